Context: an optimization exercise on an open-source flow, tuned for small area, a short achievable clock period and few clock cycles. The choices shown serve that exercise and are no tape-out recipe.
RTL that was checked went through simulation tests only; none was proved equivalent to the original.
The runs stand in the order in which they began. Some may have run side by side, so a run need not build on the results above it, and the first need not be the original design.
The series may have gaps, and a smaller design here may also do less where the tests do not look.
For runs 2, 3 and 5, only the layout was checked, not whether the RTL still works.

==> design/flow/design.v <==
module crc16_walk (
    input  wire        clk,
    input  wire        rst,         
    input  wire        cmd_valid,
    input  wire [31:0] cmd,
    output wire        cmd_ready,
    output wire [31:0] rsp
);
    localparam [15:0] CRC_SEED = 16'hAAAA;
    localparam [15:0] CRC_FB   = 16'hAAAA;
    localparam [7:0]  XSEED    = 8'hAA;
    localparam [3:0] ERR_OP  = 4'd1;
    localparam [3:0] ERR_RSV = 4'd2;
    localparam [3:0] ERR_REG = 4'd3;
    localparam [3:0] ERR_VAL = 4'd4;
    localparam [3:0] ERR_ADR = 4'd5;
    localparam [3:0] ERR_POS = 4'd6;
    localparam [1:0] M_CRC = 2'd0;
    localparam [1:0] M_ENC = 2'd1;
    localparam [1:0] M_DEC = 2'd2;
    reg [15:0] crc;
    reg [7:0]  x_or;
    reg [16:0] pos;
    reg [16:0] ln8;
    reg [16:0] klen;
    reg        dir;
    reg [7:0]  rot;
    reg [3:0]  err;
    reg [31:0] rsp_r;
    reg        ldb_mode;     
    reg [1:0]  ldb_lo;
    reg        busy;
    reg [1:0]  mode;
    reg        rph;          
    reg        half;         
    reg        one;          
    reg [6:0]  gleft;        
    reg        wdn;          
    reg [1:0]  p0l;          
    reg [5:0]  rrow [0:3];   
    reg [3:0]  krow [0:3];   
    reg [5:0]  wrow [0:3];   
    reg [7:0]  pfb  [0:3];   
    reg [7:0]  pfk  [0:3];   
    assign cmd_ready = ~busy;
    wire [7:0] ldb_byte = pfb[ldb_lo];
    assign rsp = ldb_mode ? {24'd0, ldb_byte} : rsp_r;
    function [7:0] rotl8(input [7:0] v, input [2:0] n);
        rotl8 = (v << n) | (v >> (4'd8 - {1'b0, n}));
    endfunction
    function [7:0] rotr8(input [7:0] v, input [2:0] n);
        rotr8 = (v >> n) | (v << (4'd8 - {1'b0, n}));
    endfunction
    function [15:0] crc_byte(input [15:0] r0, input [7:0] b);
        reg [15:0] r;
        integer i;
        begin
            r = r0;
            for (i = 7; i >= 0; i = i - 1)
                r = (r[15] ^ b[i]) ? ({r[14:0], 1'b0} ^ CRC_FB) : {r[14:0], 1'b0};
            crc_byte = r;
        end
    endfunction
    function [2:0] mod8(input [5:0] a, input [3:0] b);
        reg [9:0] r;
        integer s;
        begin
            r = {4'd0, a};
            for (s = 5; s >= 0; s = s - 1)
                if (r >= ({6'd0, b} << s))
                    r = r - ({6'd0, b} << s);
            mod8 = r[2:0];
        end
    endfunction
    function [7:0] enc_c(input [7:0] b, input [7:0] k, input [7:0] x);
        reg [7:0] bs;
        begin
            bs    = k ^ x;
            enc_c = rotr8(rotl8(b ^ bs, bs[2:0]), bs[6:4]);
        end
    endfunction
    function [7:0] dec_b(input [7:0] c, input [7:0] k, input [7:0] x);
        reg [7:0] bs;
        begin
            bs    = k ^ x;
            dec_b = rotr8(rotl8(c, bs[6:4]), bs[2:0]) ^ bs;
        end
    endfunction
    wire [5:0]  nib_sum = crc[15:12] + crc[11:8] + crc[7:4] + crc[3:0];
    wire [2:0]  iv      = nib_sum[2:0];
    wire        par     = ^crc;
    wire [7:0]  x0      = XSEED ^ crc[15:8] ^ crc[7:0];
    wire [4:0]  op   = cmd[31:27];
    wire [4:0]  f_r  = cmd[26:22];
    wire [16:0] f_v  = cmd[16:0];
    wire [16:0] f_a  = cmd[24:8];
    wire [7:0]  f_d  = cmd[7:0];
    wire        f_s  = cmd[16];
    wire [7:0]  f_rv = cmd[15:8];
    wire [7:0]  f_n  = cmd[7:0];
    reg  [3:0]  fault;
    always @(*) begin
        fault = 4'd0;
        case (op)
            5'h00, 5'h01, 5'h0A, 5'h0C, 5'h10: begin
                if (cmd[26:0] != 27'd0) fault = ERR_RSV;
            end
            5'h12, 5'h13, 5'h14, 5'h15: begin
                if (cmd[26:0] != 27'd0) fault = ERR_RSV;
                else if (pos >= ln8)    fault = ERR_POS;
            end
            5'h02: begin
                if (cmd[21:17] != 5'd0) fault = ERR_RSV;
                else if (f_r >= 5'd7)   fault = ERR_REG;
                else begin
                    case (f_r)
                        5'd0: if (f_v[16])         fault = ERR_VAL;
                        5'd1: if (f_v[16:8] != 0)  fault = ERR_VAL;
                        5'd3: if (f_v[2:0] != 0 || f_v < 17'd8 || f_v > 17'd256) fault = ERR_VAL;
                        5'd4: if (f_v[2:0] != 0 || f_v < 17'd8 || f_v > 17'd64)  fault = ERR_VAL;
                        5'd5: if (f_v[16:1] != 0)  fault = ERR_VAL;
                        5'd6: if (f_v[16:8] != 0)  fault = ERR_VAL;
                        default: ;
                    endcase
                end
            end
            5'h03: begin
                if (cmd[21:0] != 22'd0) fault = ERR_RSV;
                else if (f_r > 5'd10)   fault = ERR_REG;
            end
            5'h04, 5'h06: begin
                if (cmd[26:25] != 2'd0) fault = ERR_RSV;
                else if (op == 5'h06 ? (f_a >= 17'd64) : (f_a >= 17'd256)) fault = ERR_ADR;
            end
            5'h05: begin
                if (cmd[26:25] != 2'd0 || f_d != 8'd0) fault = ERR_RSV;
                else if (f_a >= 17'd256) fault = ERR_ADR;
            end
            5'h08, 5'h09: begin
                if (cmd[26:17] != 10'd0 || (f_s && f_rv != 8'd0)) fault = ERR_RSV;
            end
            5'h0B: if (cmd[26:8] != 19'd0) fault = ERR_RSV;
            5'h11: if (cmd[26:9] != 18'd0) fault = ERR_RSV;
            default: fault = ERR_OP;
        endcase
    end
    wire acc   = cmd_valid & ~busy;
    wire ok    = (fault == 4'd0);
    wire go    = acc & ok & (err == 4'd0);               
    wire go_f  = acc & ok;                                
    wire is_rst = (op == 5'h01);
    wire is_rdr = (op == 5'h03);
    wire is_ldb = (op == 5'h05);
    wire do_rst = go_f & is_rst;
    wire do_rdr = go_f & is_rdr;
    wire do_ldb = go_f & is_ldb;
    wire do_stb = go & (op == 5'h04);
    wire do_stk = go & (op == 5'h06);
    reg  [16:0] reg_val;
    always @(*) begin
        case (f_r)
            5'd0:    reg_val = {1'b0, crc};
            5'd1:    reg_val = {9'd0, x_or};
            5'd2:    reg_val = pos;
            5'd3:    reg_val = ln8;
            5'd4:    reg_val = klen;
            5'd5:    reg_val = {16'd0, dir};
            5'd6:    reg_val = {9'd0, rot};
            5'd7:    reg_val = {14'd0, iv};
            5'd8:    reg_val = {16'd0, par};
            5'd9:    reg_val = {9'd0, x0};
            5'd10:   reg_val = {13'd0, err};
            default: reg_val = 17'd0;
        endcase
    end
    wire [5:0] lastrow = ln8[7:2] - 6'd1;           
    wire [3:0] klast   = klen[5:2] - 4'd1;          
    wire [2:0] lmk8    = mod8(ln8[8:3], klen[6:3]);  
    wire [3:0] kwdn    = (lmk8 == 3'd0) ? klast : {lmk8, 1'b0} - 4'd1;
    function [9:0] gstep(input [5:0] row, input [3:0] kr, input dn,
                         input [5:0] lastrow, input [3:0] klast, input [3:0] kwdn);
        begin
            if (dn) begin
                if (row == 6'd0) gstep = {lastrow, kwdn};
                else             gstep = {row - 6'd1, (kr == 4'd0) ? klast : kr - 4'd1};
            end else begin
                if (row == lastrow) gstep = 10'd0;
                else                gstep = {row + 6'd1, (kr == klast) ? 4'd0 : kr + 4'd1};
            end
        end
    endfunction
    wire       enc_cmd = (op == 5'h12) | (op == 5'h14);
    wire       s_dn    = enc_cmd ? dir : ~dir;
    wire [5:0] kp0     = {mod8({1'b0, pos[7:3]}, klen[6:3]), pos[2:0]};
    wire [9:0] s_next  = gstep(pos[7:2], kp0[5:2], s_dn, lastrow, klast, kwdn);
    function [16:0] next_pos(input enc);
        if (dir == enc)
            next_pos = (pos == 17'd0) ? ln8 - 17'd1 : pos - 17'd1;
        else
            next_pos = (pos == ln8 - 17'd1) ? 17'd0 : pos + 17'd1;
    endfunction
    function [1:0] bank_of(input [1:0] j, input dn, input [1:0] p);
        bank_of = dn ? p - j : p + j;
    endfunction
    function [1:0] lane_of(input [1:0] r, input dn, input [1:0] p);
        lane_of = dn ? p - r : r - p;
    endfunction
    wire [511:0] bufv [0:3];
    wire [127:0] keyv [0:3];
    reg  [7:0]   bwd  [0:3];     
    reg  [3:0]   bwe;            
    wire [7:0]   brd  [0:3];
    wire [7:0]   krd  [0:3];
    genvar gr, gi;
    generate
        for (gr = 0; gr < 4; gr = gr + 1) begin : bk
            wire [5:0] rsel = busy ? rrow[gr] : cmd[15:10];
            assign brd[gr] = bufv[gr][rsel*8 +: 8];
            assign krd[gr] = keyv[gr][krow[gr]*8 +: 8];
            wire [7:0] wd  = busy ? bwd[gr] : f_d;
            wire stb_here  = do_stb & (cmd[9:8] == gr);
            wire stk_here  = do_stk & (cmd[9:8] == gr);
            for (gi = 0; gi < 64; gi = gi + 1) begin : by
                reg [7:0] q;
                always @(posedge clk)
                    if ((stb_here & (cmd[15:10] == gi)) | (bwe[gr] & (wrow[gr] == gi)))
                        q <= wd;
                assign bufv[gr][gi*8 +: 8] = q;
            end
            for (gi = 0; gi < 16; gi = gi + 1) begin : ky
                reg [7:0] q;
                always @(posedge clk)
                    if (stk_here & (cmd[13:10] == gi))
                        q <= f_d;
                assign keyv[gr][gi*8 +: 8] = q;
            end
        end
    endgenerate
    wire xph = busy & ~rph;
    reg [7:0] dc [0:3];
    reg [7:0] dk [0:3];
    reg [7:0] dx [0:3];
    reg [7:0] dout [0:3];
    integer j;
    always @(*) begin
        for (j = 0; j < 4; j = j + 1) begin
            dc[j] = pfb[bank_of(j[1:0], wdn, p0l)];
            dk[j] = pfk[bank_of(j[1:0], wdn, p0l)];
        end
        dx[0] = x_or ^ dc[0];
        dx[1] = dx[0] ^ dc[1];
        dx[2] = dx[1] ^ dc[2];
        dx[3] = dx[2] ^ dc[3];
        for (j = 0; j < 4; j = j + 1)
            dout[j] = dec_b(dc[j], dk[j], dx[j]);
    end
    wire [1:0] ebA = bank_of({half, 1'b0}, wdn, p0l);
    wire [1:0] ebB = bank_of({half, 1'b1}, wdn, p0l);
    wire [7:0] ecA = enc_c(pfb[ebA], pfk[ebA], x_or);
    wire [7:0] exA = x_or ^ ecA;
    wire [7:0] ecB = enc_c(pfb[ebB], pfk[ebB], exA);
    wire [7:0] exB = exA ^ ecB;
    wire [15:0] crc4 = crc_byte(crc_byte(crc_byte(crc_byte(crc, pfb[0]), pfb[1]), pfb[2]), pfb[3]);
    integer r;
    always @(*) begin
        for (r = 0; r < 4; r = r + 1) begin
            if (mode == M_DEC) begin
                bwd[r] = dout[lane_of(r[1:0], wdn, p0l)];
                bwe[r] = xph & (~one | (lane_of(r[1:0], wdn, p0l) == 2'd0));
            end else begin
                bwd[r] = lane_of(r[1:0], wdn, p0l) & 2'd1 ? ecB : ecA;
                bwe[r] = xph & (mode == M_ENC) & (lane_of(r[1:0], wdn, p0l) >> 1 == {1'b0, half}) &
                         (~one | (lane_of(r[1:0], wdn, p0l) == 2'd0));
            end
        end
    end
    wire adv  = xph & ((mode != M_ENC) | half);    
    wire done = xph & (one | (adv & (gleft == 7'd1)));
    wire pfld = ~busy | rph | adv;
    integer q;
    always @(posedge clk) begin
        if (pfld)
            for (q = 0; q < 4; q = q + 1) begin
                pfb[q] <= brd[q];
                pfk[q] <= krd[q];
            end
        if (busy & (rph | adv))
            for (q = 0; q < 4; q = q + 1) begin
                {rrow[q], krow[q]} <= gstep(rrow[q], krow[q], wdn, lastrow, klast, kwdn);
                wrow[q] <= rrow[q];
            end
        if (acc & ok & (err == 4'd0) & (op[4] | op == 5'h0C))
            for (q = 0; q < 4; q = q + 1) begin
                if (op == 5'h0C)
                    {rrow[q], krow[q]} <= 10'd0;
                else if (s_dn ? (q <= pos[1:0]) : (q >= pos[1:0]))
                    {rrow[q], krow[q]} <= {pos[7:2], kp0[5:2]};
                else
                    {rrow[q], krow[q]} <= s_next;
            end
    end
    always @(posedge clk) begin
        if (rst) begin
            crc      <= CRC_SEED;
            x_or     <= 8'd0;
            pos      <= 17'd0;
            ln8      <= 17'd8;
            klen     <= 17'd8;
            dir      <= 1'b0;
            rot      <= 8'd0;
            err      <= 4'd0;
            rsp_r    <= 32'd0;
            ldb_mode <= 1'b0;
            busy     <= 1'b0;
        end else begin
            ldb_mode <= 1'b0;
            if (ldb_mode)
                rsp_r <= {24'd0, ldb_byte};
            if (busy) begin
                rph <= 1'b0;
                if (xph) begin
                    half <= ~half;
                    case (mode)
                        M_CRC: crc  <= crc4;
                        M_DEC: x_or <= one ? dx[0] : dx[3];
                        default: x_or <= one ? exA : exB;
                    endcase
                    if (adv) gleft <= gleft - 7'd1;
                    if (done) busy <= 1'b0;
                end
            end else if (acc) begin
                if (!ok) begin
                    if (err == 4'd0) err <= fault;
                end else if (err != 4'd0) begin
                    if (is_rst) begin
                        crc <= CRC_SEED; x_or <= 8'd0; pos <= 17'd0;
                        ln8 <= 17'd8; klen <= 17'd8; dir <= 1'b0;
                        rot <= 8'd0; err <= 4'd0; rsp_r <= 32'd0;
                    end else if (is_rdr)
                        rsp_r <= {15'd0, reg_val};
                    else if (is_ldb) begin
                        ldb_mode <= 1'b1;
                        ldb_lo   <= cmd[9:8];
                    end
                end else begin
                    case (op)
                        5'h01: begin
                            crc <= CRC_SEED; x_or <= 8'd0; pos <= 17'd0;
                            ln8 <= 17'd8; klen <= 17'd8; dir <= 1'b0;
                            rot <= 8'd0; err <= 4'd0; rsp_r <= 32'd0;
                        end
                        5'h02: case (f_r)
                            5'd0: crc  <= f_v[15:0];
                            5'd1: x_or <= f_v[7:0];
                            5'd2: pos  <= f_v;
                            5'd3: ln8  <= f_v;
                            5'd4: klen <= f_v;
                            5'd5: dir  <= f_v[0];
                            default: rot <= f_v[7:0];
                        endcase
                        5'h03: rsp_r <= {15'd0, reg_val};
                        5'h05: begin
                            ldb_mode <= 1'b1;
                            ldb_lo   <= cmd[9:8];
                        end
                        5'h08: rot <= rotl8(f_s ? rot : f_rv, f_n[2:0]);
                        5'h09: rot <= rotr8(f_s ? rot : f_rv, f_n[2:0]);
                        5'h0A: crc <= CRC_SEED;
                        5'h0B: crc <= crc_byte(crc, f_d);
                        5'h0C: begin
                            crc   <= CRC_SEED;
                            busy  <= 1'b1;
                            rph   <= 1'b1;
                            mode  <= M_CRC;
                            one   <= 1'b0;
                            half  <= 1'b0;
                            gleft <= ln8[8:2];
                            wdn   <= 1'b0;
                            p0l   <= 2'd0;
                        end
                        5'h10: begin
                            pos  <= {14'd0, iv};
                            dir  <= par;
                            x_or <= x0;
                        end
                        5'h11: begin
                            dir  <= cmd[8];
                            x_or <= cmd[7:0];
                            if (cmd[8])
                                pos <= ({14'd0, iv} + 17'd1 == ln8) ? 17'd0 : {14'd0, iv} + 17'd1;
                            else
                                pos <= (iv == 3'd0) ? ln8 - 17'd1 : {14'd0, iv} - 17'd1;
                        end
                        5'h12, 5'h13, 5'h14, 5'h15: begin
                            busy  <= 1'b1;
                            rph   <= 1'b1;
                            mode  <= enc_cmd ? M_ENC : M_DEC;
                            one   <= ~op[2];
                            half  <= 1'b0;
                            gleft <= op[2] ? ln8[8:2] : 7'd1;
                            wdn   <= s_dn;
                            p0l   <= pos[1:0];
                            if (!op[2]) pos <= next_pos(enc_cmd);
                        end
                        default: ;    
                    endcase
                end
            end
        end
    end
endmodule
==> design/flow/run.sh <==
#!/bin/bash
# synth_recipe.tcl (not shown) runs the flow's synth.tcl, then flattens the netlist and writes it again
# the make line also repeats each setting of config.mk as NAME=value (left out here)
make -C /OpenROAD-flow-scripts/flow DESIGN_CONFIG=/design/flow/config.mk WORK_HOME=/design/flow/orfs CLKGATE_MAP_FILE= SYNTH_SCRIPT=/design/flow/synth_recipe.tcl finish
==> design/flow/config.mk <==
export PLATFORM = sky130hd
export DESIGN_NAME = crc16_walk
export DESIGN_NICKNAME = crc16_walk
export VERILOG_FILES = /design/flow/design.v
export SDC_FILE = /design/flow/constraint.sdc
export NUM_CORES = 4
export LEC_CHECK = 0
export CAP_MARGIN = 20
export CORE_MARGIN = 2
export CORE_UTILIZATION = 40
export SLEW_MARGIN = 20
==> design/flow/constraint.sdc <==
create_clock -name core_clock -period 16.0 [get_ports {clk}]
set_input_delay 3.2000 -clock core_clock [delete_from_list [all_inputs] [get_ports {clk}]]
set_output_delay 3.2000 -clock core_clock [all_outputs]
set_load 0.01 [all_outputs]
==> results_dict.tcl, run 1 <==
set metrics [dict create \
    drv_cap 0 \
    clock_sinks 2826 \
    crit_path_start_kind "register" \
    synth-edff-count 2705 \
    critical_path_class "reg2reg" \
    cts_setup_buffers 0 \
    drc 0 \
    max_freq_mhz 74.7 \
    synth_area_um2 137000 \
    ff2ff_setup_slack_ns 2.62 \
    slew_headroom_pct 17.8 \
    worst_pin_slew_ns 1.23 \
    wl_per_cell_um 32.4 \
    cpMaxStageDelayCell "nor3_1" \
    clkTransAtPathRegs_ns 0.06 \
    critPathRequiredTime_ns 16.59 \
    final_common_cell "edfxtp_1" \
    hold_viol 0 \
    fin_crit_ns 13.38 \
    maxSlewViolCount 0 \
    finalWeightedCongestion 0.992 \
    drtIter0Drc 11700 \
    clockBufferDepth 4 \
    syn_avg_cell_area_um2 14.3 \
    first_pass_iters 9 \
    die_w_um 589 \
    ant_nets 0 \
    grt_overflow 0 \
    totalWireLength_um 463000 \
    io_buffers 67 \
    fp.coreArea_um2 340000 \
    cts_tree "done" \
    clk-insertion-delay-late_ns 0.88 \
    path_max_fanout 14 \
    grt_pass1_wl_um 653000 \
    io_pins 68 \
    synthToLayoutAreaGrowth_pct 11.5 \
    die-area_um2 346000 \
    synthCells 9529 \
    critPathMaxStageDelay_ns 0.84 \
    layout.nets 9644 \
    grt_max_degree 129 \
    rsz0062_at_grt "no" \
    cts_resized 0 \
    synth-async-reset-ratio_pct 0 \
    hp-class "reg2reg" \
    ys_ff_latch 2826 \
    status "timing/DRC/antenna clean" \
    finalSetupViolations 0 \
    cts_made_buffers 297 \
    ys.flop_type "edfxtp_1" \
    finClkSkew_ns 0.0429 \
    ys_seq_area_share_pct 61.2 \
    dp_hpwl_um 316000 \
    cpMostUsedCell "ha_1" \
    row_count 214 \
    cts_hold_buf 0 \
    end_kind "register" \
    layout_common_cells "2705 x edfxtp_1, 837 x nand2_1, 725 x mux4_2" \
    initial_core_util_pct 40.2 \
    via_count 90100 \
    grt_pass1_vias 87700 \
    ctsRootBufferMaster "clkbuf_16" \
    die_h_um 589 \
    drive_above_1_share_pct 16.7 \
    cp.arrival_ns 13.97 \
    synth.distinct_cells 128 \
    ys_warn_count 11 \
    grt_usage_pct 26.1 \
    fillers 29900 \
    antenna_found_initial 47 \
    h-tree-depth 5 \
    fin_setup_tns_ns 0 \
    period_share_pct 83.7 \
    vias_per_cell 6.31 \
]
## final cells by class
type | count | area [um^2] | share of cell area, %
Sequential cell | 2826 | 83700 | 54.9
Multi-Input combinational cell | 5872 | 50500 | 33.2
Clock buffer | 361 | 7940 | 5.21
Tap cell | 4536 | 5680 | 3.73
Timing Repair Buffer | 313 | 2560 | 1.68
Clock inverter | 163 | 1300 | 0.851
Inverter | 160 | 602 | 0.395
Antenna cell | 44 | 110 | 0.0723
## cell families after synthesis
logic type | count (synthesis) | share of synthesized area [%]
DFF | 2826 | 61.2
and+or+nand+nor | 2160 | 7.30
AOI/OAI and AO/OA | 1999 | 9.92
muxes | 1019 | 14.2
buffers and inverters | 831 | 2.34
xor gates and xnor gates | 554 | 3.73
adders and majority gates | 140 | 1.35
## flip-flops by register name, indices dropped and copies added, names as in the netlist, 17 cells and up
register and count:
bk.ky.q 512, pos 17, rsp_r 32, pfk 32, pfb 32, bk.by.q 2048, klen 17, rrow 24
wrow 24, ln8 17
## cells in the mapped netlist, types with 154 or more instances
cell	count	area, um^2
mux2i_1	239	2390
nand2_1	841	3160
xor2_1	154	1350
edfxtp_1	2705	81200
mux4_2	725	16300
a21oi_1	380	1900
nand3_1	173	866
o21ai_0	296	1480
a211oi_1	202	1520
xnor2_1	381	3340
nor2_1	480	1800
o22ai_1	305	1910
clkbuf_1	524	1970
## worst max-delay path: cells and delay by family, from the launching register on
| kind | cells | cell delay (ns) |
|---|---|---|
| simple gates | 18 | 4.84 |
| mux | 3 | 1.38 |
| compound gates | 16 | 3.38 |
| fa+ha+maj | 7 | 2.39 |
| flops | 1 | 0.30 |
| buf+inv | 4 | 0.80 |
## final timing paths
check,startpoint,to,depth (start not counted)
worst max-delay path,pos[7],krow[1][3],48
worst min-delay path,klen[12],klen[12],1
worst max register to register,pos[7],krow[1][3],48
worst min register to register,klen[12],klen[12],1
## per-stage QoR
stage	util (%)	hold WS, ns	area, um^2	std cells	worst slack [ns]
6_report	44.8	0.486	152000	14300	2.62
2_1_floorplan	-	0.424	137000	9529	4.39
5_1_grt	44.8	0.492	152000	14300	1.66
3_5_place_dp	42.0	0.469	143000	13700	2.75
4_1_cts	44.8	0.486	152000	14200	2.73
3_3_place_gp	42.0	0.468	143000	13700	2.67
## layer usage
| layer | vias to the layer above | wire length [um] | GRT usage, % |
|---|---|---|---|
| met5 | - | 209 | 0.192 |
| met4 | 18 | 26600 | 14.2 |
| met3 | 1062 | 40800 | 5.09 |
| met2 | 5026 | 217000 | 41.3 |
| met1 | 46200 | 179000 | 33.8 |
| li1 | 37700 | - | - |
Testbench counts, summed over its fixed seeds: cycles 28,770.
Power of run 1 is not shown: the default activity estimate is doubtful for this run.
==> run 2, diff against run 1 <==
==> design/flow/design.v (replaced) <==
module crc16_walk (
    input  wire        clk,
    input  wire        rst,         
    input  wire        cmd_valid,
    input  wire [31:0] cmd,
    output wire        cmd_ready,
    output wire [31:0] rsp
);
    localparam [15:0] CRC_SEED = 16'hAAAA;
    localparam [15:0] CRC_FB   = 16'hAAAA;
    localparam [7:0]  XSEED    = 8'hAA;
    localparam [3:0] ERR_OP  = 4'd1;
    localparam [3:0] ERR_RSV = 4'd2;
    localparam [3:0] ERR_REG = 4'd3;
    localparam [3:0] ERR_VAL = 4'd4;
    localparam [3:0] ERR_ADR = 4'd5;
    localparam [3:0] ERR_POS = 4'd6;
    localparam [1:0] M_CRC = 2'd0;
    localparam [1:0] M_ENC = 2'd1;
    localparam [1:0] M_DEC = 2'd2;
    reg [15:0] crc;
    reg [7:0]  x_or;
    reg [16:0] pos;
    reg [16:0] ln8;
    reg [16:0] klen;
    reg        dir;
    reg [7:0]  rot;
    reg [3:0]  err;
    reg [31:0] rsp_r;
    reg        ldb_mode;     
    reg [7:0]  ldq;          
    reg        fwd;          
    reg        pend_b, pend_k;
    reg [7:0]  pend_a, pend_d;
    reg        busy;
    reg        rdy;          
    reg        sph;          
    reg [1:0]  mode;
    reg        rph;          
    reg        xph;          
    reg        wph;          
    reg        half;         
    reg        one;          
    reg [6:0]  gleft;        
    reg [5:0]  rr, sr;       
    reg [3:0]  rk, sk;       
    reg [5:0]  xr, xs;       
    reg [5:0]  wr, ws;       
    reg [3:0]  side;         
    reg        wdn;          
    reg [1:0]  bsel [0:3];   
    reg [1:0]  lsel [0:3];   
    reg [7:0]  pfb  [0:3];   
    reg [7:0]  pfk  [0:3];   
    reg [7:0]  wb   [0:3];   
    assign cmd_ready = rdy;
    wire [7:0] ldb_byte = fwd ? pend_d : ldq;
    assign rsp = ldb_mode ? {24'd0, ldb_byte} : rsp_r;
    function [7:0] rotl8(input [7:0] v, input [2:0] n);
        rotl8 = (v << n) | (v >> (4'd8 - {1'b0, n}));
    endfunction
    function [7:0] rotr8(input [7:0] v, input [2:0] n);
        rotr8 = (v >> n) | (v << (4'd8 - {1'b0, n}));
    endfunction
    function [15:0] crc_byte(input [15:0] r0, input [7:0] b);
        reg [15:0] r;
        integer i;
        begin
            r = r0;
            for (i = 7; i >= 0; i = i - 1)
                r = (r[15] ^ b[i]) ? ({r[14:0], 1'b0} ^ CRC_FB) : {r[14:0], 1'b0};
            crc_byte = r;
        end
    endfunction
    function [2:0] mod8(input [5:0] a, input [3:0] b);
        case (b)
            4'd2:    mod8 = a % 6'd2;
            4'd3:    mod8 = a % 6'd3;
            4'd4:    mod8 = a % 6'd4;
            4'd5:    mod8 = a % 6'd5;
            4'd6:    mod8 = a % 6'd6;
            4'd7:    mod8 = a % 6'd7;
            4'd8:    mod8 = a % 6'd8;
            default: mod8 = 3'd0;
        endcase
    endfunction
    function [2:0] sub3(input [2:0] a, input [2:0] b);
        reg br0, br1;
        begin
            br0     = ~a[0] & b[0];
            br1     = (~a[1] & b[1]) | (~(a[1] ^ b[1]) & br0);
            sub3[0] = a[0] ^ b[0];
            sub3[1] = a[1] ^ b[1] ^ br0;
            sub3[2] = a[2] ^ b[2] ^ br1;
        end
    endfunction
    function [7:0] rotl8s(input [7:0] v, input [2:0] n);
        reg [7:0] v1, v2;
        begin
            v1     = n[0] ? {v[6:0], v[7]}    : v;
            v2     = n[1] ? {v1[5:0], v1[7:6]} : v1;
            rotl8s = n[2] ? {v2[3:0], v2[7:4]} : v2;
        end
    endfunction
    function [7:0] enc_c(input [7:0] b, input [7:0] k, input [7:0] x);
        reg [7:0] bs;
        begin
            bs    = k ^ x;
            enc_c = rotl8s(b ^ bs, sub3(bs[2:0], bs[6:4]));
        end
    endfunction
    function [7:0] dec_b(input [7:0] c, input [7:0] k, input [7:0] x);
        reg [7:0] bs;
        begin
            bs    = k ^ x;
            dec_b = rotl8s(c, sub3(bs[6:4], bs[2:0])) ^ bs;
        end
    endfunction
    wire [5:0]  nib_sum = crc[15:12] + crc[11:8] + crc[7:4] + crc[3:0];
    wire [2:0]  iv      = nib_sum[2:0];
    wire        par     = ^crc;
    wire [7:0]  x0      = XSEED ^ crc[15:8] ^ crc[7:0];
    wire [4:0]  op   = cmd[31:27];
    wire [4:0]  f_r  = cmd[26:22];
    wire [16:0] f_v  = cmd[16:0];
    wire [16:0] f_a  = cmd[24:8];
    wire [7:0]  f_d  = cmd[7:0];
    wire        f_s  = cmd[16];
    wire [7:0]  f_rv = cmd[15:8];
    wire [7:0]  f_n  = cmd[7:0];
    wire pos_bad = (pos >= ln8);
    reg  [3:0]  fault;
    always @(*) begin
        fault = 4'd0;
        case (op)
            5'h00, 5'h01, 5'h0A, 5'h0C, 5'h10: begin
                if (cmd[26:0] != 27'd0) fault = ERR_RSV;
            end
            5'h12, 5'h13, 5'h14, 5'h15: begin
                if (cmd[26:0] != 27'd0) fault = ERR_RSV;
                else if (pos_bad)       fault = ERR_POS;
            end
            5'h02: begin
                if (cmd[21:17] != 5'd0) fault = ERR_RSV;
                else if (f_r >= 5'd7)   fault = ERR_REG;
                else begin
                    case (f_r)
                        5'd0: if (f_v[16])         fault = ERR_VAL;
                        5'd1: if (f_v[16:8] != 0)  fault = ERR_VAL;
                        5'd3: if (f_v[2:0] != 0 || f_v < 17'd8 || f_v > 17'd256) fault = ERR_VAL;
                        5'd4: if (f_v[2:0] != 0 || f_v < 17'd8 || f_v > 17'd64)  fault = ERR_VAL;
                        5'd5: if (f_v[16:1] != 0)  fault = ERR_VAL;
                        5'd6: if (f_v[16:8] != 0)  fault = ERR_VAL;
                        default: ;
                    endcase
                end
            end
            5'h03: begin
                if (cmd[21:0] != 22'd0) fault = ERR_RSV;
                else if (f_r > 5'd10)   fault = ERR_REG;
            end
            5'h04, 5'h06: begin
                if (cmd[26:25] != 2'd0) fault = ERR_RSV;
                else if (op == 5'h06 ? (f_a >= 17'd64) : (f_a >= 17'd256)) fault = ERR_ADR;
            end
            5'h05: begin
                if (cmd[26:25] != 2'd0 || f_d != 8'd0) fault = ERR_RSV;
                else if (f_a >= 17'd256) fault = ERR_ADR;
            end
            5'h08, 5'h09: begin
                if (cmd[26:17] != 10'd0 || (f_s && f_rv != 8'd0)) fault = ERR_RSV;
            end
            5'h0B: if (cmd[26:8] != 19'd0) fault = ERR_RSV;
            5'h11: if (cmd[26:9] != 18'd0) fault = ERR_RSV;
            default: fault = ERR_OP;
        endcase
    end
    wire z_26_25 = (cmd[26:25] == 2'd0);
    wire z_24_16 = (cmd[24:16] == 9'd0);
    wire z_24_14 = (cmd[24:14] == 11'd0);
    wire z_21_17 = (cmd[21:17] == 5'd0);
    wire z_16_8  = (cmd[16:8] == 9'd0);
    wire z_7_0   = (cmd[7:0] == 8'd0);
    wire z_26_22 = (cmd[26:22] == 5'd0);
    wire z_16_9  = (cmd[16:9] == 8'd0);
    wire z_26_0  = z_26_22 & z_21_17 & z_16_8 & z_7_0;
    wire o_n     = (op == 5'h00) | (op == 5'h01) | (op == 5'h0A) | (op == 5'h0C) | (op == 5'h10);
    wire o_walk  = (op == 5'h12) | (op == 5'h13) | (op == 5'h14) | (op == 5'h15);
    wire o_wrr   = (op == 5'h02);
    wire o_rdr   = (op == 5'h03);
    wire o_stb   = (op == 5'h04);
    wire o_ldb   = (op == 5'h05);
    wire o_stk   = (op == 5'h06);
    wire o_rot   = (op[4:1] == 4'b0100);                      
    wire o_crcb  = (op == 5'h0B);
    wire o_dinit = (op == 5'h11);
    reg wrr_val;
    always @(*) begin
        case (f_r[2:0])
            3'd0:    wrr_val = ~f_v[16];
            3'd1:    wrr_val = z_16_8;
            3'd2:    wrr_val = 1'b1;
            3'd3:    wrr_val = (f_v[2:0] == 3'd0) & ((f_v[16:8] == 9'd0) ? (f_v[7:3] != 5'd0) : (f_v == 17'd256));
            3'd4:    wrr_val = (f_v[2:0] == 3'd0) & (f_v[16:7] == 10'd0) & (f_v[6:3] != 4'd0) & (~f_v[6] | (f_v[5:3] == 3'd0));
            3'd5:    wrr_val = (f_v[16:1] == 16'd0);
            default: wrr_val = z_16_8;
        endcase
    end
    wire ok_n    = z_26_0;
    wire ok_walk = z_26_0 & ~pos_bad;
    wire ok_wrr  = z_21_17 & ~f_r[4] & ~f_r[3] & (f_r[2:0] != 3'd7) & wrr_val;
    wire ok_rdr  = z_21_17 & z_16_8 & z_7_0 & (f_r <= 5'd10);
    wire ok_stb  = z_26_25 & z_24_16;
    wire ok_ldb  = z_26_25 & z_24_16 & z_7_0;
    wire ok_stk  = z_26_25 & z_24_14;
    wire ok_rot  = z_26_22 & z_21_17 & (~f_s | (f_rv == 8'd0));
    wire ok_crcb = z_26_22 & z_21_17 & z_16_8;
    wire ok_din  = z_26_22 & z_21_17 & z_16_9;
    wire acc     = cmd_valid & ~busy;
    wire noerr   = (err == 4'd0);
    wire ok      = (o_n & ok_n) | (o_walk & ok_walk) | (o_wrr & ok_wrr) | (o_rdr & ok_rdr) |
                   (o_stb & ok_stb) | (o_ldb & ok_ldb) | (o_stk & ok_stk) | (o_rot & ok_rot) |
                   (o_crcb & ok_crcb) | (o_dinit & ok_din);
    wire go      = acc & noerr;                  
    wire do_stb  = go & o_stb & ok_stb;
    wire do_stk  = go & o_stk & ok_stk;
    wire do_ldb  = acc & o_ldb & ok_ldb;
    wire do_rdr  = acc & o_rdr & ok_rdr;
    wire do_rst  = acc & (op == 5'h01) & ok_n;   
    wire do_wrr  = go & o_wrr & ok_wrr;
    wire do_rot  = go & o_rot & ok_rot;
    wire do_n    = go & ok_n;                    
    wire do_walk = go & o_walk & ok_walk;
    wire do_crcb = go & o_crcb & ok_crcb;
    wire do_din  = go & o_dinit & ok_din;
    reg  [16:0] reg_val;
    always @(*) begin
        case (f_r)
            5'd0:    reg_val = {1'b0, crc};
            5'd1:    reg_val = {9'd0, x_or};
            5'd2:    reg_val = pos;
            5'd3:    reg_val = ln8;
            5'd4:    reg_val = klen;
            5'd5:    reg_val = {16'd0, dir};
            5'd6:    reg_val = {9'd0, rot};
            5'd7:    reg_val = {14'd0, iv};
            5'd8:    reg_val = {16'd0, par};
            5'd9:    reg_val = {9'd0, x0};
            5'd10:   reg_val = {13'd0, err};
            default: reg_val = 17'd0;
        endcase
    end
    reg [5:0] lastrow, g_lastrow;    
    reg [3:0] klast, g_klast;        
    reg [2:0] g_lmk8;                
    reg [3:0] kwdn;                  
    reg [7:0] p0, g_p0;              
    reg [2:0] g_kq;                  
    reg [5:0] kp0;                   
    reg [1:0] geo_age;
    always @(posedge clk) begin
        g_lastrow <= ln8[7:2] - 6'd1;
        g_klast   <= klen[5:2] - 4'd1;
        g_lmk8    <= mod8(ln8[8:3], klen[6:3]);
        g_p0      <= pos[7:0];
        g_kq      <= mod8({1'b0, pos[7:3]}, klen[6:3]);
        lastrow   <= g_lastrow;
        klast     <= g_klast;
        kwdn      <= (g_lmk8 == 3'd0) ? g_klast : {g_lmk8, 1'b0} - 4'd1;
        p0        <= g_p0;
        kp0       <= {g_kq, g_p0[2:0]};
    end
    function [9:0] gstep(input [5:0] row, input [3:0] kr, input dn,
                         input [5:0] lastrow, input [3:0] klast, input [3:0] kwdn);
        begin
            if (dn) begin
                if (row == 6'd0) gstep = {lastrow, kwdn};
                else             gstep = {row - 6'd1, (kr == 4'd0) ? klast : kr - 4'd1};
            end else begin
                if (row == lastrow) gstep = 10'd0;
                else                gstep = {row + 6'd1, (kr == klast) ? 4'd0 : kr + 4'd1};
            end
        end
    endfunction
    wire       enc_cmd = ~op[0];                  
    function [16:0] next_pos(input enc, input [16:0] pos, input [16:0] ln8, input dir);
        if (dir == enc)
            next_pos = (pos == 17'd0) ? ln8 - 17'd1 : pos - 17'd1;
        else
            next_pos = (pos == ln8 - 17'd1) ? 17'd0 : pos + 17'd1;
    endfunction
    wire [511:0] bufv [0:3];
    wire [127:0] keyv [0:3];
    wire [7:0]   brd  [0:3];
    wire [7:0]   krd  [0:3];
    genvar gr, gi;
    generate
        for (gr = 0; gr < 4; gr = gr + 1) begin : bk
            wire [5:0] rsel = busy ? (side[gr] ? rr : sr) : cmd[15:10];
            wire [3:0] ksel = side[gr] ? rk : sk;
            wire [63:0] rhot = 64'd1 << rsel;
            wire [15:0] khot = 16'd1 << ksel;
            reg  [7:0]  bor, kor;
            integer ii;
            always @(*) begin
                bor = 8'd0;
                for (ii = 0; ii < 64; ii = ii + 1)
                    bor = bor | ({8{rhot[ii]}} & bufv[gr][ii*8 +: 8]);
                kor = 8'd0;
                for (ii = 0; ii < 16; ii = ii + 1)
                    kor = kor | ({8{khot[ii]}} & keyv[gr][ii*8 +: 8]);
            end
            assign brd[gr] = bor;
            assign krd[gr] = kor;
            wire [7:0] wd   = busy ? wb[lsel[gr]] : pend_d;
            wire [5:0] wsel = busy ? (side[gr] ? wr : ws) : pend_a[7:2];
            wire       wen  = busy ? wph & (~one | (lsel[gr] == 2'd0))
                                   : pend_b & (pend_a[1:0] == gr);
            for (gi = 0; gi < 64; gi = gi + 1) begin : by
                reg [7:0] q;
                always @(posedge clk)
                    if (wen & (wsel == gi))
                        q <= wd;
                assign bufv[gr][gi*8 +: 8] = q;
            end
            for (gi = 0; gi < 16; gi = gi + 1) begin : ky
                reg [7:0] q;
                always @(posedge clk)
                    if (pend_k & (pend_a[1:0] == gr) & (pend_a[5:2] == gi))
                        q <= pend_d;
                assign keyv[gr][gi*8 +: 8] = q;
            end
        end
    endgenerate
    reg [7:0] dx [0:3];
    reg [7:0] dout [0:3];
    integer j;
    always @(*) begin
        dx[0] = x_or ^ pfb[0];
        dx[1] = dx[0] ^ pfb[1];
        dx[2] = dx[1] ^ pfb[2];
        dx[3] = dx[2] ^ pfb[3];
        for (j = 0; j < 4; j = j + 1)
            dout[j] = dec_b(pfb[j], pfk[j], dx[j]);
    end
    wire [7:0] ecA = enc_c(pfb[0], pfk[0], x_or);
    wire [7:0] exA = x_or ^ ecA;
    wire [7:0] ecB = enc_c(pfb[1], pfk[1], exA);
    wire [7:0] exB = exA ^ ecB;
    wire [15:0] crc4 = crc_byte(crc_byte(crc_byte(crc_byte(crc, pfb[0]), pfb[1]), pfb[2]), pfb[3]);
    wire enc   = (mode == M_ENC);
    wire adv   = xph & (~enc | half | one);              
    wire xlast = adv & (one | (gleft == 7'd1));          
    wire pfld  = rph | adv;
    wire fin   = (wph & ~xph) | (xlast & (mode == M_CRC));  
    wire [7:0] x_eng = (mode == M_DEC) ? (one ? dx[0] : dx[3]) : (one ? exA : exB);
    integer q;
    always @(posedge clk) begin
        if (pfld) begin
            for (q = 0; q < 4; q = q + 1) begin
                pfb[q] <= brd[bsel[q]];
                pfk[q] <= krd[bsel[q]];
            end
        end else if (xph & enc) begin
            pfb[0] <= pfb[2];
            pfb[1] <= pfb[3];
            pfk[0] <= pfk[2];
            pfk[1] <= pfk[3];
        end
        if (xph) begin
            if (~enc)
                for (q = 0; q < 4; q = q + 1)
                    wb[q] <= dout[q];
            else if (half) begin
                wb[2] <= ecA;
                wb[3] <= ecB;
            end else begin
                wb[0] <= ecA;
                wb[1] <= ecB;
            end
        end
        if (busy & (rph | adv)) begin
            {rr, rk} <= {sr, sk};
            {sr, sk} <= gstep(sr, sk, wdn, lastrow, klast, kwdn);
            xr <= rr;
            xs <= sr;
            wr <= xr;
            ws <= xs;
        end
        if (~busy) begin
            {rr, rk} <= 10'd0;
            {sr, sk} <= {6'd1, 4'd1};
            side     <= 4'b1111;
            wdn      <= o_walk & (enc_cmd ? dir : ~dir);
            for (q = 0; q < 4; q = q + 1) begin
                bsel[q] <= q;
                lsel[q] <= q;
            end
        end
        if (~busy)
            ldq <= brd[cmd[9:8]];
        if (sph & geo_age[1]) begin
            {rr, rk} <= {p0[7:2], kp0[5:2]};
            {sr, sk} <= gstep(p0[7:2], kp0[5:2], wdn, lastrow, klast, kwdn);
            for (q = 0; q < 4; q = q + 1) begin
                side[q] <= wdn ? (q <= p0[1:0]) : (q >= p0[1:0]);
                bsel[q] <= wdn ? p0[1:0] - q : p0[1:0] + q;
                lsel[q] <= wdn ? p0[1:0] - q : q - p0[1:0];
            end
        end
    end
    reg [7:0] x_idle;
    always @(*) begin
        x_idle = x_or;
        if (do_rst) x_idle = 8'd0;
        else if (do_wrr & (f_r[2:0] == 3'd1)) x_idle = f_v[7:0];
        else if (do_n & (op == 5'h10)) x_idle = x0;
        else if (do_din) x_idle = cmd[7:0];
    end
    reg xsel_b;      
    always @(posedge clk)
        xsel_b <= busy & ~fin & (rph | (xph & ~xlast)) & (mode == M_ENC) & ~one;
    always @(posedge clk) begin
        if (xsel_b)    x_or <= exB;
        else if (rst)  x_or <= 8'd0;
        else if (busy) begin
            if (xph & (mode != M_CRC)) x_or <= x_eng;
        end else       x_or <= x_idle;
    end
    wire geo_w = do_rst | (do_wrr & ((f_r[2:0] == 3'd2) | (f_r[2:0] == 3'd3) | (f_r[2:0] == 3'd4))) |
                 (do_n & (op == 5'h10)) | do_din | (busy & sph & geo_age[1] & one);
    always @(posedge clk) begin
        pend_b <= ~rst & do_stb;
        pend_k <= ~rst & do_stk;
        if (acc & (o_stb | o_stk))
            {pend_a, pend_d} <= cmd[15:0];
        if (rst | geo_w)
            geo_age <= 2'd0;
        else if (~geo_age[1])
            geo_age <= geo_age + 2'd1;
    end
    always @(posedge clk) begin
        if (rst) begin
            crc      <= CRC_SEED;
            pos      <= 17'd0;
            ln8      <= 17'd8;
            klen     <= 17'd8;
            dir      <= 1'b0;
            rot      <= 8'd0;
            err      <= 4'd0;
            rsp_r    <= 32'd0;
            ldb_mode <= 1'b0;
            busy     <= 1'b0;
            rdy      <= 1'b1;
            sph      <= 1'b0;
            rph      <= 1'b0;
            xph      <= 1'b0;
            wph      <= 1'b0;
        end else begin
            ldb_mode <= 1'b0;
            if (ldb_mode)
                rsp_r <= {24'd0, ldb_byte};
            if (busy) begin
                if (sph & geo_age[1]) begin
                    sph <= 1'b0;
                    rph <= 1'b1;
                    if (one) pos <= next_pos(mode == M_ENC, pos, ln8, dir);
                end else
                    rph <= 1'b0;
                wph <= adv & (mode != M_CRC);
                if (rph) xph <= 1'b1;
                if (xph) begin
                    half <= ~half;
                    if (mode == M_CRC) crc <= crc4;
                    if (adv) gleft <= gleft - 7'd1;
                    if (xlast) xph <= 1'b0;
                end
                if (fin) begin
                    busy <= 1'b0;
                    rdy  <= 1'b1;
                end
            end else if (acc) begin
                if (do_ldb) begin
                    ldb_mode <= 1'b1;
                    fwd      <= pend_b & (pend_a == cmd[15:8]);
                end
                if (do_rdr)
                    rsp_r <= {15'd0, reg_val};
                if (do_rst) begin
                    crc <= CRC_SEED; pos <= 17'd0;
                    ln8 <= 17'd8; klen <= 17'd8; dir <= 1'b0;
                    rot <= 8'd0; err <= 4'd0; rsp_r <= 32'd0;
                end
                if (noerr & ~ok)
                    err <= fault;
                if (do_wrr)
                    case (f_r[2:0])
                        3'd0: crc  <= f_v[15:0];
                        3'd2: pos  <= f_v;
                        3'd3: ln8  <= f_v;
                        3'd4: klen <= f_v;
                        3'd5: dir  <= f_v[0];
                        3'd6: rot  <= f_v[7:0];
                        default: ;
                    endcase
                if (do_rot)
                    rot <= op[0] ? rotr8(f_s ? rot : f_rv, f_n[2:0])
                                 : rotl8(f_s ? rot : f_rv, f_n[2:0]);
                if (do_crcb)
                    crc <= crc_byte(crc, f_d);
                if (do_n & (op == 5'h0A))
                    crc <= CRC_SEED;
                if (do_n & (op == 5'h0C)) begin
                    crc   <= CRC_SEED;
                    busy  <= 1'b1;
                    rdy   <= 1'b0;
                    rph   <= 1'b1;
                    mode  <= M_CRC;
                    one   <= 1'b0;
                    half  <= 1'b0;
                    gleft <= ln8[8:2];
                end
                if (do_n & (op == 5'h10)) begin
                    pos <= {14'd0, iv};
                    dir <= par;
                end
                if (do_din) begin
                    dir <= cmd[8];
                    if (cmd[8])
                        pos <= ({14'd0, iv} + 17'd1 == ln8) ? 17'd0 : {14'd0, iv} + 17'd1;
                    else
                        pos <= (iv == 3'd0) ? ln8 - 17'd1 : {14'd0, iv} - 17'd1;
                end
                if (do_walk) begin
                    busy  <= 1'b1;
                    rdy   <= 1'b0;
                    sph   <= 1'b1;
                    mode  <= enc_cmd ? M_ENC : M_DEC;
                    one   <= ~op[2];
                    half  <= 1'b0;
                    gleft <= op[2] ? ln8[8:2] : 7'd1;
                end
            end
        end
    end
endmodule
==> design/flow/flow/run.sh (new file) <==
#!/bin/bash
set -euo pipefail
bash standard.sh synth > synth.log 2>&1
bash standard.sh SETUP_SLACK_MARGIN=10 MATCH_CELL_FOOTPRINT=0 \
    "BUFFER_PORTS_ARGS=-buffer_cell sky130_fd_sc_hd__buf_4" finish > layout.log 2>&1
==> design/flow/standard.sh (new file) <==
#!/bin/bash
# synth_recipe.tcl (not shown) runs the flow's synth.tcl, then flattens the netlist and writes it again
# the make line also repeats each setting of config.mk as NAME=value (left out here)
make -C /OpenROAD-flow-scripts/flow DESIGN_CONFIG=/design/flow/config.mk WORK_HOME=/design/flow/orfs CLKGATE_MAP_FILE= SYNTH_SCRIPT=/design/flow/synth_recipe.tcl "${@:-finish}"
removed: design/flow/run.sh
==> run 2 against run 1 <==
- final cell count decreased by 4.8%
- wire length is 9.8% higher
- hold slack worse by 0.16 ns
- via count fell by 1.1%
- maximum frequency is 110% higher
- highest routed layer unchanged
- clock skew is 0.042 ns higher
- core utilization rose by 3.6 points
- die area is 9.0% lower
- count of clock-buffer cells in the layout increased by 30
- largest cell class unchanged
- worst setup slack better by 7.1 ns
- still clean
- first-iteration DRC count grew 25%
- critical path depth fell by 33
- critical endpoint is now pfb[1][7]
==> results_dict.tcl, run 2 <==
set metrics [dict create \
    drv_cap 0 \
    synth.distinct_cells 87 \
    grt_overflow 0 \
    yosysMostFrequentCell "edfxtp_1" \
    h-tree-depth 5 \
    yosys.area.top_type "edfxtp_1" \
    path_max_fanout 10 \
    drc 0 \
    finClkSkew_ns 0.0850 \
    clk-insertion-delay-late_ns 0.96 \
    clkTransAtPathRegs_ns 0.06 \
    slew_headroom_pct 17.3 \
    cts_made_buffers 318 \
    fin_setup_tns_ns 0 \
    via_count 89000 \
    die_w_um 562 \
    synth-edff-count 2759 \
    fp.coreArea_um2 309000 \
    layout.nets 9340 \
    synth-async-reset-ratio_pct 0 \
    dp_hpwl_um 340000 \
    ys_warn_count 8 \
    critPathRequiredTime_ns 16.70 \
    io_pins 68 \
    fin_crit_ns 6.28 \
    rsz0062_at_grt "yes" \
    die_h_um 562 \
    vias_per_cell 6.55 \
    max_freq_mhz 159 \
    ant_nets 0 \
    layout_common_cells "2759 x edfxtp_1, 785 x nor2_1, 573 x buf_4" \
    reg_top3 "bk.by.q x2048, bk.ky.q x512" \
    synthCells 8523 \
    cp.arrival_ns 6.98 \
    status "timing/DRC/antenna clean" \
    antenna_found_initial 19 \
    clockBufferDepth 4 \
    finalWeightedCongestion 1.03 \
    synth_area_um2 124000 \
    use_met1_pct 42.1 \
    maxSlewViolCount 0 \
    synth_area_leaders "edfxtp_1 67%, a221oi_1 3.8%, a22o_1 3.8%" \
    grtUsageMet2_pct 47.5 \
    grt_usage_pct 31.2 \
    max_flop_register "bk.by.q" \
    path_cells "buf_12, nor2_4, buf_12, a21oi_4, nand2_4, buf_4, buf_4, nor2_2, buf_6, a22o_1, a221oi_4, nand4_1, or4_4, mux4_2, mux2_4" \
    timing.final.ws_setup_ns 9.72 \
    finalSetupViolations 0 \
    ys.flop_type "edfxtp_1" \
    final_common_cell "edfxtp_1" \
    wl_per_cell_um 37.4 \
    die-area_um2 315000 \
    drive_above_1_share_pct 22.3 \
    ctsRootBufferMaster "clkbuf_16" \
    place_ws_ns 7.40 \
    hold_viol 0 \
    ys_seq_area_share_pct 69.4 \
    cts_hold_buf 0 \
    initial_core_util_pct 40.2 \
    io_buffers 67 \
    place_area_um2 133000 \
    end_kind "register" \
    row_count 204 \
    met3_usage_pct 7.97 \
    hp-class "reg2reg" \
    totalWireLength_um 508000 \
    ys_ff_latch 2931 \
    drtIter0Drc 14700 \
    hold_ws_ns 0.326 \
    synth_common_cells "2759 x edfxtp_1, 970 x nor2_1, 546 x a221oi_1" \
    period_share_pct 39.2 \
    clock_sinks 2931 \
    worst_pin_slew_ns 1.24 \
    synthToLayoutAreaGrowth_pct 20.4 \
    grt_max_degree 76 \
    syn_avg_cell_area_um2 14.6 \
    cts_tree "done" \
    postLayoutCellArea_um2 150000 \
    critical_path_class "in2reg" \
    crit_path_start_kind "input port" \
    critPathMaxStageDelay_ns 0.65 \
    grt_busiest_layer "met2" \
    grt_pass1_vias 84000 \
    synth_top_cell_area_share_pct 66.6 \
    ff2ff_setup_slack_ns 10.00 \
    cpMaxStageDelayCell "or4_4" \
    first_pass_iters 14 \
    grt_pass1_wl_um 689000 \
    largest_reg_flops 2048 \
]
run 2: cell types whose count changed after synthesis, moves of 277 or more:
| cell | delta |
|---|---|
| a221oi_1 | +482 |
| a22o_1 | +511 |
| mux4_2 | -605 |
| nand2_1 | -382 |
| nor2_1 | +490 |
| o22ai_1 | -277 |
run 2: area by class of cell:
| class | count | area, um^2 |
|---|---|---|
| Sequential cell | 2931 | 86300 |
| Tap cell | 4120 | 5150 |
| Inverter | 112 | 442 |
| Clock buffer | 391 | 8450 |
| Timing Repair Buffer | 695 | 6160 |
| Antenna cell | 9 | 22.5 |
| Fill cell | 26100 | 159000 |
| Clock inverter | 177 | 1810 |
| Multi-Input combinational cell | 5155 | 41300 |
run 2: cells by family after synthesis:
family                   Yosys count  synth area share, %
AO/OA/AOI/OAI                   2098                 12.9
AND/OR/NAND/NOR                 2143                 7.73
buffers and inverters            446                 1.36
multiplexers                     338                 3.97
flip-flops                      2931                 69.4
XOR/XNOR                         475                 3.65
adder cells (fa/ha/maj)           92                0.992
run 2: repair_timing:
action                     4_1_cts  5_1_grt
pin swaps                      110       81
resized for setup              542      192
gates cloned                     7        4
setup buffers                  172       69
hold endpoints to repair         0        0
setup endpoints to repair      201      141
run 2: worst paths after layout:
kind,from,endpoint,cells after the start
worst min-delay path,g_lastrow[3],lastrow[3],0
worst max-delay path,cmd[11],pfb[1][7],15
worst max register to register,busy,pfb[1][7],14
worst min register to register,g_lastrow[3],lastrow[3],0
run 2: worst max-delay path, delay by kind of cell:
family,cells,cell delay [ns]
simple gates,5,1.61
buf+inv,5,0.73
mux,2,0.78
compound gates,3,0.62
run 2: per-layer routing:
metal / up-vias / wire [um] / part of all wire [%]
met2: 6760 / 224000 / 44
met4: 18 / 28600 / 5.6
met1: 45200 / 193000 / 38
li1: 35600 / - / -
met5: - / 150 / 0.030
met3: 1385 / 62500 / 12
run 2: stage by stage:
stage	instances	utilization, %
6_report	13600	48.4
5_1_grt	13600	48.4
4_1_cts	13500	47.8
3_5_place_dp	12800	43.0
3_3_place_gp	12800	42.9
2_1_floorplan	8523	-
Power of run 2 is not shown: the default activity estimate is doubtful for this run.
==> run 3, diff against run 2 <==
==> design/flow/flow/run.sh (replaced) <==
#!/bin/bash
set -euo pipefail
bash standard.sh synth > synth.log 2>&1
bash standard.sh SETUP_SLACK_MARGIN=10 finish > layout.log 2>&1
==> run 3 against run 2 <==
- synthesized cell count unchanged
- wire length increased by 2.6%
- sequential share of layout area down 0.51 points
- first-iteration DRC count rose by 2.2%
- final area up 0.89%
- maximum frequency shrank 2.1%
- final cell count grew 0.65%
- critical path type unchanged
- critical endpoint is now pfb[1][1]
- largest cell class unchanged
==> results_dict.tcl, run 3 <==
set metrics [dict create \
    finalSetupViolations 0 \
    drtIter0Drc 15000 \
    ys_ff_latch 2931 \
    critPathRequiredTime_ns 16.69 \
    ys.flop_type "edfxtp_1" \
    regArea_um2 86300 \
    syn_avg_cell_area_um2 14.6 \
    io_buffers 67 \
    ys_warn_count 8 \
    met3_usage_pct 7.72 \
    dp_hpwl_um 347000 \
    die-area_um2 315000 \
    clkTransAtPathRegs_ns 0.06 \
    place_ws_ns 6.89 \
    synthCells 8523 \
    reg_top3 "bk.by.q x2048, bk.ky.q x512" \
    hp-class "reg2reg" \
    finalWeightedCongestion 1.05 \
    yosysMostFrequentCell "edfxtp_1" \
    grt_pass1_wl_um 705000 \
    ff2ff_setup_slack_ns 10.01 \
    first_pass_iters 8 \
    ctsRootBufferMaster "clkbuf_16" \
    worst-r2r-cell-count 16 \
    layout_common_cells "2759 x edfxtp_1, 783 x nor2_1, 573 x buf_4" \
    crit_path_start_kind "input port" \
    grtUsageMet2_pct 48.5 \
    clockBufferDepth 4 \
    status "timing/DRC/antenna clean" \
    maxSlewViolCount 0 \
    drive_above_1_share_pct 23.1 \
    r2r_end "wb[3][0]" \
    finClkSkew_ns 0.0804 \
    rr_startpoint "x_or[0]" \
    h-tree-depth 5 \
    path_max_fanout 7 \
    fin_setup_tns_ns 0 \
    wl_per_cell_um 38.1 \
    multiInputGateArea_um2 41800 \
    slew_headroom_pct 10.7 \
    synth_top_cell_area_share_pct 66.6 \
    use_met1_pct 43.3 \
    synth-async-reset-ratio_pct 0 \
    die_h_um 562 \
    ant_nets 0 \
    grt_overflow 0 \
    fin_crit_ns 6.41 \
    fp.coreArea_um2 309000 \
    max_flop_register "bk.by.q" \
    end_kind "register" \
    grt_usage_pct 32.0 \
    via_count 89200 \
    cts_tree "done" \
    startpoint "cmd[14]" \
    rsz0062_at_grt "yes" \
    max_freq_mhz 156 \
    worst_pin_slew_ns 1.33 \
    yosys.area.top_type "edfxtp_1" \
    timing.final.ws_setup_ns 9.59 \
    die_w_um 562 \
    ys_seq_area_share_pct 69.4 \
    synth_common_cells "2759 x edfxtp_1, 970 x nor2_1, 546 x a221oi_1" \
    synth_area_leaders "edfxtp_1 67%, a221oi_1 3.8%, a22o_1 3.8%" \
    cts_made_buffers 318 \
    clk-insertion-delay-late_ns 0.97 \
    antenna_found_initial 23 \
    period_share_pct 40.1 \
    critical_path_class "in2reg" \
    layout.nets 9419 \
    grt_busiest_layer "met2" \
    utilization_pct 48.8 \
    grt_pass1_vias 84500 \
    synthToLayoutAreaGrowth_pct 21.4 \
    vias_per_cell 6.52 \
    grt_max_degree 66 \
    initial_core_util_pct 40.2 \
    clock_sinks 2931 \
    drv_cap 0 \
    drc 0 \
    fillers 26200 \
    totalWireLength_um 521000 \
    cp.arrival_ns 7.10 \
    synth.distinct_cells 87 \
    synth-edff-count 2759 \
    synth_area_um2 124000 \
    endpoint "pfb[1][1]" \
    largest_reg_flops 2048 \
    hold_viol 0 \
    final_common_cell "edfxtp_1" \
    row_count 204 \
    io_pins 68 \
]
-- run 3: cell counts after synthesis --
No cell type changed its count.
-- run 3: timing repair --
item	in CTS	in global routing
setup buffers	184	74
gates resized for setup	717	179
gates cloned	14	4
endpoints found under the setup margin	203	130
pin swaps	132	79
hold buffers	0	0
-- run 3: cell families (layout without fill, tap and decap cells) --
| group | after synthesis | in the layout | share of synthesized area (%) |
|---|---|---|---|
| multiplexers | 338 | 338 | 3.97 |
| buffers and inverters | 446 | 1447 | 1.36 |
| adder cells (fa/ha/maj) | 92 | 92 | 0.992 |
| other | 0 | 21 | 0 |
| AO/OA/AOI/OAI | 2098 | 2098 | 12.9 |
| XOR/XNOR | 475 | 475 | 3.65 |
| flip-flops | 2931 | 2931 | 69.4 |
| AND/OR/NAND/NOR | 2143 | 2157 | 7.73 |
-- run 3: layout make-up --
cell class                 count  share of cell area [%]
tap                         4120                    3.41
inverter                     112                   0.296
timing repair buffer         769                    4.55
antenna                       21                  0.0348
sequential                  2931                    57.2
clock buffer                 374                    5.50
multi-input combinational   5160                    27.7
clock inverter               192                    1.35
-- run 3: worst min-delay path by stage --
stage | from | to | slack (ns) | depth (start not counted)
floorplan | g_p0[0] | kp0[0] | 0.31 | 0
global placement | g_p0[6] | p0[6] | 0.32 | 0
detailed placement | g_lastrow[0] | lastrow[0] | 0.31 | 0
CTS | g_kq[0] | kp0[3] | 0.33 | 0
global route | g_kq[0] | kp0[3] | 0.34 | 0
finish | g_kq[0] | kp0[3] | 0.33 | 0
-- run 3: through the flow --
step / cell area, um^2 / cells / hold WS (ns)
final: 151000 / 13700 / 0.330
after global routing: 151000 / 13700 / 0.337
after CTS: 149000 / 13600 / 0.331
after detailed placement: 134000 / 12800 / 0.312
after global placement: 133000 / 12800 / 0.316
after floorplan: 126000 / 8523 / 0.310
-- run 3: worst max-delay path, cell delays in order --
cell and delay, ns:
buf_6 0.09, buf_12 0.14, nor2_4 0.54, a21oi_2 0.20, nand2_4 0.22, buf_4 0.16
nor2_1 0.07, buf_4 0.20, a22o_1 0.24, a221oi_4 0.48, nand4_1 0.16, or4_4 0.60
mux4_2 0.48, mux2_2 0.27
-- run 3: layer usage --
metal	part of all wire, %	vias to the layer above
met4	5.9	8
met5	0.0086	-
li1	-	35800
met2	44	6690
met1	38	45300
met3	12	1377
Power of run 3 is not shown: the default activity estimate is doubtful for this run.
==> run 4, diff against run 3 <==
==> design/flow/design.v (replaced) <==
module crc16_walk (
    input  wire        clk,
    input  wire        rst,         
    input  wire        cmd_valid,
    input  wire [31:0] cmd,
    output wire        cmd_ready,
    output wire [31:0] rsp
);
    localparam [15:0] CRC_SEED = 16'hAAAA;
    localparam [15:0] CRC_FB   = 16'hAAAA;
    localparam [7:0]  XSEED    = 8'hAA;
    localparam [3:0] ERR_OP  = 4'd1;
    localparam [3:0] ERR_RSV = 4'd2;
    localparam [3:0] ERR_REG = 4'd3;
    localparam [3:0] ERR_VAL = 4'd4;
    localparam [3:0] ERR_ADR = 4'd5;
    localparam [3:0] ERR_POS = 4'd6;
    localparam [1:0] M_CRC = 2'd0;
    localparam [1:0] M_ENC = 2'd1;
    localparam [1:0] M_DEC = 2'd2;
    function [7:0] rotl8(input [7:0] v, input [2:0] n);
        rotl8 = (v << n) | (v >> (4'd8 - {1'b0, n}));
    endfunction
    function [7:0] rotr8(input [7:0] v, input [2:0] n);
        rotr8 = (v >> n) | (v << (4'd8 - {1'b0, n}));
    endfunction
    function [15:0] crc_byte(input [15:0] r0, input [7:0] b);
        reg [15:0] r;
        integer i;
        begin
            r = r0;
            for (i = 7; i >= 0; i = i - 1)
                r = (r[15] ^ b[i]) ? ({r[14:0], 1'b0} ^ CRC_FB) : {r[14:0], 1'b0};
            crc_byte = r;
        end
    endfunction
    function [383:0] crcmat1(input integer unused);
        integer p, i;
        reg [15:0] v;
        begin
            crcmat1 = 384'd0;
            for (p = 0; p < 24; p = p + 1) begin
                v = (p < 16) ? crc_byte(16'd1 << p, 8'd0) : crc_byte(16'd0, 8'd1 << (p - 16));
                for (i = 0; i < 16; i = i + 1)
                    crcmat1[i*24 + p] = v[i];
            end
        end
    endfunction
    function [767:0] crcmat4(input integer unused);
        integer p, i;
        reg [15:0] v;
        reg [31:0] d;
        begin
            crcmat4 = 768'd0;
            for (p = 0; p < 48; p = p + 1) begin
                d = (p < 16) ? 32'd0 : (32'd1 << (p - 16));
                v = crc_byte(crc_byte(crc_byte(crc_byte((p < 16) ? (16'd1 << p) : 16'd0,
                        d[7:0]), d[15:8]), d[23:16]), d[31:24]);
                for (i = 0; i < 16; i = i + 1)
                    crcmat4[i*48 + p] = v[i];
            end
        end
    endfunction
    localparam [383:0] CM1 = crcmat1(0);
    localparam [767:0] CM4 = crcmat4(0);
    function [15:0] crc1x(input [15:0] r, input [7:0] b);
        integer i;
        for (i = 0; i < 16; i = i + 1)
            crc1x[i] = ^(CM1[i*24 +: 24] & {b, r});
    endfunction
    function [15:0] crc4x(input [15:0] r, input [31:0] d);
        integer i;
        for (i = 0; i < 16; i = i + 1)
            crc4x[i] = ^(CM4[i*48 +: 48] & {d, r});
    endfunction
    function [191:0] modtab(input integer m);
        integer a;
        begin
            modtab = 192'd0;
            for (a = 0; a < 64; a = a + 1)
                modtab[a*3 +: 3] = a % m;
        end
    endfunction
    localparam [191:0] MOD3 = modtab(3);
    localparam [191:0] MOD5 = modtab(5);
    localparam [191:0] MOD6 = modtab(6);
    localparam [191:0] MOD7 = modtab(7);
    function [2:0] look(input [5:0] a, input [191:0] tab);
        integer i;
        begin
            look = 3'd0;
            for (i = 0; i < 64; i = i + 1)
                if (a == i) look = tab[i*3 +: 3];
        end
    endfunction
    function [2:0] mod8(input [5:0] a, input [3:0] b);
        case (b)
            4'd2:    mod8 = {2'd0, a[0]};
            4'd3:    mod8 = look(a, MOD3);
            4'd4:    mod8 = {1'd0, a[1:0]};
            4'd5:    mod8 = look(a, MOD5);
            4'd6:    mod8 = look(a, MOD6);
            4'd7:    mod8 = look(a, MOD7);
            4'd8:    mod8 = a[2:0];
            default: mod8 = 3'd0;
        endcase
    endfunction
    function [7:0] rotl8s(input [7:0] v, input [2:0] n);
        reg [7:0] v1, v2;
        begin
            v1     = n[0] ? {v[6:0], v[7]}    : v;
            v2     = n[1] ? {v1[5:0], v1[7:6]} : v1;
            rotl8s = n[2] ? {v2[3:0], v2[7:4]} : v2;
        end
    endfunction
    function [7:0] rotr8s(input [7:0] v, input [2:0] n);
        reg [7:0] v1, v2;
        begin
            v1     = n[0] ? {v[0], v[7:1]}    : v;
            v2     = n[1] ? {v1[1:0], v1[7:2]} : v1;
            rotr8s = n[2] ? {v2[3:0], v2[7:4]} : v2;
        end
    endfunction
    function [7:0] enc_c(input [7:0] b, input [7:0] k, input [7:0] x);
        reg [7:0] bs;
        begin
            bs    = k ^ x;
            enc_c = rotr8s(rotl8s(b ^ bs, bs[2:0]), bs[6:4]);
        end
    endfunction
    function [7:0] dec_b(input [7:0] c, input [7:0] k, input [7:0] x);
        reg [7:0] bs;
        begin
            bs    = k ^ x;
            dec_b = rotr8s(rotl8s(c, bs[6:4]), bs[2:0]) ^ bs;
        end
    endfunction
    function [9:0] gstep(input [5:0] row, input [3:0] kr, input dn,
                         input [5:0] lastrow, input [3:0] klast, input [3:0] kwdn);
        begin
            if (dn) begin
                if (row == 6'd0) gstep = {lastrow, kwdn};
                else             gstep = {row - 6'd1, (kr == 4'd0) ? klast : kr - 4'd1};
            end else begin
                if (row == lastrow) gstep = 10'd0;
                else                gstep = {row + 6'd1, (kr == klast) ? 4'd0 : kr + 4'd1};
            end
        end
    endfunction
    function [16:0] next_pos(input enc, input [16:0] pos, input [16:0] ln8, input dir);
        if (dir == enc)
            next_pos = (pos == 17'd0) ? ln8 - 17'd1 : pos - 17'd1;
        else
            next_pos = (pos == ln8 - 17'd1) ? 17'd0 : pos + 17'd1;
    endfunction
    reg [15:0] crc;
    reg [7:0]  x_or;
    reg [16:0] pos;
    reg [16:0] ln8;
    reg [16:0] klen;
    reg        dir;
    reg [7:0]  rot;
    reg [3:0]  err;
    reg [31:0] rsp_r;
    reg        ldb_mode;     
    reg [1:0]  ldb_lo;       
    reg        pend_b, pend_k;   
    reg [7:0]  pend_a, pend_d;
    reg        busy;
    reg        rdy;          
    reg        sph;          
    reg        rph;          
    reg        rph2;         
    reg        xph;          
    reg        wph;          
    reg        half;         
    reg        one;          
    reg [1:0]  mode;
    reg [6:0]  gleft;        
    reg [5:0]  rr, sr;       
    reg [3:0]  rk, sk;       
    reg [5:0]  r2r, r2s;     
    reg [3:0]  r2k, r2sk;    
    reg [5:0]  xr, xs;       
    reg [5:0]  wr, ws;       
    reg [3:0]  side;         
    reg        wdn;          
    reg [1:0]  bsel [0:3];   
    reg [1:0]  lsel [0:3];   
    reg [7:0]  pph  [0:3];   
    reg [7:0]  pfb  [0:3];   
    reg [7:0]  pfk  [0:3];   
    reg [7:0]  wb   [0:3];   
    wire [7:0] ldb_byte = pph[ldb_lo];
    assign cmd_ready = rdy;
    assign rsp = {rsp_r[31:8], rsp_r[7:0] | ({8{ldb_mode}} & ldb_byte)};
    wire [5:0]  nib_sum = crc[15:12] + crc[11:8] + crc[7:4] + crc[3:0];
    wire [2:0]  iv      = nib_sum[2:0];
    wire        par     = ^crc;
    wire [7:0]  x0      = XSEED ^ crc[15:8] ^ crc[7:0];
    wire        pos_bad = (pos >= ln8);
    wire [4:0]  op   = cmd[31:27];
    wire [4:0]  f_r  = cmd[26:22];
    wire [16:0] f_v  = cmd[16:0];
    wire [16:0] f_a  = cmd[24:8];
    wire [7:0]  f_d  = cmd[7:0];
    wire        f_s  = cmd[16];
    wire [7:0]  f_rv = cmd[15:8];
    wire [7:0]  f_n  = cmd[7:0];
    reg  [3:0]  fault;
    always @(*) begin
        fault = 4'd0;
        case (op)
            5'h00, 5'h01, 5'h0A, 5'h0C, 5'h10: begin
                if (cmd[26:0] != 27'd0) fault = ERR_RSV;
            end
            5'h12, 5'h13, 5'h14, 5'h15: begin
                if (cmd[26:0] != 27'd0) fault = ERR_RSV;
                else if (pos_bad)       fault = ERR_POS;
            end
            5'h02: begin
                if (cmd[21:17] != 5'd0) fault = ERR_RSV;
                else if (f_r >= 5'd7)   fault = ERR_REG;
                else begin
                    case (f_r)
                        5'd0: if (f_v[16])         fault = ERR_VAL;
                        5'd1: if (f_v[16:8] != 0)  fault = ERR_VAL;
                        5'd3: if (f_v[2:0] != 0 || f_v < 17'd8 || f_v > 17'd256) fault = ERR_VAL;
                        5'd4: if (f_v[2:0] != 0 || f_v < 17'd8 || f_v > 17'd64)  fault = ERR_VAL;
                        5'd5: if (f_v[16:1] != 0)  fault = ERR_VAL;
                        5'd6: if (f_v[16:8] != 0)  fault = ERR_VAL;
                        default: ;
                    endcase
                end
            end
            5'h03: begin
                if (cmd[21:0] != 22'd0) fault = ERR_RSV;
                else if (f_r > 5'd10)   fault = ERR_REG;
            end
            5'h04, 5'h06: begin
                if (cmd[26:25] != 2'd0) fault = ERR_RSV;
                else if (op == 5'h06 ? (f_a >= 17'd64) : (f_a >= 17'd256)) fault = ERR_ADR;
            end
            5'h05: begin
                if (cmd[26:25] != 2'd0 || f_d != 8'd0) fault = ERR_RSV;
                else if (f_a >= 17'd256) fault = ERR_ADR;
            end
            5'h08, 5'h09: begin
                if (cmd[26:17] != 10'd0 || (f_s && f_rv != 8'd0)) fault = ERR_RSV;
            end
            5'h0B: if (cmd[26:8] != 19'd0) fault = ERR_RSV;
            5'h11: if (cmd[26:9] != 18'd0) fault = ERR_RSV;
            default: fault = ERR_OP;
        endcase
    end
    wire z_26_25 = (cmd[26:25] == 2'd0);
    wire z_24_16 = (cmd[24:16] == 9'd0);
    wire z_24_14 = (cmd[24:14] == 11'd0);
    wire z_21_17 = (cmd[21:17] == 5'd0);
    wire z_16_8  = (cmd[16:8] == 9'd0);
    wire z_7_0   = (cmd[7:0] == 8'd0);
    wire z_26_22 = (cmd[26:22] == 5'd0);
    wire z_16_9  = (cmd[16:9] == 8'd0);
    wire z_26_0  = z_26_22 & z_21_17 & z_16_8 & z_7_0;
    wire o_rst   = (op == 5'h01);
    wire o_n     = (op == 5'h00) | o_rst | (op == 5'h0A) | (op == 5'h0C) | (op == 5'h10);
    wire o_walk  = (op == 5'h12) | (op == 5'h13) | (op == 5'h14) | (op == 5'h15);
    wire o_wrr   = (op == 5'h02);
    wire o_rdr   = (op == 5'h03);
    wire o_stb   = (op == 5'h04);
    wire o_ldb   = (op == 5'h05);
    wire o_stk   = (op == 5'h06);
    wire o_rot   = (op == 5'h08) | (op == 5'h09);
    wire o_crcb  = (op == 5'h0B);
    wire o_dinit = (op == 5'h11);
    wire o_einit = (op == 5'h10);
    wire o_crcr  = (op == 5'h0C);
    wire o_crci  = (op == 5'h0A);
    reg wrr_val;
    always @(*) begin
        case (f_r[2:0])
            3'd0:    wrr_val = ~f_v[16];
            3'd1:    wrr_val = z_16_8;
            3'd2:    wrr_val = 1'b1;
            3'd3:    wrr_val = (f_v[2:0] == 3'd0) & ((f_v[16:8] == 9'd0) ? (f_v[7:3] != 5'd0) : (f_v == 17'd256));
            3'd4:    wrr_val = (f_v[2:0] == 3'd0) & (f_v[16:7] == 10'd0) & (f_v[6:3] != 4'd0) & (~f_v[6] | (f_v[5:3] == 3'd0));
            3'd5:    wrr_val = (f_v[16:1] == 16'd0);
            default: wrr_val = z_16_8;
        endcase
    end
    wire ok_n    = z_26_0;
    wire ok_walk = z_26_0 & ~pos_bad;
    wire ok_wrr  = z_21_17 & ~f_r[4] & ~f_r[3] & (f_r[2:0] != 3'd7) & wrr_val;
    wire ok_rdr  = z_21_17 & z_16_8 & z_7_0 & (f_r <= 5'd10);
    wire ok_stb  = z_26_25 & z_24_16;
    wire ok_ldb  = z_26_25 & z_24_16 & z_7_0;
    wire ok_stk  = z_26_25 & z_24_14;
    wire ok_rot  = z_26_22 & z_21_17 & (~f_s | (f_rv == 8'd0));
    wire ok_crcb = z_26_22 & z_21_17 & z_16_8;
    wire ok_din  = z_26_22 & z_21_17 & z_16_9;
    wire acc     = cmd_valid & rdy;
    wire noerr   = (err == 4'd0);
    wire ok      = (o_n & ok_n) | (o_walk & ok_walk) | (o_wrr & ok_wrr) | (o_rdr & ok_rdr) |
                   (o_stb & ok_stb) | (o_ldb & ok_ldb) | (o_stk & ok_stk) | (o_rot & ok_rot) |
                   (o_crcb & ok_crcb) | (o_dinit & ok_din);
    wire go      = acc & noerr;
    wire do_stb  = go & o_stb & ok_stb;
    wire do_stk  = go & o_stk & ok_stk;
    wire do_ldb  = acc & o_ldb & ok_ldb;      
    wire do_rdr  = acc & o_rdr & ok_rdr;
    wire do_rst  = acc & o_rst & ok_n;
    wire do_wrr  = go & o_wrr & ok_wrr;
    wire do_rot  = go & o_rot & ok_rot;
    wire do_n    = go & ok_n;                 
    wire do_walk = go & o_walk & ok_walk;
    wire do_crcb = go & o_crcb & ok_crcb;
    wire do_din  = go & o_dinit & ok_din;
    wire start   = (do_n & o_crcr) | do_walk;
    wire wrr0 = do_wrr & (f_r[2:0] == 3'd0);
    wire wrr1 = do_wrr & (f_r[2:0] == 3'd1);
    wire wrr2 = do_wrr & (f_r[2:0] == 3'd2);
    wire wrr3 = do_wrr & (f_r[2:0] == 3'd3);
    wire wrr4 = do_wrr & (f_r[2:0] == 3'd4);
    wire wrr5 = do_wrr & (f_r[2:0] == 3'd5);
    wire wrr6 = do_wrr & (f_r[2:0] == 3'd6);
    reg  [16:0] reg_val;
    always @(*) begin
        case (f_r)
            5'd0:    reg_val = {1'b0, crc};
            5'd1:    reg_val = {9'd0, x_or};
            5'd2:    reg_val = pos;
            5'd3:    reg_val = ln8;
            5'd4:    reg_val = klen;
            5'd5:    reg_val = {16'd0, dir};
            5'd6:    reg_val = {9'd0, rot};
            5'd7:    reg_val = {14'd0, iv};
            5'd8:    reg_val = {16'd0, par};
            5'd9:    reg_val = {9'd0, x0};
            5'd10:   reg_val = {13'd0, err};
            default: reg_val = 17'd0;
        endcase
    end
    reg [5:0] lastrow, g_lastrow;    
    reg [3:0] klast, g_klast;        
    reg [2:0] g_lmk8;                
    reg [3:0] kwdn;                  
    reg [7:0] p0, g_p0;              
    reg [2:0] g_kq;                  
    reg [5:0] kp0;                   
    reg [1:0] geo_age;
    wire      geo_ok = geo_age[1];
    always @(posedge clk) begin
        g_lastrow <= ln8[7:2] - 6'd1;
        g_klast   <= klen[5:2] - 4'd1;
        g_lmk8    <= mod8(ln8[8:3], klen[6:3]);
        g_p0      <= pos[7:0];
        g_kq      <= mod8({1'b0, pos[7:3]}, klen[6:3]);
        lastrow   <= g_lastrow;
        klast     <= g_klast;
        kwdn      <= (g_lmk8 == 3'd0) ? g_klast : {g_lmk8, 1'b0} - 4'd1;
        p0        <= g_p0;
        kp0       <= {g_kq, g_p0[2:0]};
    end
    wire [511:0] bufv [0:3];
    wire [127:0] keyv [0:3];
    wire [7:0]   brd  [0:3];
    wire [7:0]   krd  [0:3];
    genvar gr, gi;
    generate
        for (gr = 0; gr < 4; gr = gr + 1) begin : bk
            wire [5:0] rsel = busy ? (side[gr] ? rr : sr) : cmd[15:10];
            wire [3:0] ksel = side[gr] ? r2k : r2sk;
            wire [63:0] rhot = 64'd1 << rsel;
            wire [15:0] khot = 16'd1 << ksel;
            reg  [7:0]  bor, kor;
            integer ii;
            always @(*) begin
                bor = 8'd0;
                for (ii = 0; ii < 64; ii = ii + 1)
                    bor = bor | ({8{rhot[ii]}} & bufv[gr][ii*8 +: 8]);
                kor = 8'd0;
                for (ii = 0; ii < 16; ii = ii + 1)
                    kor = kor | ({8{khot[ii]}} & keyv[gr][ii*8 +: 8]);
            end
            assign brd[gr] = bor;
            assign krd[gr] = kor;
            wire [7:0] wd   = wph ? wb[lsel[gr]] : pend_d;
            wire [5:0] wsel = wph ? (side[gr] ? wr : ws) : pend_a[7:2];
            wire       wen  = wph ? (~one | (lsel[gr] == 2'd0))
                                  : pend_b & (pend_a[1:0] == gr);
            for (gi = 0; gi < 64; gi = gi + 1) begin : by
                reg [7:0] q;
                always @(posedge clk)
                    if (wen & (wsel == gi))
                        q <= wd;
                assign bufv[gr][gi*8 +: 8] = q;
            end
            for (gi = 0; gi < 16; gi = gi + 1) begin : ky
                reg [7:0] q;
                always @(posedge clk)
                    if (pend_k & (pend_a[1:0] == gr) & (pend_a[5:2] == gi))
                        q <= pend_d;
                assign keyv[gr][gi*8 +: 8] = q;
            end
        end
    endgenerate
    reg [7:0] dx [0:3];
    reg [7:0] dout [0:3];
    integer j;
    always @(*) begin
        dx[0] = x_or ^ pfb[0];
        dx[1] = dx[0] ^ pfb[1];
        dx[2] = dx[1] ^ pfb[2];
        dx[3] = dx[2] ^ pfb[3];
        for (j = 0; j < 4; j = j + 1)
            dout[j] = dec_b(pfb[j], pfk[j], dx[j]);
    end
    wire [7:0] ecA = enc_c(pfb[0], pfk[0], x_or);
    wire [7:0] exA = x_or ^ ecA;
    wire [7:0] ecB = enc_c(pfb[1], pfk[1], exA);
    wire [7:0] exB = exA ^ ecB;
    wire [15:0] crc4 = crc4x(crc, {pph[3], pph[2], pph[1], pph[0]});
    wire enc   = (mode == M_ENC);
    wire adv   = xph & (~enc | half | one);              
    wire xlast = adv & (one | (gleft == 7'd1));          
    wire fin   = (wph & ~xph) | (xlast & (mode == M_CRC));  
    wire go_x  = sph & geo_ok;                           
    wire [7:0] x_eng = (mode == M_DEC) ? (one ? dx[0] : dx[3]) : exA;
    wire fwd_now = pend_b & (pend_a == cmd[15:8]);    
    wire r1  = ~busy | rph | rph2 | adv;               
    integer q;
    always @(posedge clk) begin
        if (r1)
            for (q = 0; q < 4; q = q + 1)
                pph[q] <= (~busy & fwd_now & (cmd[9:8] == q)) ? pend_d : brd[q];
        if (rph2 | adv) begin
            for (q = 0; q < 4; q = q + 1) begin
                pfb[q] <= pph[bsel[q]];
                pfk[q] <= krd[bsel[q]];
            end
        end else if (xph & enc) begin
            pfb[0] <= pfb[2];
            pfb[1] <= pfb[3];
            pfk[0] <= pfk[2];
            pfk[1] <= pfk[3];
        end
        if (xph) begin
            if (~enc)
                for (q = 0; q < 4; q = q + 1)
                    wb[q] <= dout[q];
            else if (half) begin
                wb[2] <= ecA;
                wb[3] <= ecB;
            end else begin
                wb[0] <= ecA;
                wb[1] <= ecB;
            end
        end
        if (busy) begin
            if (rph | rph2 | adv) begin
                {rr, rk} <= {sr, sk};
                {sr, sk} <= gstep(sr, sk, wdn, (mode == M_CRC) ? 6'd63 : lastrow, klast, kwdn);
                {r2r, r2s, r2k, r2sk} <= {rr, sr, rk, sk};
                xr <= r2r;
                xs <= r2s;
                wr <= xr;
                ws <= xs;
            end
            if (go_x) begin
                {rr, rk} <= {p0[7:2], kp0[5:2]};
                {sr, sk} <= gstep(p0[7:2], kp0[5:2], wdn, lastrow, klast, kwdn);
                for (q = 0; q < 4; q = q + 1) begin
                    side[q] <= wdn ? (q <= p0[1:0]) : (q >= p0[1:0]);
                    bsel[q] <= wdn ? p0[1:0] - q : p0[1:0] + q;
                    lsel[q] <= wdn ? p0[1:0] - q : q - p0[1:0];
                end
            end
            if (xph) half <= ~half;
            if (adv) gleft <= gleft - 7'd1;
        end else begin
            {rr, rk} <= 10'd0;
            {sr, sk} <= {6'd1, 4'd1};
            side     <= 4'b1111;
            wdn      <= o_walk & (op[0] ? ~dir : dir);
            for (q = 0; q < 4; q = q + 1) begin
                bsel[q] <= q;
                lsel[q] <= q;
            end
            half  <= 1'b0;
            mode  <= o_crcr ? M_CRC : op[0] ? M_DEC : M_ENC;
            one   <= ~op[2];
            gleft <= (o_crcr | op[2]) ? ln8[8:2] : 7'd1;
        end
    end
    always @(posedge clk) begin
        if (rst) begin
            busy <= 1'b0;
            rdy  <= 1'b1;
            sph  <= 1'b0;
            rph  <= 1'b0;
            rph2 <= 1'b0;
            xph  <= 1'b0;
            wph  <= 1'b0;
        end else if (busy) begin
            if (fin) begin
                busy <= 1'b0;
                rdy  <= 1'b1;
            end
            sph <= sph & ~geo_ok;
            rph  <= go_x;
            rph2 <= rph & (mode != M_CRC);
            xph  <= (rph & (mode == M_CRC)) | rph2 | (xph & ~xlast);
            wph <= adv & (mode != M_CRC);
        end else begin
            busy <= start;
            rdy  <= ~start;
            sph  <= o_walk;
            rph  <= o_crcr;
            rph2 <= 1'b0;
            xph  <= 1'b0;
            wph  <= 1'b0;
        end
    end
    reg xsel_b;
    always @(posedge clk)
        xsel_b <= busy & (rph2 | (xph & ~xlast)) & enc & ~one;
    always @(posedge clk) begin
        if (xsel_b)
            x_or <= exB;
        else if (busy) begin
            if (xph & (mode != M_CRC)) x_or <= x_eng;
        end else if (rst)
            x_or <= 8'd0;
        else if (wrr1 | (do_n & o_einit) | do_din | do_rst)
            x_or <= o_wrr ? f_v[7:0] : o_einit ? x0 : o_dinit ? f_d : 8'd0;
    end
    always @(posedge clk) begin
        if (busy & xph & (mode == M_CRC))
            crc <= crc4;
        else if (rst)
            crc <= CRC_SEED;
        else if (wrr0 | do_crcb | (do_n & (o_crci | o_crcr)) | do_rst)
            crc <= o_wrr ? f_v[15:0] : o_crcb ? crc1x(crc, f_d) : CRC_SEED;
    end
    wire [16:0] iv1 = {14'd0, iv} + 17'd1;
    always @(posedge clk) begin
        if (busy & go_x & one)
            pos <= next_pos(mode == M_ENC, pos, ln8, dir);
        else if (rst)
            pos <= 17'd0;
        else if (wrr2 | (do_n & o_einit) | do_din | do_rst)
            pos <= o_wrr   ? f_v :
                   o_einit ? {14'd0, iv} :
                   o_dinit ? (cmd[8] ? ((iv1 == ln8) ? 17'd0 : iv1)
                                     : ((iv == 3'd0) ? ln8 - 17'd1 : {14'd0, iv} - 17'd1)) :
                   17'd0;
    end
    always @(posedge clk) begin
        if (rst)
            ln8 <= 17'd8;
        else if (wrr3 | do_rst)
            ln8 <= o_wrr ? f_v : 17'd8;
        if (rst)
            klen <= 17'd8;
        else if (wrr4 | do_rst)
            klen <= o_wrr ? f_v : 17'd8;
        if (rst)
            dir <= 1'b0;
        else if (wrr5 | (do_n & o_einit) | do_din | do_rst)
            dir <= o_wrr ? f_v[0] : o_einit ? par : o_dinit ? cmd[8] : 1'b0;
        if (rst)
            rot <= 8'd0;
        else if (wrr6 | do_rot | do_rst)
            rot <= o_wrr ? f_v[7:0] :
                   o_rot ? (op[0] ? rotr8(f_s ? rot : f_rv, f_n[2:0])
                                  : rotl8(f_s ? rot : f_rv, f_n[2:0])) :
                   8'd0;
        if (rst)
            err <= 4'd0;
        else if ((acc & noerr & ~ok) | do_rst)
            err <= (o_rst & ok_n) ? 4'd0 : fault;
    end
    always @(posedge clk) begin
        if (rst)
            rsp_r <= 32'd0;
        else if (do_rdr)
            rsp_r <= {15'd0, reg_val};
        else if (do_rst | do_ldb)
            rsp_r <= 32'd0;
        else if (ldb_mode)
            rsp_r <= {24'd0, ldb_byte};
        ldb_mode <= ~rst & do_ldb;
    end
    always @(posedge clk) begin
        if (~busy)
            ldb_lo <= cmd[9:8];
        if (~busy & (o_stb | o_stk))
            {pend_a, pend_d} <= cmd[15:0];
        pend_b <= ~rst & do_stb;
        pend_k <= ~rst & do_stk;
    end
    wire geo_w = do_rst | wrr2 | wrr3 | wrr4 | (do_n & o_einit) | do_din | (busy & go_x & one);
    always @(posedge clk) begin
        if (rst | geo_w)
            geo_age <= 2'd0;
        else if (~geo_age[1])
            geo_age <= geo_age + 2'd1;
    end
endmodule
==> design/flow/flow/run.sh (replaced) <==
#!/bin/bash
# Standard synthesis, then the standard layout (standard.sh) with:
# - buf_4 as the port buffer;
# - clkbuf_8 as the clock tree buffer.
set -euo pipefail
bash standard.sh synth > synth.log 2>&1
bash standard.sh SETUP_SLACK_MARGIN=10.5 MATCH_CELL_FOOTPRINT=0 \
    "BUFFER_PORTS_ARGS=-buffer_cell sky130_fd_sc_hd__buf_4" \
    CTS_BUF_LIST=sky130_fd_sc_hd__clkbuf_8 finish > layout.log 2>&1
==> run 4 against run 3 <==
- still clean
- critical path depth down 9
- via count rose by 4.3%
- count of clock-buffer cells in the layout increased by 122
- wire length grew 2.0%
- non-clock buffer count down 170
- die area up 2.1%
- final cell count rose by 5.9%
- synthesized cell count rose by 8.1%
- critical path type is now reg2out
==> results_dict.tcl, run 4 <==
set metrics [dict create \
    wl_per_cell_um 36.7 \
    finClkSkew_ns 0.106 \
    hold_start "g_p0[5]" \
    path_max_fanout 2 \
    via_count 93100 \
    status "timing/DRC/antenna clean" \
    synth-edff-count 2801 \
    synth_area_leaders "edfxtp_1 66%, a22oi_1 4.7%, nor2_1 3.1%" \
    vias_per_cell 6.42 \
    synth-async-reset-ratio_pct 0 \
    crit_path_start_kind "register" \
    startpoint "pph[2][2]" \
    synth_common_cells "2801 x edfxtp_1, 1040 x nor2_1, 803 x a22oi_1" \
    initial_core_util_pct 40.2 \
    yosys.area.top_type "edfxtp_1" \
    synth-simple-area-share_pct 8.67 \
    first_pass_iters 7 \
    reg_top3 "bk.by.q x2048, bk.ky.q x512" \
    die-area_um2 322000 \
    clockBufferDepth 4 \
    finalSetupViolations 0 \
    die_w_um 567 \
    final_common_cell "edfxtp_1" \
    synthMuxAreaShare_pct 3.82 \
    cts_made_buffers 483 \
    period_share_pct 37.5 \
    synth_top_cell_area_share_pct 66.2 \
    row_count 206 \
    rsz0062_at_grt "yes" \
    layout_common_cells "2801 x edfxtp_1, 871 x nor2_1, 801 x a22oi_1" \
    max_freq_mhz 167 \
    drtIter0Drc 15600 \
    ys_warn_count 9 \
    ys_ff_latch 2962 \
    syn_avg_cell_area_um2 13.8 \
    hp-class "reg2reg" \
    rr_startpoint "pfk[0][4]" \
    finalWeightedCongestion 0.997 \
    clk-insertion-delay-late_ns 1.18 \
    ys_seq_area_share_pct 68.8 \
    synth-adder-area-share_pct 0.615 \
    dp_hpwl_um 360000 \
    grt_max_degree 68 \
    synth-xor-area-share_pct 3.45 \
    clock_sinks 2962 \
    die_h_um 567 \
    grt_overflow 0 \
    drv_cap 0 \
    utilization_pct 46.6 \
    drc 0 \
    maxSlewViolCount 0 \
    fin_setup_tns_ns 0 \
    antenna_found_initial 30 \
    cp.arrival_ns 2.79 \
    hold_viol 0 \
    ctsRootBufferMaster "clkbuf_8" \
    fin_crit_ns 5.99 \
    cts_tree "done" \
    totalWireLength_um 532000 \
    critPathRequiredTime_ns 12.80 \
    ant_nets 0 \
    synthToLayoutAreaGrowth_pct 15.7 \
    largest_reg_flops 2048 \
    layout.nets 9998 \
    grt_pass1_vias 87200 \
    end_kind "output pin" \
    grt_pass1_wl_um 720000 \
    synth_area_um2 127000 \
    io_buffers 52 \
    clkTransAtPathRegs_ns 0.06 \
    grt_usage_pct 31.9 \
    fp.coreArea_um2 315000 \
    slew_headroom_pct 17.7 \
    synth_comb_area_leader "compound AO/OA/AOI/OAI gates" \
    yosysMostFrequentCell "edfxtp_1" \
    max_flop_register "bk.by.q" \
    ys.flop_type "edfxtp_1" \
    drive_above_1_share_pct 17.3 \
    io_pins 68 \
    synthCells 9210 \
    critical_path_class "reg2out" \
    synth.distinct_cells 95 \
    fillers 27900 \
    worst_pin_slew_ns 1.23 \
    h-tree-depth 5 \
    synth_compound_area_share_pct 13.1 \
]
[run 4: changes by cell type after synthesis, sizes merged, moves of 54 or more]
cell    delta
mux4      -77
nand4     +69
nand2    +142
o21ai    +150
clkbuf    +54
nor2      +71
a221oi   -305
a22o     -302
mux2i    +138
a22oi    +524
[run 4: cell families after synthesis]
kind of cell,Yosys count
buffers and inverters,503
other,1
xor gates and xnor gates,475
muxes,422
DFF,2962
and+or+nand+nor,2462
adders and majority gates,61
AOI/OAI and AO/OA,2324
[run 4: path summary, 6_finish.rpt]
path | to | slack, ns | depth (start not counted)
worst max-delay path | rsp[2] | 10.01 | 5
worst min-delay path | p0[5] | 0.32 | 0
worst max register to register | wb[1][4] | 10.60 | 14
worst min register to register | p0[5] | 0.32 | 0
[run 4: worst max-delay path, stage by stage (launching register included)]
cell	delay, ns
edfxtp_1	0.58
buf_12	0.24
mux4_2	0.54
nand2_2	0.11
nand2_2	0.06
buf_6	0.12
[run 4: cell type report]
| class | instances | area (um^2) | area share, % |
|---|---|---|---|
| Timing Repair Buffer | 599 | 4810 | 3.27 |
| Antenna cell | 18 | 45.0 | 0.0307 |
| Multi-Input combinational cell | 5762 | 39700 | 27.0 |
| Clock buffer | 496 | 6830 | 4.65 |
| Tap cell | 4160 | 5200 | 3.54 |
| Sequential cell | 2962 | 87300 | 59.5 |
| Clock inverter | 396 | 2590 | 1.76 |
| Inverter | 96 | 364 | 0.248 |
[run 4: metal layers]
metal / vias to the layer above / share of wire (%) / GRT usage (%)
met5: - / 0.016 / 0
met4: 12 / 4.8 / 13.2
met3: 1170 / 11 / 7.41
met2: 6794 / 44 / 48.6
met1: 47200 / 39 / 43.9
li1: 37800 / - / -
[run 4: repair_timing]
action	CTS	global route
resized for setup	134	90
gates cloned	0	3
pin swaps	12	33
endpoints found under the setup margin	90	138
hold buffers	0	0
setup buffers	46	62
[run 4: through the flow]
stage	instance area [um^2]	setup slack [ns]	cells	hold slack [ns]
global route	147000	9.96	14500	0.332
CTS	146000	9.95	14400	0.328
floorplan	127000	10.31	9224	0.310
detailed placement	135000	8.31	13500	0.314
global placement	135000	8.24	13500	0.313
finish	147000	10.01	14500	0.324
Testbench counts for the RTL of run 4, summed over its fixed seeds: cycles 28,994.
Power of run 4 is not shown: the default activity estimate is doubtful for this run.
==> run 5, diff against run 4 <==
--- a/design/flow/design.v
+++ b/design/flow/design.v
@@ -123,2 +123,16 @@
     endfunction
+    function automatic [7:0] rotlr(input [7:0] t, input [2:0] a, input [2:0] b);
+        reg [7:0] dh;
+        integer i, k;
+        begin
+            for (k = 0; k < 8; k = k + 1) begin
+                dh[k] = 1'b0;
+                for (i = 0; i < 8; i = i + 1)
+                    dh[k] = dh[k] | ((a == i) & (b == ((i - k) & 7)));
+            end
+            rotlr = 8'd0;
+            for (k = 0; k < 8; k = k + 1)
+                rotlr = rotlr | ({8{dh[k]}} & ((t << k) | (t >> (8 - k))));
+        end
+    endfunction
     function [7:0] enc_c(input [7:0] b, input [7:0] k, input [7:0] x);
@@ -165,3 +179,3 @@
     reg        ldb_mode;     
-    reg [1:0]  ldb_lo;       
+    reg [3:0]  ldb_sel;      
     reg        pend_b, pend_k;   
@@ -193,5 +207,8 @@
     reg [7:0]  wb   [0:3];   
-    wire [7:0] ldb_byte = pph[ldb_lo];
+    reg  [7:0] ldb_byte;
+    always @(*)
+        ldb_byte = ({8{ldb_sel[0]}} & pph[0]) | ({8{ldb_sel[1]}} & pph[1]) |
+                   ({8{ldb_sel[2]}} & pph[2]) | ({8{ldb_sel[3]}} & pph[3]);
     assign cmd_ready = rdy;
-    assign rsp = {rsp_r[31:8], rsp_r[7:0] | ({8{ldb_mode}} & ldb_byte)};
+    assign rsp = {rsp_r[31:8], rsp_r[7:0] | ldb_byte};
     wire [5:0]  nib_sum = crc[15:12] + crc[11:8] + crc[7:4] + crc[3:0];
@@ -417,7 +434,14 @@
     end
-    wire [7:0] ecA = enc_c(pfb[0], pfk[0], x_or);
-    wire [7:0] exA = x_or ^ ecA;
-    wire [7:0] ecB = enc_c(pfb[1], pfk[1], exA);
-    wire [7:0] exB = exA ^ ecB;
-    wire [15:0] crc4 = crc4x(crc, {pph[3], pph[2], pph[1], pph[0]});
+    reg  [7:0] bsA, ecA, exA, bsB, ecB, exB;
+    always @(*) begin
+        bsA = pfk[0] ^ x_or;
+        ecA = rotlr((pfb[0] ^ pfk[0]) ^ x_or, bsA[2:0], bsA[6:4]);
+        exA = x_or ^ ecA;
+        bsB = (pfk[1] ^ x_or) ^ ecA;
+        ecB = rotlr((pfb[1] ^ pfk[1] ^ x_or) ^ ecA, bsB[2:0], bsB[6:4]);
+        exB = exA ^ ecB;
+    end
+    reg  [15:0] crc4;
+    always @(*)
+        crc4 = crc4x(crc, {pph[3], pph[2], pph[1], pph[0]});
     wire enc   = (mode == M_ENC);
@@ -593,5 +617,6 @@
     end
+    integer lq;
     always @(posedge clk) begin
-        if (~busy)
-            ldb_lo <= cmd[9:8];
+        for (lq = 0; lq < 4; lq = lq + 1)
+            ldb_sel[lq] <= ~rst & do_ldb & (cmd[9:8] == lq);
         if (~busy & (o_stb | o_stk))
--- a/design/flow/flow/run.sh
+++ b/design/flow/flow/run.sh
@@ -6,3 +6,3 @@
 bash standard.sh synth > synth.log 2>&1
-bash standard.sh SETUP_SLACK_MARGIN=10.5 MATCH_CELL_FOOTPRINT=0 \
+bash standard.sh SETUP_SLACK_MARGIN=10.4 MATCH_CELL_FOOTPRINT=0 \
     "BUFFER_PORTS_ARGS=-buffer_cell sky130_fd_sc_hd__buf_4" \
==> run 5 against run 4 <==
- still clean
- final area decreased by 0.25%
- wire length increased by 0.75%
- core utilization decreased by 0.45 points
- via count increased by 1.2%
- critical path type unchanged
==> results_dict.tcl, run 5 <==
set metrics [dict create \
    status "timing/DRC/antenna clean" \
    path_max_fanout 2 \
    ys_warn_count 9 \
    dp_hpwl_um 366000 \
    ant_nets 0 \
    synth.distinct_cells 97 \
    max_freq_mhz 170 \
    grt_pass1_vias 89100 \
    grt_pass1_wl_um 730000 \
    hold_ws_ns 0.308 \
    clkTransAtPathRegs_ns 0.07 \
    drtIter0Drc 14600 \
    cts_tree "done" \
    clk-insertion-delay-late_ns 1.20 \
    max_flop_register "bk.by.q" \
    clockBufferDepth 4 \
    slew_headroom_pct 15.0 \
    largest_reg_flops 2048 \
    antenna_found_initial 26 \
    io_pins 68 \
    hold_viol 0 \
    end_kind "output pin" \
    die_w_um 569 \
    synth_common_cells "2799 x edfxtp_1, 1066 x nor2_1, 678 x a22oi_1" \
    worst_pin_slew_ns 1.27 \
    layout.nets 10000 \
    period_share_pct 36.8 \
    fillers 28100 \
    hp-class "reg2reg" \
    drive_above_1_share_pct 15.7 \
    ys.flop_type "edfxtp_1" \
    die_h_um 569 \
    synthCells 9333 \
    via_count 94100 \
    final_common_cell "edfxtp_1" \
    finalSetupViolations 0 \
    clock_sinks 2964 \
    ys_ff_latch 2964 \
    grt_overflow 0 \
    synth_top_cell_area_share_pct 65.8 \
    io_buffers 52 \
    drc 0 \
    h-tree-depth 5 \
    rsz0062_at_grt "yes" \
    maxSlewViolCount 0 \
    synth-edff-count 2799 \
    critical_path_class "reg2out" \
    drv_cap 0 \
    fp.coreArea_um2 318000 \
    yosysMostFrequentCell "edfxtp_1" \
    ys_seq_area_share_pct 68.4 \
    die-area_um2 324000 \
    synth-async-reset-ratio_pct 0 \
    layout_common_cells "2799 x edfxtp_1, 917 x nor2_1, 674 x a22oi_1" \
    synthToLayoutAreaGrowth_pct 14.8 \
    totalWireLength_um 536000 \
    synth_area_leaders "edfxtp_1 66%, a22oi_1 4.0%, nor2_1 3.1%" \
    syn_avg_cell_area_um2 13.7 \
    fin_crit_ns 5.88 \
    cts_made_buffers 479 \
    row_count 207 \
    reg_top3 "bk.by.q x2048, bk.ky.q x512" \
    finalWeightedCongestion 1.02 \
    grt_usage_pct 32.2 \
    first_pass_iters 9 \
    synth_area_um2 128000 \
    cp.arrival_ns 2.68 \
    grt_max_degree 70 \
    finClkSkew_ns 0.132 \
    ctsRootBufferMaster "clkbuf_8" \
    ff2ff_setup_slack_ns 10.52 \
    critPathRequiredTime_ns 12.80 \
    crit_path_start_kind "register" \
    wl_per_cell_um 36.9 \
    cts_hold_buf 0 \
    yosys.area.top_type "edfxtp_1" \
    vias_per_cell 6.49 \
    initial_core_util_pct 40.2 \
    fin_setup_tns_ns 0 \
]
==> run 5: repair_timing <==
action | in CTS | in global routing
gates cloned | 0 | 0
endpoints found under the setup margin | 93 | 115
setup buffers | 71 | 21
pin swaps | 11 | 9
resized for setup | 117 | 62
==> run 5: per-stage QoR <==
step	utilization [%]	worst slack [ns]	area (um^2)	instances
2_1_floorplan	-	10.33	128000	9347
3_3_place_gp	42.5	7.70	135000	13500
3_5_place_dp	42.6	7.77	135000	13500
4_1_cts	45.9	10.03	146000	14500
5_1_grt	46.1	10.09	146000	14500
6_report	46.1	10.12	146000	14500
==> run 5: worst max-delay path: stages, from the launching register on <==
cell and delay (ns):
edfxtp_1 0.50, a22o_1 0.29, a221oi_4 0.31, nand2b_1 0.19
buf_4 0.19
==> run 5: kinds of logic after synthesis <==
logic type                 count (synthesis)  share of synthesized area, %
AOI/OAI and AO/OA                       2354                          13.3
xor gates and xnor gates                 473                          3.36
adders and majority gates                 61                         0.610
buffers and inverters                    499                          1.58
DFF                                     2964                          68.4
muxes                                    443                          3.74
other                                      1                       0.00294
and+or+nand+nor                         2538                          8.93
==> run 5: final cells by class <==
class	instances	area, um^2	area share (%)
antenna	11	27.5	0.0188
sequential	2964	87400	59.6
clock buffer	497	6840	4.67
inverter	81	313	0.214
tap	4180	5230	3.57
multi-input combinational	5884	40200	27.5
clock inverter	378	2280	1.56
timing repair buffer	513	4200	2.87
==> run 5: path summary, 6_finish.rpt <==
path | startpoint | end | depth (start not counted)
min | g_kq[2] | kp0[5] | 0
max reg2reg | x_or[6] | wb[3][2] | 15
max | pph[0][3] | rsp[3] | 4
min reg2reg | g_kq[2] | kp0[5] | 0
==> run 5: metal layers <==
metal	GRT usage, %	share of wire, %	vias to the layer above
met2	49.0	44	6956
met3	6.61	11	1538
met4	18.1	6.7	10
met5	0	0.013	-
met1	42.9	38	47400
li1	-	-	38200
Power of run 5 is not shown: the default activity estimate is doubtful for this run.
==> run 6, diff against run 5 <==
--- a/design/flow/design.v
+++ b/design/flow/design.v
@@ -172,4 +172,6 @@
     reg [16:0] pos;
-    reg [16:0] ln8;
-    reg [16:0] klen;
+    reg [8:0]  ln8r;         
+    reg [6:0]  klenr;
+    wire [16:0] ln8  = {8'd0, ln8r};
+    wire [16:0] klen = {10'd0, klenr};
     reg        dir;
@@ -177,3 +179,4 @@
     reg [3:0]  err;
-    reg [31:0] rsp_r;
+    reg [16:0] rsp_lo;       
+    wire [31:0] rsp_r = {15'd0, rsp_lo};
     reg        ldb_mode;     
@@ -204,2 +207,3 @@
     reg [7:0]  pph  [0:3];   
+    reg [7:0]  ppo  [0:3];   
     reg [7:0]  pfb  [0:3];   
@@ -209,4 +213,4 @@
     always @(*)
-        ldb_byte = ({8{ldb_sel[0]}} & pph[0]) | ({8{ldb_sel[1]}} & pph[1]) |
-                   ({8{ldb_sel[2]}} & pph[2]) | ({8{ldb_sel[3]}} & pph[3]);
+        ldb_byte = ({8{ldb_sel[0]}} & ppo[0]) | ({8{ldb_sel[1]}} & ppo[1]) |
+                   ({8{ldb_sel[2]}} & ppo[2]) | ({8{ldb_sel[3]}} & ppo[3]);
     assign cmd_ready = rdy;
@@ -456,5 +460,7 @@
     always @(posedge clk) begin
-        if (r1)
-            for (q = 0; q < 4; q = q + 1)
+        for (q = 0; q < 4; q = q + 1) begin
+            if (r1)
                 pph[q] <= (~busy & fwd_now & (cmd[9:8] == q)) ? pend_d : brd[q];
+            ppo[q] <= (fwd_now & (cmd[9:8] == q)) ? pend_d : brd[q];
+        end
         if (rph2 | adv) begin
@@ -583,9 +589,9 @@
         if (rst)
-            ln8 <= 17'd8;
+            ln8r <= 9'd8;
         else if (wrr3 | do_rst)
-            ln8 <= o_wrr ? f_v : 17'd8;
+            ln8r <= o_wrr ? f_v[8:0] : 9'd8;
         if (rst)
-            klen <= 17'd8;
+            klenr <= 7'd8;
         else if (wrr4 | do_rst)
-            klen <= o_wrr ? f_v : 17'd8;
+            klenr <= o_wrr ? f_v[6:0] : 7'd8;
         if (rst)
@@ -608,9 +614,9 @@
         if (rst)
-            rsp_r <= 32'd0;
+            rsp_lo <= 17'd0;
         else if (do_rdr)
-            rsp_r <= {15'd0, reg_val};
+            rsp_lo <= reg_val;
         else if (do_rst | do_ldb)
-            rsp_r <= 32'd0;
+            rsp_lo <= 17'd0;
         else if (ldb_mode)
-            rsp_r <= {24'd0, ldb_byte};
+            rsp_lo <= {9'd0, ldb_byte};
         ldb_mode <= ~rst & do_ldb;
--- a/design/flow/flow/run.sh
+++ b/design/flow/flow/run.sh
@@ -6,3 +6,3 @@
 bash standard.sh synth > synth.log 2>&1
-bash standard.sh SETUP_SLACK_MARGIN=10.4 MATCH_CELL_FOOTPRINT=0 \
+bash standard.sh SETUP_SLACK_MARGIN=10.5 MATCH_CELL_FOOTPRINT=0 \
     "BUFFER_PORTS_ARGS=-buffer_cell sky130_fd_sc_hd__buf_4" \
==> run 6 against run 5 <==
- die area up 0.24%
- wire length down 0.88%
- final area up 0.92%
- flip-flop and latch count up 14
- core utilization up 0.39 points
- global-route usage down 0.44 points
- largest cell class unchanged
- synthesized cell count up 0.42%
- clock skew down 0.022 ns
==> results_dict.tcl, run 6 <==
set metrics [dict create \
    reg_top3 "bk.by.q x2048, bk.ky.q x512" \
    finalSetupViolations 0 \
    grt_max_degree 74 \
    critPathMaxStageDelay_ns 0.37 \
    ys_warn_count 10 \
    clock_sinks 2978 \
    slew_headroom_pct 12.1 \
    hold_start "g_lastrow[5]" \
    finalWeightedCongestion 1.03 \
    row_count 207 \
    clockBufferDepth 4 \
    h-tree-depth 5 \
    cpMaxStageDelayCell "dfxtp_4" \
    io_buffers 52 \
    synth_area_um2 128000 \
    yosysMostFrequentCell "edfxtp_1" \
    synthToLayoutAreaGrowth_pct 15.5 \
    max_flop_register "bk.by.q" \
    grt_pass1_vias 88800 \
    yosys.area.top_type "edfxtp_1" \
    path_cells "a22o_1, a221oi_4, nand2b_4, buf_6" \
    ff2ff_setup_slack_ns 10.78 \
    grt_pass1_wl_um 723000 \
    cts_tree "done" \
    layout_common_cells "2799 x edfxtp_1, 1067 x nor2_1, 590 x nand2_1" \
    drive_above_1_share_pct 17.6 \
    max_freq_mhz 175 \
    grt_usage_pct 31.7 \
    worst_pin_slew_ns 1.30 \
    wl_per_cell_um 36.4 \
    first_pass_iters 8 \
    synth_top_cell_area_share_pct 65.7 \
    fin_setup_tns_ns 0 \
    synth.distinct_cells 83 \
    fin_crit_ns 5.73 \
    die_w_um 570 \
    layout.nets 10100 \
    synthCells 9372 \
    grt_overflow 0 \
    worst-r2r-cell-count 14 \
    critical_path_class "reg2out" \
    ys_seq_area_share_pct 68.5 \
    ant_nets 0 \
    synth_area_leaders "edfxtp_1 66%, nor2_1 3.6%, a221oi_1 3.5%" \
    synth-async-reset-ratio_pct 0 \
    die_h_um 570 \
    status "timing/DRC/antenna clean" \
    hold_path_end "lastrow[5]" \
    drtIter0Drc 15900 \
    finClkSkew_ns 0.110 \
    ys_ff_latch 2978 \
    drv_cap 0 \
    ctsRootBufferMaster "clkbuf_8" \
    synth-edff-count 2799 \
    hold_viol 0 \
    fp.coreArea_um2 318000 \
    final_common_cell "edfxtp_1" \
    end_kind "output pin" \
    clkTransAtPathRegs_ns 0.07 \
    critPathRequiredTime_ns 12.80 \
    vias_per_cell 6.51 \
    r2r_end "wb[1][0]" \
    cp.arrival_ns 2.53 \
    largest_reg_flops 2048 \
    synth_common_cells "2799 x edfxtp_1, 1235 x nor2_1, 616 x nand2_1" \
    dp_hpwl_um 363000 \
    via_count 95100 \
    maxSlewViolCount 0 \
    crit_path_start_kind "register" \
    path_max_fanout 8 \
    antenna_found_initial 22 \
    hp-class "reg2reg" \
    whs_path_depth 0 \
    clk-insertion-delay-late_ns 1.22 \
    rsz0062_at_grt "yes" \
    drc 0 \
    io_pins 68 \
    period_share_pct 35.8 \
    totalWireLength_um 531000 \
    rr_startpoint "x_or[2]" \
    cts_made_buffers 477 \
    die-area_um2 324000 \
    syn_avg_cell_area_um2 13.7 \
    initial_core_util_pct 40.2 \
    ys.flop_type "edfxtp_1" \
]
-- run 6: cell types whose count changed in the layout (fill, tap and decap cells not counted), moves of 72 or more --
cell | previous run | this run
a221oi_2 | 19 | 101
buf_4 | 466 | 538
nor2_1 | 917 | 1067
a22o_1 | 289 | 476
a22oi_1 | 674 | 302
a221oi_1 | 278 | 386
-- run 6: metal layers --
metal  global-route usage, %  wire length (um)  vias to the layer above
li1                        -                 -                    38400
met1                    45.0            212000                    48200
met2                    46.3            227000                     7225
met3                    7.71             65800                     1202
met4                    13.7             25700                       14
met5                       0                80                        -
-- run 6: final cells by class --
type,instances,area (um^2)
timing repair buffer,573,4530
clock inverter,389,2150
fill,28100,170000
antenna,9,22.5
tap,4180,5230
multi-input combinational,5915,41200
sequential,2978,87700
clock buffer,492,6770
inverter,73,279
-- run 6: worst max path at each step --
stage,cells past startpoint,to,startpoint
after floorplan,15,rsp_lo[8],cmd[10]
after global placement,12,pph[0][3],cmd[15]
after detailed placement,11,pph[0][5],cmd[15]
after CTS,4,rsp[6],ldb_sel[0]
after global routing,4,rsp[7],ldb_sel[0]
final,4,rsp[7],ldb_sel[0]
-- run 6: what timing repair did --
action,4_1_cts,5_1_grt
gates cloned,0,0
pin swaps,20,42
hold buffers,0,0
endpoints found under the hold margin,0,0
resized for setup,216,164
setup buffers,20,37
endpoints found under the setup margin,137,165
-- run 6: kinds of logic after synthesis --
logic type / after synthesis / share of synthesized area, %
flops: 2978 / 68.5
simple gates: 2597 / 8.89
compound gates: 2355 / 13.6
buf+inv: 493 / 1.54
mux: 455 / 3.83
xor+xnor: 438 / 3.11
fa+ha+maj: 55 / 0.546
other cells: 1 / 0.00293
-- run 6: critical path: cells and delay by family, from the launching register on --
family	cells	cell delay [ns]
simple gates	1	0.17
flops	1	0.37
compound gates	2	0.61
buf+inv	1	0.16
-- run 6: per-stage QoR --
stage	instance area [um^2]	util [%]	hold WS, ns	std cells	setup slack, ns
after floorplan	128000	-	0.310	9386	10.09
after global placement	136000	42.8	0.317	13600	7.93
after detailed placement	136000	42.9	0.316	13700	7.93
after CTS	147000	46.1	0.335	14600	10.29
after global routing	148000	46.5	0.340	14600	10.30
final	148000	46.5	0.333	14600	10.27
Testbench counts for the RTL of run 6, summed over its fixed seeds: cycles 28,994.
Power of run 6 is not shown: the default activity estimate is doubtful for this run.
==> run 7, diff against run 6 <==
--- a/design/flow/design.v
+++ b/design/flow/design.v
@@ -211,6 +211,9 @@
     reg [7:0]  wb   [0:3];   
-    reg  [7:0] ldb_byte;
-    always @(*)
+    reg  [7:0] ldb_byte, ldb_keep;
+    always @(*) begin
         ldb_byte = ({8{ldb_sel[0]}} & ppo[0]) | ({8{ldb_sel[1]}} & ppo[1]) |
                    ({8{ldb_sel[2]}} & ppo[2]) | ({8{ldb_sel[3]}} & ppo[3]);
+        ldb_keep = ({8{ldb_sel[0]}} & pph[0]) | ({8{ldb_sel[1]}} & pph[1]) |
+                   ({8{ldb_sel[2]}} & pph[2]) | ({8{ldb_sel[3]}} & pph[3]);
+    end
     assign cmd_ready = rdy;
@@ -620,3 +623,3 @@
         else if (ldb_mode)
-            rsp_lo <= {9'd0, ldb_byte};
+            rsp_lo <= {9'd0, ldb_keep};
         ldb_mode <= ~rst & do_ldb;
==> design/flow/flow/run.sh (replaced) <==
#!/bin/bash
# Standard synthesis, then the standard layout (standard.sh) with:
# - buf_4 as the port buffer;
# - a clock tree of clkbuf_8 with sinks clustered 12 at most, 60 um across.
# CORE_UTILIZATION comes from config.mk through config.mk.
set -euo pipefail
bash standard.sh synth > synth.log 2>&1
bash standard.sh SETUP_SLACK_MARGIN=10.5 MATCH_CELL_FOOTPRINT=0 \
    "BUFFER_PORTS_ARGS=-buffer_cell sky130_fd_sc_hd__buf_4" \
    CTS_BUF_LIST=sky130_fd_sc_hd__clkbuf_8 CTS_CLUSTER_SIZE=12 CTS_CLUSTER_DIAMETER=60 \
    finish > layout.log 2>&1
--- a/design/flow/config.mk
+++ b/design/flow/config.mk
@@ -9,3 +9,3 @@
 export CORE_MARGIN = 2
-export CORE_UTILIZATION = 40
+export CORE_UTILIZATION = 45
 export SLEW_MARGIN = 20
==> run 7 against run 6 <==
- maximum frequency down 0.66%
- synthesized cell count down 0.70%
- flip-flop and latch count unchanged
- largest cell class unchanged
- area after synthesis is 0.28% lower
- count of clock-buffer cells in the layout shrank 181
- highest routed layer unchanged
- worst setup slack worse by 0.038 ns
==> results_dict.tcl, run 7 <==
set metrics [dict create \
    maxSlewViolCount 0 \
    slew_headroom_pct 16.8 \
    path_delay_family "compound AO/OA/AOI/OAI gates" \
    synth_area_leaders "edfxtp_1 66%, nor2_1 3.7%, a221oi_1 3.3%" \
    reg_top3 "bk.by.q x2048, bk.ky.q x512" \
    grt_pass1_wl_um 714000 \
    totalWireLength_um 524000 \
    finalSetupViolations 0 \
    hold_ws_ns 0.315 \
    wl_per_cell_um 38.4 \
    dpl.cell_count 13100 \
    die_w_um 537 \
    cts_made_buffers 304 \
    end_kind "output pin" \
    initial_core_util_pct 45.2 \
    fillers 24100 \
    grt_usage_pct 35.6 \
    fin_setup_tns_ns 0 \
    clk-insertion-delay-late_ns 1.11 \
    grt_overflow 0 \
    critPathBufInv 2 \
    first_pass_iters 10 \
    clock_sinks 2978 \
    ctsRootBufferMaster "clkbuf_8" \
    cts_tree "done" \
    fin_crit_ns 5.77 \
    ant_nets 0 \
    fp.coreArea_um2 282000 \
    status "timing/DRC/antenna clean" \
    layout_common_cells "2799 x edfxtp_1, 1055 x nor2_1, 504 x nand2_1" \
    synth_common_cells "2799 x edfxtp_1, 1252 x nor2_1, 553 x nand2_1" \
    ys.flop_type "edfxtp_1" \
    ys_ff_latch 2978 \
    hp-class "reg2reg" \
    ys_seq_area_share_pct 68.7 \
    grt_max_degree 74 \
    vias_per_cell 6.80 \
    regArea_um2 87700 \
    period_share_pct 36.0 \
    rsz0062_at_grt "yes" \
    finalWeightedCongestion 1.02 \
    via_count 92900 \
    utilization_pct 50.9 \
    ys_warn_count 10 \
    stdcell_count 13700 \
    worst_pin_slew_ns 1.24 \
    dp_hpwl_um 360000 \
    antenna_found_initial 20 \
    synth-async-reset-ratio_pct 0 \
    synth_area_um2 128000 \
    drc 0 \
    layout.nets 9866 \
    drtIter0Drc 15700 \
    synth.distinct_cells 93 \
    synth_top_cell_area_share_pct 65.9 \
    io_pins 68 \
    clockBufferDepth 4 \
    path_cells "buf_12, a222oi_1, nand2_2, buf_6" \
    max_freq_mhz 173 \
    synthToLayoutAreaGrowth_pct 12.5 \
    synthCells 9306 \
    synth-edff-count 2799 \
    grt_pass1_vias 86400 \
    yosysMostFrequentCell "edfxtp_1" \
    row_count 195 \
    path_max_fanout 6 \
    critical_path_class "reg2out" \
    critPathMaxStageDelay_ns 0.52 \
    syn_avg_cell_area_um2 13.7 \
    final_common_cell "edfxtp_1" \
    crit_path_start_kind "register" \
    h-tree-depth 5 \
    multiInputGateArea_um2 41300 \
    hold_viol 0 \
    critPathRequiredTime_ns 12.80 \
    cpMaxStageDelayCell "a222oi_1" \
    finClkSkew_ns 0.110 \
    clkTransAtPathRegs_ns 0.09 \
    cp.arrival_ns 2.57 \
    drv_cap 0 \
    max_flop_register "bk.by.q" \
    largest_reg_flops 2048 \
    drive_above_1_share_pct 16.2 \
    io_buffers 52 \
    yosys.area.top_type "edfxtp_1" \
    die-area_um2 288000 \
    die_h_um 537 \
]
==> run 7: changes by cell type after synthesis, moves of 30 or more <==
cell / previous run / this run
a22o_1: 476 / 440
a221oi_1: 507 / 474
nand4_1: 189 / 219
nand2_1: 616 / 553
nand3_1: 106 / 149
a22oi_1: 307 / 406
nor3_1: 171 / 132
==> run 7: layout make-up <==
cell class | instances | area share, %
Antenna cell | 10 | 0.0174
Clock buffer | 311 | 2.98
Clock inverter | 121 | 0.588
Inverter | 86 | 0.228
Multi-Input combinational cell | 5870 | 28.8
Sequential cell | 2978 | 61.1
Tap cell | 3743 | 3.26
Timing Repair Buffer | 541 | 3.08
==> run 7: cells by family after synthesis <==
kind of cell / Yosys count / share of synthesized area [%]
AND/OR/NAND/NOR: 2555 / 8.80
AO/OA/AOI/OAI: 2384 / 13.8
adder cells (fa/ha/maj): 53 / 0.531
flip-flops: 2978 / 68.7
XOR/XNOR: 439 / 3.13
buffers and inverters: 473 / 1.49
multiplexers: 423 / 3.54
other: 1 / 0.00294
==> run 7: routing by layer <==
metal / GRT usage [%] / wire (um) / part of all wire [%] / vias up
li1: - / - / - / 37700
met1: 51.2 / 213000 / 41 / 47300
met2: 52.3 / 226000 / 43 / 6711
met3: 7.52 / 59900 / 11 / 1212
met4: 15.0 / 26200 / 5.0 / 8
met5: 0 / 53 / 0.010 / -
==> run 7: metrics by stage <==
stage	worst slack (ns)	instance area [um^2]
3_3_place_gp	8.17	135000
3_5_place_dp	8.33	135000
2_1_floorplan	10.38	128000
5_1_grt	10.22	144000
4_1_cts	10.23	142000
6_report	10.23	144000
==> run 7: final timing paths <==
path	startpoint	endpoint	slack (ns)	cells past startpoint
worst min-delay path	g_lastrow[1]	lastrow[1]	0.31	0
worst max-delay path	ldb_sel[1]	rsp[4]	10.23	4
worst min register to register	g_lastrow[1]	lastrow[1]	0.31	0
worst max register to register	x_or[6]	wb[1][5]	10.66	15
==> run 7: what timing repair did <==
item / CTS / global route
pin swaps: 55 / 71
hold endpoints to repair: 0 / 0
cloned: 0 / 1
hold buffers: 0 / 0
endpoints found under the setup margin: 164 / 140
resized for setup: 229 / 195
setup buffers: 64 / 51
Testbench counts for the RTL of run 7, summed over its fixed seeds: cycles 28,994.
Power of run 7 is not shown: the default activity estimate is doubtful for this run.
==> run 8, diff against run 7 <==
--- a/design/flow/design.v
+++ b/design/flow/design.v
@@ -182,3 +182,4 @@
     reg        ldb_mode;     
-    reg [3:0]  ldb_sel;      
+    reg [1:0]  ldb_sel;      
+    reg        ldb_lo;       
     reg        pend_b, pend_k;   
@@ -207,3 +208,3 @@
     reg [7:0]  pph  [0:3];   
-    reg [7:0]  ppo  [0:3];   
+    reg [7:0]  ppo  [0:1];   
     reg [7:0]  pfb  [0:3];   
@@ -213,6 +214,4 @@
     always @(*) begin
-        ldb_byte = ({8{ldb_sel[0]}} & ppo[0]) | ({8{ldb_sel[1]}} & ppo[1]) |
-                   ({8{ldb_sel[2]}} & ppo[2]) | ({8{ldb_sel[3]}} & ppo[3]);
-        ldb_keep = ({8{ldb_sel[0]}} & pph[0]) | ({8{ldb_sel[1]}} & pph[1]) |
-                   ({8{ldb_sel[2]}} & pph[2]) | ({8{ldb_sel[3]}} & pph[3]);
+        ldb_byte = ({8{ldb_sel[0]}} & ppo[0]) | ({8{ldb_sel[1]}} & ppo[1]);
+        ldb_keep = ppo[ldb_lo];
     end
@@ -460,3 +459,9 @@
     wire fwd_now = pend_b & (pend_a == cmd[15:8]);    
-    wire r1  = ~busy | rph | rph2 | adv;               
+    wire r1  = rph | rph2 | adv;                       
+    wire [1:0] pf_sel = {2{fwd_now}} & {cmd[8], ~cmd[8]};
+    wire       pl_hi  = cmd[9];
+    integer    oq;
+    always @(posedge clk)
+        for (oq = 0; oq < 2; oq = oq + 1)
+            ppo[oq] <= pf_sel[oq] ? pend_d : (pl_hi ? brd[oq + 2] : brd[oq]);
     integer q;
@@ -465,4 +470,3 @@
             if (r1)
-                pph[q] <= (~busy & fwd_now & (cmd[9:8] == q)) ? pend_d : brd[q];
-            ppo[q] <= (fwd_now & (cmd[9:8] == q)) ? pend_d : brd[q];
+                pph[q] <= brd[q];
         end
@@ -628,4 +632,5 @@
     always @(posedge clk) begin
-        for (lq = 0; lq < 4; lq = lq + 1)
-            ldb_sel[lq] <= ~rst & do_ldb & (cmd[9:8] == lq);
+        ldb_sel[0] <= ~rst & do_ldb & ~cmd[8];
+        ldb_sel[1] <= ~rst & do_ldb & cmd[8];
+        ldb_lo <= cmd[8];
         if (~busy & (o_stb | o_stk))
==> run 8 against run 7 <==
- still clean on timing, DRC and antenna
- hold slack got worse by 0.025 ns
- count of clock-buffer cells in the layout rose by 2
- synthesized cell count fell by 1.5%
- core utilization rose by 0.054 points
- flip-flop and latch count fell by 17
- critical path depth rose by 10
- first-iteration DRC count rose by 1.5%
- register-to-register slack improved by 0.06 ns
- final cell count fell by 0.56%
- critical path type is now in2reg
==> results_dict.tcl, run 8 <==
set metrics [dict create \
    largest_reg_flops 2048 \
    cts_tree "done" \
    drive_above_1_share_pct 16.8 \
    grt_overflow 0 \
    fp.coreArea_um2 282000 \
    max_flop_register "bk.by.q" \
    critPathBufInv 4 \
    ys_ff_latch 2961 \
    io_buffers 52 \
    drv_cap 0 \
    die_h_um 535 \
    critical_path_class "in2reg" \
    ff2ff_setup_slack_ns 10.72 \
    antenna_found_initial 26 \
    synth_top_cell_area_share_pct 66.2 \
    synthCells 9168 \
    cts_made_buffers 305 \
    grt_usage_pct 36.4 \
    cp.arrival_ns 6.64 \
    ys_seq_area_share_pct 68.7 \
    final_common_cell "edfxtp_1" \
    cpMaxStageDelayCell "nor3_1" \
    clkTransAtPathRegs_ns 0.09 \
    row_count 195 \
    layout_common_cells "2799 x edfxtp_1, 750 x nor2_1, 728 x a22oi_1" \
    ys.flop_type "edfxtp_1" \
    fin_setup_tns_ns 0 \
    critPathMaxStageDelay_ns 0.92 \
    initial_core_util_pct 45.1 \
    synth_area_leaders "edfxtp_1 66%, a22oi_1 4.4%, mux2i_1 2.8%" \
    path_max_fanout 16 \
    path_delay_family "simple AND/OR/NAND/NOR gates" \
    regArea_um2 87300 \
    fin_crit_ns 5.66 \
    end_kind "register" \
    totalWireLength_um 535000 \
    status "timing/DRC/antenna clean" \
    synthToLayoutAreaGrowth_pct 12.9 \
    drtIter0Drc 16000 \
    finalWeightedCongestion 1.08 \
    synth-edff-count 2799 \
    critPathRequiredTime_ns 16.98 \
    via_count 92500 \
    hold_path_end "kp0[0]" \
    ctsRootBufferMaster "clkbuf_8" \
    hold_viol 0 \
    crit_path_start_kind "input port" \
    die-area_um2 287000 \
    period_share_pct 35.3 \
    wl_per_cell_um 39.4 \
    yosysMostFrequentCell "edfxtp_1" \
    synth-async-reset-ratio_pct 0 \
    maxSlewViolCount 0 \
    yosys.area.top_type "edfxtp_1" \
    hp-class "reg2reg" \
    whs_path_depth 0 \
    synth_area_um2 127000 \
    dpl.cell_count 13000 \
    finClkSkew_ns 0.0790 \
    worst-r2r-cell-count 13 \
    h-tree-depth 5 \
    io_pins 68 \
    grt_pass1_wl_um 724000 \
    r2r_end "wb[3][6]" \
    rsz0062_at_grt "yes" \
    clk-insertion-delay-late_ns 1.09 \
    clockBufferDepth 4 \
    synth_common_cells "2799 x edfxtp_1, 892 x nor2_1, 737 x a22oi_1" \
    fillers 24000 \
    multiInputGateArea_um2 40900 \
    ys_warn_count 10 \
    syn_avg_cell_area_um2 13.9 \
    vias_per_cell 6.81 \
    slew_headroom_pct 14.8 \
    die_w_um 535 \
    cpMostUsedCell "buf_4" \
    cts_hold_buf 0 \
    ant_nets 0 \
    layout.nets 9806 \
    grt_max_degree 68 \
    first_pass_iters 10 \
    stdcell_count 13600 \
    hold_start "g_p0[0]" \
    max_freq_mhz 177 \
    path_cells "buf_4, nor2_4, buf_12, a21o_1, nand2_1, buf_8, nor3_1, buf_4, a22oi_1, nand4_1, nor4_4, nand2_2, mux2i_1, o21ai_0" \
    clock_sinks 2961 \
    finalSetupViolations 0 \
    worst_pin_slew_ns 1.28 \
    dp_hpwl_um 373000 \
    reg_top3 "bk.by.q x2048, bk.ky.q x512" \
    drc 0 \
    rr_startpoint "x_or[2]" \
    synth.distinct_cells 105 \
    grt_pass1_vias 86200 \
]
run 8: changes by cell type after synthesis, moves of 26 or more:
cell / previous run / this run
nor2_1: 1252 / 892
a22oi_1: 406 / 737
a221oi_1: 474 / 317
nor3_1: 132 / 287
a22o_1: 440 / 297
nand3_1: 149 / 230
a21oi_1: 341 / 273
nand4_1: 219 / 172
o21ai_0: 277 / 319
nor4_1: 33 / 69
a31oi_1: 52 / 26
run 8: timing repair:
item | 4_1_cts | 5_1_grt
hold endpoints to repair | 0 | 0
resized for setup | 211 | 154
setup endpoints to repair | 145 | 137
setup buffers | 22 | 97
pin swaps | 28 | 44
cloned | 1 | 2
run 8: cell families (layout without fill, tap and decap cells):
logic type / Yosys count / in the layout / share of synthesized area [%]
xor+xnor: 447 / 448 / 3.22
simple gates: 2413 / 2415 / 8.65
compound gates: 2361 / 2361 / 13.5
other cells: 1 / 28 / 0.00295
fa+ha+maj: 52 / 52 / 0.526
mux: 436 / 436 / 3.67
flops: 2961 / 2961 / 68.7
buf+inv: 497 / 1140 / 1.66
run 8: stage by stage:
| stage | worst slack, ns | area (um^2) | util, % | hold slack, ns |
|---|---|---|---|---|
| final | 10.34 | 143000 | 50.9 | 0.289 |
| after global routing | 10.44 | 143000 | 50.9 | 0.282 |
| after CTS | 10.45 | 141000 | 50.3 | 0.290 |
| after detailed placement | 7.90 | 135000 | 48.0 | 0.313 |
| after global placement | 7.92 | 135000 | 47.8 | 0.313 |
| after floorplan | 10.42 | 127000 | - | 0.310 |
run 8: area by class of cell:
cell class                 instances  share of cell area (%)
sequential                      2961                    60.9
multi-input combinational       5727                    28.5
timing repair buffer             636                    3.58
tap                             3743                    3.27
clock buffer                     313                    3.00
clock inverter                   101                   0.489
inverter                          90                   0.239
antenna                           13                  0.0227
run 8: worst max-delay path by stage:
stage / from / end / slack, ns / cells after the start
2_1_floorplan: cmd[12] / crc[5] / 10.42 / 13
3_3_place_gp: cmd[14] / ppo[1][6] / 7.92 / 12
3_5_place_dp: cmd[13] / ppo[0][4] / 7.90 / 13
4_1_cts: cmd[13] / ppo[0][4] / 10.45 / 15
5_1_grt: cmd[15] / ppo[1][0] / 10.44 / 13
6_report: cmd[13] / ppo[1][5] / 10.34 / 14
run 8: per-layer routing:
metal | track usage [%] | part of all wire (%)
met5 | 0 | 0.013
met1 | 50.2 | 39
met3 | 8.24 | 11
met4 | 17.4 | 6.0
met2 | 54.5 | 44
Testbench counts for the RTL of run 8, summed over its fixed seeds: cycles 28,994.
Power of run 8 is not shown: the default activity estimate is doubtful for this run.
==> run 9, diff against run 8 <==
--- a/design/flow/flow/run.sh
+++ b/design/flow/flow/run.sh
@@ -7,3 +7,3 @@
 bash standard.sh synth > synth.log 2>&1
-bash standard.sh SETUP_SLACK_MARGIN=10.5 MATCH_CELL_FOOTPRINT=0 \
+bash standard.sh SETUP_SLACK_MARGIN=10.8 MATCH_CELL_FOOTPRINT=0 \
     "BUFFER_PORTS_ARGS=-buffer_cell sky130_fd_sc_hd__buf_4" \
==> run 9 against run 8 <==
- still clean
- register-to-register slack improved by 0.14 ns
- flip-flop and latch count unchanged
- clock skew increased by 0.032 ns
- final area increased by 2.5%
- non-clock buffer count increased by 161
- worst setup slack improved by 0.22 ns
- die area unchanged
- first-iteration DRC count decreased by 3.0%
- area after synthesis unchanged
- sequential share of layout area decreased by 1.4 points
- critical endpoint is now ppo[1][7]
==> results_dict.tcl, run 9 <==
set metrics [dict create \
    status "timing/DRC/antenna clean" \
    finalSetupViolations 0 \
    path_max_fanout 8 \
    h-tree-depth 5 \
    fin_setup_tns_ns 0 \
    synth_common_cells "2799 x edfxtp_1, 892 x nor2_1, 737 x a22oi_1" \
    clk-insertion-delay-late_ns 1.12 \
    synthCells 9168 \
    synth_area_leaders "edfxtp_1 66%, a22oi_1 4.4%, mux2i_1 2.8%" \
    yosys.area.top_type "edfxtp_1" \
    ant_nets 0 \
    drtIter0Drc 15500 \
    rsz0062_at_grt "yes" \
    max_freq_mhz 184 \
    crit_path_start_kind "input port" \
    wl_per_cell_um 39.2 \
    place_ws_ns 8.14 \
    totalWireLength_um 539000 \
    drive_above_1_share_pct 20.3 \
    layout.nets 9967 \
    grt_usage_pct 36.3 \
    hp-class "reg2reg" \
    final_common_cell "edfxtp_1" \
    cpMaxStageDelayCell "a221oi_1" \
    clock_sinks 2961 \
    critPathRequiredTime_ns 16.92 \
    io_buffers 52 \
    critPathMaxStageDelay_ns 0.40 \
    max_flop_register "bk.by.q" \
    ys.flop_type "edfxtp_1" \
    fin_crit_ns 5.43 \
    synth_top_cell_area_share_pct 66.2 \
    finalWeightedCongestion 1.02 \
    row_count 195 \
    path_cells "buf_16, nor2_4, buf_6, a21oi_4, nand4_1, buf_4, nor2_1, buf_4, a22o_1, a221oi_1, nand4_1, nor3_2, nand2_4, mux2i_1, o21ai_0" \
    ys_seq_area_share_pct 68.7 \
    io_pins 68 \
    cp.arrival_ns 6.35 \
    finClkSkew_ns 0.111 \
    syn_avg_cell_area_um2 13.9 \
    fp.coreArea_um2 282000 \
    yosysMostFrequentCell "edfxtp_1" \
    slew_headroom_pct 16.9 \
    hold_viol 0 \
    vias_per_cell 6.76 \
    initial_core_util_pct 45.1 \
    timing.final.ws_setup_ns 10.57 \
    grt_pass1_vias 85300 \
    die_h_um 535 \
    dp_hpwl_um 370000 \
    fillers 23700 \
    reg_top3 "bk.by.q x2048, bk.ky.q x512" \
    first_pass_iters 7 \
    largest_reg_flops 2048 \
    synthToLayoutAreaGrowth_pct 15.7 \
    layout_common_cells "2799 x edfxtp_1, 746 x nor2_1, 700 x a22oi_1" \
    ys_warn_count 10 \
    critical_path_class "in2reg" \
    die_w_um 535 \
    ctsRootBufferMaster "clkbuf_8" \
    antenna_found_initial 19 \
    cts_tree "done" \
    synth.distinct_cells 105 \
    drc 0 \
    synth-edff-count 2799 \
    grt_max_degree 68 \
    die-area_um2 287000 \
    cts_made_buffers 302 \
    grt_pass1_wl_um 721000 \
    clockBufferDepth 4 \
    via_count 92900 \
    dpl.cell_count 13000 \
    synth_area_um2 127000 \
    cts_hold_buf 0 \
    period_share_pct 34.0 \
    synth-async-reset-ratio_pct 0 \
    worst_pin_slew_ns 1.23 \
    maxSlewViolCount 0 \
    end_kind "register" \
    ys_ff_latch 2961 \
    clkTransAtPathRegs_ns 0.09 \
    hold_ws_ns 0.332 \
    stdcell_count 13700 \
    drv_cap 0 \
    grt_overflow 0 \
]
-- run 9: cell counts after synthesis --
Identical to the previous run, type by type.
-- run 9: final cells by class --
class,instances,area (um^2),area share [%]
clock buffers,309,4250,2.89
repair buffers,797,6910,4.70
inverters,90,352,0.239
well taps,3743,4680,3.19
diodes,8,20.0,0.0136
flip-flops and latches,2961,87300,59.4
clock inverters,99,828,0.564
multi-input cells,5730,42600,29.0
-- run 9: path summary, 6_finish.rpt --
path                            slack [ns]   endpoint  depth (start not counted)    start
worst min register to register        0.33     kp0[3]                          0  g_kq[0]
worst min-delay path                  0.33     kp0[3]                          0  g_kq[0]
worst max-delay path                 10.57  ppo[1][7]                         15  cmd[14]
worst max register to register       10.86   wb[3][1]                         13  x_or[2]
-- run 9: per-layer routing --
metal	part of all wire [%]	wire, um	global-route usage, %	vias up
met5	0.017	94	0	-
met4	5.4	29000	15.8	14
met2	43	232000	53.4	6688
met3	12	63800	8.14	1205
li1	-	-	-	37700
met1	40	214000	51.8	47200
-- run 9: repair_timing --
| action | 4_1_cts | 5_1_grt |
|---|---|---|
| setup buffers | 107 | 192 |
| pin swaps | 63 | 121 |
| resized for setup | 407 | 285 |
| endpoints found under the setup margin | 219 | 145 |
| gates cloned | 3 | 5 |
-- run 9: cell families (layout without fill, tap and decap cells) --
kind of cell / Yosys count / after routing / synth area share [%]
flip-flops: 2961 / 2961 / 68.7
AND/OR/NAND/NOR: 2413 / 2417 / 8.65
buffers and inverters: 497 / 1295 / 1.66
multiplexers: 436 / 436 / 3.67
XOR/XNOR: 447 / 448 / 3.22
other: 1 / 23 / 0.00295
AO/OA/AOI/OAI: 2361 / 2362 / 13.5
adder cells (fa/ha/maj): 52 / 52 / 0.526
-- run 9: critical path, delay by kind of cell --
kind / cells / cell delay [ns]
AOI/OAI and AO/OA: 4 / 0.81
and+or+nand+nor: 6 / 1.39
buffers and inverters: 4 / 0.75
muxes: 1 / 0.18
-- run 9: per-stage QoR --
step	util [%]	instance area (um^2)
6_report	52.2	147000
3_5_place_dp	48.0	135000
3_3_place_gp	47.9	135000
4_1_cts	51.0	144000
5_1_grt	52.2	147000
2_1_floorplan	-	128000
Power of run 9 is not shown: the default activity estimate is doubtful for this run.
==> run 10, diff against run 9 <==
--- a/design/flow/flow/run.sh
+++ b/design/flow/flow/run.sh
@@ -7,3 +7,3 @@
 bash standard.sh synth > synth.log 2>&1
-bash standard.sh SETUP_SLACK_MARGIN=10.8 MATCH_CELL_FOOTPRINT=0 \
+bash standard.sh SETUP_SLACK_MARGIN=10.65 MATCH_CELL_FOOTPRINT=0 \
     "BUFFER_PORTS_ARGS=-buffer_cell sky130_fd_sc_hd__buf_4" \
--- a/design/flow/config.mk
+++ b/design/flow/config.mk
@@ -9,3 +9,3 @@
 export CORE_MARGIN = 2
-export CORE_UTILIZATION = 45
+export CORE_UTILIZATION = 48
 export SLEW_MARGIN = 20
==> run 10 against run 9 <==
- still clean
- via count increased by 0.14%
- core utilization increased by 2.7 points
- area after synthesis unchanged
- flip-flop and latch count unchanged
- final cell count decreased by 2.3%
- synthesized cell count unchanged
- worst setup slack got worse by 0.17 ns
- critical path depth unchanged
- hold slack improved by 0.010 ns
==> results_dict.tcl, run 10 <==
set metrics [dict create \
    status "timing/DRC/antenna clean" \
    grt_max_degree 68 \
    synth_area_leaders "edfxtp_1 66%, a22oi_1 4.4%, mux2i_1 2.8%" \
    fillers 21500 \
    ys.flop_type "edfxtp_1" \
    layout.nets 9863 \
    synth_common_cells "2799 x edfxtp_1, 892 x nor2_1, 737 x a22oi_1" \
    maxSlewViolCount 0 \
    ys_seq_area_share_pct 68.7 \
    place_ws_ns 7.78 \
    drc 0 \
    fin_crit_ns 5.60 \
    hold_ws_ns 0.342 \
    final_common_cell "edfxtp_1" \
    yosys.area.top_type "edfxtp_1" \
    drv_cap 0 \
    synth-edff-count 2799 \
    io_pins 68 \
    largest_reg_flops 2048 \
    grt_overflow 0 \
    wl_per_cell_um 39.6 \
    finalSetupViolations 0 \
    initial_core_util_pct 48.3 \
    regArea_um2 87300 \
    ctsRootBufferMaster "clkbuf_8" \
    ys_warn_count 10 \
    worst_pin_slew_ns 1.25 \
    rsz0062_at_grt "yes" \
    h-tree-depth 5 \
    die_h_um 518 \
    grt_usage_pct 38.3 \
    clock_sinks 2961 \
    clkTransAtPathRegs_ns 0.08 \
    clockBufferDepth 4 \
    end_kind "register" \
    die_w_um 518 \
    clk-insertion-delay-late_ns 1.07 \
    drtIter0Drc 15000 \
    max_flop_register "bk.by.q" \
    slew_headroom_pct 16.5 \
    dp_hpwl_um 368000 \
    timing.final.ws_setup_ns 10.40 \
    layout_common_cells "2799 x edfxtp_1, 763 x nor2_1, 708 x a22oi_1" \
    row_count 188 \
    grt_pass1_wl_um 720000 \
    synth-async-reset-ratio_pct 0 \
    cts_made_buffers 306 \
    finalWeightedCongestion 1.03 \
    syn_avg_cell_area_um2 13.9 \
    hp-class "reg2reg" \
    critical_path_class "in2reg" \
    ant_nets 0 \
    path_max_fanout 16 \
    period_share_pct 35.0 \
    vias_per_cell 6.93 \
    finClkSkew_ns 0.134 \
    yosysMostFrequentCell "edfxtp_1" \
    synthCells 9168 \
    via_count 93000 \
    synth_area_um2 127000 \
    die-area_um2 269000 \
    fp.coreArea_um2 263000 \
    critPathRequiredTime_ns 16.85 \
    synth.distinct_cells 105 \
    totalWireLength_um 532000 \
    grt_pass1_vias 87200 \
    multiInputGateArea_um2 41400 \
    synth_top_cell_area_share_pct 66.2 \
    crit_path_start_kind "input port" \
    fin_setup_tns_ns 0 \
    first_pass_iters 9 \
    io_buffers 52 \
    hold_viol 0 \
    antenna_found_initial 33 \
    ys_ff_latch 2961 \
    cts_tree "done" \
    drive_above_1_share_pct 17.9 \
    reg_top3 "bk.by.q x2048, bk.ky.q x512" \
    synthToLayoutAreaGrowth_pct 13.6 \
    max_freq_mhz 179 \
    cp.arrival_ns 6.45 \
]
[run 10: cell counts after synthesis]
No cell type changed its count.
[run 10: cell type report]
class                   count  area share, %
diodes                     20         0.0347
clock buffers             312           2.98
clock inverters           108          0.576
inverters                  90          0.238
multi-input cells        5731           28.7
flip-flops and latches   2961           60.5
well taps                3515           3.05
repair buffers            688           3.91
[run 10: repair_timing]
item                       in CTS  in global routing
setup endpoints to repair     170                128
gates resized for setup       335                133
hold endpoints to repair        0                  0
pin swaps                      47                 55
hold buffers                    0                  0
cloned                          2                  5
setup buffers                  91                113
[run 10: worst paths after layout]
kind | start | end | slack, ns | cells past startpoint
worst max-delay path | cmd[12] | ppo[0][0] | 10.40 | 15
worst min-delay path | g_lastrow[1] | lastrow[1] | 0.34 | 0
worst max register to register | x_or[5] | wb[3][0] | 10.74 | 13
worst min register to register | g_lastrow[1] | lastrow[1] | 0.34 | 0
[run 10: kinds of logic (layout without fill, tap and decap cells)]
family                   count (synthesis)  after routing  synth area share, %
AND/OR/NAND/NOR                       2413           2420                 8.65
AO/OA/AOI/OAI                         2361           2361                 13.5
multiplexers                           436            436                 3.67
flip-flops                            2961           2961                 68.7
XOR/XNOR                               447            447                 3.22
buffers and inverters                  497           1198                 1.66
adder cells (fa/ha/maj)                 52             52                0.526
other                                    1             35              0.00295
[run 10: per-stage QoR]
stage	area, um^2	util (%)	std cells
after floorplan	127000	-	9182
after global placement	134000	51.1	12800
after detailed placement	135000	51.2	12800
after CTS	142000	54.2	13300
after global routing	144000	54.9	13400
final	144000	54.9	13400
[run 10: critical path, stage by stage]
cell	delay (ns)
buf_6	0.15
nor2_4	0.13
buf_12	0.19
a21oi_4	0.05
buf_4	0.23
nand2_4	0.20
nor3_1	0.11
buf_4	0.20
a22o_1	0.18
a221oi_1	0.52
nand4_1	0.25
nor3_1	0.46
nand2_1	0.24
o21ai_0	0.21
o21ai_0	0.10
[run 10: layer usage]
layer / share of wire, % / wire length (um) / track usage [%] / vias up
met2: 46 / 244000 / 60.5 / 6912
met3: 11 / 56600 / 7.67 / 1575
met4: 7.1 / 38000 / 22.3 / 18
met5: 0.017 / 93 / 0 / -
li1: - / - / - / 37600
met1: 36 / 193000 / 49.4 / 47000
Power of run 10 is not shown: the default activity estimate is doubtful for this run.
==> run 11, diff against run 10 <==
--- a/design/flow/flow/run.sh
+++ b/design/flow/flow/run.sh
@@ -7,3 +7,3 @@
 bash standard.sh synth > synth.log 2>&1
-bash standard.sh SETUP_SLACK_MARGIN=10.65 MATCH_CELL_FOOTPRINT=0 \
+bash standard.sh SETUP_SLACK_MARGIN=11.0 MATCH_CELL_FOOTPRINT=0 \
     "BUFFER_PORTS_ARGS=-buffer_cell sky130_fd_sc_hd__buf_4" \
--- a/design/flow/config.mk
+++ b/design/flow/config.mk
@@ -9,3 +9,3 @@
 export CORE_MARGIN = 2
-export CORE_UTILIZATION = 48
+export CORE_UTILIZATION = 45
 export SLEW_MARGIN = 20
==> run 11 against run 10 <==
- final area up 5.2%
- global-route usage down 1.4 points
- maximum frequency up 2.7%
- highest routed layer unchanged
==> results_dict.tcl, run 11 <==
set metrics [dict create \
    ant_nets 0 \
    drtIter0Drc 14700 \
    finalSetupViolations 0 \
    synth_area_leaders "edfxtp_1 66%, a22oi_1 4.4%, mux2i_1 2.8%" \
    ys_seq_area_share_pct 68.7 \
    cts_tree "done" \
    maxSlewViolCount 0 \
    end_kind "register" \
    max_freq_mhz 183 \
    hp-class "reg2reg" \
    row_count 195 \
    yosysMostFrequentCell "edfxtp_1" \
    yosys.area.top_type "edfxtp_1" \
    critPathRequiredTime_ns 16.91 \
    ctsRootBufferMaster "clkbuf_8" \
    fin_crit_ns 5.45 \
    crit_path_start_kind "input port" \
    layout_common_cells "2799 x edfxtp_1, 735 x buf_4, 701 x nor2_1" \
    clkTransAtPathRegs_ns 0.08 \
    place_area_um2 135000 \
    fin_setup_tns_ns 0 \
    wl_per_cell_um 39.0 \
    finClkSkew_ns 0.0843 \
    vias_per_cell 6.77 \
    grt_pass1_wl_um 734000 \
    period_share_pct 34.1 \
    largest_reg_flops 2048 \
    die-area_um2 287000 \
    wl_met1_um 210000 \
    grt_overflow 0 \
    ys_warn_count 10 \
    met3_length_um 62400 \
    clockBufferDepth 4 \
    drc 0 \
    io_pins 68 \
    hold_start "g_p0[6]" \
    critical_path_class "in2reg" \
    reg_top3 "bk.by.q x2048, bk.ky.q x512" \
    utilization_pct 53.9 \
    synth-edff-count 2799 \
    grt_usage_pct 36.9 \
    clk-insertion-delay-late_ns 1.10 \
    syn_avg_cell_area_um2 13.9 \
    highest_layer "met5" \
    ys.flop_type "edfxtp_1" \
    synth.distinct_cells 105 \
    initial_core_util_pct 45.1 \
    die_h_um 535 \
    synth_top_cell_area_share_pct 66.2 \
    path_max_fanout 7 \
    grt_max_degree 68 \
    ff2ff_setup_slack_ns 10.94 \
    synth_area_um2 127000 \
    drv_cap 0 \
    layout.nets 10200 \
    rr_startpoint "busy" \
    finalWeightedCongestion 1.00 \
    postLayoutCellArea_um2 152000 \
    drive_above_1_share_pct 24.7 \
    slew_headroom_pct 14.1 \
    die_w_um 535 \
    io_buffers 52 \
    cp.arrival_ns 6.37 \
    via_count 94400 \
    rsz0062_at_grt "yes" \
    max_flop_register "bk.by.q" \
    fp.coreArea_um2 282000 \
    synthCells 9168 \
    dp_hpwl_um 370000 \
    fillers 23300 \
    hold_viol 0 \
    h-tree-depth 5 \
    r2r_end "ppo[1][0]" \
    synth-async-reset-ratio_pct 0 \
    worst_pin_slew_ns 1.28 \
    status "timing/DRC/antenna clean" \
    synth_common_cells "2799 x edfxtp_1, 892 x nor2_1, 737 x a22oi_1" \
    clock_sinks 2961 \
    grt_pass1_vias 87500 \
    startpoint "cmd[14]" \
    worst-r2r-cell-count 15 \
    ys_ff_latch 2961 \
    synthToLayoutAreaGrowth_pct 19.5 \
    final_common_cell "edfxtp_1" \
    totalWireLength_um 545000 \
    whs_path_depth 0 \
    first_pass_iters 8 \
    met2_length_um 242000 \
    antenna_found_initial 33 \
    hold_path_end "p0[6]" \
    cts_made_buffers 304 \
]
run 11: timing repair:
item,CTS,global route
hold buffers,0,0
setup buffers,319,201
endpoints found under the setup margin,176,165
gates resized for setup,765,435
cloned,10,4
pin swaps,228,222
run 11: final cells by class:
class | instances | area [um^2] | share of cell area, %
diodes | 14 | 35.0 | 0.0231
clock buffers | 315 | 4340 | 2.86
clock inverters | 94 | 782 | 0.515
inverters | 90 | 364 | 0.240
multi-input cells | 5734 | 45000 | 29.6
flip-flops and latches | 2961 | 87300 | 57.5
well taps | 3743 | 4680 | 3.08
repair buffers | 999 | 9310 | 6.13
repair inverters | 1 | 5.00 | 0.00330
run 11: kinds of logic (layout without fill, tap and decap cells):
group                      count (synthesis)  after routing  share of synthesized area (%)
xor gates and xnor gates                 447            447                           3.22
buffers and inverters                    497           1499                           1.66
muxes                                    436            436                           3.67
DFF                                     2961           2961                           68.7
adders and majority gates                 52             52                          0.526
and+or+nand+nor                         2413           2423                           8.65
other                                      1             29                        0.00295
AOI/OAI and AO/OA                       2361           2361                           13.5
run 11: worst max path at each step:
| stage | endpoint | slack [ns] | cells past startpoint |
|---|---|---|---|
| after floorplan | crc[5] | 10.42 | 13 |
| after global placement | ppo[0][4] | 7.91 | 11 |
| after detailed placement | ppo[1][7] | 7.94 | 13 |
| after CTS | rsp[5] | 10.54 | 2 |
| after global routing | rsp[5] | 10.62 | 2 |
| final | ppo[1][7] | 10.55 | 15 |
run 11: worst max-delay path, stage by stage:
cell and delay (ns):
buf_12 0.11, nor2_4 0.05, buf_12 0.16, a21oi_4 0.24, nand2b_4 0.20, buf_12 0.13
or2_4 0.16, nor2_4 0.09, buf_6 0.16, a221oi_4 0.27, nand4_1 0.48, nor3_4 0.55
nand2_4 0.25, mux2i_1 0.19, o21ai_1 0.07
run 11: through the flow:
step	instances	hold WS, ns	worst slack [ns]
floorplan	9182	0.310	10.42
global placement	13000	0.317	7.91
detailed placement	13000	0.312	7.94
CTS	13700	0.338	10.54
global route	13900	0.345	10.62
finish	14000	0.335	10.55
run 11: per-layer routing:
| metal | vias to the layer above | GRT usage, % |
|---|---|---|
| met2 | 6800 | 56.4 |
| li1 | 38200 | - |
| met1 | 48100 | 51.0 |
| met4 | 16 | 15.4 |
| met5 | - | 0 |
| met3 | 1278 | 8.32 |
Power of run 11 is not shown: the default activity estimate is doubtful for this run.

==> port drivers added, routing unchanged <==
The flow's constraints put no driver on any port. The routed layouts listed below were extracted and timed again, unchanged, in two steps. Step 1 (the two cells are an assumption about what drives the block):
set clk [get_ports {clk}]
set_driving_cell -lib_cell sky130_fd_sc_hd__clkbuf_16 $clk
set_driving_cell -lib_cell sky130_fd_sc_hd__buf_2 [delete_from_list [all_inputs] $clk]
Step 2, shift: input delay + t, output delay - t, t = (earliest + latest rising clock arrival at the registers) / 2. This alone moves slack from input paths to output paths. a / b / c = ideal / step 1 / step 2; a / b = the first two.
run	t, ns	setup WS [ns]	hold WS [ns]	slew at the worst register clock pin (ns)	cell pins on the clock port's net
run 1	0.954	2.615 / 2.615 / 2.615	0.486 / 0.486 / 0.486	0.07 / 0.07	1
run 2	1.020	9.724 / 9.674 / 8.654	0.326 / 0.326 / 0.326	0.07 / 0.07	1
run 3	1.044	9.589 / 9.623 / 8.579	0.330 / 0.330 / 0.330	0.07 / 0.07	1
run 4	1.225	10.006 / 9.910 / 9.279	0.324 / 0.324 / 0.324	0.08 / 0.08	1
run 5	1.232	10.116 / 10.013 / 9.051	0.308 / 0.308 / 0.308	0.07 / 0.07	1
run 6	1.262	10.272 / 10.174 / 9.078	0.333 / 0.333 / 0.333	0.07 / 0.07	1
run 7	1.157	10.234 / 10.129 / 9.036	0.315 / 0.315 / 0.315	0.10 / 0.10	1
run 8	1.143	10.344 / 10.420 / 9.277	0.289 / 0.289 / 0.289	0.10 / 0.10	1
run 9	1.155	10.568 / 10.560 / 9.405	0.332 / 0.332 / 0.332	0.10 / 0.10	1
run 10	1.113	10.401 / 10.278 / 9.165	0.342 / 0.342 / 0.342	0.10 / 0.10	1
run 11	1.157	10.546 / 10.526 / 9.369	0.335 / 0.335 / 0.335	0.10 / 0.10	1
After both steps setup and hold are still met in every run listed. For run 10, which loses most, drivers alone change the setup slack by -0.123 ns; drivers and shift together by -1.236 ns.
